From an optimization exercise on the open Yosys and OpenROAD flow, aimed at small area, a short achievable clock period and few clock cycles per item; shortcuts taken in it are not production practice.
Function was checked by simulation only, so behaviour that the tests miss may differ from the original.
Runs are listed by start time; runs that overlapped did not see each other's results, and the first one shown may already differ from the original design.
The series may have gaps, and a smaller design here may also do less where the tests do not look.
Power figures rest on the tool's default switching activity, not on a simulated workload.

**flow/constraint.sdc**
```tcl
create_clock -name core_clock -period 20.0 [get_ports {clk}]
set_input_delay 4.0000 -clock core_clock [delete_from_list [all_inputs] [get_ports {clk}]]
set_output_delay 4.0000 -clock core_clock [all_outputs]
set_load 0.01 [all_outputs]
```
**flow/config.mk**
```make
export PLATFORM = sky130hd
export DESIGN_NAME = cc8_rx
export DESIGN_NICKNAME = cc8_rx
export VERILOG_FILES = /design/flow/design.v
export SDC_FILE = /design/flow/constraint.sdc
export NUM_CORES = 4
export LEC_CHECK = 0
export CAP_MARGIN = 20
export CORE_MARGIN = 2
export CORE_UTILIZATION = 40
export SLEW_MARGIN = 20
```
**flow/run.sh**
```bash
#!/bin/bash
# synth_recipe.tcl (not shown) runs the flow's synth.tcl, then flattens the netlist and writes it again
# the make line also repeats each setting of config.mk as NAME=value (left out here)
make -C /OpenROAD-flow-scripts/flow DESIGN_CONFIG=/design/flow/config.mk WORK_HOME=/design/flow/orfs CLKGATE_MAP_FILE= SYNTH_SCRIPT=/design/flow/synth_recipe.tcl finish
```
**flow/design.v**
```verilog
`timescale 1ns/1ps
module cc8_rx (
    input  wire         clk,
    input  wire         rst,         
    input  wire         in_valid,
    input  wire [15:0]  in_edge,     
    input  wire         in_last,     
    output wire         in_ready,
    output reg          out_valid,   
    output wire [127:0] rxb,         
    output wire [7:0]   nbits,       
    output wire         dec_err,     
    output wire [7:0]   zrun_cnt,    
    output wire [4:0]   oct_cnt,     
    output wire [7:0]   crc          
);
    localparam [1:0] S_EDGE = 2'd0,
                     S_PAD  = 2'd1,
                     S_CRC  = 2'd2,
                     S_DONE = 2'd3;
    localparam [7:0] CAP = 8'd128;
    reg [1:0]   state;
    reg         first;       
    reg [15:0]  prev_edge;
    reg         lvl;         
    reg [3:0]   pos;         
    reg [127:0] bits;
    reg [7:0]   nb;
    reg [7:0]   zcnt;
    reg         err;
    reg [3:0]   crc_idx;
    reg [7:0]   crc_r;
    assign in_ready = (state == S_EDGE);
    assign rxb      = bits;
    assign nbits    = nb;
    assign dec_err  = err;
    assign zrun_cnt = zcnt;
    assign crc      = crc_r;
    assign oct_cnt  = (bits[3:0] == 4'd0) ? 5'd2 : ({1'b0, bits[3:0]} + 5'd1);
    wire [15:0] gap    = in_edge - prev_edge;
    wire [16:0] r_full = ({1'b0, gap} + 17'd5) / 17'd10;
    wire        at_start = (pos == 4'd0);
    wire [16:0] r_adj    = at_start ? (r_full - 17'd1) : r_full;
    wire [3:0]  pos_adj  = at_start ? 4'd1 : pos;
    wire [16:0] room_grp = 17'd9 - {13'd0, pos_adj};
    wire [16:0] room_cap = {9'd0, CAP - nb};
    wire [16:0] k_a      = (r_adj < room_grp) ? r_adj : room_grp;
    wire [16:0] k        = (k_a < room_cap) ? k_a : room_cap;
    wire [7:0]  nb_next  = nb + k[7:0];
    wire [3:0]  pos_sum  = pos_adj + k[3:0];
    wire [3:0]  pos_next = (pos_sum == 4'd9) ? 4'd0 : pos_sum;
    reg [127:0] bits_app;
    integer j;
    always @* begin
        bits_app = bits;
        for (j = 0; j < 128; j = j + 1)
            if ((j >= nb) && (j < nb_next))
                bits_app[j] = lvl;
    end
    reg [127:0] bits_pad;
    integer p;
    always @* begin
        bits_pad = bits;
        for (p = 0; p < 128; p = p + 1)
            if (p >= nb)
                bits_pad[p] = lvl;
    end
    function [7:0] crc8_step;
        input [7:0] c_in;
        input [7:0] b;
        integer t;
        reg [7:0] c;
        begin
            c = c_in ^ b;
            for (t = 0; t < 8; t = t + 1)
                c = c[0] ? ((c >> 1) ^ 8'hD9) : (c >> 1);
            crc8_step = c;
        end
    endfunction
    wire [7:0] crc_byte = bits[crc_idx*8 +: 8];
    wire accept   = in_valid && in_ready;
    wire decoding = !err && (nb != CAP);
    always @(posedge clk) begin
        if (rst) begin
            state     <= S_EDGE;
            first     <= 1'b1;
            prev_edge <= 16'd0;
            lvl       <= 1'b1;
            pos       <= 4'd0;
            bits      <= 128'd0;
            nb        <= 8'd0;
            zcnt      <= 8'd0;
            err       <= 1'b0;
            crc_idx   <= 4'd0;
            crc_r     <= 8'hFF;
            out_valid <= 1'b0;
        end else begin
            out_valid <= 1'b0;
            case (state)
                S_EDGE: begin
                    if (accept) begin
                        prev_edge <= in_edge;
                        if (first) begin
                            first <= 1'b0;
                            lvl   <= 1'b1;
                        end else begin
                            lvl <= ~lvl;
                            if (decoding) begin
                                if (r_full == 17'd0) begin
                                    if (zcnt != 8'hFF)
                                        zcnt <= zcnt + 8'd1;
                                end else if (r_adj > 17'd8) begin
                                    err <= 1'b1;
                                end else begin
                                    bits <= bits_app;
                                    nb   <= nb_next;
                                    pos  <= pos_next;
                                end
                            end
                        end
                        if (in_last)
                            state <= S_PAD;
                    end
                end
                S_PAD: begin
                    if (!err)
                        bits <= bits_pad;
                    crc_idx <= 4'd0;
                    crc_r   <= 8'hFF;
                    state   <= S_CRC;
                end
                S_CRC: begin
                    crc_r   <= crc8_step(crc_r, crc_byte);
                    crc_idx <= crc_idx + 4'd1;
                    if ({1'b0, crc_idx} == oct_cnt - 5'd1) begin
                        out_valid <= 1'b1;
                        state     <= S_DONE;
                    end
                end
                S_DONE: begin
                    first <= 1'b1;
                    lvl   <= 1'b1;
                    pos   <= 4'd0;
                    bits  <= 128'd0;
                    nb    <= 8'd0;
                    zcnt  <= 8'd0;
                    err   <= 1'b0;
                    state <= S_EDGE;
                end
            endcase
        end
    end
endmodule
```
==> results of run 1 <==
[cells in the final DEF (no fill, tap or decap), types with 22 or more instances in the layout]
cell type,Yosys,layout
nand2_1,306,305
o21ai_0,115,113
xnor2_1,63,62
a211oi_1,42,42
nand3_1,48,47
dfxtp_1,182,181
o211ai_1,22,22
xor2_1,29,27
clkdlybuf4s50_1,0,179
nor2_1,177,171
inv_1,66,66
nor3_1,39,39
mux4_2,40,40
nand4_1,22,22
o221ai_1,26,26
mux2i_1,144,144
a21oi_1,158,158
buf_4,7,92
ha_1,65,65
[registers in the layout (all words and copies together) (netlist names)]
name and count:
crc_idx 4, err 1, prev_edge 16, state 2, first 1, nb 8
crc_r 8, bits 128, out_valid 1, zcnt 8, lvl 1, pos 4
[per-layer routing]
metal,global-route usage [%],vias to the layer above
met1,39.2,8515
met4,20.6,0
li1,-,8029
met3,5.32,174
met2,53.4,678
met5,0,-
[through the flow]
stage,instance area (sq um),utilization (%),instances,setup slack [ps]
final,19600,48.3,2782,1110
after global routing,19600,48.3,2782,7.21
after CTS,19500,48.0,2778,528
after detailed placement,18900,46.6,2746,90.9
after global placement,18900,46.6,2746,404
after floorplan,16400,-,2105,1910
[logic make-up after synthesis]
| kind of cell | count (synthesis) |
|---|---|
| buffers and inverters | 229 |
| adders and majority gates | 71 |
| xor gates and xnor gates | 92 |
| DFF | 182 |
| AOI/OAI and AO/OA | 597 |
| and+or+nand+nor | 748 |
| muxes | 186 |
[worst max-delay path: cells and delay by family]
kind            cells  cell delay [ps]
simple gates       23             5030
buf+inv             7             1320
fa+ha+maj           6             1760
mux                 1              170
compound gates     28             5820
xor+xnor            3             1180
[final timing paths]
| path | startpoint | end | slack, ps | depth (start not counted) |
|---|---|---|---|---|
| worst min-delay path | prev_edge[13] | prev_edge[13] | 460 | 2 |
| worst max register to register | prev_edge[0] | bits[72] | 4760 | 66 |
| worst min register to register | prev_edge[13] | prev_edge[13] | 460 | 2 |
| worst max-delay path | in_edge[0] | bits[72] | 1110 | 68 |
[layout make-up]
cell class                      count  area share (%)
Inverter                           68            1.31
Clock buffer                       18            2.19
Sequential cell                   182            18.6
Timing Repair Buffer              274            12.9
Tap cell                          532            3.39
Clock inverter                     14           0.720
Multi-Input combinational cell   1694            60.9
[timing repair]
item                                    CTS  global route
endpoints found under the setup margin    0           129
setup buffers                             0             4
resized for setup                         0            18
==> out/qor.yml, run 1 <==
status:
  status: "no timing/DRC/antenna violations"
synthesis:
  synth_simple_gate_area_share_pct: 21.2
  yosys_warnings: 1
  synth_compound_area_share_pct: 26.0
  synth-xor-area-share_pct: 4.90
  synthArstFlopShare_pct: 0
  syn_avg_cell_area_sq_um: 7.80
  synth.top_cell.area_share_pct: 22.2
  synth_edf_count: 0
  synth_common_cells: "nand2_1 (306), dfxtp_1 (182), nor2_1 (177)"
  synthFlopType: "dfxtp_1"
  syn_area_sq_um: 16400
  syn_inst: 2105
  synth_cell_type_count: 104
  yosys_register_bits: 182
  synth_area_leader_cell: "dfxtp_1"
  syn_nets: 2193
  synthAdderAreaFrac_pct: 5.50
  synthTopCellsByArea: "dfxtp_1 (22%), mux2i_1 (8.8%), nand2_1 (7.0%)"
  yosysMostFrequentCell: "nand2_1"
  synth_comb_area_leader: "compound AO/OA/AOI/OAI gates"
  yosys-mux-area-fraction_pct: 14.4
  ys_seq_area_share_pct: 22.2
place:
  numPortBuffers: 179
  dp_hpwl_um: 51600
  place_congestion: 1.01
floorplan:
  start_util_pct: 40.4
  rows: 74
  pin_count: 180
  die_h_um: 207
  dieWidth_um: 207
  core_area_sq_um: 40600
  dieArea_sq_um: 42700
setup_path:
  arrival_ps: 19300
  critPathSlowestCell: "xnor2_1"
  crit_type: "in -> reg"
  cpPeakStageDelay_ps: 640
  crit_path_end_kind: "flop"
  cpMostUsedCell: "a21oi_1"
  crit_path_max_fanout: 10
  cp.required_ps: 20410
  start_kind: "input port"
sta:
  fin_crit_ps: 18890
  slew_viol_final: 0
  tightestPinTransition_ps: 1030
  finClkSkew_ps: 13.2
  max_slew_margin_pct: 31.4
  max_freq_ghz: 0.0529
  worst_hold_slack_ps: 457
  fin_crit_sh_pct: 94.4
  grt_setup_unrepaired: "false"
  finalSetupViolations: 0
  hold_viol: 0
  setup-tns-final_ps: 0
clock_tree:
  cts_tree: "done"
  clk_pin_slew_ps: 80
  clk_latency_ps: 500
  postCtsHoldBufs: 0
  cts.sinks: 182
  cts-htree-levels: 4
  root_buffer: "clkbuf_16"
  clock_path_buffers: 2
  numCtsBuffers: 17
flow_run:
  drv_cap: 0
cells_and_area:
  multi_input_area_sq_um: 12000
  fin_nets: 2325
  regArea_sq_um: 3640
  drive_gt1_share_pct: 11.6
  diodes: 0
  area_growth_pct: 19.5
  final.fill_count: 4049
routing:
  route.met3.wl_um: 3850
  wl_met1_um: 28300
  vias_per_cell: 6.25
  drt_wl_total_um: 69300
  top_layer_used: "met4"
  route.detailed.drc: 0
  wl_met2_um: 32600
  dr.pass1.iters: 8
  vias: 17400
  wire_per_inst_um: 24.9
  ant_nets: 0
  drt-initial-drc-count: 1621
grt:
  antenna_found_initial: 0
  grt_pass1_vias: 16600
  grt_use_total_pct: 32.3
  gr-total-overflow: 0
  grt_max_degree: 94
  grt_pass1_wl_um: 104000
worst_hold_path:
  hold_class: "reg -> reg"
Testbench counts, summed over its fixed seeds: cycles 9,607, frames 192.
Power of run 1 is not shown: default switching activity piles up to over one toggle a cycle in this logic, so the estimate is an artifact.
==> run 2: changes to the inputs <==
==> flow/design.v (replaced) <==
`timescale 1ns/1ps
module cc8_rx (
    input  wire         clk,
    input  wire         rst,         
    input  wire         in_valid,
    input  wire [15:0]  in_edge,     
    input  wire         in_last,     
    output wire         in_ready,
    output reg          out_valid,   
    output wire [127:0] rxb,         
    output wire [7:0]   nbits,       
    output wire         dec_err,     
    output wire [7:0]   zrun_cnt,    
    output wire [4:0]   oct_cnt,     
    output wire [7:0]   crc          
);
    function [7:0] crc8_step;
        input [7:0] c_in;
        input [7:0] b;
        integer t;
        reg [7:0] c;
        begin
            c = c_in ^ b;
            for (t = 0; t < 8; t = t + 1)
                c = c[0] ? ((c >> 1) ^ 8'hD9) : (c >> 1);
            crc8_step = c;
        end
    endfunction
    reg         rdy;
    reg         v0, l0;
    reg [15:0]  e0;
    wire        acc = in_valid & rdy;
    assign in_ready = rdy;
    reg         v1, f1, l1, nf;
    reg [3:0]   r1;
    reg [15:0]  prev;
    wire [15:0] gap = e0 - prev;
    reg  [3:0]  r_c;
    always @* begin
        if (gap[15:7] != 9'd0) r_c = 4'd10;
        else if (gap[6:0] >= 7'd95) r_c = 4'd10;
        else if (gap[6:0] >= 7'd85) r_c = 4'd9;
        else if (gap[6:0] >= 7'd75) r_c = 4'd8;
        else if (gap[6:0] >= 7'd65) r_c = 4'd7;
        else if (gap[6:0] >= 7'd55) r_c = 4'd6;
        else if (gap[6:0] >= 7'd45) r_c = 4'd5;
        else if (gap[6:0] >= 7'd35) r_c = 4'd4;
        else if (gap[6:0] >= 7'd25) r_c = 4'd3;
        else if (gap[6:0] >= 7'd15) r_c = 4'd2;
        else if (gap[6:0] >= 7'd5)  r_c = 4'd1;
        else r_c = 4'd0;
    end
    reg [127:0] bits;
    reg [7:0]   nb;
    reg [3:0]   pos;
    reg         lv;          
    reg         err;
    reg [7:0]   zc;
    reg         fresh;       
    reg [7:0]   asm;         
    reg [7:0]   crc_r;
    reg         p1, p2;
    reg [3:0]   xr;          
    assign rxb      = bits;
    assign nbits    = nb;
    assign dec_err  = err;
    assign zrun_cnt = zc;
    assign crc      = crc_r;
    assign oct_cnt  = (bits[3:0] == 4'd0) ? 5'd2 : ({1'b0, bits[3:0]} + 5'd1);
    wire xact    = (xr != 4'd0) & ~p2;
    wire act_gap = v1 & ~f1 & ~xact;
    wire act_fst = v1 &  f1 & ~xact;
    wire act_p1  = p1 & ~xact;
    wire s1_hold = v1 & xact;
    wire [7:0] nb_e  = fresh ? 8'd0 : nb;
    wire [3:0] pos_e = fresh ? 4'd0 : pos;
    wire       lv_e  = fresh | lv;
    wire       err_e = ~fresh & err;
    wire [7:0] zc_e  = fresh ? 8'd0 : zc;
    wire       pv_e  = ~err_e & lv_e;     
    wire       pv_r  = ~err & lv;
    wire [4:0] ci = nb_e[7:3];
    wire [2:0] lo = nb_e[2:0];
    wire       v  = (p2 | xact) ? pv_r : (act_p1 ? pv_e : lv_e);
    reg  [7:0] asm_f;
    integer b;
    always @* begin
        for (b = 0; b < 8; b = b + 1)
            asm_f[b] = (b >= lo) ? v : asm[b];
    end
    wire [3:0] r      = r1;
    wire       at_st  = (pos_e == 4'd0);
    wire [3:0] r_adj  = at_st ? (r - 4'd1) : r;
    wire [3:0] pos_a  = at_st ? 4'd1 : pos_e;
    wire       dec    = ~err_e & ~nb_e[7];
    wire       zero   = (r == 4'd0);
    wire       bad    = (r_adj > 4'd8);
    wire [3:0] room_g = 4'd9 - pos_a;
    wire [7:0] room_c = 8'd128 - nb_e;
    wire [3:0] k_a    = (r_adj < room_g) ? r_adj : room_g;
    wire [3:0] k      = ({4'd0, k_a} < room_c) ? k_a : room_c[3:0];
    wire       app    = act_gap & dec & ~zero & ~bad;
    wire [7:0] nb_n   = nb_e + {4'd0, k};
    wire [3:0] pos_s  = pos_a + k;
    wire [3:0] pos_n  = (pos_s == 4'd9) ? 4'd0 : pos_s;
    wire       crs  = app & ({1'b0, lo} + k >= 4'd8);
    wire [4:0] oct_b  = (bits[3:0] == 4'd0) ? 5'd2 : ({1'b0, bits[3:0]} + 5'd1);
    wire [3:0] len_p1 = (ci == 5'd0) ? asm_f[3:0] : bits[3:0];
    wire [4:0] oct_p1 = (len_p1 == 4'd0) ? 5'd2 : ({1'b0, len_p1} + 5'd1);
    wire [5:0] mx     = {1'b0, oct_p1} - 6'd2 - {1'b0, ci};
    wire [3:0] m_x    = mx[5] ? 4'd0 : mx[3:0];
    wire [4:0] cr     = nb[7:3];             
    wire [5:0] cr1    = {1'b0, cr} + 6'd1;
    wire       in_oct = (ci == 5'd0) | (ci < oct_b);
    wire       crc_en = (crs & in_oct) | (act_p1 & in_oct) |
                        (p2 & (cr1 < {1'b0, oct_b})) | xact;
    wire [7:0] crc_b  = (fresh & ~(p2 | xact)) ? 8'hFF : crc_r;
    wire [7:0] crc_n  = crc8_step(crc_b, asm_f);
    reg [15:0] we;
    integer a;
    always @* begin
        for (a = 0; a < 16; a = a + 1)
            we[a] = ((crs | act_p1) & (ci == a)) | (p2 & (cr < a));
    end
    wire xlow = act_p1 ? (m_x != 4'd0) :
                p2     ? (xr != 4'd0) :
                xact   ? (xr >= 4'd2) : 1'b0;
    integer q;
    always @(posedge clk) begin
        e0 <= in_edge;
        l0 <= in_last;
        if (!s1_hold) begin
            f1 <= nf;
            l1 <= l0;
            r1 <= r_c;
            if (v0) prev <= e0;
        end
        for (q = 0; q < 16; q = q + 1)
            if (we[q]) bits[8*q +: 8] <= asm_f;
        if (act_gap | act_p1 | p2 | xact)
            crc_r <= crc_en ? crc_n : crc_b;
        if (act_gap | act_p1)
            asm <= (crs | act_p1) ? {8{v}} : asm_f;
        if (act_gap) begin
            lv  <= ~lv_e;
            nb  <= app ? nb_n : nb_e;
            pos <= app ? pos_n : pos_e;
            err <= err_e | (act_gap & dec & ~zero & bad);
            zc  <= (dec & zero & (zc_e != 8'hFF)) ? zc_e + 8'd1 : zc_e;
        end else if (act_p1) begin
            lv  <= lv_e;
            nb  <= nb_e;
            err <= err_e;
            zc  <= zc_e;
        end
        if (rst) begin
            rdy   <= 1'b1;
            v0    <= 1'b0;
            v1    <= 1'b0;
            nf    <= 1'b1;
            fresh <= 1'b0;
            p1    <= 1'b0;
            p2    <= 1'b0;
            xr    <= 4'd0;
            out_valid <= 1'b0;
        end else begin
            rdy <= ~(acc & in_last) & ~xlow;
            v0  <= acc;
            if (!s1_hold) begin
                v1 <= v0;
                if (v0) nf <= l0;
            end
            if (act_fst)
                fresh <= 1'b1;
            else if (act_gap | act_p1)
                fresh <= 1'b0;
            p1 <= ((act_gap | act_fst) & l1) | (p1 & ~act_p1);
            p2 <= act_p1;
            if (act_p1)
                xr <= m_x;
            else if (xact)
                xr <= xr - 4'd1;
            out_valid <= (p2 & (xr == 4'd0)) | (xact & (xr == 4'd1));
        end
    end
endmodule
==> run 2 against run 1 <==
  * Clock skew increased by 15 ps
  * Final cell count down 48%
  * Register-to-register slack improved by 7800 ps
  * Synthesized cell count down 57%
  * Via count is 56% lower
  * Non-clock buffer count fell by 88
  * Sequential cell count increased by 34
  * Clock-buffer cell count grew 10
  * Maximum frequency grew to 2.5 times the previous value
  * Critical path type is now reg -> reg
  * Critical endpoint is now bits[14]
  * Largest cell class is now sequential cells
  * Highest routed layer unchanged
==> out/qor.yml, run 2 <==
synthesis:
  yosys_warnings: 1  # unchanged
  synthArstFlopShare_pct: 0  # unchanged
  synth_common_cells: "edfxtp_1 (187), inv_1 (74), ha_1 (60)"  # was nand2_1 (306), dfxtp_1 (182), nor2_1 (177)
  synthFlopType: "edfxtp_1"  # was dfxtp_1
  syn_nets: 993  # was 2193
  synth_cell_type_count: 81  # was 104
  syn_area_sq_um: 10900  # was 16400 sq um
  syn_inst: 909  # was 2105
  synth_area_leader_cell: "edfxtp_1"  # was dfxtp_1
  synthTopCellsByArea: "edfxtp_1 (52%), ha_1 (6.9%), dfxtp_1 (5.3%)"  # was dfxtp_1 (22%), mux2i_1 (8.8%), nand2_1 (7.0%)
  yosys_register_bits: 216  # was 182
  ys_seq_area_share_pct: 57.0  # was 22.2%
  yosysMostFrequentCell: "edfxtp_1"  # was nand2_1
  synth_edf_count: 187  # was 0
  synth.top_cell.area_share_pct: 51.7  # was 22.2%
  syn_avg_cell_area_sq_um: 12.0  # was 7.80 sq um
worst_hold_path:
  hold_class: "reg -> reg"  # unchanged
  hp-start: "e0[0]"  # was prev_edge[13]
  min_path_cells: 0  # was 2
  holdPathEnd: "prev[0]"  # was prev_edge[13]
place:
  dp_hpwl_um: 19000  # was 51600 um
  dp.cells: 1410  # was 2746
  numPortBuffers: 179  # unchanged
  place_congestion: 0.832  # was 1.01
  place_area_sq_um: 13000  # was 18900 sq um
grt:
  antenna_found_initial: 0  # unchanged
  grt_pass1_wl_um: 40400  # was 104000 um
  grt_pass1_vias: 7309  # was 16.6k
  grt_use_total_pct: 17.8  # was 32.3%
  gr-total-overflow: 0  # unchanged
  grt_max_degree: 39  # was 94
sta:
  worst_hold_slack_ps: 423  # was 457 ps
  setup-tns-final_ps: 0  # unchanged
  max_slew_margin_pct: 26.9  # was 31.4%
  max_freq_ghz: 0.134  # was 0.0529 GHz
  finalSetupViolations: 0  # unchanged
  finClkSkew_ps: 28.7  # was 13.2 ps
  fin_crit_sh_pct: 37.3  # was 94.4%
  fin_crit_ps: 7450  # was 18890 ps
  grt_setup_unrepaired: "false"  # unchanged
  tightestPinTransition_ps: 1090  # was 1030 ps
  slew_viol_final: 0  # unchanged
  hold_viol: 0  # unchanged
clock_tree:
  cts-resized-gates: 0  # unchanged
  cts.sinks: 216  # was 182
  numCtsBuffers: 24  # was 17
  root_buffer: "clkbuf_16"  # unchanged
  clock_path_buffers: 3  # was 2
  clk_pin_slew_ps: 60  # was 80 ps
  clk_latency_ps: 530  # was 500 ps
  postCtsHoldBufs: 0  # unchanged
  post_cts_buffers: 0  # unchanged
  cts-htree-levels: 1  # was 4
  cts_tree: "done"  # unchanged
routing:
  vias_per_cell: 5.31  # was 6.25
  wire_per_inst_um: 17.8  # was 24.9 um
  drt_wl_total_um: 25800  # was 69300 um
  ant_nets: 0  # unchanged
  drt-initial-drc-count: 600  # was 1621
  dr.pass1.iters: 5  # was 8
  route.detailed.drc: 0  # unchanged
  vias: 7705  # was 17.4k
setup_path:
  cp.required_ps: 20130  # was 20410 ps
  crit_path_max_fanout: 16  # was 10
  reg2reg_depth: 22  # was 66
  arrival_ps: 7580  # was 19300 ps
  worstReg2RegEnd: "bits[14]"  # was bits[72]
  rr_startpoint: "pos[0]"  # was prev_edge[0]
  crit_type: "reg -> reg"  # was in -> reg
  start_kind: "flop"  # was input port
  crit_path_end_kind: "flop"  # unchanged
  rrSetupSlack_ps: 12550  # was 4760 ps
cells_and_area:
  fin_cells: 1452  # was 2782
  mostFrequentLayoutCells: "edfxtp_1 (187), clkdlybuf4s50_1 (179), inv_1 (74)"  # was nand2_1 (305), dfxtp_1 (181), clkdlybuf4s50_1 (179)
  drive_gt1_share_pct: 7.11  # was 11.6%
  fin_nets: 1179  # was 2325
  final_common_cell: "edfxtp_1"  # was nand2_1
  largest_reg_flops: 128  # unchanged
  regMostFlops: "bits"  # unchanged
  diodes: 0  # unchanged
  reg_top3: "bits (128), e0 (16), prev (16)"  # was bits (128), prev_edge (16)
  final_cell_area_sq_um: 13800  # was 19600 sq um
  final.fill_count: 2373  # was 4049
  area_growth_pct: 27.1  # was 19.5%
flow_run:
  drv_cap: 0  # unchanged
power_and_ir_drop:
  p_leak_nw: 5.11
  cellPowerDensity_nw_per_um2: 103
  ir_drop_mv: 0.0749
floorplan:
  dieWidth_um: 169  # was 207 um
  dieArea_sq_um: 28500  # was 42700 sq um
  die_h_um: 169  # was 207 um
  core_area_sq_um: 26800  # was 40600 sq um
  rows: 60  # was 74
  pin_count: 180  # unchanged
  start_util_pct: 40.5  # was 40.4%
status:
  status: "no timing/DRC/antenna violations"  # unchanged
==> run 2: changes by cell type after synthesis, sizes merged, moves of 107 or more <==
cell,change
nor2,-123
mux2i,-128
edfxtp,+187
dfxtp,-153
clkbuf,-107
a21oi,-110
nand2,-255
==> run 2: how the worst max path moves through the flow <==
stage               startpoint       end  slack (ps)  cells past startpoint
CTS                     pos[0]  bits[76]       12540                     22
global placement        pos[0]  bits[14]       12780                     21
detailed placement      pos[0]  bits[73]       12620                     21
floorplan                fresh  bits[56]       13170                     26
global route            pos[0]  bits[15]       12090                     22
finish                  pos[0]  bits[14]       12550                     22
==> run 2: routing by layer <==
metal	up-vias	wire length, um	global-route usage (%)
met5	-	0	0
met4	0	591	4.76
met3	43	1560	2.88
met2	287	11700	29.4
met1	3604	11900	24.5
li1	3771	-	-
==> run 2: logic make-up after synthesis <==
group,after synthesis,synth area share [%]
buffers and inverters,101,3.71
flip-flops,216,57.0
adder cells (fa/ha/maj),65,7.74
XOR/XNOR,54,4.48
AND/OR/NAND/NOR,249,12.0
AO/OA/AOI/OAI,195,12.2
multiplexers,29,2.86
==> run 2: cell type report <==
| class | count | area (sq um) | area share, % |
|---|---|---|---|
| Tap cell | 341 | 427 | 3.09 |
| Timing Repair Buffer | 186 | 1840 | 13.4 |
| Clock buffer | 28 | 637 | 4.61 |
| Inverter | 75 | 282 | 2.04 |
| Multi-Input combinational cell | 592 | 4280 | 31.0 |
| Sequential cell | 216 | 6200 | 44.9 |
| Clock inverter | 14 | 143 | 1.03 |
==> run 2: metrics by stage <==
stage	total power (W)	setup WS (ps)	util, %
after floorplan	0.000889	13170	-
after global placement	0.00100	12780	48.6
after detailed placement	0.00101	12620	48.6
after CTS	0.00144	12540	51.5
after global routing	0.00150	12090	51.5
final	0.00142	12550	51.5
==> run 2: worst max-delay path, stage by stage (launching register included) <==
cell and delay, ps:
edfxtp_1 410, or4_1 590, a21oi_1 200, xnor2_1 210, inv_1 80, ha_1 340, a211o_1 330, o31ai_1 350
mux2_2 400, ha_1 280, o21a_1 100, o21ai_0 130, a2111oi_4 440, o211ai_1 300, mux2_2 410, ha_1 280
a21o_1 120, a21o_1 190, and3_1 180, o311ai_0 230, o211ai_4 300, nand3_1 260, o31ai_1 920
==> run 2: report_power, final <==
| part | switching [W] | total, W | internal, W |
|---|---|---|---|
| sequential | 0.0000238 | 0.000572 | 0.000549 |
| clock | 0.000175 | 0.000430 | 0.000255 |
| combinational | 0.000240 | 0.000421 | 0.000181 |
| total | 0.000439 | 0.00142 | 0.000984 |
Testbench counts for the RTL of run 2, summed over its fixed seeds: cycles 7,968, frames 192.
==> run 3: changes to the inputs <==
--- a/flow/design.v
+++ b/flow/design.v
@@ -31,7 +31,7 @@
     reg [15:0]  e0;
     wire        acc = in_valid & rdy;
     assign in_ready = rdy;
-    reg         v1, f1, l1, nf;
+    reg         v1, l1;
     reg [3:0]   r1;
     reg [15:0]  prev;
     wire [15:0] gap = e0 - prev;
@@ -52,10 +52,11 @@
     end
     reg [127:0] bits;
     reg [7:0]   nb;
-    reg [3:0]   pos;
+    reg         sb;          
     reg         lv;          
     reg         err;
     reg [7:0]   zc;
+    reg         ef;          
     reg         fresh;       
     reg [7:0]   asm;         
     reg [7:0]   crc_r;
@@ -68,12 +69,12 @@
     assign crc      = crc_r;
     assign oct_cnt  = (bits[3:0] == 4'd0) ? 5'd2 : ({1'b0, bits[3:0]} + 5'd1);
     wire xact    = (xr != 4'd0) & ~p2;
-    wire act_gap = v1 & ~f1 & ~xact;
-    wire act_fst = v1 &  f1 & ~xact;
+    wire act_gap = v1 & ~ef & ~xact;
+    wire act_fst = v1 &  ef & ~xact;
     wire act_p1  = p1 & ~xact;
     wire s1_hold = v1 & xact;
     wire [7:0] nb_e  = fresh ? 8'd0 : nb;
-    wire [3:0] pos_e = fresh ? 4'd0 : pos;
+    wire       sb_e  = ~fresh & sb;
     wire       lv_e  = fresh | lv;
     wire       err_e = ~fresh & err;
     wire [7:0] zc_e  = fresh ? 8'd0 : zc;
@@ -81,29 +82,33 @@
     wire       pv_r  = ~err & lv;
     wire [4:0] ci = nb_e[7:3];
     wire [2:0] lo = nb_e[2:0];
-    wire       v  = (p2 | xact) ? pv_r : (act_p1 ? pv_e : lv_e);
-    reg  [7:0] asm_f;
-    integer b;
+    reg  [7:0] th;
     always @* begin
-        for (b = 0; b < 8; b = b + 1)
-            asm_f[b] = (b >= lo) ? v : asm[b];
+        case (lo)
+            3'd0: th = 8'b11111111;
+            3'd1: th = 8'b11111110;
+            3'd2: th = 8'b11111100;
+            3'd3: th = 8'b11111000;
+            3'd4: th = 8'b11110000;
+            3'd5: th = 8'b11100000;
+            3'd6: th = 8'b11000000;
+            default: th = 8'b10000000;
+        endcase
     end
+    wire       v     = (p2 | xact) ? pv_r : (act_p1 ? pv_e : lv_e);
+    wire [7:0] asm_f = (th & {8{v}}) | (~th & asm);
     wire [3:0] r      = r1;
-    wire       at_st  = (pos_e == 4'd0);
-    wire [3:0] r_adj  = at_st ? (r - 4'd1) : r;
-    wire [3:0] pos_a  = at_st ? 4'd1 : pos_e;
+    wire [3:0] r_adj  = r - {3'd0, ~sb_e};
+    wire [3:0] room   = 4'd8 - {1'b0, lo};
     wire       dec    = ~err_e & ~nb_e[7];
     wire       zero   = (r == 4'd0);
     wire       bad    = (r_adj > 4'd8);
-    wire [3:0] room_g = 4'd9 - pos_a;
-    wire [7:0] room_c = 8'd128 - nb_e;
-    wire [3:0] k_a    = (r_adj < room_g) ? r_adj : room_g;
-    wire [3:0] k      = ({4'd0, k_a} < room_c) ? k_a : room_c[3:0];
     wire       app    = act_gap & dec & ~zero & ~bad;
-    wire [7:0] nb_n   = nb_e + {4'd0, k};
-    wire [3:0] pos_s  = pos_a + k;
-    wire [3:0] pos_n  = (pos_s == 4'd9) ? 4'd0 : pos_s;
-    wire       crs  = app & ({1'b0, lo} + k >= 4'd8);
+    wire       fill   = (r_adj >= room);           
+    wire       crs    = app & fill;
+    wire [2:0] lo_n   = lo + r_adj[2:0];
+    wire [4:0] ci_n   = ci + 5'd1;
+    wire [7:0] nb_n   = fill ? {ci_n, 3'd0} : {ci, lo_n};
     wire [4:0] oct_b  = (bits[3:0] == 4'd0) ? 5'd2 : ({1'b0, bits[3:0]} + 5'd1);
     wire [3:0] len_p1 = (ci == 5'd0) ? asm_f[3:0] : bits[3:0];
     wire [4:0] oct_p1 = (len_p1 == 4'd0) ? 5'd2 : ({1'b0, len_p1} + 5'd1);
@@ -116,12 +121,15 @@
                         (p2 & (cr1 < {1'b0, oct_b})) | xact;
     wire [7:0] crc_b  = (fresh & ~(p2 | xact)) ? 8'hFF : crc_r;
     wire [7:0] crc_n  = crc8_step(crc_b, asm_f);
-    reg [15:0] we;
+    reg [15:0] dci, gtc;
     integer a;
     always @* begin
+        dci = 16'd0;
+        if (!ci[4]) dci[ci[3:0]] = 1'b1;
         for (a = 0; a < 16; a = a + 1)
-            we[a] = ((crs | act_p1) & (ci == a)) | (p2 & (cr < a));
+            gtc[a] = (cr[4] == 1'b0) && (a > cr[3:0]);
     end
+    wire [15:0] we = ({16{crs | act_p1}} & dci) | ({16{p2}} & gtc);
     wire xlow = act_p1 ? (m_x != 4'd0) :
                 p2     ? (xr != 4'd0) :
                 xact   ? (xr >= 4'd2) : 1'b0;
@@ -130,7 +138,6 @@
         e0 <= in_edge;
         l0 <= in_last;
         if (!s1_hold) begin
-            f1 <= nf;
             l1 <= l0;
             r1 <= r_c;
             if (v0) prev <= e0;
@@ -144,8 +151,8 @@
         if (act_gap) begin
             lv  <= ~lv_e;
             nb  <= app ? nb_n : nb_e;
-            pos <= app ? pos_n : pos_e;
-            err <= err_e | (act_gap & dec & ~zero & bad);
+            sb  <= app ? ~fill : sb_e;
+            err <= err_e | (dec & ~zero & bad);
             zc  <= (dec & zero & (zc_e != 8'hFF)) ? zc_e + 8'd1 : zc_e;
         end else if (act_p1) begin
             lv  <= lv_e;
@@ -157,7 +164,7 @@
             rdy   <= 1'b1;
             v0    <= 1'b0;
             v1    <= 1'b0;
-            nf    <= 1'b1;
+            ef    <= 1'b1;
             fresh <= 1'b0;
             p1    <= 1'b0;
             p2    <= 1'b0;
@@ -166,10 +173,10 @@
         end else begin
             rdy <= ~(acc & in_last) & ~xlow;
             v0  <= acc;
-            if (!s1_hold) begin
+            if (!s1_hold)
                 v1 <= v0;
-                if (v0) nf <= l0;
-            end
+            if (act_gap | act_fst)
+                ef <= l1;
             if (act_fst)
                 fresh <= 1'b1;
             else if (act_gap | act_p1)
==> run 3 against run 2 <==
  * Wire length fell by 9.1%
  * Sequential cell count fell by 4
  * Area after synthesis shrank 6.6%
  * Critical path type is now reg -> out
  * Clock-buffer cell count rose by 2
  * Critical endpoint is now oct_cnt[1]
  * Still clean on timing, DRC and antenna
  * Clock skew fell by 7.0 ps
  * Worst hold slack got worse by 18 ps
==> out/qor.yml, run 3 <==
clock_tree:
  cts-htree-levels: 1  # unchanged
  clk_pin_slew_ps: 60  # about the same
  cts-resized-gates: 0  # unchanged
  numCtsBuffers: 24  # unchanged
  root_buffer: "clkbuf_16"  # unchanged
  clk_latency_ps: 520  # was 530 ps
  postCtsHoldBufs: 0  # unchanged
  clock_path_buffers: 3  # unchanged
  cts.sinks: 212  # was 216
  post_cts_buffers: 0  # unchanged
  cts_tree: "done"  # unchanged
routing:
  drt-initial-drc-count: 511  # was 600
  vias: 6964  # was 7705
  ant_nets: 0  # unchanged
  drt_wl_total_um: 23400  # was 25800 um
  wire_per_inst_um: 17.2  # was 17.8 um
  vias_per_cell: 5.11  # was 5.31
  route.detailed.drc: 0  # unchanged
  dr.pass1.iters: 4  # was 5
power_and_ir_drop:
  cellPowerDensity_nw_per_um2: 114  # was 103 nW/um^2
  seqPwrFrac_pct: 37.7  # was 40.2%
  p_int_w: 0.00105  # was 0.000984 W
  p_total_w: 0.00151  # was 0.00142 W
  power.switching_w: 0.000453  # was 0.000439 W
  p_leak_nw: 4.91  # was 5.11 nW
  power.share.combinational_pct: 31.3  # was 29.6%
  netSwitchingFraction_pct: 30.0  # was 30.9%
  clockPowerShare_pct: 31.0  # was 30.2%
  ir_drop_mv: 0.0966  # was 0.0749 mV
cells_and_area:
  diodes: 0  # unchanged
  regMostFlops: "bits"  # unchanged
  drive_gt1_share_pct: 7.26  # was 7.11%
  reg_top3: "bits (128), e0 (16), prev (16)"  # unchanged
  regArea_sq_um: 6080  # was 6200 sq um
  final.fill_count: 2182  # was 2373
  largest_reg_flops: 128  # unchanged
  final_common_cell: "edfxtp_1"  # unchanged
  multi_input_area_sq_um: 3770  # was 4280 sq um
  fin_nets: 1095  # was 1179
  area_growth_pct: 30.2  # was 27.1%
  mostFrequentLayoutCells: "edfxtp_1 (183), clkdlybuf4s50_1 (179), nand2_1 (68)"  # was edfxtp_1 (187), clkdlybuf4s50_1 (179), inv_1 (74)
setup_path:
  cpPeakStageDelay_ps: 540  # was 920 ps
  crit_path_max_fanout: 8  # was 16
  critPathLaunch: "bits[0]"  # was pos[0]
  cpMostUsedCell: "inv_1"  # was ha_1
  critPathSlowestCell: "clkdlybuf4s50_1"  # was o31ai_1
  cp.required_ps: 16000  # was 20130 ps
  cp_top_family: "buffers and inverters"  # was compound AO/OA/AOI/OAI gates
  path_buf_inv: 3  # was 1
  worstSetupPathDepth: 6  # was 22
  rrSetupSlack_ps: 14230  # was 12550 ps
  arrival_ps: 2450  # was 7580 ps
  start_kind: "flop"  # unchanged
  worstReg2RegEnd: "rdy"  # was bits[14]
  cp_cell_sequence: "inv_1 -> ha_1 -> nor3b_1 -> nor2_1 -> inv_1 -> clkdlybuf4s50_1"  # was or4_1 -> a21oi_1 -> xnor2_1 -> inv_1 -> ha_1 -> a211o_1 -> o31ai_1 -> mux2_2 -> ha_1 -> o21a_1 -> o21ai_0 -> a2111oi_4 -> o211ai_1 -> mux2_2 -> ha_1 -> a21o_1 -> a21o_1 -> and3_1 -> o311ai_0 -> o211ai_4 -> nand3_1 -> o31ai_1
  crit_type: "reg -> out"  # was reg -> reg
  reg2reg_depth: 22  # unchanged
  rr_startpoint: "xr[0]"  # was pos[0]
  crit_path_end_kind: "output port"  # was flop
synthesis:
  synthArstFlopShare_pct: 0  # unchanged
  synth_edf_count: 183  # was 187
  synth_cell_type_count: 72  # was 81
  synth.top_cell.area_share_pct: 54.2  # was 51.7%
  yosys_register_bits: 212  # was 216
  syn_inst: 822  # was 909
  yosys_warnings: 1  # unchanged
  synthFlopType: "edfxtp_1"  # unchanged
  syn_nets: 902  # was 993
  ys_seq_area_share_pct: 59.9  # was 57.0%
  synth_common_cells: "edfxtp_1 (183), nand2_1 (68), nor2_1 (63)"  # was edfxtp_1 (187), inv_1 (74), ha_1 (60)
  syn_area_sq_um: 10100  # was 10900 sq um
  yosysMostFrequentCell: "edfxtp_1"  # unchanged
  synthTopCellsByArea: "edfxtp_1 (54%), ha_1 (7.2%), dfxtp_1 (5.7%)"  # was edfxtp_1 (52%), ha_1 (6.9%), dfxtp_1 (5.3%)
  syn_avg_cell_area_sq_um: 12.3  # was 12.0 sq um
  synth_area_leader_cell: "edfxtp_1"  # unchanged
floorplan:
  start_util_pct: 40.5  # about the same
  rows: 58  # was 60
  dieWidth_um: 163  # was 169 um
  pin_count: 180  # unchanged
  dieArea_sq_um: 26700  # was 28500 sq um
  die_h_um: 163  # was 169 um
  core_area_sq_um: 25000  # was 26800 sq um
worst_hold_path:
  min_path_cells: 0  # unchanged
  hold_class: "reg -> reg"  # unchanged
  hp-start: "l0"  # was e0[0]
  holdPathEnd: "l1"  # was prev[0]
sta:
  tightestPinTransition_ps: 1030  # was 1090 ps
  fin_crit_sh_pct: 32.3  # was 37.3%
  hold_viol: 0  # unchanged
  finalSetupViolations: 0  # unchanged
  grt_setup_unrepaired: "false"  # unchanged
  slew_viol_final: 0  # unchanged
  max_slew_margin_pct: 31.0  # was 26.9%
  max_freq_ghz: 0.155  # was 0.134 GHz
  fin_crit_ps: 6450  # was 7450 ps
  setup-tns-final_ps: 0  # unchanged
  finClkSkew_ps: 21.7  # was 28.7 ps
place:
  dp_hpwl_um: 16900  # was 19000 um
  numPortBuffers: 179  # unchanged
  place_congestion: 0.863  # was 0.832
flow_run:
  drv_cap: 0  # unchanged
grt:
  grt_max_degree: 26  # was 39
  gr-total-overflow: 0  # unchanged
  grt_pass1_wl_um: 36400  # was 40400 um
  grt_use_total_pct: 17.3  # was 17.8%
  antenna_found_initial: 0  # unchanged
  grt_pass1_vias: 6504  # was 7309
status:
  status: "no timing/DRC/antenna violations"  # unchanged
## run 3: cell types whose count changed after synthesis, sizes merged, moves of 7 or more
cell	delta
nand2b	-7
a21oi	-13
mux2	-9
mux2i	-8
inv	-16
nand3	-10
nor2b	+7
nand2	+17
nor2	+8
a32o	+7
## run 3: worst max path at each step
| stage | endpoint | slack [ps] |
|---|---|---|
| after CTS | oct_cnt[1] | 13530 |
| after global routing | oct_cnt[1] | 13420 |
| after floorplan | oct_cnt[1] | 14720 |
| after detailed placement | oct_cnt[1] | 14090 |
| final | oct_cnt[1] | 13550 |
| after global placement | oct_cnt[1] | 14130 |
## run 3: power groups by stage
stage / combinational [W] / clock, W / sequential (W)
2_1_floorplan: 0.000365 / 0 / 0.000572
3_3_place_gp: 0.000473 / 0 / 0.000577
3_5_place_dp: 0.000476 / 0 / 0.000577
4_1_cts: 0.000479 / 0.000477 / 0.000568
5_1_grt: 0.000525 / 0.000495 / 0.000572
6_report: 0.000472 / 0.000468 / 0.000568
## run 3: layout make-up
type | count | area share (%)
clock buffer | 30 | 4.87
clock inverter | 14 | 1.61
inverter | 59 | 1.68
multi-input combinational | 529 | 28.6
sequential | 212 | 46.0
tap | 330 | 3.13
timing repair buffer | 189 | 14.1
## run 3: kinds of logic (layout without fill, tap and decap cells)
group | after synthesis | after routing | synth area share (%)
AO/OA/AOI/OAI | 169 | 169 | 11.6
flip-flops | 212 | 212 | 59.9
adder cells (fa/ha/maj) | 60 | 60 | 7.55
buffers and inverters | 81 | 292 | 3.21
AND/OR/NAND/NOR | 230 | 230 | 11.0
multiplexers | 12 | 12 | 1.23
XOR/XNOR | 58 | 58 | 5.51
## run 3: through the flow
step | hold slack (ps) | cell area (sq um) | utilization, % | std cells | setup slack [ps]
after detailed placement | 395 | 12300 | 49.3 | 1319 | 14090
after floorplan | 386 | 10100 | - | 822 | 14720
after global placement | 393 | 12300 | 49.3 | 1319 | 14130
final | 405 | 13200 | 52.8 | 1363 | 13550
after CTS | 407 | 13200 | 52.7 | 1363 | 13530
after global routing | 420 | 13200 | 52.8 | 1363 | 13420
## run 3: routing by layer
metal,vias up,part of all wire [%],global-route usage [%]
li1,3412,-,-
met1,3307,44,22.8
met2,212,48,29.6
met3,33,6.2,2.97
met4,0,2.3,4.34
met5,-,0,0
Testbench counts for the RTL of run 3, summed over its fixed seeds: cycles 7,968, frames 192.
==> run 4: changes to the inputs <==
--- a/flow/design.v
+++ b/flow/design.v
@@ -34,22 +34,165 @@
     reg         v1, l1;
     reg [3:0]   r1;
     reg [15:0]  prev;
-    wire [15:0] gap = e0 - prev;
+    wire [6:0]  d;
+    wire [7:0]  bw;
+    assign bw[0] = 1'b0;
+    genvar gi;
+    generate
+        for (gi = 0; gi < 7; gi = gi + 1) begin : g_sub
+            assign d[gi]    = e0[gi] ^ prev[gi] ^ bw[gi];
+            assign bw[gi+1] = (~e0[gi] & prev[gi]) | (~(e0[gi] ^ prev[gi]) & bw[gi]);
+        end
+    endgenerate
+    wire [8:0]  eh = e0[15:7];
+    wire [8:0]  ph = prev[15:7];
+    wire [8:0]  nph = ~ph;
+    wire        z0 = (eh == ph);
+    wire [8:0]  zz;
+    assign zz[0] = ~(eh[0] ^ nph[0]);
+    generate
+        for (gi = 1; gi < 9; gi = gi + 1) begin : g_z
+            assign zz[gi] = ~((eh[gi] ^ nph[gi]) ^ (eh[gi-1] | nph[gi-1]));
+        end
+    endgenerate
+    wire        z1  = &zz;
+    wire        big = bw[7] ? ~z1 : ~z0;
+    reg  [3:0]  r_lo;
+    always @* begin
+        case (d)
+            7'd0: r_lo = 4'd0;
+            7'd1: r_lo = 4'd0;
+            7'd2: r_lo = 4'd0;
+            7'd3: r_lo = 4'd0;
+            7'd4: r_lo = 4'd0;
+            7'd5: r_lo = 4'd1;
+            7'd6: r_lo = 4'd1;
+            7'd7: r_lo = 4'd1;
+            7'd8: r_lo = 4'd1;
+            7'd9: r_lo = 4'd1;
+            7'd10: r_lo = 4'd1;
+            7'd11: r_lo = 4'd1;
+            7'd12: r_lo = 4'd1;
+            7'd13: r_lo = 4'd1;
+            7'd14: r_lo = 4'd1;
+            7'd15: r_lo = 4'd2;
+            7'd16: r_lo = 4'd2;
+            7'd17: r_lo = 4'd2;
+            7'd18: r_lo = 4'd2;
+            7'd19: r_lo = 4'd2;
+            7'd20: r_lo = 4'd2;
+            7'd21: r_lo = 4'd2;
+            7'd22: r_lo = 4'd2;
+            7'd23: r_lo = 4'd2;
+            7'd24: r_lo = 4'd2;
+            7'd25: r_lo = 4'd3;
+            7'd26: r_lo = 4'd3;
+            7'd27: r_lo = 4'd3;
+            7'd28: r_lo = 4'd3;
+            7'd29: r_lo = 4'd3;
+            7'd30: r_lo = 4'd3;
+            7'd31: r_lo = 4'd3;
+            7'd32: r_lo = 4'd3;
+            7'd33: r_lo = 4'd3;
+            7'd34: r_lo = 4'd3;
+            7'd35: r_lo = 4'd4;
+            7'd36: r_lo = 4'd4;
+            7'd37: r_lo = 4'd4;
+            7'd38: r_lo = 4'd4;
+            7'd39: r_lo = 4'd4;
+            7'd40: r_lo = 4'd4;
+            7'd41: r_lo = 4'd4;
+            7'd42: r_lo = 4'd4;
+            7'd43: r_lo = 4'd4;
+            7'd44: r_lo = 4'd4;
+            7'd45: r_lo = 4'd5;
+            7'd46: r_lo = 4'd5;
+            7'd47: r_lo = 4'd5;
+            7'd48: r_lo = 4'd5;
+            7'd49: r_lo = 4'd5;
+            7'd50: r_lo = 4'd5;
+            7'd51: r_lo = 4'd5;
+            7'd52: r_lo = 4'd5;
+            7'd53: r_lo = 4'd5;
+            7'd54: r_lo = 4'd5;
+            7'd55: r_lo = 4'd6;
+            7'd56: r_lo = 4'd6;
+            7'd57: r_lo = 4'd6;
+            7'd58: r_lo = 4'd6;
+            7'd59: r_lo = 4'd6;
+            7'd60: r_lo = 4'd6;
+            7'd61: r_lo = 4'd6;
+            7'd62: r_lo = 4'd6;
+            7'd63: r_lo = 4'd6;
+            7'd64: r_lo = 4'd6;
+            7'd65: r_lo = 4'd7;
+            7'd66: r_lo = 4'd7;
+            7'd67: r_lo = 4'd7;
+            7'd68: r_lo = 4'd7;
+            7'd69: r_lo = 4'd7;
+            7'd70: r_lo = 4'd7;
+            7'd71: r_lo = 4'd7;
+            7'd72: r_lo = 4'd7;
+            7'd73: r_lo = 4'd7;
+            7'd74: r_lo = 4'd7;
+            7'd75: r_lo = 4'd8;
+            7'd76: r_lo = 4'd8;
+            7'd77: r_lo = 4'd8;
+            7'd78: r_lo = 4'd8;
+            7'd79: r_lo = 4'd8;
+            7'd80: r_lo = 4'd8;
+            7'd81: r_lo = 4'd8;
+            7'd82: r_lo = 4'd8;
+            7'd83: r_lo = 4'd8;
+            7'd84: r_lo = 4'd8;
+            7'd85: r_lo = 4'd9;
+            7'd86: r_lo = 4'd9;
+            7'd87: r_lo = 4'd9;
+            7'd88: r_lo = 4'd9;
+            7'd89: r_lo = 4'd9;
+            7'd90: r_lo = 4'd9;
+            7'd91: r_lo = 4'd9;
+            7'd92: r_lo = 4'd9;
+            7'd93: r_lo = 4'd9;
+            7'd94: r_lo = 4'd9;
+            7'd95: r_lo = 4'd10;
+            7'd96: r_lo = 4'd10;
+            7'd97: r_lo = 4'd10;
+            7'd98: r_lo = 4'd10;
+            7'd99: r_lo = 4'd10;
+            7'd100: r_lo = 4'd10;
+            7'd101: r_lo = 4'd10;
+            7'd102: r_lo = 4'd10;
+            7'd103: r_lo = 4'd10;
+            7'd104: r_lo = 4'd10;
+            7'd105: r_lo = 4'd10;
+            7'd106: r_lo = 4'd10;
+            7'd107: r_lo = 4'd10;
+            7'd108: r_lo = 4'd10;
+            7'd109: r_lo = 4'd10;
+            7'd110: r_lo = 4'd10;
+            7'd111: r_lo = 4'd10;
+            7'd112: r_lo = 4'd10;
+            7'd113: r_lo = 4'd10;
+            7'd114: r_lo = 4'd10;
+            7'd115: r_lo = 4'd10;
+            7'd116: r_lo = 4'd10;
+            7'd117: r_lo = 4'd10;
+            7'd118: r_lo = 4'd10;
+            7'd119: r_lo = 4'd10;
+            7'd120: r_lo = 4'd10;
+            7'd121: r_lo = 4'd10;
+            7'd122: r_lo = 4'd10;
+            7'd123: r_lo = 4'd10;
+            7'd124: r_lo = 4'd10;
+            7'd125: r_lo = 4'd10;
+            7'd126: r_lo = 4'd10;
+            7'd127: r_lo = 4'd10;
+            default: r_lo = 4'd0;
+        endcase
+    end
     reg  [3:0]  r_c;
-    always @* begin
-        if (gap[15:7] != 9'd0) r_c = 4'd10;
-        else if (gap[6:0] >= 7'd95) r_c = 4'd10;
-        else if (gap[6:0] >= 7'd85) r_c = 4'd9;
-        else if (gap[6:0] >= 7'd75) r_c = 4'd8;
-        else if (gap[6:0] >= 7'd65) r_c = 4'd7;
-        else if (gap[6:0] >= 7'd55) r_c = 4'd6;
-        else if (gap[6:0] >= 7'd45) r_c = 4'd5;
-        else if (gap[6:0] >= 7'd35) r_c = 4'd4;
-        else if (gap[6:0] >= 7'd25) r_c = 4'd3;
-        else if (gap[6:0] >= 7'd15) r_c = 4'd2;
-        else if (gap[6:0] >= 7'd5)  r_c = 4'd1;
-        else r_c = 4'd0;
-    end
+    always @* r_c = big ? 4'd10 : r_lo;
     reg [127:0] bits;
     reg [7:0]   nb;
     reg         sb;          
@@ -61,14 +204,16 @@
     reg [7:0]   asm;         
     reg [7:0]   crc_r;
     reg         p1, p2;
-    reg [3:0]   xr;          
+    reg [3:0]   rem;         
+    reg         xm;          
     assign rxb      = bits;
     assign nbits    = nb;
     assign dec_err  = err;
     assign zrun_cnt = zc;
     assign crc      = crc_r;
-    assign oct_cnt  = (bits[3:0] == 4'd0) ? 5'd2 : ({1'b0, bits[3:0]} + 5'd1);
-    wire xact    = (xr != 4'd0) & ~p2;
+    reg  [4:0]  oc;
+    assign oct_cnt  = oc;
+    wire xact    = xm;
     wire act_gap = v1 & ~ef & ~xact;
     wire act_fst = v1 &  ef & ~xact;
     wire act_p1  = p1 & ~xact;
@@ -109,18 +254,17 @@
     wire [2:0] lo_n   = lo + r_adj[2:0];
     wire [4:0] ci_n   = ci + 5'd1;
     wire [7:0] nb_n   = fill ? {ci_n, 3'd0} : {ci, lo_n};
-    wire [4:0] oct_b  = (bits[3:0] == 4'd0) ? 5'd2 : ({1'b0, bits[3:0]} + 5'd1);
-    wire [3:0] len_p1 = (ci == 5'd0) ? asm_f[3:0] : bits[3:0];
-    wire [4:0] oct_p1 = (len_p1 == 4'd0) ? 5'd2 : ({1'b0, len_p1} + 5'd1);
-    wire [5:0] mx     = {1'b0, oct_p1} - 6'd2 - {1'b0, ci};
-    wire [3:0] m_x    = mx[5] ? 4'd0 : mx[3:0];
-    wire [4:0] cr     = nb[7:3];             
-    wire [5:0] cr1    = {1'b0, cr} + 6'd1;
-    wire       in_oct = (ci == 5'd0) | (ci < oct_b);
-    wire       crc_en = (crs & in_oct) | (act_p1 & in_oct) |
-                        (p2 & (cr1 < {1'b0, oct_b})) | xact;
+    wire       rnz    = (rem != 4'd0);
+    wire [3:0] rem_d  = rem - {3'd0, rnz};
+    wire [3:0] len_f  = asm_f[3:0];
+    wire [3:0] lmin   = (len_f == 4'd0) ? 4'd1 : len_f;
+    wire       c0     = (ci == 5'd0);
+    wire       inc    = c0 | rnz;
+    wire [3:0] rem_n  = c0 ? lmin : rem_d;        
+    wire       crc_en = ((crs | act_p1) & inc) | ((p2 | xact) & rnz);
     wire [7:0] crc_b  = (fresh & ~(p2 | xact)) ? 8'hFF : crc_r;
     wire [7:0] crc_n  = crc8_step(crc_b, asm_f);
+    wire [4:0] cr     = nb[7:3];             
     reg [15:0] dci, gtc;
     integer a;
     always @* begin
@@ -130,9 +274,8 @@
             gtc[a] = (cr[4] == 1'b0) && (a > cr[3:0]);
     end
     wire [15:0] we = ({16{crs | act_p1}} & dci) | ({16{p2}} & gtc);
-    wire xlow = act_p1 ? (m_x != 4'd0) :
-                p2     ? (xr != 4'd0) :
-                xact   ? (xr >= 4'd2) : 1'b0;
+    wire rge2 = (rem[3:1] != 3'd0);
+    wire xlow = act_p1 ? (rem_n[3:1] != 3'd0) : ((p2 | xact) & rge2);
     integer q;
     always @(posedge clk) begin
         e0 <= in_edge;
@@ -144,10 +287,16 @@
         end
         for (q = 0; q < 16; q = q + 1)
             if (we[q]) bits[8*q +: 8] <= asm_f;
+        if (we[0])
+            oc <= {1'b0, lmin} + 5'd1;
         if (act_gap | act_p1 | p2 | xact)
             crc_r <= crc_en ? crc_n : crc_b;
         if (act_gap | act_p1)
             asm <= (crs | act_p1) ? {8{v}} : asm_f;
+        if (crs | act_p1)
+            rem <= rem_n;
+        else if (p2 | xact)
+            rem <= rem_d;
         if (act_gap) begin
             lv  <= ~lv_e;
             nb  <= app ? nb_n : nb_e;
@@ -168,7 +317,7 @@
             fresh <= 1'b0;
             p1    <= 1'b0;
             p2    <= 1'b0;
-            xr    <= 4'd0;
+            xm    <= 1'b0;
             out_valid <= 1'b0;
         end else begin
             rdy <= ~(acc & in_last) & ~xlow;
@@ -183,11 +332,8 @@
                 fresh <= 1'b0;
             p1 <= ((act_gap | act_fst) & l1) | (p1 & ~act_p1);
             p2 <= act_p1;
-            if (act_p1)
-                xr <= m_x;
-            else if (xact)
-                xr <= xr - 4'd1;
-            out_valid <= (p2 & (xr == 4'd0)) | (xact & (xr == 4'd1));
+            xm <= (p2 | xact) & rge2;
+            out_valid <= (p2 | xact) & ~rge2;
         end
     end
 endmodule
==> run 4 against run 3 <==
  * Die area is 7.8% lower
  * Via count shrank 16%
  * Wire length fell by 12%
  * Synthesized cell count shrank 20%
  * Worst hold slack lost 0.85 ps
  * Largest cell class unchanged
  * Combinational power shrank 82%
==> out/qor.yml, run 4 <==
power_and_ir_drop:
  ir_drop_mv: 0.0468  # was 0.0966 mV
  p_leak_nw: 4.36  # was 4.91 nW
  cellPowerDensity_nw_per_um2: 83.7  # was 114 nW/um^2
clock_tree:
  cts-resized-gates: 0  # unchanged
  clk_latency_ps: 510  # was 520 ps
  postCtsHoldBufs: 0  # unchanged
  root_buffer: "clkbuf_16"  # unchanged
  cts-htree-levels: 1  # unchanged
  clk_pin_slew_ps: 60  # about the same
  cts.sinks: 218  # was 212
  numCtsBuffers: 23  # was 24
  post_cts_buffers: 0  # unchanged
  cts_tree: "done"  # unchanged
  clock_path_buffers: 3  # unchanged
synthesis:
  synthFlopType: "edfxtp_1"  # unchanged
  syn_nets: 717  # was 902
  synth_edf_count: 192  # was 183
  yosys_register_bits: 218  # was 212
  synth.top_cell.area_share_pct: 61.8  # was 54.2%
  syn_avg_cell_area_sq_um: 14.1  # was 12.3 sq um
  syn_inst: 661  # was 822
  yosys_warnings: 1  # unchanged
  synth_cell_type_count: 77  # was 72
  synth_area_leader_cell: "edfxtp_1"  # unchanged
  ys_seq_area_share_pct: 67.4  # was 59.9%
  synth_common_cells: "edfxtp_1 (192), nor2_1 (51), nand2_1 (49)"  # was edfxtp_1 (183), nand2_1 (68), nor2_1 (63)
  synthArstFlopShare_pct: 0  # unchanged
  synthTopCellsByArea: "edfxtp_1 (62%), dfxtp_1 (5.6%), ha_1 (3.9%)"  # was edfxtp_1 (54%), ha_1 (7.2%), dfxtp_1 (5.7%)
  yosysMostFrequentCell: "edfxtp_1"  # unchanged
  syn_area_sq_um: 9330  # was 10100 sq um
grt:
  antenna_found_initial: 0  # unchanged
  grt_max_degree: 37  # was 26
  gr-total-overflow: 0  # unchanged
  grt_pass1_wl_um: 31800  # was 36400 um
  grt_pass1_vias: 5814  # was 6504
  grt_use_total_pct: 16.6  # was 17.3%
cells_and_area:
  regMostFlops: "bits"  # unchanged
  drive_gt1_share_pct: 9.05  # was 7.26%
  mostFrequentLayoutCells: "edfxtp_1 (192), clkdlybuf4s50_1 (179), nor2_1 (50)"  # was edfxtp_1 (183), clkdlybuf4s50_1 (179), nand2_1 (68)
  area_growth_pct: 31.8  # was 30.2%
  largest_reg_flops: 128  # unchanged
  multi_input_area_sq_um: 2830  # was 3770 sq um
  fin_cells: 1186  # was 1363
  diodes: 0  # unchanged
  final_common_cell: "edfxtp_1"  # unchanged
  reg_top3: "bits (128), e0 (16), prev (16)"  # unchanged
  fin_nets: 912  # was 1095
  final.fill_count: 1878  # was 2182
  regArea_sq_um: 6290  # was 6080 sq um
worst_hold_path:
  hold_class: "reg -> reg"  # unchanged
  hp-start: "l0"  # unchanged
routing:
  drt-initial-drc-count: 210  # was 511
  ant_nets: 0  # unchanged
  vias_per_cell: 4.95  # was 5.11
  wire_per_inst_um: 17.4  # was 17.2 um
  dr.pass1.iters: 5  # was 4
  vias: 5872  # was 6964
  drt_wl_total_um: 20600  # was 23400 um
  route.detailed.drc: 0  # unchanged
sta:
  slew_viol_final: 0  # unchanged
  max_freq_ghz: 0.173  # was 0.155 GHz
  tightestPinTransition_ps: 1120  # was 1030 ps
  fin_crit_sh_pct: 28.9  # was 32.3%
  grt_setup_unrepaired: "false"  # unchanged
  fin_crit_ps: 5790  # was 6450 ps
  max_slew_margin_pct: 24.4  # was 31.0%
  hold_viol: 0  # unchanged
  setup-tns-final_ps: 0  # unchanged
  finClkSkew_ps: 14.9  # was 21.7 ps
  finalSetupViolations: 0  # unchanged
setup_path:
  reg2reg_depth: 13  # was 22
  crit_path_end_kind: "output port"  # unchanged
  start_kind: "flop"  # unchanged
  cp_cell_sequence: "clkdlybuf4s50_1"  # was inv_1 -> ha_1 -> nor3b_1 -> nor2_1 -> inv_1 -> clkdlybuf4s50_1
  rrSetupSlack_ps: 15550  # was 14230 ps
  cp_top_family: "buffers and inverters"  # unchanged
  critPathLaunch: "nb[5]"  # was bits[0]
  arrival_ps: 1790  # was 2450 ps
  crit_type: "reg -> out"  # unchanged
  worstSetupPathDepth: 1  # was 6
  crit_path_end: "nbits[5]"  # was oct_cnt[1]
  crit_path_max_fanout: 16  # was 8
  rr_startpoint: "fresh"  # was xr[0]
  cp.required_ps: 16000  # about the same
  cpPeakStageDelay_ps: 650  # was 540 ps
  worstReg2RegEnd: "bits[71]"  # was rdy
  path_buf_inv: 1  # was 3
  critPathSlowestCell: "clkdlybuf4s50_1"  # unchanged
place:
  numPortBuffers: 179  # unchanged
  place_congestion: 0.877  # was 0.863
  dp.cells: 1143  # was 1319
  dp_hpwl_um: 14600  # was 16900 um
floorplan:
  pin_count: 180  # unchanged
  start_util_pct: 41.0  # was 40.5%
  core_area_sq_um: 22800  # was 25000 sq um
  dieWidth_um: 157  # was 163 um
  rows: 55  # was 58
  dieArea_sq_um: 24600  # was 26700 sq um
  die_h_um: 157  # was 163 um
status:
  status: "no timing/DRC/antenna violations"  # unchanged
flow_run:
  drv_cap: 0  # unchanged
## run 4: cell count changes after synthesis, sizes merged, moves of 7 or more
cell,change
nand3,-7
a21o,-9
edfxtp,+9
ha,-29
inv,-20
nand2b,+10
nor2b,-7
nand2,-18
nor2,-11
a32o,-7
a21oi,-17
o21ai,-12
## run 4: logic make-up (layout without fill, tap and decap cells)
logic type | Yosys count | after routing | synth area share, %
simple gates | 188 | 188 | 10.3
mux | 9 | 9 | 1.18
xor+xnor | 59 | 59 | 6.07
fa+ha+maj | 36 | 36 | 5.39
flops | 218 | 218 | 67.4
compound gates | 95 | 95 | 7.16
buf+inv | 56 | 268 | 2.53
## run 4: worst min path at each step
stage | end | cells past startpoint | slack (ps)
finish | l1 | 0 | 400
global route | l1 | 0 | 420
CTS | l1 | 0 | 400
global placement | l1 | 0 | 390
floorplan | l1 | 0 | 390
detailed placement | l1 | 0 | 390
## run 4: per-layer routing
layer | GRT usage (%) | wire length (um) | part of all wire (%) | vias to the layer above
li1 | - | - | - | 2786
met1 | 21.5 | 8900 | 43 | 2841
met2 | 28.9 | 9860 | 48 | 214
met3 | 3.16 | 1490 | 7.2 | 31
met4 | 3.76 | 342 | 1.7 | 0
met5 | 0 | 0 | 0 | -
## run 4: cell type report
class	count	area share, %
Clock buffer	30	5.40
Clock inverter	12	1.02
Inverter	39	1.19
Multi-Input combinational cell	387	23.0
Sequential cell	218	51.1
Tap cell	313	3.18
Timing Repair Buffer	187	15.1
## run 4: power breakdown
| group | internal [W] | switching (W) |
|---|---|---|
| clock | 0.000262 | 0.000172 |
| combinational | 0.0000374 | 0.0000495 |
| sequential | 0.000504 | 0.00000460 |
| total | 0.000803 | 0.000226 |
## run 4: stage by stage
step / area, sq um / hold WS [ps] / total power [W] / util, % / setup WS (ps)
floorplan: 9330 / 386 / 0.000580 / - / 15300
global placement: 11500 / 392 / 0.000602 / 50.5 / 14810
detailed placement: 11500 / 391 / 0.000605 / 50.5 / 14750
CTS: 12300 / 404 / 0.00104 / 53.9 / 14200
global route: 12300 / 419 / 0.00107 / 54.0 / 14150
finish: 12300 / 404 / 0.00103 / 54.0 / 14210
Testbench counts for the RTL of run 4, summed over its fixed seeds: cycles 7,968, frames 192.
==> run 5: changes to the inputs <==
==> flow/flow/run.sh (new file) <==
#!/bin/bash
# Standard layout, except that the port buffers are the plain buf_1 cell
# instead of the delay buffer buffer_ports picks by default.
set -euo pipefail
bash standard.sh "BUFFER_PORTS_ARGS=-buffer_cell sky130_fd_sc_hd__buf_1" finish > flow_standard.log 2>&1
==> flow/standard.sh (new file) <==
#!/bin/bash
# synth_recipe.tcl (not shown) runs the flow's synth.tcl, then flattens the netlist and writes it again
# the make line also repeats each setting of config.mk as NAME=value (left out here)
make -C /OpenROAD-flow-scripts/flow DESIGN_CONFIG=/design/flow/config.mk WORK_HOME=/design/flow/orfs CLKGATE_MAP_FILE= SYNTH_SCRIPT=/design/flow/synth_recipe.tcl "${@:-finish}"
removed: flow/run.sh
==> run 5 against run 4 <==
  * Power down 2.4%
  * Cell area decreased by 9.4%
  * Sequential power barely moved
  * Maximum frequency increased by 8.0%
  * Highest routed layer unchanged
  * Still clean
  * Critical path depth unchanged
  * Critical path type unchanged
  * Utilization fell by 5.1 points
  * Via count shrank 2.7%
  * Largest power group unchanged
  * Register-to-register slack improved by 70 ps
  * Clock power shrank 4%
  * Sequential cell count did not move
  * Final cell count did not move
  * Combinational power shrank 6.1%
==> out/qor.yml, run 5 <==
status:
  status: "no timing/DRC/antenna violations"  # unchanged
setup_path:
  cp_top_family: "flip-flops"  # was buffers and inverters
  cp_cell_sequence: "buf_1"  # was clkdlybuf4s50_1
  start_kind: "flop"  # unchanged
  crit_path_end_kind: "output port"  # unchanged
  critPathSlowestCell: "edfxtp_1"  # was clkdlybuf4s50_1
  cpPeakStageDelay_ps: 600  # was 650 ps
  crit_path_max_fanout: 16  # unchanged
  arrival_ps: 1360  # was 1790 ps
  cp.required_ps: 16000  # about the same
  crit_type: "reg -> out"  # unchanged
  path_buf_inv: 1  # unchanged
power_and_ir_drop:
  ir_drop_mv: 0.0654  # was 0.0468 mV
  cellPowerDensity_nw_per_um2: 90.2  # was 83.7 nW/um^2
  p_leak_nw: 3.87  # was 4.36 nW
synthesis:
  synthFlopType: "edfxtp_1"  # unchanged
  synth_common_cells: "edfxtp_1 (192), nor2_1 (51), nand2_1 (49)"  # unchanged
  yosysMostFrequentCell: "edfxtp_1"  # unchanged
  syn_inst: 661  # unchanged
  synth_edf_count: 192  # unchanged
  synth_area_leader_cell: "edfxtp_1"  # unchanged
  synthTopCellsByArea: "edfxtp_1 (62%), dfxtp_1 (5.6%), ha_1 (3.9%)"  # unchanged
  syn_avg_cell_area_sq_um: 14.1  # unchanged
  syn_nets: 717  # unchanged
  synth.top_cell.area_share_pct: 61.8  # unchanged
  ys_seq_area_share_pct: 67.4  # unchanged
  synthArstFlopShare_pct: 0  # unchanged
  yosys_register_bits: 218  # unchanged
  syn_area_sq_um: 9330  # unchanged
  synth_cell_type_count: 77  # unchanged
  yosys_warnings: 1  # unchanged
cells_and_area:
  area_growth_pct: 19.4  # was 31.8%
  mostFrequentLayoutCells: "edfxtp_1 (192), buf_1 (179), nor2_1 (51)"  # was edfxtp_1 (192), clkdlybuf4s50_1 (179), nor2_1 (50)
  final_common_cell: "edfxtp_1"  # unchanged
  regMostFlops: "bits"  # unchanged
  largest_reg_flops: 128  # unchanged
  drive_gt1_share_pct: 8.93  # was 9.05%
  fin_cells: 1186  # unchanged
  fin_nets: 915  # was 912
  diodes: 0  # unchanged
  reg_top3: "bits (128), e0 (16), prev (16)"  # unchanged
clock_tree:
  clk_pin_slew_ps: 60  # about the same
  clock_path_buffers: 3  # unchanged
  cts.sinks: 218  # unchanged
  numCtsBuffers: 24  # was 23
  postCtsHoldBufs: 0  # unchanged
  cts-resized-gates: 0  # unchanged
  post_cts_buffers: 0  # unchanged
  cts-htree-levels: 1  # unchanged
  clk_latency_ps: 520  # was 510 ps
  cts_tree: "done"  # unchanged
  root_buffer: "clkbuf_16"  # unchanged
routing:
  wl_met1_um: 8440  # was 8900 um
  drt_wl_total_um: 19500  # was 20600 um
  route.met3.wl_um: 1410  # was 1490 um
  vias: 5713  # was 5872
  route.detailed.drc: 0  # unchanged
  wire_per_inst_um: 16.4  # was 17.4 um
  vias_per_cell: 4.82  # was 4.95
  wl_met2_um: 9220  # was 9860 um
  top_layer_used: "met4"  # unchanged
  ant_nets: 0  # unchanged
  drt-initial-drc-count: 251  # was 210
  dr.pass1.iters: 5  # unchanged
floorplan:
  dieArea_sq_um: 24600  # unchanged
  dieWidth_um: 157  # unchanged
  core_area_sq_um: 22800  # unchanged
  start_util_pct: 41.0  # unchanged
  pin_count: 180  # unchanged
  die_h_um: 157  # unchanged
  rows: 55  # unchanged
sta:
  fin_crit_sh_pct: 26.8  # was 28.9%
  finalSetupViolations: 0  # unchanged
  max_slew_margin_pct: 28.2  # was 24.4%
  slew_viol_final: 0  # unchanged
  tightestPinTransition_ps: 1070  # was 1120 ps
  grt_setup_unrepaired: "false"  # unchanged
  finClkSkew_ps: 11.5  # was 14.9 ps
  worst_slack_ps: 14650  # was 14210 ps
  hold_viol: 0  # unchanged
  max_freq_ghz: 0.187  # was 0.173 GHz
  fin_crit_ps: 5360  # was 5790 ps
  setup-tns-final_ps: 0  # unchanged
grt:
  antenna_found_initial: 0  # unchanged
  grt_pass1_vias: 5464  # was 5814
  grt_pass1_wl_um: 29800  # was 31800 um
  grt_use_total_pct: 15.6  # was 16.6%
  grt_max_degree: 36  # was 37
  gr-total-overflow: 0  # unchanged
place:
  place_congestion: 0.800  # was 0.877
  dp.cells: 1146  # was 1143
  dp_hpwl_um: 13500  # was 14600 um
  pre_cts_slack_ps: 15160  # was 14750 ps
  numPortBuffers: 179  # unchanged
worst_hold_path:
  hold_class: "reg -> reg"  # unchanged
flow_run:
  drv_cap: 0  # unchanged
## run 5: metrics by stage
step | total power (W) | hold WS (ps) | utilization [%] | instance area [sq um]
3_3_place_gp | 0.000599 | 391 | 45.6 | 10400
3_5_place_dp | 0.000600 | 411 | 45.6 | 10400
6_report | 0.00100 | 417 | 48.9 | 11100
2_1_floorplan | 0.000580 | 386 | - | 9330
4_1_cts | 0.00102 | 423 | 48.9 | 11100
5_1_grt | 0.00104 | 428 | 48.9 | 11100
## run 5: final timing paths
kind / slack [ps] / endpoint / depth (start not counted) / start
hold / removal: 420 / l1 / 0 / l0
setup / recovery: 14650 / nbits[5] / 1 / nb[5]
hold reg to reg: 420 / l1 / 0 / l0
setup reg to reg: 15620 / bits[68] / 13 / fresh
## run 5: layer usage
layer  GRT usage, %  vias to the layer above
met5              0                        -
met1           20.3                     2713
met2           26.1                      185
met3           3.74                       27
li1               -                     2788
met4           4.15                        0
## run 5: area by class of cell
type / instances / area [sq um]
well taps: 313 / 392
flip-flops and latches: 218 / 6290
repair buffers: 189 / 747
multi-input cells: 387 / 2820
clock buffers: 28 / 647
fillers: 2040 / 11600
inverters: 39 / 146
clock inverters: 12 / 101
## run 5: kinds of logic after synthesis
| logic type | share of synthesized area, % |
|---|---|
| muxes | 1.18 |
| and+or+nand+nor | 10.3 |
| adders and majority gates | 5.39 |
| AOI/OAI and AO/OA | 7.16 |
| DFF | 67.4 |
| buffers and inverters | 2.53 |
| xor gates and xnor gates | 6.07 |
## run 5: report_power, final
group | leakage, nW | switching, W | internal [W]
Clock | 0.374 | 0.000171 | 0.000244
Combinational | 1.54 | 0.0000484 | 0.0000331
Sequential | 1.95 | 0.00000446 | 0.000504
==> run 6: changes to the inputs <==
--- a/flow/config.mk
+++ b/flow/config.mk
@@ -7,5 +7,5 @@
 export LEC_CHECK = 0
 export CAP_MARGIN = 20
 export CORE_MARGIN = 2
-export CORE_UTILIZATION = 40
+export CORE_UTILIZATION = 70
 export SLEW_MARGIN = 20
==> run 6 against run 5 <==
  * Critical path depth is the same
  * Power decreased by 2.9%
  * Critical path type unchanged
  * Clock skew down 0.98 ps
  * Largest cell class unchanged
  * Setup slack lost 34 ps
  * Worst hold slack got worse by 1.0 ps
  * Non-clock buffer count decreased by 3
  * Sequential power about the same
  * Largest power group unchanged
  * Global-route usage rose by 14 points
  * Still clean
  * Combinational power up 3.3%
  * Maximum frequency decreased by 0.64%
  * Area after synthesis is the same
  * Clock power fell by 7.7%
  * Highest routed layer unchanged
==> out/qor.yml, run 6 <==
sta:
  hold_viol: 0  # unchanged
  fin_crit_ps: 5390  # was 5360 ps
  grt_setup_unrepaired: "false"  # unchanged
  setup-tns-final_ps: 0  # unchanged
  worst_slack_ps: 14610  # was 14650 ps
  max_slew_margin_pct: 29.0  # was 28.2%
  slew_viol_final: 0  # unchanged
  worst_hold_slack_ps: 416  # was 417 ps
  fin_crit_sh_pct: 26.9  # was 26.8%
  max_freq_ghz: 0.186  # was 0.187 GHz
  finClkSkew_ps: 10.5  # was 11.5 ps
  tightestPinTransition_ps: 1050  # was 1070 ps
  finalSetupViolations: 0  # unchanged
clock_tree:
  cts.sinks: 218  # unchanged
  cts-resized-gates: 0  # unchanged
  clk_latency_ps: 490  # was 520 ps
  clk_pin_slew_ps: 60  # about the same
  cts_tree: "done"  # unchanged
  cts-htree-levels: 1  # unchanged
  post_cts_buffers: 0  # unchanged
  root_buffer: "clkbuf_16"  # unchanged
  postCtsHoldBufs: 0  # unchanged
  numCtsBuffers: 21  # was 24
  clock_path_buffers: 3  # unchanged
power_and_ir_drop:
  ir_drop_mv: 0.0764  # was 0.0654 mV
  p_leak_nw: 3.80  # was 3.87 nW
  cellPowerDensity_nw_per_um2: 89.8  # was 90.2 nW/um^2
synthesis:
  syn_avg_cell_area_sq_um: 14.1  # unchanged
  yosys_register_bits: 218  # unchanged
  synth_area_leader_cell: "edfxtp_1"  # unchanged
  synthTopCellsByArea: "edfxtp_1 (62%), dfxtp_1 (5.6%), ha_1 (3.9%)"  # unchanged
  synth.top_cell.area_share_pct: 61.8  # unchanged
  synthArstFlopShare_pct: 0  # unchanged
  syn_area_sq_um: 9330  # unchanged
  synth_cell_type_count: 77  # unchanged
  synth_edf_count: 192  # unchanged
  synth_common_cells: "edfxtp_1 (192), nor2_1 (51), nand2_1 (49)"  # unchanged
  yosys_warnings: 1  # unchanged
  syn_inst: 661  # unchanged
  yosysMostFrequentCell: "edfxtp_1"  # unchanged
  syn_nets: 717  # unchanged
  synthFlopType: "edfxtp_1"  # unchanged
  ys_seq_area_share_pct: 67.4  # unchanged
routing:
  wire_per_inst_um: 19.9  # was 16.4 um
  vias: 6209  # was 5713
  ant_nets: 0  # unchanged
  dr.pass1.iters: 5  # unchanged
  vias_per_cell: 5.95  # was 4.82
  drt-initial-drc-count: 586  # was 251
  route.detailed.drc: 0  # unchanged
  drt_wl_total_um: 20800  # was 19500 um
cells_and_area:
  reg_top3: "bits (128), e0 (16), prev (16)"  # unchanged
  area_growth_pct: 16.5  # was 19.4%
  drive_gt1_share_pct: 7.95  # was 8.93%
  regMostFlops: "bits"  # unchanged
  final_common_cell: "edfxtp_1"  # unchanged
  multi_input_area_sq_um: 2830  # was 2820 sq um
  largest_reg_flops: 128  # unchanged
  fin_nets: 909  # was 915
  diodes: 0  # unchanged
  regArea_sq_um: 6290  # unchanged
  final.fill_count: 725  # was 2040
  mostFrequentLayoutCells: "edfxtp_1 (192), buf_1 (179), nor2_1 (51)"  # unchanged
setup_path:
  crit_path_max_fanout: 16  # unchanged
  rrSetupSlack_ps: 15750  # was 15620 ps
  arrival_ps: 1390  # was 1360 ps
  path_buf_inv: 1  # unchanged
  crit_type: "reg -> out"  # unchanged
  cp_top_family: "flip-flops"  # unchanged
  worstReg2RegEnd: "r1[1]"  # was bits[68]
  cp.required_ps: 16000  # about the same
  rr_startpoint: "e0[0]"  # was fresh
  start_kind: "flop"  # unchanged
  cpPeakStageDelay_ps: 660  # was 600 ps
  crit_path_end: "nbits[5]"  # unchanged
  reg2reg_depth: 14  # was 13
  crit_path_end_kind: "output port"  # unchanged
  cp_cell_sequence: "buf_1"  # unchanged
  critPathSlowestCell: "edfxtp_1"  # unchanged
  critPathLaunch: "nb[5]"  # unchanged
  worstSetupPathDepth: 1  # unchanged
grt:
  grt_pass1_vias: 6002  # was 5464
  grt_max_degree: 36  # unchanged
  grt_pass1_wl_um: 32500  # was 29800 um
  gr-total-overflow: 0  # unchanged
  antenna_found_initial: 0  # unchanged
  grt_use_total_pct: 29.5  # was 15.6%
floorplan:
  pin_count: 180  # unchanged
  dieArea_sq_um: 14300  # was 24600 sq um
  rows: 42  # was 55
  start_util_pct: 71.0  # was 41.0%
  dieWidth_um: 119  # was 157 um
  die_h_um: 119  # was 157 um
  core_area_sq_um: 13100  # was 22800 sq um
place:
  pre_cts_slack_ps: 15180  # was 15160 ps
  place_congestion: 0.895  # was 0.800
  dp_hpwl_um: 13800  # was 13500 um
  numPortBuffers: 179  # unchanged
status:
  status: "no timing/DRC/antenna violations"  # unchanged
flow_run:
  drv_cap: 0  # unchanged
worst_hold_path:
  hold_class: "reg -> reg"  # unchanged
## run 6: layout make-up
type / count / area share [%]
flip-flops and latches: 218 / 57.8
multi-input cells: 387 / 26.0
repair buffers: 186 / 6.66
clock buffers: 31 / 5.36
well taps: 176 / 2.03
inverters: 39 / 1.35
clock inverters: 7 / 0.805
## run 6: worst min-delay path by stage
stage / start / to / slack [ps] / cells past startpoint
2_1_floorplan: l0 / l1 / 390 / 0
3_3_place_gp: l0 / l1 / 390 / 0
3_5_place_dp: l0 / l1 / 400 / 0
4_1_cts: l0 / l1 / 420 / 0
5_1_grt: l0 / l1 / 420 / 0
6_report: l0 / l1 / 420 / 0
## run 6: logic make-up after synthesis
kind of cell	Yosys count	share of synthesized area (%)
xor+xnor	59	6.07
simple gates	188	10.3
buf+inv	56	2.53
compound gates	95	7.16
mux	9	1.18
fa+ha+maj	36	5.39
flops	218	67.4
## run 6: layer usage
metal	up-vias	global-route usage, %	part of all wire [%]
met3	58	3.98	7.6
met4	0	8.82	2.8
li1	2779	-	-
met2	367	50.2	50
met5	-	0	0
met1	3005	40.2	39
## run 6: power by group
group          switching, W  internal (W)
logic             0.0000510     0.0000333
registers        0.00000505      0.000504
clock network      0.000155      0.000228
total              0.000211      0.000765
## run 6: per-stage QoR
step / utilization, % / cells / total power, W / area [sq um]
after floorplan: - / 661 / 0.000580 / 9330
after global placement: 77.6 / 1006 / 0.000596 / 10200
after detailed placement: 77.6 / 1006 / 0.000600 / 10200
after CTS: 82.8 / 1044 / 0.000980 / 10900
after global routing: 82.8 / 1044 / 0.00101 / 10900
final: 82.8 / 1044 / 0.000976 / 10900
## run 6: worst reg2reg max path, stage by stage (launching register included)
cell,delay [ps]
dfxtp_1,320
inv_1,60
ha_1,150
fa_1,160
inv_1,50
fa_1,370
fa_1,410
fa_1,390
fa_1,380
fa_1,410
or3_1,360
nor4_1,370
a21oi_1,150
a31o_2,260
o21bai_1,160
==> run 7: changes to the inputs <==
--- a/flow/config.mk
+++ b/flow/config.mk
@@ -7,5 +7,7 @@
 export LEC_CHECK = 0
 export CAP_MARGIN = 20
 export CORE_MARGIN = 2
-export CORE_UTILIZATION = 70
+export CORE_UTILIZATION = 40
+export CTS_BUF_LIST = sky130_fd_sc_hd__clkbuf_4 sky130_fd_sc_hd__clkbuf_8
+export CTS_CLUSTER_SIZE = 30
 export SLEW_MARGIN = 20
==> run 7 against run 6 <==
  * Sequential power about the same
  * Via count shrank 5.9%
  * Clock-buffer cell count up 21
  * Utilization decreased by 34 points
  * Critical path depth stayed put
  * Cell area up 2.8%
  * Synthesized cell count did not move
  * Critical endpoint unchanged
  * Clock power up 9.1%
  * Non-clock buffer count rose by 3
  * Sequential share of layout area is 1.6 points lower
  * Combinational power shrank 3.2%
  * Area after synthesis stayed put
==> out/qor.yml, run 7 <==
worst_hold_path:
  hold_class: "reg -> reg"  # unchanged
  min_path_cells: 0  # unchanged
setup_path:
  cp_top_family: "flip-flops"  # unchanged
  worstSetupPathDepth: 1  # unchanged
  path_buf_inv: 1  # unchanged
  critPathSlowestCell: "edfxtp_1"  # unchanged
  crit_type: "reg -> out"  # unchanged
  start_kind: "flop"  # unchanged
  crit_path_end_kind: "output port"  # unchanged
  cpPeakStageDelay_ps: 610  # was 660 ps
  cp.required_ps: 16000  # about the same
  cp_cell_sequence: "buf_1"  # unchanged
  arrival_ps: 1350  # was 1390 ps
  crit_path_max_fanout: 16  # unchanged
  reg2reg_depth: 13  # was 14
floorplan:
  die_h_um: 157  # was 119 um
  start_util_pct: 41.0  # was 71.0%
  dieWidth_um: 157  # was 119 um
  dieArea_sq_um: 24600  # was 14300 sq um
  pin_count: 180  # unchanged
  rows: 55  # was 42
  core_area_sq_um: 22800  # was 13100 sq um
power_and_ir_drop:
  p_leak_nw: 3.90  # was 3.80 nW
  cellPowerDensity_nw_per_um2: 90.2  # was 89.8 nW/um^2
  ir_drop_mv: 0.0478  # was 0.0764 mV
synthesis:
  synthArstFlopShare_pct: 0  # unchanged
  synth_comb_area_leader: "simple AND/OR/NAND/NOR gates"  # unchanged
  synth_compound_area_share_pct: 7.16  # unchanged
  yosysMostFrequentCell: "edfxtp_1"  # unchanged
  synth_common_cells: "edfxtp_1 (192), nor2_1 (51), nand2_1 (49)"  # unchanged
  synth_edf_count: 192  # unchanged
  syn_area_sq_um: 9330  # unchanged
  yosys_register_bits: 218  # unchanged
  synth.top_cell.area_share_pct: 61.8  # unchanged
  ys_seq_area_share_pct: 67.4  # unchanged
  synthFlopType: "edfxtp_1"  # unchanged
  yosys-mux-area-fraction_pct: 1.18  # unchanged
  syn_nets: 717  # unchanged
  yosys_warnings: 1  # unchanged
  syn_avg_cell_area_sq_um: 14.1  # unchanged
  synthAdderAreaFrac_pct: 5.39  # unchanged
  syn_inst: 661  # unchanged
  synth_area_leader_cell: "edfxtp_1"  # unchanged
  synth-xor-area-share_pct: 6.07  # unchanged
  synth_cell_type_count: 77  # unchanged
  synth_simple_gate_area_share_pct: 10.3  # unchanged
  synthTopCellsByArea: "edfxtp_1 (62%), dfxtp_1 (5.6%), ha_1 (3.9%)"  # unchanged
routing:
  wire_per_inst_um: 16.3  # was 19.9 um
  drt-initial-drc-count: 256  # was 586
  route.detailed.drc: 0  # unchanged
  drt_wl_total_um: 19800  # was 20800 um
  dr.pass1.iters: 5  # unchanged
  ant_nets: 0  # unchanged
  vias: 5842  # was 6209
  vias_per_cell: 4.82  # was 5.95
cells_and_area:
  largest_reg_flops: 128  # unchanged
  mostFrequentLayoutCells: "edfxtp_1 (192), buf_1 (179), nor2_1 (51)"  # unchanged
  fin_nets: 928  # was 909
  reg_top3: "bits (128), e0 (16), prev (16)"  # unchanged
  area_growth_pct: 19.8  # was 16.5%
  diodes: 0  # unchanged
  final_common_cell: "edfxtp_1"  # unchanged
  drive_gt1_share_pct: 11.7  # was 7.95%
  regMostFlops: "bits"  # unchanged
  utilization_pct: 49.1  # was 82.8%
sta:
  fin_crit_ps: 5350  # was 5390 ps
  max_freq_ghz: 0.187  # was 0.186 GHz
  hold_viol: 0  # unchanged
  finClkSkew_ps: 23.5  # was 10.5 ps
  worst_slack_ps: 14650  # was 14610 ps
  grt_setup_unrepaired: "false"  # unchanged
  fin_crit_sh_pct: 26.8  # was 26.9%
  slew_viol_final: 0  # unchanged
  max_slew_margin_pct: 24.9  # was 29.0%
  setup-tns-final_ps: 0  # unchanged
  finalSetupViolations: 0  # unchanged
  worst_hold_slack_ps: 431  # was 416 ps
  tightestPinTransition_ps: 1120  # was 1050 ps
status:
  status: "no timing/DRC/antenna violations"  # unchanged
clock_tree:
  clk_latency_ps: 520  # was 490 ps
  cts_tree: "done"  # unchanged
  cts-resized-gates: 0  # unchanged
  cts.sinks: 218  # unchanged
  cts-htree-levels: 2  # was 1
  clock_path_buffers: 3  # unchanged
  clk_pin_slew_ps: 60  # about the same
  root_buffer: "clkbuf_8"  # was clkbuf_16
  numCtsBuffers: 37  # was 21
  post_cts_buffers: 0  # unchanged
  postCtsHoldBufs: 0  # unchanged
grt:
  grt_pass1_wl_um: 30200  # was 32500 um
  antenna_found_initial: 0  # unchanged
  grt_use_total_pct: 15.9  # was 29.5%
  gr-total-overflow: 0  # unchanged
  grt_pass1_vias: 5626  # was 6002
  grt_max_degree: 36  # unchanged
place:
  numPortBuffers: 179  # unchanged
  place_congestion: 0.800  # was 0.895
  pre_cts_slack_ps: 15160  # was 15180 ps
  dp_hpwl_um: 13500  # was 13800 um
flow_run:
  drv_cap: 0  # unchanged
-- run 7: cell counts after synthesis --
Identical to the previous run, type by type.
-- run 7: kinds of logic (layout without fill, tap and decap cells) --
logic type      after synthesis  count (layout)
mux                           9               9
flops                       218             218
buf+inv                      56             295
compound gates               95              95
simple gates                188             188
xor+xnor                     59              59
fa+ha+maj                    36              36
-- run 7: metrics by stage --
| stage | cells | area (sq um) | power [W] |
|---|---|---|---|
| 6_report | 1213 | 11200 | 0.00101 |
| 5_1_grt | 1213 | 11200 | 0.00105 |
| 4_1_cts | 1213 | 11200 | 0.00102 |
| 3_5_place_dp | 1146 | 10400 | 0.000600 |
| 3_3_place_gp | 1146 | 10400 | 0.000599 |
| 2_1_floorplan | 661 | 9330 | 0.000580 |
-- run 7: routing by layer --
layer	global-route usage [%]	routed length (um)	vias up
li1	-	-	2825
met1	20.5	8660	2778
met2	26.1	9270	199
met3	4.43	1440	40
met4	5.24	422	0
met5	0	0	-
-- run 7: final timing paths --
check | startpoint | to | slack [ps]
worst max-delay path | nb[5] | nbits[5] | 14650
worst min-delay path | e0[11] | prev[11] | 430
worst max register to register | fresh | bits[67] | 15620
worst min register to register | e0[11] | prev[11] | 430
-- run 7: final cells by class --
type                       count  area (sq um)
clock buffer                  52           634
sequential                   218          6290
fill                        2069         11600
multi-input combinational    387          2820
tap                          313           392
timing repair buffer         189           747
clock inverter                15           153
inverter                      39           146
-- run 7: power by group --
part / leakage [nW] / switching [W] / internal (W) / total [W]
Sequential: 1.95 / 0.00000450 / 0.000504 / 0.000508
Clock: 0.409 / 0.000174 / 0.000245 / 0.000418
Combinational: 1.54 / 0.0000485 / 0.0000331 / 0.0000816
Total: 3.90 / 0.000227 / 0.000782 / 0.00101
==> run 8: changes to the inputs <==
==> flow/flow/run.sh (replaced) <==
#!/bin/bash
set -euo pipefail
bash standard.sh "BUFFER_PORTS_ARGS=-buffer_cell sky130_fd_sc_hd__buf_1" "SETUP_SLACK_MARGIN=15" finish > flow_standard.log 2>&1
--- a/flow/config.mk
+++ b/flow/config.mk
@@ -8,6 +8,4 @@
 export CAP_MARGIN = 20
 export CORE_MARGIN = 2
 export CORE_UTILIZATION = 40
-export CTS_BUF_LIST = sky130_fd_sc_hd__clkbuf_4 sky130_fd_sc_hd__clkbuf_8
-export CTS_CLUSTER_SIZE = 30
 export SLEW_MARGIN = 20
==> run 8 against run 7 <==
  * Critical path type unchanged
  * Combinational power increased by 3.7%
  * Cell area increased by 3.5%
  * Power is 0.14% lower
==> out/qor.yml, run 8 <==
status:
  status: "no timing/DRC/antenna violations"  # unchanged
setup_path:
  rr_startpoint: "fresh"  # unchanged
  cpPeakStageDelay_ps: 450  # was 610 ps
  cp_cell_sequence: "buf_6"  # was buf_1
  path_buf_inv: 1  # unchanged
  crit_path_max_fanout: 2  # was 16
  crit_type: "reg -> out"  # unchanged
  critPathLaunch: "nb[5]"  # unchanged
  worstReg2RegEnd: "bits[68]"  # was bits[67]
  worstSetupPathDepth: 1  # unchanged
  start_kind: "flop"  # unchanged
  cp.required_ps: 16000  # about the same
  arrival_ps: 1130  # was 1350 ps
  reg2reg_depth: 13  # unchanged
  critPathSlowestCell: "edfxtp_1"  # unchanged
  rrSetupSlack_ps: 15630  # was 15620 ps
  crit_path_end_kind: "output port"  # unchanged
  cp_top_family: "flip-flops"  # unchanged
  crit_path_end: "nbits[5]"  # unchanged
synthesis:
  yosysMostFrequentCell: "edfxtp_1"  # unchanged
  syn_avg_cell_area_sq_um: 14.1  # unchanged
  yosys_warnings: 1  # unchanged
  synthArstFlopShare_pct: 0  # unchanged
  synth_edf_count: 192  # unchanged
  synth.top_cell.area_share_pct: 61.8  # unchanged
  syn_nets: 717  # unchanged
  syn_area_sq_um: 9330  # unchanged
  ys_seq_area_share_pct: 67.4  # unchanged
  synthFlopType: "edfxtp_1"  # unchanged
  yosys_register_bits: 218  # unchanged
  synth_cell_type_count: 77  # unchanged
  syn_inst: 661  # unchanged
  synth_area_leader_cell: "edfxtp_1"  # unchanged
  synthTopCellsByArea: "edfxtp_1 (62%), dfxtp_1 (5.6%), ha_1 (3.9%)"  # unchanged
  synth_common_cells: "edfxtp_1 (192), nor2_1 (51), nand2_1 (49)"  # unchanged
clock_tree:
  cts-htree-levels: 1  # was 2
  cts_tree: "done"  # unchanged
  root_buffer: "clkbuf_16"  # was clkbuf_8
  cts.sinks: 218  # unchanged
  clk_pin_slew_ps: 60  # about the same
  clock_path_buffers: 3  # unchanged
  postCtsHoldBufs: 0  # unchanged
  clk_latency_ps: 520  # about the same
  numCtsBuffers: 24  # was 37
power_and_ir_drop:
  p_total_w: 0.00101  # about the same
  power.share.combinational_pct: 8.4  # was 8.1%
  ir_drop_mv: 0.0655  # was 0.0478 mV
  p_leak_nw: 4.45  # was 3.90 nW
  cellPowerDensity_nw_per_um2: 87.0  # was 90.2 nW/um^2
  netSwitchingFraction_pct: 22.3  # was 22.5%
  seqPwrFrac_pct: 50.4  # about the same
  clockPowerShare_pct: 41.2  # was 41.5%
  power.switching_w: 0.000224  # was 0.000227 W
  p_int_w: 0.000782  # about the same
floorplan:
  die_h_um: 157  # unchanged
  start_util_pct: 41.0  # unchanged
  dieWidth_um: 157  # unchanged
  dieArea_sq_um: 24600  # unchanged
  pin_count: 180  # unchanged
  rows: 55  # unchanged
  core_area_sq_um: 22800  # unchanged
cells_and_area:
  reg_top3: "bits (128), e0 (16), prev (16)"  # unchanged
  final_common_cell: "edfxtp_1"  # unchanged
  mostFrequentLayoutCells: "edfxtp_1 (192), clkbuf_2 (127), nor2_1 (51)"  # was edfxtp_1 (192), buf_1 (179), nor2_1 (51)
  utilization_pct: 50.8  # was 49.1%
  area_growth_pct: 24.0  # was 19.8%
  regMostFlops: "bits"  # unchanged
  fin_nets: 943  # was 928
  diodes: 0  # unchanged
  drive_gt1_share_pct: 28.2  # was 11.7%
  largest_reg_flops: 128  # unchanged
  final.fill_count: 2006  # was 2069
grt:
  gr-total-overflow: 0  # unchanged
  grt_max_degree: 36  # unchanged
  grt_pass1_wl_um: 30300  # was 30200 um
  antenna_found_initial: 0  # unchanged
  grt_pass1_vias: 5571  # was 5626
  grt_use_total_pct: 15.9  # about the same
sta:
  grt_setup_unrepaired: "true"  # was false
  fin_crit_ps: 5130  # was 5350 ps
  setup-tns-final_ps: 0  # unchanged
  tightestPinTransition_ps: 1050  # was 1120 ps
  slew_viol_final: 0  # unchanged
  max_slew_margin_pct: 29.1  # was 24.9%
  fin_crit_sh_pct: 25.6  # was 26.8%
  finalSetupViolations: 0  # unchanged
  max_freq_ghz: 0.195  # was 0.187 GHz
  worst_hold_slack_ps: 416  # was 431 ps
  hold_viol: 0  # unchanged
  finClkSkew_ps: 11.6  # was 23.5 ps
routing:
  drt_wl_total_um: 19800  # about the same
  drt-initial-drc-count: 281  # was 256
  dr.pass1.iters: 4  # was 5
  route.detailed.drc: 0  # unchanged
  vias_per_cell: 4.77  # was 4.82
  vias: 5794  # was 5842
  wire_per_inst_um: 16.3  # about the same
  ant_nets: 0  # unchanged
place:
  numPortBuffers: 179  # unchanged
  place_congestion: 0.800  # unchanged
  dp_hpwl_um: 13500  # unchanged
flow_run:
  drv_cap: 0  # unchanged
worst_hold_path:
  hold_class: "reg -> reg"  # unchanged
## run 8: power groups by stage
stage | sequential, W | combinational (W) | clock (W)
2_1_floorplan | 0.000517 | 0.0000623 | 0
3_3_place_gp | 0.000518 | 0.0000817 | 0
3_5_place_dp | 0.000518 | 0.0000821 | 0
4_1_cts | 0.000508 | 0.0000853 | 0.000429
5_1_grt | 0.000508 | 0.0000956 | 0.000443
6_report | 0.000507 | 0.0000846 | 0.000415
## run 8: worst min-delay path by stage
stage                     start  end  slack [ps]  depth (start not counted)
after floorplan              l0   l1         390                          0
after global placement       l0   l1         390                          0
after detailed placement     l0   l1         410                          0
after CTS                    l0   l1         420                          0
after global routing         l0   l1         430                          0
final                        l0   l1         420                          0
## run 8: repair_timing
item,4_1_cts,5_1_grt
endpoints found under the setup margin,160,159
resized for setup,23,135
pin swaps,0,0
setup buffers,23,5
hold endpoints to repair,0,0
## run 8: final cells by class
class                           instances  area (sq um)  area share (%)
Sequential cell                       218          6290            54.3
Clock buffer                           28           647            5.59
Inverter                               39           146            1.26
Tap cell                              313           392            3.38
Multi-Input combinational cell        387          2820            24.4
Timing Repair Buffer                  217          1180            10.2
Clock inverter                         12           101           0.875
## run 8: metal layers
| metal | vias up | wire length (um) | track usage (%) | part of all wire, % |
|---|---|---|---|---|
| met5 | - | 0 | 0 | 0 |
| met4 | 0 | 419 | 4.37 | 2.1 |
| met3 | 29 | 1390 | 3.68 | 7.0 |
| met2 | 185 | 9390 | 26.6 | 47 |
| met1 | 2734 | 8650 | 20.7 | 44 |
| li1 | 2846 | - | - | - |
## run 8: cell families (layout without fill, tap and decap cells)
logic type      after synthesis  after routing  share of synthesized area, %
simple gates                188            188                          10.3
mux                           9              9                          1.18
buf+inv                      56            296                          2.53
xor+xnor                     59             59                          6.07
compound gates               95             95                          7.16
flops                       218            218                          67.4
fa+ha+maj                    36             36                          5.39
## run 8: through the flow
stage | instance area, sq um | worst slack (ps) | instances
final | 11600 | 14870 | 1214
after global routing | 11600 | 14840 | 1214
after CTS | 11400 | 14850 | 1209
after detailed placement | 10400 | 15160 | 1146
after global placement | 10400 | 15190 | 1146
after floorplan | 9330 | 15300 | 661
==> run 9: changes to the inputs <==
==> flow/flow/run.sh (replaced) <==
#!/bin/bash
set -euo pipefail
bash standard.sh "BUFFER_PORTS_ARGS=-buffer_cell sky130_fd_sc_hd__buf_1" "SETUP_SLACK_MARGIN=14.6" finish > flow_standard.log 2>&1
==> run 9 against run 8 <==
  * Global-route usage is 0.29 points lower
  * Register-to-register slack barely moved
  * Area after synthesis did not move
  * Utilization is 1.7 points lower
  * Power is essentially flat
  * Cell area shrank 3.4%
  * Still clean
==> out/qor.yml, run 9 <==
status:
  status: "no timing/DRC/antenna violations"  # unchanged
synthesis:
  ys_seq_area_share_pct: 67.4  # unchanged
  yosys_warnings: 1  # unchanged
  synth.top_cell.area_share_pct: 61.8  # unchanged
  synthFlopType: "edfxtp_1"  # unchanged
  syn_area_sq_um: 9330  # unchanged
  yosysMostFrequentCell: "edfxtp_1"  # unchanged
  syn_nets: 717  # unchanged
  synth_edf_count: 192  # unchanged
  synth_area_leader_cell: "edfxtp_1"  # unchanged
  syn_inst: 661  # unchanged
  syn_avg_cell_area_sq_um: 14.1  # unchanged
  synth_common_cells: "edfxtp_1 (192), nor2_1 (51), nand2_1 (49)"  # unchanged
  synthArstFlopShare_pct: 0  # unchanged
  yosys_register_bits: 218  # unchanged
  synth_cell_type_count: 77  # unchanged
  synthTopCellsByArea: "edfxtp_1 (62%), dfxtp_1 (5.6%), ha_1 (3.9%)"  # unchanged
grt:
  grt_max_degree: 36  # unchanged
  grt_pass1_vias: 5464  # was 5571
  grt_use_total_pct: 15.6  # was 15.9%
  gr-total-overflow: 0  # unchanged
  antenna_found_initial: 0  # unchanged
  grt_pass1_wl_um: 29800  # was 30300 um
routing:
  ant_nets: 0  # unchanged
  drt_wl_total_um: 19500  # was 19800 um
  vias: 5705  # was 5794
  dr.pass1.iters: 4  # unchanged
  route.detailed.drc: 0  # unchanged
  wire_per_inst_um: 16.3  # about the same
  vias_per_cell: 4.79  # was 4.77
  drt-initial-drc-count: 305  # was 281
cells_and_area:
  mostFrequentLayoutCells: "edfxtp_1 (192), buf_1 (179), nor2_1 (51)"  # was edfxtp_1 (192), clkbuf_2 (127), nor2_1 (51)
  drive_gt1_share_pct: 9.45  # was 28.2%
  fin_nets: 920  # was 943
  reg_top3: "bits (128), e0 (16), prev (16)"  # unchanged
  regMostFlops: "bits"  # unchanged
  diodes: 0  # unchanged
  area_growth_pct: 19.8  # was 24.0%
  final.fill_count: 2036  # was 2006
  final_common_cell: "edfxtp_1"  # unchanged
  largest_reg_flops: 128  # unchanged
setup_path:
  cp_top_family: "flip-flops"  # unchanged
  cp.required_ps: 16000  # about the same
  rrSetupSlack_ps: 15640  # was 15630 ps
  start_kind: "flop"  # unchanged
  arrival_ps: 1320  # was 1130 ps
  crit_type: "reg -> out"  # unchanged
  crit_path_end_kind: "output port"  # unchanged
  cp_cell_sequence: "buf_1"  # was buf_6
  path_buf_inv: 1  # unchanged
  worstReg2RegEnd: "bits[68]"  # unchanged
  cpPeakStageDelay_ps: 580  # was 450 ps
  reg2reg_depth: 13  # unchanged
  critPathSlowestCell: "edfxtp_1"  # unchanged
  crit_path_max_fanout: 12  # was 2
  rr_startpoint: "fresh"  # unchanged
place:
  numPortBuffers: 179  # unchanged
  pre_cts_slack_ps: 15160  # unchanged
  place_congestion: 0.800  # unchanged
  dp_hpwl_um: 13500  # unchanged
power_and_ir_drop:
  cellPowerDensity_nw_per_um2: 90.0  # was 87.0 nW/um^2
  p_leak_nw: 3.89  # was 4.45 nW
  ir_drop_mv: 0.0655  # about the same
clock_tree:
  postCtsHoldBufs: 0  # unchanged
  cts-htree-levels: 1  # unchanged
  numCtsBuffers: 24  # unchanged
  clk_pin_slew_ps: 60  # about the same
  clock_path_buffers: 3  # unchanged
  clk_latency_ps: 520  # about the same
  root_buffer: "clkbuf_16"  # unchanged
  cts_tree: "done"  # unchanged
  cts.sinks: 218  # unchanged
sta:
  tightestPinTransition_ps: 1060  # was 1050 ps
  max_freq_ghz: 0.188  # was 0.195 GHz
  fin_crit_ps: 5320  # was 5130 ps
  fin_crit_sh_pct: 26.6  # was 25.6%
  worst_slack_ps: 14680  # was 14870 ps
  finalSetupViolations: 0  # unchanged
  grt_setup_unrepaired: "false"  # was true
  setup-tns-final_ps: 0  # unchanged
  hold_viol: 0  # unchanged
  slew_viol_final: 0  # unchanged
  finClkSkew_ps: 8.81  # was 11.6 ps
  max_slew_margin_pct: 28.6  # was 29.1%
worst_hold_path:
  min_path_cells: 0  # unchanged
  hold_class: "reg -> reg"  # unchanged
  hp-start: "l0"  # unchanged
  holdPathEnd: "l1"  # unchanged
floorplan:
  dieWidth_um: 157  # unchanged
  core_area_sq_um: 22800  # unchanged
  rows: 55  # unchanged
  start_util_pct: 41.0  # unchanged
  pin_count: 180  # unchanged
  dieArea_sq_um: 24600  # unchanged
  die_h_um: 157  # unchanged
flow_run:
  drv_cap: 0  # unchanged
==> run 9: cell counts after synthesis <==
No cell type changed its count.
==> run 9: layout make-up <==
class	count	area (sq um)	area share, %
Sequential cell	218	6290	56.2
Multi-Input combinational cell	387	2820	25.3
Timing Repair Buffer	194	785	7.02
Clock buffer	28	647	5.79
Tap cell	313	392	3.50
Inverter	39	146	1.31
Clock inverter	12	101	0.906
==> run 9: stage by stage <==
step	utilization, %	cell area, sq um	std cells	hold slack [ps]	power (W)
6_report	49.1	11200	1191	416	0.00101
4_1_cts	48.9	11100	1186	423	0.00102
3_5_place_dp	45.6	10400	1146	411	0.000600
2_1_floorplan	-	9330	661	386	0.000580
3_3_place_gp	45.6	10400	1146	391	0.000599
5_1_grt	49.1	11200	1191	428	0.00104
==> run 9: what timing repair did <==
| item | CTS | global route |
|---|---|---|
| setup buffers | 0 | 5 |
| setup endpoints to repair | 0 | 1 |
| resized for setup | 0 | 0 |
==> run 9: worst max-delay path by stage <==
| stage | from | to | slack [ps] | cells past startpoint |
|---|---|---|---|---|
| finish | nb[6] | nbits[6] | 14680 | 1 |
| floorplan | rst | rdy | 15300 | 4 |
| global route | nb[6] | nbits[6] | 14600 | 1 |
| CTS | nb[5] | nbits[5] | 14610 | 1 |
| global placement | nb[5] | nbits[5] | 15190 | 1 |
| detailed placement | rst | rdy | 15160 | 4 |
==> run 9: cells by family (layout without fill, tap and decap cells) <==
logic type               after synthesis  count (layout)  synth area share [%]
AND/OR/NAND/NOR                      188             188                  10.3
adder cells (fa/ha/maj)               36              36                  5.39
AO/OA/AOI/OAI                         95              95                  7.16
multiplexers                           9               9                  1.18
XOR/XNOR                              59              59                  6.07
buffers and inverters                 56             273                  2.53
flip-flops                           218             218                  67.4
==> run 9: layer usage <==
layer | up-vias | wire [um] | share of wire (%) | GRT usage (%)
met5 | - | 0 | 0 | 0
met4 | 0 | 430 | 2.2 | 4.15
met3 | 30 | 1360 | 7.0 | 3.74
met2 | 177 | 9120 | 47 | 26.1
met1 | 2697 | 8560 | 44 | 20.3
li1 | 2801 | - | - | -
==> run 9: power by group <==
part           switching (W)  leakage, nW  total (W)  internal [W]
sequential        0.00000442         1.95   0.000508      0.000504
clock               0.000172        0.374   0.000416      0.000244
combinational      0.0000485         1.57  0.0000818     0.0000333
total               0.000225         3.89    0.00101      0.000781
==> run 10: changes to the inputs <==
==> flow/flow/run.sh (replaced) <==
#!/bin/bash
# Standard layout, except that the port buffers are the plain buf_1 cell
# instead of the delay buffer buffer_ports picks by default.
set -euo pipefail
bash standard.sh "BUFFER_PORTS_ARGS=-buffer_cell sky130_fd_sc_hd__buf_1" finish > flow_standard.log 2>&1
--- a/flow/config.mk
+++ b/flow/config.mk
@@ -8,4 +8,7 @@
 export CAP_MARGIN = 20
 export CORE_MARGIN = 2
 export CORE_UTILIZATION = 40
+export CTS_BUF_LIST = sky130_fd_sc_hd__clkbuf_16
+export CTS_CLUSTER_DIAMETER = 300
+export CTS_CLUSTER_SIZE = 25
 export SLEW_MARGIN = 20
==> run 10 against run 9 <==
  * Still clean
  * Maximum frequency barely moved
  * Critical endpoint is now nbits[5]
  * Register-to-register slack got worse by 30 ps
  * Worst hold slack improved by 11 ps
  * Largest cell class unchanged
  * Clock-buffer cell count fell by 15
  * Wire length fell by 1.9%
  * Non-clock buffer count fell by 5
  * Largest power group unchanged
  * Clock skew rose by 7.7 ps
  * Final cell count fell by 2.1%
  * Via count fell by 1.3%
==> out/qor.yml, run 10 <==
cells_and_area:
  diodes: 0  # unchanged
  largest_reg_flops: 128  # unchanged
  utilization_pct: 47.2  # was 49.1%
  regMostFlops: "bits"  # unchanged
  multi_input_area_sq_um: 2820  # unchanged
  drive_gt1_share_pct: 6.57  # was 9.45%
  reg_top3: "bits (128), e0 (16), prev (16)"  # unchanged
  regArea_sq_um: 6290  # unchanged
  mostFrequentLayoutCells: "edfxtp_1 (192), buf_1 (179), nor2_1 (51)"  # unchanged
  final_common_cell: "edfxtp_1"  # unchanged
  final.fill_count: 2077  # was 2036
  fin_nets: 903  # was 920
  area_growth_pct: 15.2  # was 19.8%
floorplan:
  start_util_pct: 41.0  # unchanged
  die_h_um: 157  # unchanged
  rows: 55  # unchanged
  core_area_sq_um: 22800  # unchanged
  dieArea_sq_um: 24600  # unchanged
  pin_count: 180  # unchanged
  dieWidth_um: 157  # unchanged
setup_path:
  cp.required_ps: 16000  # about the same
  cp_cell_sequence: "buf_1"  # unchanged
  critPathSlowestCell: "edfxtp_1"  # unchanged
  cp_top_family: "flip-flops"  # unchanged
  arrival_ps: 1320  # about the same
  path_buf_inv: 1  # unchanged
  start_kind: "flop"  # unchanged
  crit_path_max_fanout: 16  # was 12
  crit_type: "reg -> out"  # unchanged
  crit_path_end_kind: "output port"  # unchanged
  cpPeakStageDelay_ps: 630  # was 580 ps
clock_tree:
  cts.sinks: 218  # unchanged
  postCtsHoldBufs: 0  # unchanged
  cts-resized-gates: 0  # unchanged
  clock_path_buffers: 3  # unchanged
  clk_pin_slew_ps: 100  # was 60 ps
  root_buffer: "clkbuf_16"  # unchanged
  post_cts_buffers: 0  # unchanged
  clk_latency_ps: 470  # was 520 ps
  numCtsBuffers: 12  # was 24
  cts_tree: "done"  # unchanged
  cts-htree-levels: 1  # unchanged
grt:
  grt_pass1_vias: 5339  # was 5464
  grt_pass1_wl_um: 29200  # was 29800 um
  grt_use_total_pct: 15.2  # was 15.6%
  gr-total-overflow: 0  # unchanged
  grt_max_degree: 36  # unchanged
  antenna_found_initial: 0  # unchanged
synthesis:
  syn_nets: 717  # unchanged
  syn_inst: 661  # unchanged
  ys_seq_area_share_pct: 67.4  # unchanged
  synth_edf_count: 192  # unchanged
  syn_avg_cell_area_sq_um: 14.1  # unchanged
  synth_area_leader_cell: "edfxtp_1"  # unchanged
  yosys_warnings: 1  # unchanged
  synthArstFlopShare_pct: 0  # unchanged
  synth.top_cell.area_share_pct: 61.8  # unchanged
  yosys_register_bits: 218  # unchanged
  synthFlopType: "edfxtp_1"  # unchanged
  synth_common_cells: "edfxtp_1 (192), nor2_1 (51), nand2_1 (49)"  # unchanged
  synth_cell_type_count: 77  # unchanged
  syn_area_sq_um: 9330  # unchanged
  synthTopCellsByArea: "edfxtp_1 (62%), dfxtp_1 (5.6%), ha_1 (3.9%)"  # unchanged
  yosysMostFrequentCell: "edfxtp_1"  # unchanged
power_and_ir_drop:
  clockPowerShare_pct: 30.2  # was 41.3%
  cellPowerDensity_nw_per_um2: 78.5  # was 90.0 nW/um^2
  netSwitchingFraction_pct: 22.4  # about the same
  power.share.combinational_pct: 9.7  # was 8.1%
  ir_drop_mv: 0.0694  # was 0.0655 mV
  seqPwrFrac_pct: 60.1  # was 50.5%
  p_leak_nw: 3.69  # was 3.89 nW
  power.switching_w: 0.000189  # was 0.000225 W
  p_int_w: 0.000655  # was 0.000781 W
routing:
  vias_per_cell: 4.83  # was 4.79
  wire_per_inst_um: 16.4  # was 16.3 um
  drt_wl_total_um: 19100  # was 19500 um
  route.detailed.drc: 0  # unchanged
  ant_nets: 0  # unchanged
  vias: 5632  # was 5705
  dr.pass1.iters: 7  # was 4
  drt-initial-drc-count: 274  # was 305
sta:
  hold_viol: 0  # unchanged
  setup-tns-final_ps: 0  # unchanged
  tightestPinTransition_ps: 1070  # was 1060 ps
  finalSetupViolations: 0  # unchanged
  fin_crit_sh_pct: 26.6  # about the same
  slew_viol_final: 0  # unchanged
  fin_crit_ps: 5320  # about the same
  grt_setup_unrepaired: "false"  # unchanged
  finClkSkew_ps: 16.5  # was 8.81 ps
  max_slew_margin_pct: 28.2  # was 28.6%
  max_freq_ghz: 0.188  # about the same
flow_run:
  drv_cap: 0  # unchanged
place:
  dp_hpwl_um: 13500  # unchanged
  place_congestion: 0.800  # unchanged
  numPortBuffers: 179  # unchanged
worst_hold_path:
  hold_class: "reg -> reg"  # unchanged
status:
  status: "no timing/DRC/antenna violations"  # unchanged
==> run 10: routing by layer <==
| metal | vias up | global-route usage [%] | part of all wire, % |
|---|---|---|---|
| li1 | 2754 | - | - |
| met1 | 2691 | 20.5 | 45 |
| met2 | 167 | 25.5 | 47 |
| met3 | 20 | 2.91 | 6.6 |
| met4 | 0 | 3.28 | 1.2 |
| met5 | - | 0 | 0 |
==> run 10: final timing paths <==
check,from,end,slack (ps),cells past startpoint
worst max-delay path,nb[5],nbits[5],14680,1
worst min-delay path,l0,l1,430,0
worst max register to register,fresh,bits[68],15610,13
worst min register to register,l0,l1,430,0
==> run 10: cell type report <==
type	count	area share (%)
clock inverter	7	0.291
sequential	218	58.5
inverter	39	1.36
multi-input combinational	387	26.3
timing repair buffer	189	6.95
clock buffer	13	3.03
tap	313	3.64
==> run 10: cells by family (layout without fill, tap and decap cells) <==
family          Yosys count  after routing  synth area share, %
xor+xnor                 59             59                 6.07
fa+ha+maj                36             36                 5.39
buf+inv                  56            248                 2.53
compound gates           95             95                 7.16
mux                       9              9                 1.18
flops                   218            218                 67.4
simple gates            188            188                 10.3
==> run 10: power by group through the flow <==
stage	combinational, W	sequential [W]	clock (W)
final	0.0000816	0.000507	0.000255
after global routing	0.0000924	0.000508	0.000281
after CTS	0.0000830	0.000508	0.000265
after detailed placement	0.0000821	0.000518	0
after global placement	0.0000817	0.000518	0
after floorplan	0.0000623	0.000517	0
==> run 10: through the flow <==
step                instances  setup WS (ps)  instance area [sq um]  total power (W)  hold slack, ps
finish                   1166          14680                  10800         0.000844             427
global route             1166          14590                  10800         0.000881             441
CTS                      1166          14650                  10800         0.000855             433
detailed placement       1146          15160                  10400         0.000600             411
global placement         1146          15190                  10400         0.000599             391
floorplan                 661          15300                   9330         0.000580             386
==> run 11: changes to the inputs <==
--- a/flow/config.mk
+++ b/flow/config.mk
@@ -8,7 +8,7 @@
 export CAP_MARGIN = 20
 export CORE_MARGIN = 2
 export CORE_UTILIZATION = 40
-export CTS_BUF_LIST = sky130_fd_sc_hd__clkbuf_16
-export CTS_CLUSTER_DIAMETER = 300
-export CTS_CLUSTER_SIZE = 25
+export CTS_BUF_LIST = sky130_fd_sc_hd__clkbuf_8
+export CTS_CLUSTER_DIAMETER = 200
+export CTS_CLUSTER_SIZE = 16
 export SLEW_MARGIN = 20
==> run 11 against run 10 <==
  * Still clean on timing, DRC and antenna
  * Utilization fell by 0.40 points
  * Clock skew rose by 17 ps
  * Area after synthesis did not move
  * Wire length rose by 1.3%
  * Die area did not move
  * Critical path type unchanged
  * Largest cell class unchanged
==> out/qor.yml, run 11 <==
synthesis:
  synth-xor-area-share_pct: 6.07  # unchanged
  synth_area_leader_cell: "edfxtp_1"  # unchanged
  yosys-mux-area-fraction_pct: 1.18  # unchanged
  syn_nets: 717  # unchanged
  synthAdderAreaFrac_pct: 5.39  # unchanged
  synth_cell_type_count: 77  # unchanged
  synth.top_cell.area_share_pct: 61.8  # unchanged
  yosys_warnings: 1  # unchanged
  synthArstFlopShare_pct: 0  # unchanged
  synth_comb_area_leader: "simple AND/OR/NAND/NOR gates"  # unchanged
  ys_seq_area_share_pct: 67.4  # unchanged
  syn_inst: 661  # unchanged
  syn_avg_cell_area_sq_um: 14.1  # unchanged
  synth_common_cells: "edfxtp_1 (192), nor2_1 (51), nand2_1 (49)"  # unchanged
  yosys_register_bits: 218  # unchanged
  synthTopCellsByArea: "edfxtp_1 (62%), dfxtp_1 (5.6%), ha_1 (3.9%)"  # unchanged
  synth_edf_count: 192  # unchanged
  synth_simple_gate_area_share_pct: 10.3  # unchanged
  yosysMostFrequentCell: "edfxtp_1"  # unchanged
  synth_compound_area_share_pct: 7.16  # unchanged
  synthFlopType: "edfxtp_1"  # unchanged
  syn_area_sq_um: 9330  # unchanged
cells_and_area:
  reg_top3: "bits (128), e0 (16), prev (16)"  # unchanged
  final_common_cell: "edfxtp_1"  # unchanged
  area_growth_pct: 14.2  # was 15.2%
  mostFrequentLayoutCells: "edfxtp_1 (192), buf_1 (179), nor2_1 (51)"  # unchanged
  fin_nets: 908  # was 903
  drive_gt1_share_pct: 7.13  # was 6.57%
  regMostFlops: "bits"  # unchanged
  largest_reg_flops: 128  # unchanged
  diodes: 0  # unchanged
setup_path:
  crit_path_end_kind: "output port"  # unchanged
  arrival_ps: 1380  # was 1320 ps
  cp_top_family: "flip-flops"  # unchanged
  worstSetupPathDepth: 1  # unchanged
  start_kind: "flop"  # unchanged
  path_buf_inv: 1  # unchanged
  reg2reg_depth: 13  # unchanged
  crit_path_max_fanout: 16  # unchanged
  cp_cell_sequence: "buf_1"  # unchanged
  cp.required_ps: 16000  # about the same
  cpPeakStageDelay_ps: 630  # about the same
  crit_type: "reg -> out"  # unchanged
  critPathSlowestCell: "edfxtp_1"  # unchanged
routing:
  vias: 5644  # was 5632
  ant_nets: 0  # unchanged
  drt-initial-drc-count: 284  # was 274
  dr.pass1.iters: 5  # was 7
  wire_per_inst_um: 16.6  # was 16.4 um
  route.detailed.drc: 0  # unchanged
  vias_per_cell: 4.83  # about the same
  drt_wl_total_um: 19300  # was 19100 um
sta:
  finalSetupViolations: 0  # unchanged
  hold_viol: 0  # unchanged
  finClkSkew_ps: 33.4  # was 16.5 ps
  fin_crit_sh_pct: 26.9  # was 26.6%
  slew_viol_final: 0  # unchanged
  tightestPinTransition_ps: 1100  # was 1070 ps
  fin_crit_ps: 5380  # was 5320 ps
  setup-tns-final_ps: 0  # unchanged
  grt_setup_unrepaired: "false"  # unchanged
  max_freq_ghz: 0.186  # was 0.188 GHz
  max_slew_margin_pct: 25.7  # was 28.2%
floorplan:
  die_h_um: 157  # unchanged
  start_util_pct: 41.0  # unchanged
  core_area_sq_um: 22800  # unchanged
  rows: 55  # unchanged
  dieArea_sq_um: 24600  # unchanged
  dieWidth_um: 157  # unchanged
  pin_count: 180  # unchanged
grt:
  antenna_found_initial: 0  # unchanged
  gr-total-overflow: 0  # unchanged
  grt_use_total_pct: 15.5  # was 15.2%
  grt_pass1_wl_um: 29600  # was 29200 um
  grt_max_degree: 36  # unchanged
  grt_pass1_vias: 5397  # was 5339
clock_tree:
  clk_pin_slew_ps: 110  # was 100 ps
  post_cts_buffers: 0  # unchanged
  cts.sinks: 218  # unchanged
  postCtsHoldBufs: 0  # unchanged
  root_buffer: "clkbuf_8"  # was clkbuf_16
  cts-htree-levels: 1  # unchanged
  cts_tree: "done"  # unchanged
  cts-resized-gates: 0  # unchanged
  clock_path_buffers: 3  # unchanged
  numCtsBuffers: 17  # was 12
  clk_latency_ps: 540  # was 470 ps
status:
  status: "no timing/DRC/antenna violations"  # unchanged
worst_hold_path:
  min_path_cells: 0  # unchanged
  hold_class: "reg -> reg"  # unchanged
power_and_ir_drop:
  p_total_w: 0.000807  # was 0.000844 W
  ir_drop_mv: 0.0504  # was 0.0694 mV
  cellPowerDensity_nw_per_um2: 75.7  # was 78.5 nW/um^2
  p_leak_nw: 3.64  # was 3.69 nW
place:
  numPortBuffers: 179  # unchanged
  place_congestion: 0.800  # unchanged
  dp_hpwl_um: 13500  # unchanged
flow_run:
  drv_cap: 0  # unchanged
## run 11: report_power, final
group	switching [W]	internal [W]	total (W)
clock	0.000139	0.0000793	0.000218
combinational	0.0000485	0.0000331	0.0000816
sequential	0.00000447	0.000503	0.000507
total	0.000192	0.000615	0.000807
## run 11: stage by stage
step / worst slack [ps] / std cells / hold WS [ps] / instance area (sq um) / util, %
global route: 14520 / 1169 / 433 / 10700 / 46.8
floorplan: 15300 / 661 / 386 / 9330 / -
CTS: 14580 / 1169 / 428 / 10700 / 46.8
detailed placement: 15160 / 1146 / 411 / 10400 / 45.6
finish: 14620 / 1169 / 423 / 10700 / 46.8
global placement: 15190 / 1146 / 391 / 10400 / 45.6
## run 11: routing by layer
layer | vias to the layer above | GRT usage [%] | part of all wire [%]
li1 | 2762 | - | -
met1 | 2683 | 20.7 | 44
met2 | 175 | 25.9 | 47
met3 | 24 | 3.05 | 6.3
met4 | 0 | 4.11 | 2.3
met5 | - | 0 | 0
## run 11: kinds of logic after synthesis
family	Yosys count
AO/OA/AOI/OAI	95
XOR/XNOR	59
adder cells (fa/ha/maj)	36
buffers and inverters	56
flip-flops	218
multiplexers	9
AND/OR/NAND/NOR	188
## run 11: cell type report
class | count | area [sq um]
fillers | 2087 | 12100
flip-flops and latches | 218 | 6290
multi-input cells | 387 | 2820
repair buffers | 189 | 747
well taps | 313 | 392
clock buffers | 17 | 234
inverters | 39 | 146
clock inverters | 6 | 31.3
## run 11: path summary, 6_finish.rpt
| check | start | to | slack (ps) |
|---|---|---|---|
| max | nb[5] | nbits[5] | 14620 |
| min | l0 | l1 | 420 |
| max reg2reg | fresh | bits[65] | 15640 |
| min reg2reg | l0 | l1 | 420 |
## run 11: worst register-to-register path, delay by kind of cell (launching register included)
| family | cells | cell delay (ps) |
|---|---|---|
| and+or+nand+nor | 7 | 1410 |
| AOI/OAI and AO/OA | 2 | 1110 |
| adders and majority gates | 2 | 390 |
| buffers and inverters | 1 | 370 |
| xor gates and xnor gates | 1 | 360 |
| DFF | 1 | 340 |
==> run 12: changes to the inputs <==
--- a/flow/design.v
+++ b/flow/design.v
@@ -45,18 +45,15 @@
         end
     endgenerate
     wire [8:0]  eh = e0[15:7];
-    wire [8:0]  ph = prev[15:7];
-    wire [8:0]  nph = ~ph;
-    wire        z0 = (eh == ph);
+    wire [8:0]  nph = ~prev[15:7];
     wire [8:0]  zz;
-    assign zz[0] = ~(eh[0] ^ nph[0]);
+    assign zz[0] = ~(eh[0] ^ nph[0] ^ ~bw[7]);
     generate
         for (gi = 1; gi < 9; gi = gi + 1) begin : g_z
             assign zz[gi] = ~((eh[gi] ^ nph[gi]) ^ (eh[gi-1] | nph[gi-1]));
         end
     endgenerate
-    wire        z1  = &zz;
-    wire        big = bw[7] ? ~z1 : ~z0;
+    wire        big = ~&zz;
     reg  [3:0]  r_lo;
     always @* begin
         case (d)
@@ -243,15 +240,14 @@
     wire       v     = (p2 | xact) ? pv_r : (act_p1 ? pv_e : lv_e);
     wire [7:0] asm_f = (th & {8{v}}) | (~th & asm);
     wire [3:0] r      = r1;
-    wire [3:0] r_adj  = r - {3'd0, ~sb_e};
-    wire [3:0] room   = 4'd8 - {1'b0, lo};
     wire       dec    = ~err_e & ~nb_e[7];
     wire       zero   = (r == 4'd0);
-    wire       bad    = (r_adj > 4'd8);
+    wire       bad    = (r == 4'd10) | (sb_e & (r == 4'd9));
     wire       app    = act_gap & dec & ~zero & ~bad;
-    wire       fill   = (r_adj >= room);           
+    wire [3:0] s_add  = {1'b0, lo} + (r - 4'd1) + {3'd0, sb_e};
+    wire       fill   = s_add[3];
     wire       crs    = app & fill;
-    wire [2:0] lo_n   = lo + r_adj[2:0];
+    wire [2:0] lo_n   = s_add[2:0];
     wire [4:0] ci_n   = ci + 5'd1;
     wire [7:0] nb_n   = fill ? {ci_n, 3'd0} : {ci, lo_n};
     wire       rnz    = (rem != 4'd0);
@@ -262,7 +258,8 @@
     wire       inc    = c0 | rnz;
     wire [3:0] rem_n  = c0 ? lmin : rem_d;        
     wire       crc_en = ((crs | act_p1) & inc) | ((p2 | xact) & rnz);
-    wire [7:0] crc_b  = (fresh & ~(p2 | xact)) ? 8'hFF : crc_r;
+    wire       crc_i  = fresh & (act_gap | act_p1);      
+    wire [7:0] crc_b  = crc_r | {8{crc_i}};
     wire [7:0] crc_n  = crc8_step(crc_b, asm_f);
     wire [4:0] cr     = nb[7:3];             
     reg [15:0] dci, gtc;
@@ -289,8 +286,8 @@
             if (we[q]) bits[8*q +: 8] <= asm_f;
         if (we[0])
             oc <= {1'b0, lmin} + 5'd1;
-        if (act_gap | act_p1 | p2 | xact)
-            crc_r <= crc_en ? crc_n : crc_b;
+        if (crc_en | crc_i)
+            crc_r <= crc_n | {8{~crc_en}};
         if (act_gap | act_p1)
             asm <= (crs | act_p1) ? {8{v}} : asm_f;
         if (crs | act_p1)
--- a/flow/config.mk
+++ b/flow/config.mk
@@ -8,7 +8,7 @@
 export CAP_MARGIN = 20
 export CORE_MARGIN = 2
 export CORE_UTILIZATION = 40
-export CTS_BUF_LIST = sky130_fd_sc_hd__clkbuf_8
-export CTS_CLUSTER_DIAMETER = 200
-export CTS_CLUSTER_SIZE = 16
+export CTS_BUF_LIST = sky130_fd_sc_hd__clkbuf_16
+export CTS_CLUSTER_DIAMETER = 300
+export CTS_CLUSTER_SIZE = 25
 export SLEW_MARGIN = 20
==> run 12 against run 11 <==
  * Still clean on timing, DRC and antenna
  * Worst hold slack lost 10 ps
  * Cell area is 2.9% lower
  * Critical path depth unchanged
  * Clock-buffer cell count down 4
  * Sequential cell count stayed put
  * Clock power grew 17%
  * Die area decreased by 4.0%
  * Utilization up 0.49 points
==> out/qor.yml, run 12 <==
floorplan:
  die_h_um: 154  # was 157 um
  dieArea_sq_um: 23600  # was 24600 sq um
  dieWidth_um: 154  # was 157 um
  start_util_pct: 40.9  # was 41.0%
  pin_count: 180  # unchanged
  core_area_sq_um: 21900  # was 22800 sq um
  rows: 54  # was 55
setup_path:
  critPathLaunch: "nb[5]"  # unchanged
  start_kind: "flop"  # unchanged
  crit_path_end_kind: "output port"  # unchanged
  crit_path_max_fanout: 15  # was 16
  arrival_ps: 1330  # was 1380 ps
  cpPeakStageDelay_ps: 610  # was 630 ps
  cp.required_ps: 16000  # about the same
  rr_startpoint: "fresh"  # unchanged
  cp_top_family: "flip-flops"  # unchanged
  critPathSlowestCell: "edfxtp_1"  # unchanged
  path_buf_inv: 1  # unchanged
  cp_cell_sequence: "buf_1"  # unchanged
  crit_type: "reg -> out"  # unchanged
flow_run:
  drv_cap: 0  # unchanged
synthesis:
  syn_avg_cell_area_sq_um: 14.4  # was 14.1 sq um
  synthFlopType: "edfxtp_1"  # unchanged
  synth_common_cells: "edfxtp_1 (192), nor2_1 (46), nand2_1 (45)"  # was edfxtp_1 (192), nor2_1 (51), nand2_1 (49)
  synth.top_cell.area_share_pct: 64.4  # was 61.8%
  yosysMostFrequentCell: "edfxtp_1"  # unchanged
  yosys_warnings: 1  # unchanged
  synth_edf_count: 192  # unchanged
  syn_nets: 669  # was 717
  synth_cell_type_count: 69  # was 77
  syn_area_sq_um: 8950  # was 9330 sq um
  synthTopCellsByArea: "edfxtp_1 (64%), dfxtp_1 (5.8%), xnor2_1 (3.6%)"  # was edfxtp_1 (62%), dfxtp_1 (5.6%), ha_1 (3.9%)
  synthArstFlopShare_pct: 0  # unchanged
  yosys_register_bits: 218  # unchanged
  syn_inst: 621  # was 661
  ys_seq_area_share_pct: 70.2  # was 67.4%
  synth_area_leader_cell: "edfxtp_1"  # unchanged
routing:
  wl_met2_um: 9320  # was 9070 um
  vias: 5493  # was 5644
  dr.pass1.iters: 5  # unchanged
  drt-initial-drc-count: 380  # was 284
  top_layer_used: "met4"  # unchanged
  route.met3.wl_um: 1340  # was 1220 um
  vias_per_cell: 5.05  # was 4.83
  drt_wl_total_um: 19700  # was 19300 um
  ant_nets: 0  # unchanged
  route.detailed.drc: 0  # unchanged
  wire_per_inst_um: 18.1  # was 16.6 um
  wl_met1_um: 8510  # was 8600 um
grt:
  gr-total-overflow: 0  # unchanged
  grt_pass1_vias: 5327  # was 5397
  grt_pass1_wl_um: 30800  # was 29600 um
  grt_use_total_pct: 16.5  # was 15.5%
  antenna_found_initial: 0  # unchanged
  grt_max_degree: 41  # was 36
power_and_ir_drop:
  ir_drop_mv: 0.0579  # was 0.0504 mV
  p_total_w: 0.000822  # was 0.000807 W
  p_int_w: 0.000644  # was 0.000615 W
  power.switching_w: 0.000178  # was 0.000192 W
  cellPowerDensity_nw_per_um2: 79.4  # was 75.7 nW/um^2
  seqPwrFrac_pct: 61.3  # was 62.9%
  p_leak_nw: 3.48  # was 3.64 nW
  clockPowerShare_pct: 30.9  # was 27.0%
  netSwitchingFraction_pct: 21.7  # was 23.8%
  power.share.combinational_pct: 7.7  # was 10.1%
clock_tree:
  root_buffer: "clkbuf_16"  # was clkbuf_8
  clk_latency_ps: 470  # was 540 ps
  clock_path_buffers: 3  # unchanged
  clk_pin_slew_ps: 110  # about the same
  cts.sinks: 218  # unchanged
  cts_tree: "done"  # unchanged
  cts-resized-gates: 0  # unchanged
  post_cts_buffers: 0  # unchanged
  cts-htree-levels: 1  # unchanged
  postCtsHoldBufs: 0  # unchanged
  numCtsBuffers: 12  # was 17
sta:
  setup-tns-final_ps: 0  # unchanged
  slew_viol_final: 0  # unchanged
  worst_hold_slack_ps: 413  # was 423 ps
  finClkSkew_ps: 20.8  # was 33.4 ps
  fin_crit_ps: 5330  # was 5380 ps
  tightestPinTransition_ps: 1010  # was 1100 ps
  max_freq_ghz: 0.188  # was 0.186 GHz
  fin_crit_sh_pct: 26.6  # was 26.9%
  worst_slack_ps: 14670  # was 14620 ps
  hold_viol: 0  # unchanged
  grt_setup_unrepaired: "false"  # unchanged
  max_slew_margin_pct: 32.6  # was 25.7%
  finalSetupViolations: 0  # unchanged
cells_and_area:
  drive_gt1_share_pct: 5.82  # was 7.13%
  diodes: 0  # unchanged
  utilization_pct: 47.3  # was 46.8%
  reg_top3: "bits (128), e0 (16), prev (16)"  # unchanged
  mostFrequentLayoutCells: "edfxtp_1 (192), buf_1 (179), nor2_1 (46)"  # was edfxtp_1 (192), buf_1 (179), nor2_1 (51)
  regMostFlops: "bits"  # unchanged
  area_growth_pct: 15.6  # was 14.2%
  fin_nets: 854  # was 908
  final_common_cell: "edfxtp_1"  # unchanged
  largest_reg_flops: 128  # unchanged
worst_hold_path:
  hold_class: "reg -> reg"  # unchanged
  hp-start: "l0"  # unchanged
status:
  status: "no timing/DRC/antenna violations"  # unchanged
place:
  pre_cts_slack_ps: 15190  # was 15160 ps
  place_congestion: 0.837  # was 0.800
  dp_hpwl_um: 13800  # was 13500 um
  numPortBuffers: 179  # unchanged
## run 12: cell types whose count changed in the layout (fill, tap and decap cells not counted), sizes merged, moves of 5 or more
cell,before,now
nor2,52,47
nor3,17,11
inv,43,34
nor2b,14,19
ha,29,21
## run 12: worst register-to-register path, cell delays in order (launching register included)
cell,delay (ps)
dfxtp_1,320
buf_4,360
or2b_1,370
xor2_1,290
ha_1,280
a21o_1,180
a21oi_1,180
xnor3_1,330
nand2_2,170
nand2_1,250
and2_1,190
nand2_1,120
o22ai_1,790
## run 12: stage by stage
stage               instances  cell area (sq um)
floorplan                 621               8950
global placement         1072              10000
detailed placement       1072              10000
CTS                      1088              10300
global route             1088              10400
finish                   1088              10400
## run 12: area by class of cell
type | count | area [sq um]
Clock buffer | 13 | 325
Clock inverter | 3 | 16.3
Fill cell | 2013 | 11500
Inverter | 31 | 116
Multi-Input combinational cell | 354 | 2510
Sequential cell | 218 | 6290
Tap cell | 280 | 350
Timing Repair Buffer | 189 | 747
## run 12: routing by layer
metal,global-route usage (%),vias to the layer above
met3,3.10,35
met2,27.1,209
met1,22.5,2647
met5,0,-
met4,4.63,0
li1,-,2602
## run 12: worst paths after layout
path | to | slack [ps] | depth (start not counted)
worst max-delay path | nbits[5] | 14670 | 1
worst min register to register | l1 | 410 | 0
worst max register to register | bits[119] | 15790 | 12
worst min-delay path | l1 | 410 | 0
## run 12: kinds of logic (layout without fill, tap and decap cells)
| group | count (synthesis) | in the layout | synth area share [%] |
|---|---|---|---|
| and+or+nand+nor | 177 | 177 | 9.83 |
| muxes | 3 | 3 | 0.349 |
| DFF | 218 | 218 | 70.2 |
| adders and majority gates | 28 | 28 | 4.50 |
| buffers and inverters | 49 | 236 | 2.26 |
| AOI/OAI and AO/OA | 90 | 90 | 6.79 |
| xor gates and xnor gates | 56 | 56 | 6.05 |
## run 12: power by group through the flow
stage | logic (W) | clock network (W) | registers (W)
final | 0.0000637 | 0.000254 | 0.000504
after global routing | 0.0000719 | 0.000277 | 0.000505
after CTS | 0.0000643 | 0.000263 | 0.000504
after detailed placement | 0.0000637 | 0 | 0.000514
after global placement | 0.0000631 | 0 | 0.000514
after floorplan | 0.0000476 | 0 | 0.000514
Testbench counts for the RTL of run 12, summed over its fixed seeds: cycles 7,968, frames 192.
==> run 13: changes to the inputs <==
--- a/flow/config.mk
+++ b/flow/config.mk
@@ -7,7 +7,7 @@
 export LEC_CHECK = 0
 export CAP_MARGIN = 20
 export CORE_MARGIN = 2
-export CORE_UTILIZATION = 40
+export CORE_UTILIZATION = 65
 export CTS_BUF_LIST = sky130_fd_sc_hd__clkbuf_16
 export CTS_CLUSTER_DIAMETER = 300
 export CTS_CLUSTER_SIZE = 25
==> run 13 against run 12 <==
  * Cell area is 1.4% lower
  * Critical path depth stayed put
  * Final cell count is 9.5% lower
  * Register-to-register slack worse by 50 ps
  * Clock-buffer cell count stayed put
  * First-iteration DRC count is 39% higher
  * Critical endpoint unchanged
  * Highest routed layer unchanged
==> out/qor.yml, run 13 <==
synthesis:
  syn_nets: 669  # unchanged
  yosysMostFrequentCell: "edfxtp_1"  # unchanged
  synthTopCellsByArea: "edfxtp_1 (64%), dfxtp_1 (5.8%), xnor2_1 (3.6%)"  # unchanged
  synth.top_cell.area_share_pct: 64.4  # unchanged
  syn_avg_cell_area_sq_um: 14.4  # unchanged
  ys_seq_area_share_pct: 70.2  # unchanged
  syn_inst: 621  # unchanged
  yosys_warnings: 1  # unchanged
  synth_area_leader_cell: "edfxtp_1"  # unchanged
  synthArstFlopShare_pct: 0  # unchanged
  syn_area_sq_um: 8950  # unchanged
  synth_cell_type_count: 69  # unchanged
  synth_edf_count: 192  # unchanged
  synth_common_cells: "edfxtp_1 (192), nor2_1 (46), nand2_1 (45)"  # unchanged
  synthFlopType: "edfxtp_1"  # unchanged
  yosys_register_bits: 218  # unchanged
status:
  status: "no timing/DRC/antenna violations"  # unchanged
power_and_ir_drop:
  cellPowerDensity_nw_per_um2: 80.1  # was 79.4 nW/um^2
  ir_drop_mv: 0.0935  # was 0.0579 mV
  p_leak_nw: 3.47  # was 3.48 nW
setup_path:
  cp_top_family: "flip-flops"  # unchanged
  critPathSlowestCell: "edfxtp_1"  # unchanged
  cp_cell_sequence: "buf_1"  # unchanged
  cp.required_ps: 16000  # about the same
  start_kind: "flop"  # unchanged
  crit_path_max_fanout: 15  # unchanged
  rr_startpoint: "fresh"  # unchanged
  arrival_ps: 1310  # was 1330 ps
  critPathLaunch: "nb[5]"  # unchanged
  crit_type: "reg -> out"  # unchanged
  path_buf_inv: 1  # unchanged
  crit_path_end_kind: "output port"  # unchanged
  cpPeakStageDelay_ps: 610  # about the same
place:
  numPortBuffers: 179  # unchanged
  place_area_sq_um: 9840  # was 10000 sq um
  place_congestion: 0.889  # was 0.837
  dp_hpwl_um: 12600  # was 13800 um
  dp.cells: 965  # was 1072
clock_tree:
  postCtsHoldBufs: 0  # unchanged
  cts-resized-gates: 0  # unchanged
  numCtsBuffers: 12  # unchanged
  cts_tree: "done"  # unchanged
  clock_path_buffers: 3  # unchanged
  root_buffer: "clkbuf_16"  # unchanged
  cts.sinks: 218  # unchanged
  cts-htree-levels: 1  # unchanged
  clk_pin_slew_ps: 90  # was 110 ps
  post_cts_buffers: 0  # unchanged
  clk_latency_ps: 460  # was 470 ps
cells_and_area:
  fin_cells: 985  # was 1088
  drive_gt1_share_pct: 5.56  # was 5.82%
  largest_reg_flops: 128  # unchanged
  mostFrequentLayoutCells: "edfxtp_1 (192), buf_1 (179), nor2_1 (46)"  # unchanged
  area_growth_pct: 14.0  # was 15.6%
  final_common_cell: "edfxtp_1"  # unchanged
  reg_top3: "bits (128), e0 (16), prev (16)"  # unchanged
  diodes: 0  # unchanged
  regMostFlops: "bits"  # unchanged
  final_cell_area_sq_um: 10200  # was 10400 sq um
  final.fill_count: 872  # was 2013
  fin_nets: 851  # was 854
floorplan:
  dieArea_sq_um: 14700  # was 23600 sq um
  dieWidth_um: 121  # was 154 um
  core_area_sq_um: 13300  # was 21900 sq um
  pin_count: 180  # unchanged
  die_h_um: 121  # was 154 um
  rows: 42  # was 54
  start_util_pct: 67.1  # was 40.9%
sta:
  tightestPinTransition_ps: 1010  # about the same
  max_slew_margin_pct: 32.2  # was 32.6%
  fin_crit_ps: 5310  # was 5330 ps
  setup-tns-final_ps: 0  # unchanged
  finClkSkew_ps: 14.7  # was 20.8 ps
  max_freq_ghz: 0.188  # about the same
  finalSetupViolations: 0  # unchanged
  grt_setup_unrepaired: "false"  # unchanged
  hold_viol: 0  # unchanged
  fin_crit_sh_pct: 26.6  # about the same
  slew_viol_final: 0  # unchanged
routing:
  wire_per_inst_um: 18.4  # was 18.1 um
  drt_wl_total_um: 18200  # was 19700 um
  route.detailed.drc: 0  # unchanged
  vias: 5612  # was 5493
  drt-initial-drc-count: 527  # was 380
  ant_nets: 0  # unchanged
  vias_per_cell: 5.70  # was 5.05
  dr.pass1.iters: 5  # unchanged
grt:
  grt_pass1_wl_um: 28100  # was 30800 um
  gr-total-overflow: 0  # unchanged
  antenna_found_initial: 0  # unchanged
  grt_max_degree: 41  # unchanged
  grt_pass1_vias: 5366  # was 5327
  grt_use_total_pct: 24.8  # was 16.5%
worst_hold_path:
  hold_class: "reg -> reg"  # unchanged
  hp-start: "l0"  # unchanged
flow_run:
  drv_cap: 0  # unchanged
==> run 13: power breakdown <==
part           internal, W  switching (W)  leakage [nW]
sequential        0.000500     0.00000361          1.94
combinational    0.0000253      0.0000392          1.34
clock             0.000119       0.000130         0.197
total             0.000645       0.000173          3.47
==> run 13: through the flow <==
step / total power, W / hold slack (ps) / setup slack, ps / utilization, %
global placement: 0.000574 / 389 / 15230 / 73.8
detailed placement: 0.000578 / 408 / 15180 / 73.8
floorplan: 0.000562 / 386 / 15330 / -
finish: 0.000818 / 422 / 14690 / 76.5
global route: 0.000845 / 422 / 14630 / 76.5
CTS: 0.000821 / 429 / 14690 / 76.4
==> run 13: kinds of logic (layout without fill, tap and decap cells) <==
group / count (synthesis) / in the layout / synth area share, %
AOI/OAI and AO/OA: 90 / 90 / 6.79
muxes: 3 / 3 / 0.349
adders and majority gates: 28 / 28 / 4.50
buffers and inverters: 49 / 237 / 2.26
and+or+nand+nor: 177 / 177 / 9.83
xor gates and xnor gates: 56 / 56 / 6.05
DFF: 218 / 218 / 70.2
==> run 13: final cells by class <==
type                            instances  area [sq um]  area share [%]
Sequential cell                       218          6290            61.6
Tap cell                              176           220            2.16
Inverter                               31           116            1.14
Timing Repair Buffer                  186           724            7.10
Clock inverter                          7          31.3           0.306
Clock buffer                           13           325            3.19
Multi-Input combinational cell        354          2500            24.5
==> run 13: path summary, 6_finish.rpt <==
check,to,slack (ps),cells after the start
min reg2reg,l1,420,0
max,nbits[5],14690,1
min,l1,420,0
max reg2reg,bits[70],15740,12
==> run 13: metal layers <==
layer  global-route usage [%]  up-vias  share of wire, %  wire (um)
met5                        0        -                 0          0
met4                     6.54        0               2.3        420
met3                     5.08       26               7.0       1270
met2                     41.5      223                49       8880
met1                     33.8     2752                42       7590
li1                         -     2611                 -          -
==> run 14: changes to the inputs <==
--- a/flow/design.v
+++ b/flow/design.v
@@ -200,7 +200,9 @@
     reg         fresh;       
     reg [7:0]   asm;         
     reg [7:0]   crc_r;
-    reg         p1, p2;
+    reg         p1;          
+    reg         sp;          
+    reg         xl;          
     reg [3:0]   rem;         
     reg         xm;          
     assign rxb      = bits;
@@ -237,7 +239,7 @@
             default: th = 8'b10000000;
         endcase
     end
-    wire       v     = (p2 | xact) ? pv_r : (act_p1 ? pv_e : lv_e);
+    wire       v     = xact ? pv_r : (act_p1 ? pv_e : lv_e);
     wire [7:0] asm_f = (th & {8{v}}) | (~th & asm);
     wire [3:0] r      = r1;
     wire       dec    = ~err_e & ~nb_e[7];
@@ -257,22 +259,38 @@
     wire       c0     = (ci == 5'd0);
     wire       inc    = c0 | rnz;
     wire [3:0] rem_n  = c0 ? lmin : rem_d;        
-    wire       crc_en = ((crs | act_p1) & inc) | ((p2 | xact) & rnz);
+    wire       crc_en = ((crs | act_p1) & inc) | (xact & rnz);
     wire       crc_i  = fresh & (act_gap | act_p1);      
     wire [7:0] crc_b  = crc_r | {8{crc_i}};
     wire [7:0] crc_n  = crc8_step(crc_b, asm_f);
     wire [4:0] cr     = nb[7:3];             
+    wire       last   = act_gap & l1;
+    wire       lastf  = act_fst & l1;
+    wire       err_n  = err_e | (dec & ~zero & bad);
+    wire       pre    = last & ~crs;
+    wire       pv_n   = ~err_n & ~lv_e;
+    wire [7:0] wd     = pre ? {8{pv_n}} : asm_f;
+    wire [4:0] gi_x   = xact ? cr : ci;
+    wire       lz     = (lo == 3'd0);
+    wire       rge2   = (rem[3:1] != 3'd0);
+    wire       rge3   = (rem[3:2] != 2'd0) | (&rem[1:0]);
+    wire       rn2    = (rem_n[3:1] != 3'd0);
+    wire       xm_p1  = xl | (rem_n != 4'd0);
+    wire       xm_n   = act_p1 ? xm_p1 : (xact & rge2);
+    wire       p1_n   = last | lastf | (p1 & ~act_p1);
+    wire       sp_n   = lastf | (last & ((ci == 5'd0) | (crs ? (lo_n != 3'd0) | rge3 : rge2)))
+                      | (sp & ~act_p1);
+    wire       st2    = (act_p1 & xm_p1) ? rn2 : (xact & rge2) ? rge3 : (p1_n & sp_n);
     reg [15:0] dci, gtc;
     integer a;
     always @* begin
         dci = 16'd0;
         if (!ci[4]) dci[ci[3:0]] = 1'b1;
         for (a = 0; a < 16; a = a + 1)
-            gtc[a] = (cr[4] == 1'b0) && (a > cr[3:0]);
+            gtc[a] = (gi_x[4] == 1'b0) && (a > gi_x[3:0]);
     end
-    wire [15:0] we = ({16{crs | act_p1}} & dci) | ({16{p2}} & gtc);
-    wire rge2 = (rem[3:1] != 3'd0);
-    wire xlow = act_p1 ? (rem_n[3:1] != 3'd0) : ((p2 | xact) & rge2);
+    wire [15:0] we = ({16{crs | act_p1}} & dci) |
+                     ({16{pre | (xact & xl) | (act_p1 & lz)}} & gtc);
     integer q;
     always @(posedge clk) begin
         e0 <= in_edge;
@@ -283,7 +301,7 @@
             if (v0) prev <= e0;
         end
         for (q = 0; q < 16; q = q + 1)
-            if (we[q]) bits[8*q +: 8] <= asm_f;
+            if (we[q]) bits[8*q +: 8] <= wd;
         if (we[0])
             oc <= {1'b0, lmin} + 5'd1;
         if (crc_en | crc_i)
@@ -292,13 +310,13 @@
             asm <= (crs | act_p1) ? {8{v}} : asm_f;
         if (crs | act_p1)
             rem <= rem_n;
-        else if (p2 | xact)
+        else if (xact)
             rem <= rem_d;
         if (act_gap) begin
             lv  <= ~lv_e;
             nb  <= app ? nb_n : nb_e;
             sb  <= app ? ~fill : sb_e;
-            err <= err_e | (dec & ~zero & bad);
+            err <= err_n;
             zc  <= (dec & zero & (zc_e != 8'hFF)) ? zc_e + 8'd1 : zc_e;
         end else if (act_p1) begin
             lv  <= lv_e;
@@ -313,11 +331,12 @@
             ef    <= 1'b1;
             fresh <= 1'b0;
             p1    <= 1'b0;
-            p2    <= 1'b0;
+            sp    <= 1'b0;
+            xl    <= 1'b0;
             xm    <= 1'b0;
             out_valid <= 1'b0;
         end else begin
-            rdy <= ~(acc & in_last) & ~xlow;
+            rdy <= ~st2;
             v0  <= acc;
             if (!s1_hold)
                 v1 <= v0;
@@ -327,10 +346,11 @@
                 fresh <= 1'b1;
             else if (act_gap | act_p1)
                 fresh <= 1'b0;
-            p1 <= ((act_gap | act_fst) & l1) | (p1 & ~act_p1);
-            p2 <= act_p1;
-            xm <= (p2 | xact) & rge2;
-            out_valid <= (p2 | xact) & ~rge2;
+            p1  <= p1_n;
+            sp  <= sp_n;
+            xl  <= (last & crs & (lo_n != 3'd0)) | (xl & ~xact);
+            xm  <= xm_n;
+            out_valid <= (act_p1 & ~xm_p1) | (xact & ~rge2);
         end
     end
 endmodule
--- a/flow/config.mk
+++ b/flow/config.mk
@@ -7,7 +7,7 @@
 export LEC_CHECK = 0
 export CAP_MARGIN = 20
 export CORE_MARGIN = 2
-export CORE_UTILIZATION = 65
+export CORE_UTILIZATION = 40
 export CTS_BUF_LIST = sky130_fd_sc_hd__clkbuf_16
 export CTS_CLUSTER_DIAMETER = 300
 export CTS_CLUSTER_SIZE = 25
==> run 14 against run 13 <==
  * First-iteration DRC count down 24%
  * Utilization down 29 points
  * Clock power is 2% higher
  * Sequential cell count grew 1
  * Wire length increased by 8.0%
  * Synthesized cell count increased by 9.3%
  * Clock-buffer cell count unchanged
  * Critical endpoint is now nbits[6]
  * Largest cell class unchanged
  * Largest power group unchanged
==> out/qor.yml, run 14 <==
status:
  status: "no timing/DRC/antenna violations"  # unchanged
place:
  numPortBuffers: 179  # unchanged
  place_area_sq_um: 10300  # was 9840 sq um
  dp_hpwl_um: 13500  # was 12600 um
  place_congestion: 0.837  # was 0.889
  dp.cells: 1132  # was 965
sta:
  max_freq_ghz: 0.184  # was 0.188 GHz
  fin_crit_ps: 5420  # was 5310 ps
  grt_setup_unrepaired: "false"  # unchanged
  finClkSkew_ps: 15.3  # was 14.7 ps
  finalSetupViolations: 0  # unchanged
  max_slew_margin_pct: 29.2  # was 32.2%
  hold_viol: 0  # unchanged
  fin_crit_sh_pct: 27.1  # was 26.6%
  slew_viol_final: 0  # unchanged
  setup-tns-final_ps: 0  # unchanged
  tightestPinTransition_ps: 1060  # was 1010 ps
clock_tree:
  clock_path_buffers: 3  # unchanged
  cts.sinks: 219  # was 218
  numCtsBuffers: 12  # unchanged
  cts-htree-levels: 1  # unchanged
  post_cts_buffers: 0  # unchanged
  cts-resized-gates: 0  # unchanged
  root_buffer: "clkbuf_16"  # unchanged
  postCtsHoldBufs: 0  # unchanged
  cts_tree: "done"  # unchanged
  clk_pin_slew_ps: 100  # was 90 ps
  clk_latency_ps: 470  # was 460 ps
routing:
  vias: 5827  # was 5612
  vias_per_cell: 5.06  # was 5.70
  ant_nets: 0  # unchanged
  drt-initial-drc-count: 402  # was 527
  drt_wl_total_um: 19600  # was 18200 um
  dr.pass1.iters: 5  # unchanged
  route.detailed.drc: 0  # unchanged
  wire_per_inst_um: 17.0  # was 18.4 um
synthesis:
  synth_common_cells: "edfxtp_1 (192), nor2_1 (57), nand2_1 (55)"  # was edfxtp_1 (192), nor2_1 (46), nand2_1 (45)
  syn_nets: 728  # was 669
  synthTopCellsByArea: "edfxtp_1 (62%), dfxtp_1 (5.8%), xnor2_1 (3.2%)"  # was edfxtp_1 (64%), dfxtp_1 (5.8%), xnor2_1 (3.6%)
  syn_avg_cell_area_sq_um: 13.7  # was 14.4 sq um
  ys_seq_area_share_pct: 68.0  # was 70.2%
  synth.top_cell.area_share_pct: 62.1  # was 64.4%
  yosys_warnings: 1  # unchanged
  synth_edf_count: 192  # unchanged
  yosys_register_bits: 219  # was 218
  synth_cell_type_count: 57  # was 69
  syn_area_sq_um: 9280  # was 8950 sq um
  yosysMostFrequentCell: "edfxtp_1"  # unchanged
  synthArstFlopShare_pct: 0  # unchanged
  synth_area_leader_cell: "edfxtp_1"  # unchanged
  syn_inst: 679  # was 621
  synthFlopType: "edfxtp_1"  # unchanged
setup_path:
  worstSetupPathDepth: 1  # unchanged
  arrival_ps: 1420  # was 1310 ps
  cp_cell_sequence: "buf_1"  # unchanged
  path_buf_inv: 1  # unchanged
  crit_path_max_fanout: 18  # was 15
  critPathSlowestCell: "edfxtp_1"  # unchanged
  start_kind: "flop"  # unchanged
  cp.required_ps: 16000  # about the same
  crit_path_end_kind: "output port"  # unchanged
  crit_type: "reg -> out"  # unchanged
  reg2reg_depth: 13  # was 12
  cpPeakStageDelay_ps: 710  # was 610 ps
  cp_top_family: "flip-flops"  # unchanged
grt:
  grt_pass1_wl_um: 30300  # was 28100 um
  grt_use_total_pct: 15.7  # was 24.8%
  antenna_found_initial: 0  # unchanged
  gr-total-overflow: 0  # unchanged
  grt_max_degree: 33  # was 41
  grt_pass1_vias: 5468  # was 5366
cells_and_area:
  final_cell_area_sq_um: 10700  # was 10200 sq um
  final_common_cell: "edfxtp_1"  # unchanged
  fin_nets: 910  # was 851
  regMostFlops: "bits"  # unchanged
  diodes: 0  # unchanged
  area_growth_pct: 15.0  # was 14.0%
  largest_reg_flops: 128  # unchanged
  fin_cells: 1152  # was 985
  reg_top3: "bits (128), e0 (16), prev (16)"  # unchanged
  drive_gt1_share_pct: 5.19  # was 5.56%
  mostFrequentLayoutCells: "edfxtp_1 (192), buf_1 (179), nor2_1 (56)"  # was edfxtp_1 (192), buf_1 (179), nor2_1 (46)
power_and_ir_drop:
  ir_drop_mv: 0.0756  # was 0.0935 mV
  cellPowerDensity_nw_per_um2: 78.0  # was 80.1 nW/um^2
  p_leak_nw: 3.59  # was 3.47 nW
floorplan:
  dieWidth_um: 156  # was 121 um
  rows: 55  # was 42
  die_h_um: 156  # was 121 um
  dieArea_sq_um: 24400  # was 14700 sq um
  pin_count: 180  # unchanged
  start_util_pct: 40.9  # was 67.1%
  core_area_sq_um: 22700  # was 13300 sq um
flow_run:
  drv_cap: 0  # unchanged
worst_hold_path:
  min_path_cells: 0  # unchanged
  hold_class: "reg -> reg"  # unchanged
[run 14: cell count changes after synthesis, moves of 4 or more]
cell and change:
nand2_1 +10, nand4_1 +5, a21oi_1 +15, clkbuf_1 +9, o31ai_1 +7, mux2i_1 +8, nand3_1 -5, inv_1 +7
o2bb2ai_1 +4, o21ai_0 -5, nor2_1 +11
[run 14: per-layer routing]
layer  track usage, %  vias up  share of wire [%]
met5                0        -                  0
met4             3.15        0                1.4
met3             2.88       23                6.4
met2             27.1      207                 48
met1             21.0     2781                 44
li1                 -     2816                  -
[run 14: metrics by stage]
step	total power [W]	hold WS, ps	setup WS (ps)	util [%]
3_5_place_dp	0.000589	391	15090	45.4
3_3_place_gp	0.000588	393	15090	45.4
6_report	0.000832	415	14580	47.0
4_1_cts	0.000844	416	14560	47.0
5_1_grt	0.000868	419	14490	47.0
2_1_floorplan	0.000570	386	15350	-
[run 14: area by class of cell]
class	count	area [sq um]
Tap cell	285	357
Fill cell	2077	12000
Inverter	38	143
Multi-Input combinational cell	397	2740
Clock inverter	7	31.3
Sequential cell	219	6310
Timing Repair Buffer	193	777
Clock buffer	13	325
[run 14: power breakdown]
part	internal, W	leakage, nW	switching (W)
Sequential	0.000503	1.95	0.00000422
Combinational	0.0000288	1.45	0.0000413
Clock	0.000119	0.196	0.000136
[run 14: final timing paths]
path,start,endpoint,slack [ps]
setup / recovery,nb[6],nbits[6],14580
hold / removal,l0,l1,420
setup reg to reg,fresh,bits[20],15260
hold reg to reg,l0,l1,420
[run 14: cell families (layout without fill, tap and decap cells)]
kind of cell / count (synthesis) / count (layout) / synth area share (%)
flip-flops: 219 / 219 / 68.0
AO/OA/AOI/OAI: 110 / 110 / 7.73
buffers and inverters: 63 / 251 / 2.59
AND/OR/NAND/NOR: 186 / 186 / 9.42
multiplexers: 16 / 16 / 1.86
XOR/XNOR: 56 / 56 / 5.97
adder cells (fa/ha/maj): 29 / 29 / 4.48
Testbench counts for the RTL of run 14, summed over its fixed seeds: cycles 7,840, frames 192.
==> run 15: changes to the inputs <==
==> flow/design.v: back to that of run 12 <==
==> flow/flow/run.sh (replaced) <==
#!/bin/bash
set -euo pipefail
bash standard.sh "BUFFER_PORTS_ARGS=-buffer_cell sky130_fd_sc_hd__buf_1" "SETUP_SLACK_MARGIN=14.8" finish > flow_standard.log 2>&1
==> run 15 against run 14 <==
  * Worst hold slack got worse by 2.0 ps
  * Combinational power decreased by 8.0%
  * Synthesized cell count decreased by 8.5%
  * Final cell count decreased by 4.8%
  * Wire length increased by 1.0%
  * Sequential share of layout area increased by 1.3 points
  * Power decreased by 1.2%
  * Cell area decreased by 2.4%
  * Area after synthesis decreased by 3.5%
  * Via count decreased by 5.3%
  * Highest routed layer unchanged
  * Critical path type unchanged
==> out/qor.yml, run 15 <==
synthesis:
  synth_cell_type_count: 69  # was 57
  syn_avg_cell_area_sq_um: 14.4  # was 13.7 sq um
  yosys_register_bits: 218  # was 219
  syn_nets: 669  # was 728
  yosysMostFrequentCell: "edfxtp_1"  # unchanged
  synth.top_cell.area_share_pct: 64.4  # was 62.1%
  synth_common_cells: "edfxtp_1 (192), nor2_1 (46), nand2_1 (45)"  # was edfxtp_1 (192), nor2_1 (57), nand2_1 (55)
  syn_inst: 621  # was 679
  ys_seq_area_share_pct: 70.2  # was 68.0%
  yosys_warnings: 1  # unchanged
  syn_area_sq_um: 8950  # was 9280 sq um
  synth_edf_count: 192  # unchanged
  synthArstFlopShare_pct: 0  # unchanged
  synth_area_leader_cell: "edfxtp_1"  # unchanged
  synthTopCellsByArea: "edfxtp_1 (64%), dfxtp_1 (5.8%), xnor2_1 (3.6%)"  # was edfxtp_1 (62%), dfxtp_1 (5.8%), xnor2_1 (3.2%)
  synthFlopType: "edfxtp_1"  # unchanged
sta:
  tightestPinTransition_ps: 1020  # was 1060 ps
  setup-tns-final_ps: 0  # unchanged
  hold_viol: 0  # unchanged
  fin_crit_ps: 5140  # was 5420 ps
  finClkSkew_ps: 21.5  # was 15.3 ps
  grt_setup_unrepaired: "false"  # unchanged
  max_slew_margin_pct: 32.1  # was 29.2%
  slew_viol_final: 0  # unchanged
  finalSetupViolations: 0  # unchanged
  fin_crit_sh_pct: 25.7  # was 27.1%
  worst_hold_slack_ps: 413  # was 415 ps
  max_freq_ghz: 0.195  # was 0.184 GHz
cells_and_area:
  fin_nets: 863  # was 910
  area_growth_pct: 16.4  # was 15.0%
  diodes: 0  # unchanged
  reg_top3: "bits (128), e0 (16), prev (16)"  # unchanged
  largest_reg_flops: 128  # unchanged
  drive_gt1_share_pct: 6.85  # was 5.19%
  utilization_pct: 47.6  # was 47.0%
  final_common_cell: "edfxtp_1"  # unchanged
  final_cell_area_sq_um: 10400  # was 10700 sq um
  regMostFlops: "bits"  # unchanged
  mostFrequentLayoutCells: "edfxtp_1 (192), buf_1 (179), nor2_1 (46)"  # was edfxtp_1 (192), buf_1 (179), nor2_1 (56)
grt:
  antenna_found_initial: 0  # unchanged
  gr-total-overflow: 0  # unchanged
  grt_pass1_vias: 5349  # was 5468
  grt_pass1_wl_um: 30900  # was 30300 um
  grt_max_degree: 41  # was 33
  grt_use_total_pct: 16.5  # was 15.7%
power_and_ir_drop:
  ir_drop_mv: 0.0580  # was 0.0756 mV
  cellPowerDensity_nw_per_um2: 78.9  # was 78.0 nW/um^2
  p_leak_nw: 3.53  # was 3.59 nW
  p_total_w: 0.000822  # was 0.000832 W
setup_path:
  critPathLaunch: "nb[0]"  # was nb[6]
  reg2reg_depth: 12  # was 13
  path_buf_inv: 1  # unchanged
  rr_startpoint: "fresh"  # unchanged
  worstReg2RegEnd: "bits[119]"  # was bits[20]
  crit_path_end_kind: "output port"  # unchanged
  cp_cell_sequence: "buf_1"  # unchanged
  cp.required_ps: 16000  # about the same
  worstSetupPathDepth: 1  # unchanged
  crit_path_end: "nbits[0]"  # was nbits[6]
  rrSetupSlack_ps: 15790  # was 15260 ps
  cp_top_family: "flip-flops"  # unchanged
  crit_type: "reg -> out"  # unchanged
  arrival_ps: 1140  # was 1420 ps
  critPathSlowestCell: "edfxtp_1"  # unchanged
  crit_path_max_fanout: 6  # was 18
  cpPeakStageDelay_ps: 490  # was 710 ps
  start_kind: "flop"  # unchanged
place:
  dp_hpwl_um: 13800  # was 13500 um
  place_congestion: 0.837  # about the same
  numPortBuffers: 179  # unchanged
  place_area_sq_um: 10000  # was 10300 sq um
routing:
  wire_per_inst_um: 18.1  # was 17.0 um
  route.detailed.drc: 0  # unchanged
  drt_wl_total_um: 19800  # was 19600 um
  vias: 5518  # was 5827
  dr.pass1.iters: 5  # unchanged
  vias_per_cell: 5.03  # was 5.06
  drt-initial-drc-count: 423  # was 402
  ant_nets: 0  # unchanged
floorplan:
  dieArea_sq_um: 23600  # was 24400 sq um
  start_util_pct: 40.9  # about the same
  rows: 54  # was 55
  dieWidth_um: 154  # was 156 um
  die_h_um: 154  # was 156 um
  pin_count: 180  # unchanged
  core_area_sq_um: 21900  # was 22700 sq um
clock_tree:
  clock_path_buffers: 3  # unchanged
  clk_latency_ps: 470  # about the same
  cts_tree: "done"  # unchanged
  cts.sinks: 218  # was 219
  cts-resized-gates: 0  # unchanged
  numCtsBuffers: 12  # unchanged
  cts-htree-levels: 1  # unchanged
  clk_pin_slew_ps: 110  # was 100 ps
  root_buffer: "clkbuf_16"  # unchanged
flow_run:
  drv_cap: 0  # unchanged
status:
  status: "no timing/DRC/antenna violations"  # unchanged
worst_hold_path:
  hold_class: "reg -> reg"  # unchanged
run 15: cell types whose count changed in the layout (fill, tap and decap cells not counted), sizes merged, moves of 7 or more:
cell | previous run | this run
inv | 44 | 34
a21oi | 32 | 19
o31ai | 9 | 2
nand2 | 55 | 46
nor2 | 57 | 47
mux2i | 12 | 2
run 15: layout make-up:
cell class,count,area (sq um)
repair buffers,198,815
clock buffers,13,325
inverters,31,116
clock inverters,3,16.3
fillers,2002,11500
multi-input cells,354,2510
well taps,280,350
flip-flops and latches,218,6290
run 15: metrics by stage:
step	cells	setup WS, ps
after floorplan	621	15330
after global placement	1072	15210
after detailed placement	1072	15190
after CTS	1093	14820
after global routing	1097	14800
final	1097	14860
run 15: repair_timing:
item,CTS,global route
hold buffers,0,0
setup buffers,5,4
gates cloned,0,0
endpoints found under the setup margin,5,2
run 15: power breakdown:
group	switching (W)	total [W]	internal [W]	leakage [nW]
clock network	0.000136	0.000254	0.000118	0.175
logic	0.0000388	0.0000645	0.0000257	1.41
registers	0.00000311	0.000504	0.000500	1.94
total	0.000178	0.000822	0.000644	3.53
run 15: how the worst min path moves through the flow:
stage	depth (start not counted)	slack, ps	start	to
global placement	0	390	l0	l1
floorplan	0	390	l0	l1
global route	0	430	l0	l1
detailed placement	0	390	l0	l1
finish	0	410	l0	l1
CTS	0	420	l0	l1
run 15: per-layer routing:
layer	share of wire, %	GRT usage (%)	vias to the layer above
met5	0	0	-
met4	2.8	4.63	0
met3	6.5	3.10	33
met2	47	27.2	202
met1	44	22.5	2663
li1	-	-	2620
run 15: cell families (layout without fill, tap and decap cells):
group | Yosys count | count (layout) | synth area share [%]
AOI/OAI and AO/OA | 90 | 90 | 6.79
xor gates and xnor gates | 56 | 56 | 6.05
adders and majority gates | 28 | 28 | 4.50
buffers and inverters | 49 | 245 | 2.26
DFF | 218 | 218 | 70.2
muxes | 3 | 3 | 0.349
and+or+nand+nor | 177 | 177 | 9.83
Testbench counts for the RTL of run 15, summed over its fixed seeds: cycles 7,968, frames 192.
==> run 16: changes to the inputs <==
==> flow/flow/run.sh (replaced) <==
#!/bin/bash
set -euo pipefail
bash standard.sh "BUFFER_PORTS_ARGS=-buffer_cell sky130_fd_sc_hd__buf_1" "SETUP_SLACK_MARGIN=14.95" finish > flow_standard.log 2>&1
==> run 16 against run 15 <==
  * Sequential share of layout area decreased by 1.1 points
  * Critical path type unchanged
  * Non-clock buffer count increased by 18
  * Combinational power increased by 2%
  * Highest routed layer unchanged
  * Worst hold slack about the same
  * Sequential power about the same
  * Setup slack improved by 60 ps
==> out/qor.yml, run 16 <==
status:
  status: "no timing/DRC/antenna violations"  # unchanged
place:
  place_area_sq_um: 10000  # unchanged
  numPortBuffers: 179  # unchanged
  place_congestion: 0.837  # unchanged
  dp_hpwl_um: 13800  # unchanged
synthesis:
  yosys_register_bits: 218  # unchanged
  synth.top_cell.area_share_pct: 64.4  # unchanged
  synthTopCellsByArea: "edfxtp_1 (64%), dfxtp_1 (5.8%), xnor2_1 (3.6%)"  # unchanged
  syn_nets: 669  # unchanged
  synth_edf_count: 192  # unchanged
  ys_seq_area_share_pct: 70.2  # unchanged
  yosys_warnings: 1  # unchanged
  synthArstFlopShare_pct: 0  # unchanged
  synthFlopType: "edfxtp_1"  # unchanged
  syn_inst: 621  # unchanged
  synth_cell_type_count: 69  # unchanged
  syn_avg_cell_area_sq_um: 14.4  # unchanged
  syn_area_sq_um: 8950  # unchanged
  yosysMostFrequentCell: "edfxtp_1"  # unchanged
  synth_area_leader_cell: "edfxtp_1"  # unchanged
  synth_common_cells: "edfxtp_1 (192), nor2_1 (46), nand2_1 (45)"  # unchanged
clock_tree:
  cts-htree-levels: 1  # unchanged
  postCtsHoldBufs: 0  # unchanged
  clk_latency_ps: 470  # about the same
  numCtsBuffers: 12  # unchanged
  clock_path_buffers: 3  # unchanged
  clk_pin_slew_ps: 110  # about the same
  cts_tree: "done"  # unchanged
  cts.sinks: 218  # unchanged
  root_buffer: "clkbuf_16"  # unchanged
grt:
  gr-total-overflow: 0  # unchanged
  grt_use_total_pct: 16.6  # was 16.5%
  grt_max_degree: 41  # unchanged
  grt_pass1_wl_um: 31100  # was 30900 um
  grt_pass1_vias: 5418  # was 5349
  antenna_found_initial: 0  # unchanged
power_and_ir_drop:
  p_total_w: 0.000823  # was 0.000822 W
  power.switching_w: 0.000178  # about the same
  clockPowerShare_pct: 30.9  # about the same
  cellPowerDensity_nw_per_um2: 77.6  # was 78.9 nW/um^2
  seqPwrFrac_pct: 61.1  # was 61.2%
  power.share.combinational_pct: 8.0  # was 7.8%
  p_int_w: 0.000645  # was 0.000644 W
  p_leak_nw: 3.69  # was 3.53 nW
  netSwitchingFraction_pct: 21.7  # about the same
  ir_drop_mv: 0.0580  # about the same
cells_and_area:
  diodes: 0  # unchanged
  area_growth_pct: 18.5  # was 16.4%
  final_common_cell: "edfxtp_1"  # unchanged
  mostFrequentLayoutCells: "edfxtp_1 (192), buf_1 (152), nor2_1 (46)"  # was edfxtp_1 (192), buf_1 (179), nor2_1 (46)
  drive_gt1_share_pct: 12.1  # was 6.85%
  final.fill_count: 1988  # was 2002
  fin_nets: 881  # was 863
  reg_top3: "bits (128), e0 (16), prev (16)"  # unchanged
  regMostFlops: "bits"  # unchanged
  largest_reg_flops: 128  # unchanged
  final_cell_area_sq_um: 10600  # was 10400 sq um
  utilization_pct: 48.5  # was 47.6%
setup_path:
  cp_cell_sequence: "buf_6"  # was buf_1
  path_buf_inv: 1  # unchanged
  critPathSlowestCell: "edfxtp_1"  # unchanged
  worstReg2RegEnd: "bits[119]"  # unchanged
  cpPeakStageDelay_ps: 450  # was 490 ps
  rrSetupSlack_ps: 15800  # was 15790 ps
  cp.required_ps: 16000  # about the same
  reg2reg_depth: 12  # unchanged
  cp_top_family: "flip-flops"  # unchanged
  rr_startpoint: "fresh"  # unchanged
  crit_path_end_kind: "output port"  # unchanged
  crit_type: "reg -> out"  # unchanged
  crit_path_max_fanout: 2  # was 6
  arrival_ps: 1080  # was 1140 ps
  start_kind: "flop"  # unchanged
sta:
  tightestPinTransition_ps: 1010  # was 1020 ps
  max_freq_ghz: 0.197  # was 0.195 GHz
  slew_viol_final: 0  # unchanged
  fin_crit_ps: 5080  # was 5140 ps
  setup-tns-final_ps: 0  # unchanged
  finClkSkew_ps: 20.7  # was 21.5 ps
  fin_crit_sh_pct: 25.4  # was 25.7%
  finalSetupViolations: 0  # unchanged
  grt_setup_unrepaired: "true"  # was false
  hold_viol: 0  # unchanged
  max_slew_margin_pct: 32.5  # was 32.1%
floorplan:
  die_h_um: 154  # unchanged
  rows: 54  # unchanged
  core_area_sq_um: 21900  # unchanged
  pin_count: 180  # unchanged
  start_util_pct: 40.9  # unchanged
  dieWidth_um: 154  # unchanged
  dieArea_sq_um: 23600  # unchanged
routing:
  wire_per_inst_um: 17.9  # was 18.1 um
  drt-initial-drc-count: 389  # was 423
  ant_nets: 0  # unchanged
  vias: 5611  # was 5518
  drt_wl_total_um: 20000  # was 19800 um
  dr.pass1.iters: 4  # was 5
  route.detailed.drc: 0  # unchanged
  vias_per_cell: 5.03  # about the same
worst_hold_path:
  min_path_cells: 0  # unchanged
  holdPathEnd: "l1"  # unchanged
  hold_class: "reg -> reg"  # unchanged
  hp-start: "l0"  # unchanged
flow_run:
  drv_cap: 0  # unchanged
## run 16: worst max-delay path by stage
stage          startpoint       end  slack [ps]  cells past startpoint
2_1_floorplan         rst       rdy       15330                      4
3_3_place_gp        nb[6]  nbits[6]       15210                      1
3_5_place_dp        nb[6]  nbits[6]       15190                      1
4_1_cts             nb[5]  nbits[5]       14900                      1
5_1_grt             nb[5]  nbits[5]       14880                      1
6_report            nb[5]  nbits[5]       14920                      1
## run 16: cell families (layout without fill, tap and decap cells)
logic type	count (synthesis)	count (layout)	synth area share [%]
fa+ha+maj	28	28	4.50
simple gates	177	177	9.83
xor+xnor	56	56	6.05
flops	218	218	70.2
mux	3	3	0.349
buf+inv	49	263	2.26
compound gates	90	90	6.79
## run 16: power groups by stage
stage               Clock [W]  Sequential (W)  Combinational, W
CTS                  0.000263        0.000503         0.0000660
global placement            0        0.000514         0.0000631
finish               0.000254        0.000503         0.0000658
detailed placement          0        0.000514         0.0000637
global route         0.000277        0.000504         0.0000741
floorplan                   0        0.000514         0.0000476
## run 16: layout make-up
cell class                      instances  area (sq um)  share of cell area (%)
Sequential cell                       218          6290                    59.3
Tap cell                              280           350                    3.30
Inverter                               31           116                    1.10
Multi-Input combinational cell        354          2510                    23.7
Timing Repair Buffer                  216          1000                    9.45
Clock buffer                           13           325                    3.07
Clock inverter                          3          16.3                   0.153
## run 16: timing repair
action                     4_1_cts  5_1_grt
setup endpoints to repair       23       28
setup buffers                   22        5
gates resized for setup          7       26
## run 16: through the flow
step / setup slack, ps / hold WS (ps) / std cells
after detailed placement: 15190 / 392 / 1072
after global routing: 14880 / 427 / 1115
after global placement: 15210 / 392 / 1072
after floorplan: 15330 / 386 / 621
after CTS: 14900 / 416 / 1110
final: 14920 / 413 / 1115
## run 16: per-layer routing
layer  global-route usage, %  vias up  share of wire, %
met2                    27.5      205                47
met4                    4.63        0               2.7
met3                    3.10       35               6.4
met5                       0        -                 0
met1                    22.6     2714                44
li1                        -     2657                 -
==> run 17: changes to the inputs <==
==> flow/flow/run.sh (replaced) <==
#!/bin/bash
set -euo pipefail
bash standard.sh "BUFFER_PORTS_ARGS=-buffer_cell sky130_fd_sc_hd__buf_1" "SETUP_SLACK_MARGIN=15.1" finish > flow_standard.log 2>&1
==> run 17 against run 16 <==
  * Area after synthesis is the same
  * Power is essentially flat
  * Register-to-register slack lost 20 ps
  * Critical path type unchanged
  * Largest cell class unchanged
  * Largest power group unchanged
==> out/qor.yml, run 17 <==
worst_hold_path:
  hold_class: "reg -> reg"  # unchanged
  min_path_cells: 0  # unchanged
routing:
  vias: 5586  # was 5611
  drt-initial-drc-count: 418  # was 389
  drt_wl_total_um: 20000  # about the same
  vias_per_cell: 5.01  # was 5.03
  wire_per_inst_um: 17.9  # about the same
  ant_nets: 0  # unchanged
  dr.pass1.iters: 4  # unchanged
  route.detailed.drc: 0  # unchanged
synthesis:
  syn_avg_cell_area_sq_um: 14.4  # unchanged
  synth_simple_gate_area_share_pct: 9.83  # unchanged
  yosys-mux-area-fraction_pct: 0.349  # unchanged
  ys_seq_area_share_pct: 70.2  # unchanged
  synthAdderAreaFrac_pct: 4.50  # unchanged
  synth_edf_count: 192  # unchanged
  yosys_warnings: 1  # unchanged
  syn_area_sq_um: 8950  # unchanged
  synth.top_cell.area_share_pct: 64.4  # unchanged
  syn_nets: 669  # unchanged
  synth_area_leader_cell: "edfxtp_1"  # unchanged
  syn_inst: 621  # unchanged
  synth_comb_area_leader: "simple AND/OR/NAND/NOR gates"  # unchanged
  yosysMostFrequentCell: "edfxtp_1"  # unchanged
  synthTopCellsByArea: "edfxtp_1 (64%), dfxtp_1 (5.8%), xnor2_1 (3.6%)"  # unchanged
  synth_cell_type_count: 69  # unchanged
  synthFlopType: "edfxtp_1"  # unchanged
  synthArstFlopShare_pct: 0  # unchanged
  yosys_register_bits: 218  # unchanged
  synth-xor-area-share_pct: 6.05  # unchanged
  synth_compound_area_share_pct: 6.79  # unchanged
  synth_common_cells: "edfxtp_1 (192), nor2_1 (46), nand2_1 (45)"  # unchanged
sta:
  tightestPinTransition_ps: 1050  # was 1010 ps
  fin_crit_sh_pct: 25.4  # about the same
  worst_hold_slack_ps: 413  # about the same
  max_freq_ghz: 0.197  # about the same
  finClkSkew_ps: 21.5  # was 20.7 ps
  finalSetupViolations: 0  # unchanged
  hold_viol: 0  # unchanged
  slew_viol_final: 0  # unchanged
  max_slew_margin_pct: 29.9  # was 32.5%
  fin_crit_ps: 5080  # about the same
  grt_setup_unrepaired: "true"  # unchanged
  setup-tns-final_ps: 0  # unchanged
  worst_slack_ps: 14920  # about the same
cells_and_area:
  area_growth_pct: 20.4  # was 18.5%
  fin_nets: 882  # was 881
  diodes: 0  # unchanged
  mostFrequentLayoutCells: "edfxtp_1 (192), clkbuf_2 (85), nor2_1 (46)"  # was edfxtp_1 (192), buf_1 (152), nor2_1 (46)
  largest_reg_flops: 128  # unchanged
  regMostFlops: "bits"  # unchanged
  drive_gt1_share_pct: 25.5  # was 12.1%
  final_common_cell: "edfxtp_1"  # unchanged
  reg_top3: "bits (128), e0 (16), prev (16)"  # unchanged
power_and_ir_drop:
  cellPowerDensity_nw_per_um2: 76.5  # was 77.6 nW/um^2
  ir_drop_mv: 0.0579  # was 0.0580 mV
  p_leak_nw: 4.02  # was 3.69 nW
  p_total_w: 0.000824  # was 0.000823 W
setup_path:
  worstSetupPathDepth: 1  # unchanged
  crit_type: "reg -> out"  # unchanged
  cpPeakStageDelay_ps: 460  # was 450 ps
  cp_top_family: "flip-flops"  # unchanged
  reg2reg_depth: 12  # unchanged
  critPathSlowestCell: "edfxtp_1"  # unchanged
  cp_cell_sequence: "buf_6"  # unchanged
  cp.required_ps: 16000  # about the same
  crit_path_max_fanout: 2  # unchanged
  path_buf_inv: 1  # unchanged
  start_kind: "flop"  # unchanged
  crit_path_end_kind: "output port"  # unchanged
  arrival_ps: 1080  # about the same
status:
  status: "no timing/DRC/antenna violations"  # unchanged
clock_tree:
  clock_path_buffers: 3  # unchanged
  cts-htree-levels: 1  # unchanged
  root_buffer: "clkbuf_16"  # unchanged
  postCtsHoldBufs: 0  # unchanged
  clk_pin_slew_ps: 110  # about the same
  cts_tree: "done"  # unchanged
  numCtsBuffers: 12  # unchanged
  cts.sinks: 218  # unchanged
  clk_latency_ps: 470  # about the same
floorplan:
  die_h_um: 154  # unchanged
  core_area_sq_um: 21900  # unchanged
  rows: 54  # unchanged
  start_util_pct: 40.9  # unchanged
  pin_count: 180  # unchanged
  dieWidth_um: 154  # unchanged
  dieArea_sq_um: 23600  # unchanged
grt:
  antenna_found_initial: 0  # unchanged
  grt_max_degree: 41  # unchanged
  gr-total-overflow: 0  # unchanged
  grt_pass1_vias: 5422  # was 5418
  grt_pass1_wl_um: 31200  # was 31100 um
  grt_use_total_pct: 16.6  # about the same
place:
  pre_cts_slack_ps: 15190  # unchanged
  numPortBuffers: 179  # unchanged
  dp_hpwl_um: 13800  # unchanged
  place_congestion: 0.837  # unchanged
flow_run:
  drv_cap: 0  # unchanged
[run 17: changes by cell type in the layout (fill, tap and decap cells not counted)]
cell	delta
buf_4	+1
buf_6	+4
dfxtp_2	+2
dfxtp_1	-2
buf_2	+42
buf_1	-109
clkbuf_2	+63
[run 17: final cells by class]
cell class                      instances  area, sq um
Fill cell                            1950        11100
Inverter                               31          116
Sequential cell                       218         6290
Clock buffer                           13          325
Multi-Input combinational cell        354         2510
Timing Repair Buffer                  217         1170
Tap cell                              280          350
Clock inverter                          3         16.3
[run 17: worst paths after layout]
path                             from         to  slack, ps
worst min-delay path               l0         l1        410
worst max register to register  fresh  bits[119]      15780
worst max-delay path            nb[5]   nbits[5]      14920
worst min register to register     l0         l1        410
[run 17: logic make-up (layout without fill, tap and decap cells)]
kind of cell | Yosys count | count (layout)
flip-flops | 218 | 218
adder cells (fa/ha/maj) | 28 | 28
buffers and inverters | 49 | 264
multiplexers | 3 | 3
AND/OR/NAND/NOR | 177 | 177
XOR/XNOR | 56 | 56
AO/OA/AOI/OAI | 90 | 90
[run 17: metal layers]
metal	GRT usage [%]	vias to the layer above	part of all wire (%)
li1	-	2659	-
met1	22.6	2694	44
met2	27.6	198	47
met3	3.13	35	6.3
met4	4.63	0	2.6
met5	0	-	0
[run 17: what timing repair did]
action,CTS,global route
gates resized for setup,56,92
endpoints found under the setup margin,160,160
setup buffers,22,6
[run 17: per-stage QoR]
stage	cells	utilization, %	cell area [sq um]
2_1_floorplan	621	-	8950
3_3_place_gp	1072	45.7	10000
3_5_place_dp	1072	45.7	10000
4_1_cts	1110	48.4	10600
5_1_grt	1116	49.2	10800
6_report	1116	49.2	10800
[run 17: power by group]
group	leakage, nW	internal, W	switching, W
logic	1.91	0.0000269	0.0000392
clock network	0.175	0.000118	0.000137
registers	1.94	0.000500	0.00000294
==> run 18: changes to the inputs <==
==> flow/flow/run.sh (replaced) <==
#!/bin/bash
# The standard layout (standard.sh) with three changes of how it is made:
#  - port buffers are buf_1 instead of the delay buffer buffer_ports picks,
#  - repair_timing aims at a setup slack of 14.8 ns (the clock stays 20 ns),
#  - CTS inserts no dummy loads.
set -euo pipefail
CTS="-sink_clustering_enable -repair_clock_nets -sink_clustering_size 25 -sink_clustering_max_diameter 300 -buf_list sky130_fd_sc_hd__clkbuf_16 -dont_use_dummy_load"
bash standard.sh "BUFFER_PORTS_ARGS=-buffer_cell sky130_fd_sc_hd__buf_1" \
    "SETUP_SLACK_MARGIN=14.8" "CTS_ARGS=$CTS" finish > flow_standard.log 2>&1
==> flow/config.mk (replaced) <==
export PLATFORM = sky130hd
export DESIGN_NAME = cc8_rx
export DESIGN_NICKNAME = cc8_rx
export VERILOG_FILES = /design/flow/design.v
export SDC_FILE = /design/flow/constraint.sdc
export NUM_CORES = 4
export LEC_CHECK = 0
export CAP_MARGIN = 20
export CORE_MARGIN = 2
export CORE_UTILIZATION = 65
export SLEW_MARGIN = 20
==> run 18 against run 17 <==
  * Still clean
  * Clock skew shrank 0.78 ps
  * Setup slack got worse by 46 ps
  * Cell area down 5.5%
  * Clock power is 9.0% lower
  * Power down 2.8%
  * Wire length decreased by 7.2%
  * Clock-buffer cell count fell by 1
  * Largest cell class unchanged
  * Largest power group unchanged
==> out/qor.yml, run 18 <==
power_and_ir_drop:
  ir_drop_mv: 0.0780  # was 0.0579 mV
  p_total_w: 0.000801  # was 0.000824 W
  cellPowerDensity_nw_per_um2: 78.6  # was 76.5 nW/um^2
  p_leak_nw: 3.45  # was 4.02 nW
sta:
  fin_crit_sh_pct: 25.7  # was 25.4%
  setup-tns-final_ps: 0  # unchanged
  tightestPinTransition_ps: 1030  # was 1050 ps
  finClkSkew_ps: 20.7  # was 21.5 ps
  grt_setup_unrepaired: "false"  # was true
  worst_hold_slack_ps: 430  # was 413 ps
  hold_viol: 0  # unchanged
  max_slew_margin_pct: 30.5  # was 29.9%
  fin_crit_ps: 5130  # was 5080 ps
  slew_viol_final: 0  # unchanged
  finalSetupViolations: 0  # unchanged
  max_freq_ghz: 0.195  # was 0.197 GHz
routing:
  vias: 5617  # was 5586
  drt-initial-drc-count: 555  # was 418
  route.detailed.drc: 0  # unchanged
  ant_nets: 0  # unchanged
  dr.pass1.iters: 5  # was 4
  vias_per_cell: 5.72  # was 5.01
  drt_wl_total_um: 18600  # was 20000 um
  wire_per_inst_um: 18.9  # was 17.9 um
setup_path:
  rrSetupSlack_ps: 15700  # was 15780 ps
  start_kind: "flop"  # unchanged
  cpPeakStageDelay_ps: 510  # was 460 ps
  crit_path_max_fanout: 7  # was 2
  worstSetupPathDepth: 1  # unchanged
  reg2reg_depth: 12  # unchanged
  cp_top_family: "flip-flops"  # unchanged
  rr_startpoint: "fresh"  # unchanged
  path_buf_inv: 1  # unchanged
  critPathLaunch: "nb[2]"  # was nb[5]
  crit_path_end_kind: "output port"  # unchanged
  critPathSlowestCell: "edfxtp_1"  # unchanged
  cp_cell_sequence: "buf_1"  # was buf_6
  worstReg2RegEnd: "bits[70]"  # was bits[119]
  cp.required_ps: 16000  # about the same
  arrival_ps: 1130  # was 1080 ps
  crit_type: "reg -> out"  # unchanged
grt:
  grtUsageMet1_pct: 34.2  # was 22.6%
  grt_use_met2_pct: 42.9  # was 27.6%
  grt_max_degree: 41  # unchanged
  grt_pass1_wl_um: 28500  # was 31200 um
  grt_pass1_vias: 5377  # was 5422
  antenna_found_initial: 0  # unchanged
  use_met3_pct: 4.89  # was 3.13%
  gr-total-overflow: 0  # unchanged
  grt_use_total_pct: 25.4  # was 16.6%
  gr-max-usage-layer: "met2"  # unchanged
worst_hold_path:
  min_path_cells: 0  # unchanged
  holdPathEnd: "prev[11]"  # was l1
  hp-start: "e0[11]"  # was l0
  hold_class: "reg -> reg"  # unchanged
floorplan:
  pin_count: 180  # unchanged
  core_area_sq_um: 13300  # was 21900 sq um
  rows: 42  # was 54
  dieArea_sq_um: 14700  # was 23600 sq um
  start_util_pct: 67.1  # was 40.9%
  die_h_um: 121  # was 154 um
  dieWidth_um: 121  # was 154 um
synthesis:
  synthFlopType: "edfxtp_1"  # unchanged
  yosys_warnings: 1  # unchanged
  synthArstFlopShare_pct: 0  # unchanged
  synth.top_cell.area_share_pct: 64.4  # unchanged
  yosysMostFrequentCell: "edfxtp_1"  # unchanged
  syn_inst: 621  # unchanged
  syn_nets: 669  # unchanged
  synthTopCellsByArea: "edfxtp_1 (64%), dfxtp_1 (5.8%), xnor2_1 (3.6%)"  # unchanged
  syn_avg_cell_area_sq_um: 14.4  # unchanged
  ys_seq_area_share_pct: 70.2  # unchanged
  yosys_register_bits: 218  # unchanged
  synth_common_cells: "edfxtp_1 (192), nor2_1 (46), nand2_1 (45)"  # unchanged
  syn_area_sq_um: 8950  # unchanged
  synth_cell_type_count: 69  # unchanged
  synth_edf_count: 192  # unchanged
  synth_area_leader_cell: "edfxtp_1"  # unchanged
place:
  numPortBuffers: 179  # unchanged
  dp_hpwl_um: 12600  # was 13800 um
  place_area_sq_um: 9840  # was 10000 sq um
  place_congestion: 0.889  # was 0.837
clock_tree:
  root_buffer: "clkbuf_16"  # unchanged
  postCtsHoldBufs: 0  # unchanged
  clk_pin_slew_ps: 90  # was 110 ps
  numCtsBuffers: 12  # unchanged
  clock_path_buffers: 3  # unchanged
  cts.sinks: 218  # unchanged
  clk_latency_ps: 460  # was 470 ps
  cts-resized-gates: 0  # was 56
  cts_tree: "done"  # unchanged
  cts-htree-levels: 1  # unchanged
cells_and_area:
  mostFrequentLayoutCells: "edfxtp_1 (192), buf_1 (179), nor2_1 (46)"  # was edfxtp_1 (192), clkbuf_2 (85), nor2_1 (46)
  reg_top3: "bits (128), e0 (16), prev (16)"  # unchanged
  fin_nets: 856  # was 882
  diodes: 0  # unchanged
  final_cell_area_sq_um: 10200  # was 10800 sq um
  drive_gt1_share_pct: 5.96  # was 25.5%
  utilization_pct: 76.3  # was 49.2%
  final.fill_count: 866  # was 1950
  regMostFlops: "bits"  # unchanged
  final_common_cell: "edfxtp_1"  # unchanged
  area_growth_pct: 13.8  # was 20.4%
  largest_reg_flops: 128  # unchanged
status:
  status: "no timing/DRC/antenna violations"  # unchanged
flow_run:
  drv_cap: 0  # unchanged
==> run 18: cell count changes in the layout (fill, tap and decap cells not counted), moves of 2 or more <==
cell / before / now
buf_1: 43 / 179
clkbuf_2: 85 / 0
buf_2: 44 / 0
buf_4: 38 / 12
buf_6: 7 / 0
dfxtp_1: 24 / 26
dfxtp_2: 2 / 0
inv_1: 33 / 31
==> run 18: worst max-delay path by stage <==
| stage | end |
|---|---|
| after floorplan | rdy |
| after global placement | nbits[5] |
| after detailed placement | rdy |
| after CTS | nbits[3] |
| after global routing | nbits[0] |
| final | nbits[2] |
==> run 18: per-layer routing <==
metal	vias up	wire length, um	part of all wire, %
li1	2603	-	-
met2	236	9190	49
met5	-	0	0
met1	2750	7590	41
met4	0	454	2.4
met3	28	1360	7.3
==> run 18: logic make-up (layout without fill, tap and decap cells) <==
family,count (synthesis),count (layout),synth area share (%)
buf+inv,49,234,2.26
fa+ha+maj,28,28,4.50
flops,218,218,70.2
xor+xnor,56,56,6.05
compound gates,90,90,6.79
mux,3,3,0.349
simple gates,177,177,9.83
==> run 18: metrics by stage <==
step	setup WS, ps	std cells
finish	14870	982
floorplan	15330	621
CTS	14820	981
global placement	15230	965
global route	14820	982
detailed placement	15180	965
==> run 18: cell type report <==
type | instances | area [sq um] | share of cell area (%)
Sequential cell | 218 | 6290 | 61.7
Clock buffer | 12 | 300 | 2.95
Timing Repair Buffer | 191 | 762 | 7.48
Inverter | 31 | 116 | 1.14
Multi-Input combinational cell | 354 | 2500 | 24.6
Tap cell | 176 | 220 | 2.16
==> run 18: power breakdown <==
group          switching, W  leakage [nW]  internal (W)
sequential       0.00000332          1.94      0.000501
clock              0.000124         0.148      0.000108
combinational     0.0000401          1.36     0.0000256
==> run 18: repair_timing <==
item / CTS / global route
endpoints found under the setup margin: 4 / 1
setup buffers: 4 / 1
pin swaps: 0 / 0
==> run 19: changes to the inputs <==
==> flow/flow/run.sh (replaced) <==
#!/bin/bash
# The standard layout (standard.sh) with three changes of how it is made:
#  - port buffers are buf_1 instead of the delay buffer buffer_ports picks,
#  - repair_timing aims at a setup slack of 14.8 ns (the clock stays 20 ns),
#  - CTS inserts no dummy loads.
set -euo pipefail
CTS="-sink_clustering_enable -repair_clock_nets -sink_clustering_size 20 -sink_clustering_max_diameter 300 -buf_list sky130_fd_sc_hd__clkbuf_16 -dont_use_dummy_load"
bash standard.sh "BUFFER_PORTS_ARGS=-buffer_cell sky130_fd_sc_hd__buf_1" \
    "SETUP_SLACK_MARGIN=14.8" "CTS_ARGS=$CTS" finish > flow_standard.log 2>&1
==> run 19 against run 18 <==
  * Still clean
  * Die area did not move
  * Sequential cell count did not move
  * Sequential power barely moved
  * Worst hold slack got worse by 1.8 ps
  * Critical endpoint unchanged
==> out/qor.yml, run 19 <==
power_and_ir_drop:
  cellPowerDensity_nw_per_um2: 80.1  # was 78.6 nW/um^2
  clockPowerShare_pct: 30.6  # was 28.9%
  ir_drop_mv: 0.0670  # was 0.0780 mV
  power.switching_w: 0.000169  # was 0.000167 W
  power.share.combinational_pct: 8.0  # was 8.2%
  netSwitchingFraction_pct: 20.7  # was 20.9%
  p_leak_nw: 3.48  # was 3.45 nW
  p_int_w: 0.000651  # was 0.000634 W
  seqPwrFrac_pct: 61.4  # was 62.9%
synthesis:
  yosys_register_bits: 218  # unchanged
  syn_avg_cell_area_sq_um: 14.4  # unchanged
  synthArstFlopShare_pct: 0  # unchanged
  synthFlopType: "edfxtp_1"  # unchanged
  syn_nets: 669  # unchanged
  synthTopCellsByArea: "edfxtp_1 (64%), dfxtp_1 (5.8%), xnor2_1 (3.6%)"  # unchanged
  synth_comb_area_leader: "simple AND/OR/NAND/NOR gates"  # unchanged
  synth_edf_count: 192  # unchanged
  synthAdderAreaFrac_pct: 4.50  # unchanged
  synth-xor-area-share_pct: 6.05  # unchanged
  yosysMostFrequentCell: "edfxtp_1"  # unchanged
  synth_compound_area_share_pct: 6.79  # unchanged
  synth_area_leader_cell: "edfxtp_1"  # unchanged
  yosys_warnings: 1  # unchanged
  synth_cell_type_count: 69  # unchanged
  synth.top_cell.area_share_pct: 64.4  # unchanged
  synth_common_cells: "edfxtp_1 (192), nor2_1 (46), nand2_1 (45)"  # unchanged
  synth_simple_gate_area_share_pct: 9.83  # unchanged
  syn_inst: 621  # unchanged
  syn_area_sq_um: 8950  # unchanged
  ys_seq_area_share_pct: 70.2  # unchanged
  yosys-mux-area-fraction_pct: 0.349  # unchanged
place:
  dp_hpwl_um: 12600  # unchanged
  place_congestion: 0.889  # unchanged
  numPortBuffers: 179  # unchanged
  place_area_sq_um: 9840  # unchanged
sta:
  finClkSkew_ps: 11.9  # was 20.7 ps
  fin_crit_sh_pct: 25.6  # was 25.7%
  tightestPinTransition_ps: 1000  # was 1030 ps
  setup-tns-final_ps: 0  # unchanged
  fin_crit_ps: 5130  # about the same
  grt_setup_unrepaired: "false"  # unchanged
  max_freq_ghz: 0.195  # about the same
  hold_viol: 0  # unchanged
  max_slew_margin_pct: 32.6  # was 30.5%
  slew_viol_final: 0  # unchanged
  finalSetupViolations: 0  # unchanged
floorplan:
  dieArea_sq_um: 14700  # unchanged
  die_h_um: 121  # unchanged
  core_area_sq_um: 13300  # unchanged
  rows: 42  # unchanged
  start_util_pct: 67.1  # unchanged
  pin_count: 180  # unchanged
  dieWidth_um: 121  # unchanged
setup_path:
  crit_type: "reg -> out"  # unchanged
  worstReg2RegEnd: "bits[68]"  # was bits[70]
  path_buf_inv: 1  # unchanged
  cpPeakStageDelay_ps: 500  # was 510 ps
  cp_cell_sequence: "buf_1"  # unchanged
  crit_path_max_fanout: 7  # unchanged
  rrSetupSlack_ps: 15730  # was 15700 ps
  cp_top_family: "flip-flops"  # unchanged
  worstSetupPathDepth: 1  # unchanged
  start_kind: "flop"  # unchanged
  rr_startpoint: "fresh"  # unchanged
  reg2reg_depth: 12  # unchanged
  arrival_ps: 1130  # about the same
  cp.required_ps: 16000  # about the same
  critPathSlowestCell: "edfxtp_1"  # unchanged
  crit_path_end_kind: "output port"  # unchanged
  critPathLaunch: "nb[2]"  # unchanged
cells_and_area:
  regMostFlops: "bits"  # unchanged
  mostFrequentLayoutCells: "edfxtp_1 (192), buf_1 (179), nor2_1 (46)"  # unchanged
  largest_reg_flops: 128  # unchanged
  final_common_cell: "edfxtp_1"  # unchanged
  reg_top3: "bits (128), e0 (16), prev (16)"  # unchanged
  area_growth_pct: 14.4  # was 13.8%
  final.fill_count: 873  # was 866
  diodes: 0  # unchanged
  final_cell_area_sq_um: 10200  # about the same
  drive_gt1_share_pct: 6.30  # was 5.96%
  fin_nets: 859  # was 856
routing:
  wire_per_inst_um: 18.5  # was 18.9 um
  ant_nets: 0  # unchanged
  dr.pass1.iters: 7  # was 5
  vias: 5609  # was 5617
  route.detailed.drc: 0  # unchanged
  drt_wl_total_um: 18300  # was 18600 um
  vias_per_cell: 5.69  # was 5.72
  drt-initial-drc-count: 529  # was 555
grt:
  grt_pass1_vias: 5411  # was 5377
  antenna_found_initial: 0  # unchanged
  grt_use_total_pct: 24.8  # was 25.4%
  grt_max_degree: 41  # unchanged
  grt_pass1_wl_um: 28100  # was 28500 um
  gr-total-overflow: 0  # unchanged
clock_tree:
  cts.sinks: 218  # unchanged
  cts-htree-levels: 1  # unchanged
  postCtsHoldBufs: 0  # unchanged
  clk_latency_ps: 460  # about the same
  clk_pin_slew_ps: 80  # was 90 ps
  root_buffer: "clkbuf_16"  # unchanged
  clock_path_buffers: 3  # unchanged
  cts_tree: "done"  # unchanged
  numCtsBuffers: 14  # was 12
worst_hold_path:
  holdPathEnd: "l1"  # was prev[11]
  hold_class: "reg -> reg"  # unchanged
  min_path_cells: 0  # unchanged
  hp-start: "l0"  # was e0[11]
status:
  status: "no timing/DRC/antenna violations"  # unchanged
flow_run:
  drv_cap: 0  # unchanged
[run 19: cell counts after synthesis]
No cell type changed its count.
[run 19: cell families after synthesis]
family | count (synthesis)
AOI/OAI and AO/OA | 90
xor gates and xnor gates | 56
adders and majority gates | 28
buffers and inverters | 49
DFF | 218
muxes | 3
and+or+nand+nor | 177
[run 19: power by group through the flow]
stage,Clock (W),Sequential (W),Combinational (W)
final,0.000251,0.000504,0.0000653
after global routing,0.000271,0.000504,0.0000721
after CTS,0.000257,0.000504,0.0000645
after detailed placement,0,0.000515,0.0000633
after global placement,0,0.000514,0.0000601
after floorplan,0,0.000514,0.0000476
[run 19: area by class of cell]
type | count | area, sq um | area share, %
clock buffers | 14 | 350 | 3.42
inverters | 31 | 116 | 1.14
well taps | 176 | 220 | 2.15
multi-input cells | 354 | 2500 | 24.5
repair buffers | 192 | 767 | 7.49
flip-flops and latches | 218 | 6290 | 61.4
[run 19: metrics by stage]
step	total power (W)	hold slack, ps	cells	util [%]	worst slack (ps)
final	0.000820	428	985	76.8	14870
after global routing	0.000848	426	985	76.8	14820
after CTS	0.000825	427	983	76.6	14810
after detailed placement	0.000578	408	965	73.8	15180
after global placement	0.000574	389	965	73.8	15230
after floorplan	0.000562	386	621	-	15330
[run 19: worst max path at each step]
| stage | slack [ps] | to |
|---|---|---|
| after floorplan | 15330 | rdy |
| after global placement | 15230 | nbits[5] |
| after detailed placement | 15180 | rdy |
| after CTS | 14810 | nbits[3] |
| after global routing | 14820 | nbits[0] |
| final | 14870 | nbits[2] |
[run 19: timing repair]
item / CTS / global route
hold endpoints to repair: 0 / 0
gates resized for setup: 0 / 0
setup endpoints to repair: 4 / 1
setup buffers: 4 / 1
pin swaps: 0 / 0
[run 19: per-layer routing]
| metal | vias up | share of wire [%] | GRT usage (%) |
|---|---|---|---|
| met1 | 2744 | 41 | 32.7 |
| met2 | 231 | 50 | 42.9 |
| met4 | 0 | 1.9 | 6.11 |
| li1 | 2613 | - | - |
| met3 | 21 | 7.9 | 4.79 |
| met5 | - | 0 | 0 |
==> run 20: changes to the inputs <==
--- a/flow/design.v
+++ b/flow/design.v
@@ -272,7 +272,8 @@
     end
     wire [15:0] we = ({16{crs | act_p1}} & dci) | ({16{p2}} & gtc);
     wire rge2 = (rem[3:1] != 3'd0);
-    wire xlow = act_p1 ? (rem_n[3:1] != 3'd0) : ((p2 | xact) & rge2);
+    wire rge3 = (rem[3:2] != 2'd0) | (&rem[1:0]);
+    wire xlow = act_p1 ? (c0 | rge3) : ((p2 | xact) & rge2);
     integer q;
     always @(posedge clk) begin
         e0 <= in_edge;
@@ -284,8 +285,7 @@
         end
         for (q = 0; q < 16; q = q + 1)
             if (we[q]) bits[8*q +: 8] <= asm_f;
-        if (we[0])
-            oc <= {1'b0, lmin} + 5'd1;
+        oc <= (bits[3:0] == 4'd0) ? 5'd2 : ({1'b0, bits[3:0]} + 5'd1);
         if (crc_en | crc_i)
             crc_r <= crc_n | {8{~crc_en}};
         if (act_gap | act_p1)
==> flow/flow/run.sh (replaced) <==
#!/bin/bash
# The standard layout (standard.sh) with three changes of how it is made:
#  - port buffers are buf_1 instead of the delay buffer buffer_ports picks,
#  - repair_timing aims at a setup slack of 14.8 ns (the clock stays 20 ns),
#  - CTS inserts no dummy loads.
set -euo pipefail
CTS="-sink_clustering_enable -repair_clock_nets -sink_clustering_size 25 -sink_clustering_max_diameter 300 -buf_list sky130_fd_sc_hd__clkbuf_16 -dont_use_dummy_load"
bash standard.sh "BUFFER_PORTS_ARGS=-buffer_cell sky130_fd_sc_hd__buf_1" \
    "SETUP_SLACK_MARGIN=14.8" "CTS_ARGS=$CTS" finish > flow_standard.log 2>&1
==> run 20 against run 19 <==
  * Cell area is 0.15% higher
  * Non-clock buffer count is 1 lower
  * Area after synthesis increased by 1.2%
  * Sequential power barely moved
  * Worst hold slack worse by 0.50 ps
  * Final cell count rose by 0.61%
  * Synthesized cell count rose by 1.3%
  * Global-route usage rose by 0.37 points
  * Sequential cell count unchanged
  * Register-to-register slack got worse by 160 ps
  * Via count rose by 1.1%
==> out/qor.yml, run 20 <==
floorplan:
  dieWidth_um: 122  # was 121 um
  rows: 43  # was 42
  pin_count: 180  # unchanged
  core_area_sq_um: 13700  # was 13300 sq um
  start_util_pct: 66.0  # was 67.1%
  dieArea_sq_um: 14900  # was 14700 sq um
  die_h_um: 122  # was 121 um
routing:
  vias: 5670  # was 5609
  route.detailed.drc: 0  # unchanged
  ant_nets: 0  # unchanged
  drt-initial-drc-count: 409  # was 529
  drt_wl_total_um: 18900  # was 18300 um
  wire_per_inst_um: 19.1  # was 18.5 um
  vias_per_cell: 5.72  # was 5.69
  dr.pass1.iters: 5  # was 7
clock_tree:
  cts_tree: "done"  # unchanged
  clk_latency_ps: 460  # about the same
  postCtsHoldBufs: 0  # unchanged
  cts-htree-levels: 1  # unchanged
  clk_pin_slew_ps: 90  # was 80 ps
  cts.sinks: 218  # unchanged
  numCtsBuffers: 12  # was 14
  clock_path_buffers: 3  # unchanged
  cts-resized-gates: 0  # unchanged
  root_buffer: "clkbuf_16"  # unchanged
synthesis:
  synthTopCellsByArea: "edfxtp_1 (62%), dfxtp_1 (6.9%), xnor2_1 (3.3%)"  # was edfxtp_1 (64%), dfxtp_1 (5.8%), xnor2_1 (3.6%)
  syn_avg_cell_area_sq_um: 14.4  # about the same
  synth_common_cells: "edfxtp_1 (187), nand2_1 (44), nor2_1 (39)"  # was edfxtp_1 (192), nor2_1 (46), nand2_1 (45)
  synth.top_cell.area_share_pct: 62.0  # was 64.4%
  synth_area_leader_cell: "edfxtp_1"  # unchanged
  yosysMostFrequentCell: "edfxtp_1"  # unchanged
  ys_seq_area_share_pct: 68.8  # was 70.2%
  syn_nets: 679  # was 669
  synth_edf_count: 187  # was 192
  syn_inst: 629  # was 621
  synthFlopType: "edfxtp_1"  # unchanged
  synth_cell_type_count: 64  # was 69
  yosys_register_bits: 218  # unchanged
  synthArstFlopShare_pct: 0  # unchanged
  yosys_warnings: 1  # unchanged
  syn_area_sq_um: 9060  # was 8950 sq um
cells_and_area:
  regMostFlops: "bits"  # unchanged
  area_growth_pct: 13.3  # was 14.4%
  mostFrequentLayoutCells: "edfxtp_1 (187), buf_1 (179), nand2_1 (44)"  # was edfxtp_1 (192), buf_1 (179), nor2_1 (46)
  reg_top3: "bits (128), e0 (16), prev (16)"  # unchanged
  drive_gt1_share_pct: 5.18  # was 6.30%
  fin_nets: 863  # was 859
  diodes: 0  # unchanged
  final_common_cell: "edfxtp_1"  # unchanged
  largest_reg_flops: 128  # unchanged
setup_path:
  crit_path_max_fanout: 6  # was 7
  crit_type: "reg -> out"  # unchanged
  worstReg2RegEnd: "bits[35]"  # was bits[68]
  cp_top_family: "flip-flops"  # unchanged
  crit_path_end_kind: "output port"  # unchanged
  reg2reg_depth: 9  # was 12
  start_kind: "flop"  # unchanged
  cpPeakStageDelay_ps: 460  # was 500 ps
  critPathSlowestCell: "edfxtp_1"  # unchanged
  cp_cell_sequence: "buf_1"  # unchanged
  cp.required_ps: 16000  # about the same
  rrSetupSlack_ps: 15570  # was 15730 ps
  path_buf_inv: 1  # unchanged
  rr_startpoint: "fresh"  # unchanged
  arrival_ps: 1160  # was 1130 ps
grt:
  antenna_found_initial: 0  # unchanged
  gr-total-overflow: 0  # unchanged
  grt_pass1_wl_um: 28700  # was 28100 um
  grt_pass1_vias: 5424  # was 5411
  grt_use_total_pct: 25.2  # was 24.8%
  grt_max_degree: 34  # was 41
sta:
  finalSetupViolations: 0  # unchanged
  max_slew_margin_pct: 26.4  # was 32.6%
  finClkSkew_ps: 24.5  # was 11.9 ps
  grt_setup_unrepaired: "false"  # unchanged
  hold_viol: 0  # unchanged
  fin_crit_sh_pct: 25.8  # was 25.6%
  worst_slack_ps: 14840  # was 14870 ps
  slew_viol_final: 0  # unchanged
  tightestPinTransition_ps: 1100  # was 1000 ps
  fin_crit_ps: 5160  # was 5130 ps
  setup-tns-final_ps: 0  # unchanged
  max_freq_ghz: 0.194  # was 0.195 GHz
power_and_ir_drop:
  ir_drop_mv: 0.0634  # was 0.0670 mV
  p_leak_nw: 3.52  # was 3.48 nW
  cellPowerDensity_nw_per_um2: 77.9  # was 80.1 nW/um^2
worst_hold_path:
  min_path_cells: 0  # unchanged
  holdPathEnd: "l1"  # unchanged
  hp-start: "l0"  # unchanged
  hold_class: "reg -> reg"  # unchanged
place:
  numPortBuffers: 179  # unchanged
  place_congestion: 0.965  # was 0.889
  pre_cts_slack_ps: 15140  # was 15180 ps
  dp_hpwl_um: 13300  # was 12600 um
status:
  status: "no timing/DRC/antenna violations"  # unchanged
flow_run:
  drv_cap: 0  # unchanged
## run 20: logic make-up after synthesis
kind of cell / after synthesis / share of synthesized area, %
flip-flops: 218 / 68.8
XOR/XNOR: 54 / 6.46
adder cells (fa/ha/maj): 31 / 4.83
multiplexers: 15 / 1.80
AND/OR/NAND/NOR: 171 / 9.46
buffers and inverters: 59 / 2.64
AO/OA/AOI/OAI: 81 / 5.97
## run 20: stage by stage
stage	area [sq um]	total power (W)	std cells	util (%)	hold slack [ps]
finish	10300	0.000799	991	74.8	428
global route	10300	0.000824	991	74.8	446
CTS	10200	0.000801	986	74.5	435
detailed placement	9900	0.000573	971	72.2	406
global placement	9900	0.000570	971	72.2	403
floorplan	9060	0.000557	629	-	386
## run 20: repair_timing
item,in CTS,in global routing
setup buffers,3,5
pin swaps,0,0
setup endpoints to repair,3,2
## run 20: area by class of cell
class | instances | area [sq um]
sequential | 218 | 6240
fill | 889 | 3460
multi-input combinational | 352 | 2590
timing repair buffer | 191 | 762
clock buffer | 12 | 300
tap | 180 | 225
inverter | 38 | 143
## run 20: routing by layer
layer / global-route usage (%) / vias to the layer above / part of all wire [%]
met1: 35.0 / 2738 / 42
li1: - / 2630 / -
met2: 42.1 / 263 / 49
met5: 0 / - / 0
met4: 7.18 / 0 / 2.5
met3: 3.51 / 39 / 6.7
## run 20: worst reg2reg max path: cells and delay by family, from the launching register on
family,cells,cell delay (ps)
compound gates,3,1520
simple gates,2,980
xor+xnor,2,690
fa+ha+maj,1,350
flops,1,310
buf+inv,1,230
## run 20: where the power goes
group	leakage [nW]	internal (W)	switching [W]
sequential	1.93	0.000499	0.00000343
combinational	1.43	0.0000246	0.0000366
clock	0.148	0.000108	0.000127
## run 20: worst max path at each step
stage                from  endpoint  slack, ps  cells past startpoint
CTS                 nb[7]  nbits[7]      14820                      1
finish              nb[3]  nbits[3]      14840                      1
floorplan             rst       rdy      15310                      4
global route        nb[3]  nbits[3]      14800                      1
detailed placement  nb[6]  nbits[6]      15140                      1
global placement    nb[6]  nbits[6]      15170                      1
Testbench counts for the RTL of run 20, summed over its fixed seeds: cycles 7,968, frames 192.
==> run 21: changes to the inputs <==
--- a/flow/design.v
+++ b/flow/design.v
@@ -272,8 +272,7 @@
     end
     wire [15:0] we = ({16{crs | act_p1}} & dci) | ({16{p2}} & gtc);
     wire rge2 = (rem[3:1] != 3'd0);
-    wire rge3 = (rem[3:2] != 2'd0) | (&rem[1:0]);
-    wire xlow = act_p1 ? (c0 | rge3) : ((p2 | xact) & rge2);
+    wire xlow = act_p1 ? (rem_n[3:1] != 3'd0) : ((p2 | xact) & rge2);
     integer q;
     always @(posedge clk) begin
         e0 <= in_edge;
@@ -285,7 +284,8 @@
         end
         for (q = 0; q < 16; q = q + 1)
             if (we[q]) bits[8*q +: 8] <= asm_f;
-        oc <= (bits[3:0] == 4'd0) ? 5'd2 : ({1'b0, bits[3:0]} + 5'd1);
+        if (we[0])
+            oc <= {1'b0, lmin} + 5'd1;
         if (crc_en | crc_i)
             crc_r <= crc_n | {8{~crc_en}};
         if (act_gap | act_p1)
==> flow/flow/run.sh (replaced) <==
#!/bin/bash
# The standard layout (standard.sh) with three changes of how it is made:
#  - port buffers are buf_1 instead of the delay buffer buffer_ports picks,
#  - repair_timing aims at a setup slack of 14.87 ns (the clock stays 20 ns),
#  - CTS inserts no dummy loads.
set -euo pipefail
CTS="-sink_clustering_enable -repair_clock_nets -sink_clustering_size 25 -sink_clustering_max_diameter 300 -buf_list sky130_fd_sc_hd__clkbuf_16 -dont_use_dummy_load"
bash standard.sh "BUFFER_PORTS_ARGS=-buffer_cell sky130_fd_sc_hd__buf_1" \
    "SETUP_SLACK_MARGIN=14.87" "CTS_ARGS=$CTS" finish > flow_standard.log 2>&1
==> run 21 against run 20 <==
  * Still clean on timing, DRC and antenna
  * Sequential share of layout area is 0.68 points higher
  * Final cell count is 0.40% lower
  * Combinational power is 7.7% higher
  * Worst hold slack better by 2.9 ps
  * Synthesized cell count is 1.3% lower
  * Utilization is 1.8 points higher
  * Highest routed layer unchanged
  * Wire length is 1.1% lower
  * Sequential power hardly changed
  * Global-route usage is 0.25 points higher
  * Critical path depth stayed put
==> out/qor.yml, run 21 <==
status:
  status: "no timing/DRC/antenna violations"  # unchanged
synthesis:
  syn_inst: 621  # was 629
  synthTopCellsByArea: "edfxtp_1 (64%), dfxtp_1 (5.8%), xnor2_1 (3.6%)"  # was edfxtp_1 (62%), dfxtp_1 (6.9%), xnor2_1 (3.3%)
  synth_area_leader_cell: "edfxtp_1"  # unchanged
  synthArstFlopShare_pct: 0  # unchanged
  synth.top_cell.area_share_pct: 64.4  # was 62.0%
  yosys_register_bits: 218  # unchanged
  syn_area_sq_um: 8950  # was 9060 sq um
  yosysMostFrequentCell: "edfxtp_1"  # unchanged
  synth_common_cells: "edfxtp_1 (192), nor2_1 (46), nand2_1 (45)"  # was edfxtp_1 (187), nand2_1 (44), nor2_1 (39)
  syn_avg_cell_area_sq_um: 14.4  # about the same
  synth_cell_type_count: 69  # was 64
  ys_seq_area_share_pct: 70.2  # was 68.8%
  synth_edf_count: 192  # was 187
  yosys_warnings: 1  # unchanged
  syn_nets: 669  # was 679
  synthFlopType: "edfxtp_1"  # unchanged
cells_and_area:
  area_growth_pct: 14.2  # was 13.3%
  final_common_cell: "edfxtp_1"  # unchanged
  diodes: 0  # unchanged
  final_cell_area_sq_um: 10200  # was 10300 sq um
  largest_reg_flops: 128  # unchanged
  fin_nets: 861  # was 863
  regMostFlops: "bits"  # unchanged
  utilization_pct: 76.6  # was 74.8%
  reg_top3: "bits (128), e0 (16), prev (16)"  # unchanged
  drive_gt1_share_pct: 6.54  # was 5.18%
  mostFrequentLayoutCells: "edfxtp_1 (192), buf_1 (179), nor2_1 (46)"  # was edfxtp_1 (187), buf_1 (179), nand2_1 (44)
setup_path:
  reg2reg_depth: 12  # was 9
  arrival_ps: 1110  # was 1160 ps
  rrSetupSlack_ps: 15700  # was 15570 ps
  cp.required_ps: 16000  # about the same
  rr_startpoint: "fresh"  # unchanged
  crit_path_end_kind: "output port"  # unchanged
  worstReg2RegEnd: "bits[70]"  # was bits[35]
  crit_path_max_fanout: 3  # was 6
  crit_type: "reg -> out"  # unchanged
  cpPeakStageDelay_ps: 480  # was 460 ps
  cp_cell_sequence: "buf_1"  # unchanged
  path_buf_inv: 1  # unchanged
  cp_top_family: "flip-flops"  # unchanged
  critPathSlowestCell: "edfxtp_1"  # unchanged
  start_kind: "flop"  # unchanged
sta:
  fin_crit_ps: 5110  # was 5160 ps
  finalSetupViolations: 0  # unchanged
  hold_viol: 0  # unchanged
  setup-tns-final_ps: 0  # unchanged
  max_freq_ghz: 0.196  # was 0.194 GHz
  grt_setup_unrepaired: "false"  # unchanged
  max_slew_margin_pct: 30.5  # was 26.4%
  tightestPinTransition_ps: 1030  # was 1100 ps
  finClkSkew_ps: 24.3  # was 24.5 ps
  fin_crit_sh_pct: 25.5  # was 25.8%
  slew_viol_final: 0  # unchanged
floorplan:
  core_area_sq_um: 13300  # was 13700 sq um
  dieWidth_um: 121  # was 122 um
  pin_count: 180  # unchanged
  rows: 42  # was 43
  start_util_pct: 67.1  # was 66.0%
  die_h_um: 121  # was 122 um
  dieArea_sq_um: 14700  # was 14900 sq um
grt:
  grt_use_total_pct: 25.4  # was 25.2%
  grt_max_degree: 41  # was 34
  grt_pass1_wl_um: 28600  # was 28700 um
  antenna_found_initial: 0  # unchanged
  gr-total-overflow: 0  # unchanged
  grt_pass1_vias: 5397  # was 5424
clock_tree:
  numCtsBuffers: 12  # unchanged
  cts-htree-levels: 1  # unchanged
  cts-resized-gates: 0  # unchanged
  cts_tree: "done"  # unchanged
  postCtsHoldBufs: 0  # unchanged
  clk_latency_ps: 460  # about the same
  clk_pin_slew_ps: 100  # was 90 ps
  clock_path_buffers: 3  # unchanged
  root_buffer: "clkbuf_16"  # unchanged
  cts.sinks: 218  # unchanged
routing:
  vias: 5603  # was 5670
  drt-initial-drc-count: 508  # was 409
  wire_per_inst_um: 19.0  # was 19.1 um
  ant_nets: 0  # unchanged
  dr.pass1.iters: 5  # unchanged
  vias_per_cell: 5.68  # was 5.72
  route.detailed.drc: 0  # unchanged
  drt_wl_total_um: 18700  # was 18900 um
flow_run:
  drv_cap: 0  # unchanged
worst_hold_path:
  hold_class: "reg -> reg"  # unchanged
  holdPathEnd: "l1"  # unchanged
  min_path_cells: 0  # unchanged
  hp-start: "l0"  # unchanged
power_and_ir_drop:
  ir_drop_mv: 0.0779  # was 0.0634 mV
  p_leak_nw: 3.47  # was 3.52 nW
  cellPowerDensity_nw_per_um2: 78.5  # was 77.9 nW/um^2
place:
  place_area_sq_um: 9840  # was 9900 sq um
  place_congestion: 0.889  # was 0.965
  dp_hpwl_um: 12600  # was 13300 um
  numPortBuffers: 179  # unchanged
-- run 21: cell count changes in the layout (fill, tap and decap cells not counted), sizes merged, moves of 4 or more --
cell    change
mux2i       -9
dfxtp       -5
edfxtp      +5
xor2        +4
a21oi       +4
a31oi       +5
a32o        -7
buf         +5
nor3b       -6
o22ai       +4
inv         -7
nor2        +8
-- run 21: layout make-up --
cell class,instances,area [sq um]
tap,176,220
multi-input combinational,354,2500
clock buffer,12,300
inverter,31,116
sequential,218,6290
timing repair buffer,196,800
fill,864,3120
-- run 21: worst register-to-register path, stage by stage, from the launching register on --
cell and delay [ps]:
dfxtp_1 320, buf_4 360, or2b_1 340, xor2_1 320, ha_1 290, a21o_1 170, a21oi_1 220, xnor3_1 340
nand2_2 150, nand2_1 210, and2_1 180, nand2_1 130, o41ai_2 900
-- run 21: worst max-delay path by stage --
stage / to / from / depth (start not counted) / slack [ps]
finish: crc[1] / crc_r[1] / 1 / 14890
global route: nbits[1] / nb[1] / 1 / 14860
CTS: nbits[1] / nb[1] / 1 / 14870
detailed placement: rdy / rst / 4 / 15180
global placement: nbits[5] / nb[5] / 1 / 15230
floorplan: rdy / rst / 4 / 15330
-- run 21: logic make-up (layout without fill, tap and decap cells) --
logic type	Yosys count	after routing	synth area share [%]
DFF	218	218	70.2
AOI/OAI and AO/OA	90	90	6.79
and+or+nand+nor	177	177	9.83
xor gates and xnor gates	56	56	6.05
muxes	3	3	0.349
adders and majority gates	28	28	4.50
buffers and inverters	49	239	2.26
-- run 21: through the flow --
stage          worst slack, ps  total power [W]  cells  hold WS [ps]
6_report                 14890         0.000802    987           431
5_1_grt                  14860         0.000827    987           435
4_1_cts                  14870         0.000805    983           432
3_5_place_dp             15180         0.000578    965           408
3_3_place_gp             15230         0.000574    965           389
2_1_floorplan            15330         0.000562    621           386
-- run 21: what timing repair did --
item / 4_1_cts / 5_1_grt
setup buffers: 6 / 4
hold endpoints to repair: 0 / 0
endpoints found under the setup margin: 6 / 3
-- run 21: power breakdown --
group          internal [W]  switching (W)
clock              0.000108       0.000125
combinational     0.0000257      0.0000403
sequential         0.000501     0.00000322
-- run 21: per-layer routing --
| layer | GRT usage, % | up-vias | part of all wire, % |
|---|---|---|---|
| met1 | 34.3 | 2730 | 41 |
| met3 | 4.89 | 27 | 7.1 |
| met5 | 0 | - | 0 |
| met2 | 43.0 | 233 | 49 |
| met4 | 6.61 | 0 | 2.5 |
| li1 | - | 2613 | - |
Testbench counts for the RTL of run 21, summed over its fixed seeds: cycles 7,968, frames 192.
==> run 22: changes to the inputs <==
==> flow/flow/run.sh (replaced) <==
#!/bin/bash
# The standard layout (standard.sh) with three changes of how it is made:
#  - port buffers are buf_1 instead of the delay buffer buffer_ports picks,
#  - repair_timing aims at a setup slack of 14.8 ns (the clock stays 20 ns),
#  - CTS inserts no dummy loads.
set -euo pipefail
CTS="-sink_clustering_enable -repair_clock_nets -sink_clustering_size 25 -sink_clustering_max_diameter 300 -buf_list sky130_fd_sc_hd__clkbuf_16 -dont_use_dummy_load"
bash standard.sh "BUFFER_PORTS_ARGS=-buffer_cell sky130_fd_sc_hd__buf_1" \
    "SETUP_SLACK_MARGIN=14.8" "CTS_ARGS=$CTS" finish > flow_standard.log 2>&1
--- a/flow/config.mk
+++ b/flow/config.mk
@@ -7,5 +7,5 @@
 export LEC_CHECK = 0
 export CAP_MARGIN = 20
 export CORE_MARGIN = 2
-export CORE_UTILIZATION = 65
+export CORE_UTILIZATION = 50
 export SLEW_MARGIN = 20
==> run 22 against run 21 <==
  * Register-to-register slack is essentially flat
  * Non-clock buffer count increased by 5
  * Setup slack lost 25 ps
  * Die area up 29%
  * Synthesized cell count stayed put
  * Cell area rose by 0.89%
  * Sequential cell count is the same
  * Final cell count up 5.5%
  * Area after synthesis unchanged
  * Sequential power hardly changed
  * Clock power up 2%
  * Largest cell class unchanged
==> out/qor.yml, run 22 <==
synthesis:
  syn_nets: 669  # unchanged
  synth_cell_type_count: 69  # unchanged
  synthArstFlopShare_pct: 0  # unchanged
  syn_inst: 621  # unchanged
  synthTopCellsByArea: "edfxtp_1 (64%), dfxtp_1 (5.8%), xnor2_1 (3.6%)"  # unchanged
  synthFlopType: "edfxtp_1"  # unchanged
  synth_common_cells: "edfxtp_1 (192), nor2_1 (46), nand2_1 (45)"  # unchanged
  syn_area_sq_um: 8950  # unchanged
  yosysMostFrequentCell: "edfxtp_1"  # unchanged
  syn_avg_cell_area_sq_um: 14.4  # unchanged
  yosys_register_bits: 218  # unchanged
  synth_area_leader_cell: "edfxtp_1"  # unchanged
  synth_edf_count: 192  # unchanged
  yosys_warnings: 1  # unchanged
  ys_seq_area_share_pct: 70.2  # unchanged
  synth.top_cell.area_share_pct: 64.4  # unchanged
cells_and_area:
  fin_cells: 1041  # was 987
  regArea_sq_um: 6290  # unchanged
  mostFrequentLayoutCells: "edfxtp_1 (192), buf_1 (179), nor2_1 (46)"  # unchanged
  drive_gt1_share_pct: 6.99  # was 6.54%
  fin_nets: 866  # was 861
  largest_reg_flops: 128  # unchanged
  multi_input_area_sq_um: 2500  # about the same
  regMostFlops: "bits"  # unchanged
  final.fill_count: 1465  # was 864
  area_growth_pct: 15.3  # was 14.2%
  diodes: 0  # unchanged
  final_common_cell: "edfxtp_1"  # unchanged
  reg_top3: "bits (128), e0 (16), prev (16)"  # unchanged
clock_tree:
  numCtsBuffers: 12  # unchanged
  cts-resized-gates: 0  # unchanged
  clk_pin_slew_ps: 100  # about the same
  cts.sinks: 218  # unchanged
  post_cts_buffers: 4  # was 6
  postCtsHoldBufs: 0  # unchanged
  cts_tree: "done"  # unchanged
  root_buffer: "clkbuf_16"  # unchanged
  clock_path_buffers: 3  # unchanged
  clk_latency_ps: 470  # was 460 ps
  cts-htree-levels: 1  # unchanged
flow_run:
  drv_cap: 0  # unchanged
setup_path:
  start_kind: "flop"  # unchanged
  path_buf_inv: 1  # unchanged
  rrSetupSlack_ps: 15700  # about the same
  cp_top_family: "flip-flops"  # unchanged
  crit_type: "reg -> out"  # unchanged
  cp_cell_sequence: "buf_1"  # unchanged
  cpPeakStageDelay_ps: 500  # was 480 ps
  crit_path_max_fanout: 7  # was 3
  cp.required_ps: 16000  # about the same
  critPathSlowestCell: "edfxtp_1"  # unchanged
  arrival_ps: 1130  # was 1110 ps
  crit_path_end_kind: "output port"  # unchanged
sta:
  finClkSkew_ps: 24.1  # was 24.3 ps
  fin_crit_ps: 5130  # was 5110 ps
  max_freq_ghz: 0.195  # was 0.196 GHz
  hold_viol: 0  # unchanged
  grt_setup_unrepaired: "false"  # unchanged
  tightestPinTransition_ps: 1190  # was 1030 ps
  worst_slack_ps: 14870  # was 14890 ps
  finalSetupViolations: 0  # unchanged
  slew_viol_final: 0  # unchanged
  fin_crit_sh_pct: 25.7  # was 25.5%
  setup-tns-final_ps: 0  # unchanged
  max_slew_margin_pct: 19.9  # was 30.5%
routing:
  route.detailed.drc: 0  # unchanged
  vias_per_cell: 5.33  # was 5.68
  drt_wl_total_um: 19300  # was 18700 um
  drt-initial-drc-count: 461  # was 508
  wire_per_inst_um: 18.6  # was 19.0 um
  ant_nets: 0  # unchanged
  dr.pass1.iters: 4  # was 5
  vias: 5553  # was 5603
floorplan:
  rows: 48  # was 42
  start_util_pct: 51.4  # was 67.1%
  dieWidth_um: 138  # was 121 um
  core_area_sq_um: 17400  # was 13300 sq um
  pin_count: 180  # unchanged
  dieArea_sq_um: 19000  # was 14700 sq um
  die_h_um: 138  # was 121 um
place:
  pre_cts_slack_ps: 15190  # was 15180 ps
  dp_hpwl_um: 13700  # was 12600 um
  place_congestion: 0.921  # was 0.889
  dp.cells: 1017  # was 965
  numPortBuffers: 179  # unchanged
power_and_ir_drop:
  clockPowerShare_pct: 29.4  # was 29.0%
  power.switching_w: 0.000170  # was 0.000168 W
  power.share.combinational_pct: 8.0  # was 8.2%
  ir_drop_mv: 0.0646  # was 0.0779 mV
  p_leak_nw: 3.50  # was 3.47 nW
  p_total_w: 0.000805  # was 0.000802 W
  cellPowerDensity_nw_per_um2: 78.0  # was 78.5 nW/um^2
  seqPwrFrac_pct: 62.6  # was 62.8%
  netSwitchingFraction_pct: 21.2  # was 21.0%
  p_int_w: 0.000634  # about the same
worst_hold_path:
  hold_class: "reg -> reg"  # unchanged
grt:
  grt_pass1_vias: 5366  # was 5397
  gr-total-overflow: 0  # unchanged
  antenna_found_initial: 0  # unchanged
  grt_max_degree: 40  # was 41
  grt_use_total_pct: 19.8  # was 25.4%
  grt_pass1_wl_um: 28800  # was 28600 um
status:
  status: "no timing/DRC/antenna violations"  # unchanged
==> run 22: power by group through the flow <==
stage / Sequential [W] / Combinational (W) / Clock [W]
floorplan: 0.000514 / 0.0000476 / 0
global placement: 0.000514 / 0.0000622 / 0
detailed placement: 0.000515 / 0.0000636 / 0
CTS: 0.000504 / 0.0000646 / 0.000245
global route: 0.000504 / 0.0000715 / 0.000260
finish: 0.000504 / 0.0000644 / 0.000237
==> run 22: layout make-up <==
class	count	share of cell area [%]
clock buffers	12	2.91
inverters	31	1.13
multi-input cells	354	24.2
flip-flops and latches	218	60.9
well taps	225	2.73
repair buffers	201	8.09
==> run 22: metrics by stage <==
stage | cell area, sq um | utilization [%] | hold slack [ps]
after CTS | 10300 | 58.9 | 420
after global routing | 10300 | 59.2 | 426
after global placement | 9930 | 57.0 | 389
final | 10300 | 59.2 | 414
after detailed placement | 9930 | 57.0 | 397
after floorplan | 8950 | - | 386
==> run 22: kinds of logic after synthesis <==
group,after synthesis,share of synthesized area (%)
fa+ha+maj,28,4.50
simple gates,177,9.83
buf+inv,49,2.26
flops,218,70.2
mux,3,0.349
compound gates,90,6.79
xor+xnor,56,6.05
==> run 22: worst paths after layout <==
kind / from / to / cells past startpoint
hold reg to reg: l0 / l1 / 0
setup / recovery: nb[2] / nbits[2] / 1
hold / removal: l0 / l1 / 0
setup reg to reg: nb[1] / bits[53] / 12
==> run 22: metal layers <==
layer | track usage (%) | share of wire (%)
met5 | 0 | 0
met4 | 3.57 | 1.3
met3 | 3.02 | 5.2
met2 | 34.2 | 50
met1 | 27.0 | 44
==> run 23: changes to the inputs <==
--- a/flow/design.v
+++ b/flow/design.v
@@ -28,32 +28,34 @@
     endfunction
     reg         rdy;
     reg         v0, l0;
-    reg [15:0]  e0;
+    reg [6:0]   e0;
+    reg [8:0]   lhi;
+    reg         h0, h1;
     wire        acc = in_valid & rdy;
     assign in_ready = rdy;
+    wire [8:0]  ih  = in_edge[15:7];
+    wire [8:0]  nlh = ~lhi;
+    wire [8:0]  zz;
+    assign zz[0] = ~(ih[0] ^ nlh[0]);
+    genvar gi;
+    generate
+        for (gi = 1; gi < 9; gi = gi + 1) begin : g_z
+            assign zz[gi] = ~((ih[gi] ^ nlh[gi]) ^ (ih[gi-1] | nlh[gi-1]));
+        end
+    endgenerate
     reg         v1, l1;
     reg [3:0]   r1;
-    reg [15:0]  prev;
+    reg [6:0]   prev;
     wire [6:0]  d;
     wire [7:0]  bw;
     assign bw[0] = 1'b0;
-    genvar gi;
     generate
         for (gi = 0; gi < 7; gi = gi + 1) begin : g_sub
             assign d[gi]    = e0[gi] ^ prev[gi] ^ bw[gi];
             assign bw[gi+1] = (~e0[gi] & prev[gi]) | (~(e0[gi] ^ prev[gi]) & bw[gi]);
         end
     endgenerate
-    wire [8:0]  eh = e0[15:7];
-    wire [8:0]  nph = ~prev[15:7];
-    wire [8:0]  zz;
-    assign zz[0] = ~(eh[0] ^ nph[0] ^ ~bw[7]);
-    generate
-        for (gi = 1; gi < 9; gi = gi + 1) begin : g_z
-            assign zz[gi] = ~((eh[gi] ^ nph[gi]) ^ (eh[gi-1] | nph[gi-1]));
-        end
-    endgenerate
-    wire        big = ~&zz;
+    wire        big = bw[7] ? ~h1 : ~h0;
     reg  [3:0]  r_lo;
     always @* begin
         case (d)
@@ -275,7 +277,10 @@
     wire xlow = act_p1 ? (rem_n[3:1] != 3'd0) : ((p2 | xact) & rge2);
     integer q;
     always @(posedge clk) begin
-        e0 <= in_edge;
+        e0 <= in_edge[6:0];
+        h0 <= (ih == lhi);
+        h1 <= &zz;
+        if (acc) lhi <= ih;
         l0 <= in_last;
         if (!s1_hold) begin
             l1 <= l0;
--- a/flow/config.mk
+++ b/flow/config.mk
@@ -7,5 +7,5 @@
 export LEC_CHECK = 0
 export CAP_MARGIN = 20
 export CORE_MARGIN = 2
-export CORE_UTILIZATION = 50
+export CORE_UTILIZATION = 65
 export SLEW_MARGIN = 20
==> run 23 against run 22 <==
  * Clock power is 3% lower
  * Combinational power decreased by 2%
  * Still clean on timing, DRC and antenna
  * Largest power group unchanged
  * Via count fell by 1.7%
  * Sequential power fell by 3%
  * Critical endpoint is now nbits[0]
  * Maximum frequency down 0.45%
==> out/qor.yml, run 23 <==
cells_and_area:
  reg_top3: "bits (128), lhi (9)"  # was bits (128), e0 (16), prev (16)
  regMostFlops: "bits"  # unchanged
  drive_gt1_share_pct: 7.13  # was 6.99%
  largest_reg_flops: 128  # unchanged
  final_common_cell: "edfxtp_1"  # unchanged
  diodes: 0  # unchanged
  fin_nets: 849  # was 866
  mostFrequentLayoutCells: "edfxtp_1 (192), buf_1 (179), nand2_1 (48)"  # was edfxtp_1 (192), buf_1 (179), nor2_1 (46)
  area_growth_pct: 14.3  # was 15.3%
  fin_cells: 975  # was 1041
power_and_ir_drop:
  p_leak_nw: 3.43  # was 3.50 nW
  cellPowerDensity_nw_per_um2: 77.4  # was 78.0 nW/um^2
  ir_drop_mv: 0.0691  # was 0.0646 mV
routing:
  wire_per_inst_um: 18.0  # was 18.6 um
  vias_per_cell: 5.60  # was 5.33
  drt_wl_total_um: 17600  # was 19300 um
  route.detailed.drc: 0  # unchanged
  vias: 5457  # was 5553
  ant_nets: 0  # unchanged
  dr.pass1.iters: 5  # was 4
  drt-initial-drc-count: 422  # was 461
clock_tree:
  clk_pin_slew_ps: 90  # was 100 ps
  cts_tree: "done"  # unchanged
  root_buffer: "clkbuf_16"  # unchanged
  clock_path_buffers: 3  # unchanged
  cts.sinks: 211  # was 218
  clk_latency_ps: 460  # was 470 ps
  cts-resized-gates: 0  # unchanged
  cts-htree-levels: 1  # unchanged
  numCtsBuffers: 12  # unchanged
  postCtsHoldBufs: 0  # unchanged
setup_path:
  critPathSlowestCell: "edfxtp_1"  # unchanged
  crit_path_end_kind: "output port"  # unchanged
  crit_type: "reg -> out"  # unchanged
  path_buf_inv: 1  # unchanged
  cpPeakStageDelay_ps: 520  # was 500 ps
  rrSetupSlack_ps: 15460  # was 15700 ps
  cp_cell_sequence: "buf_1"  # unchanged
  crit_path_max_fanout: 6  # was 7
  cp_top_family: "flip-flops"  # unchanged
  cp.required_ps: 16000  # about the same
  start_kind: "flop"  # unchanged
  arrival_ps: 1160  # was 1130 ps
sta:
  setup-tns-final_ps: 0  # unchanged
  fin_crit_ps: 5160  # was 5130 ps
  hold_viol: 0  # unchanged
  fin_crit_sh_pct: 25.8  # was 25.7%
  slew_viol_final: 0  # unchanged
  finClkSkew_ps: 33.7  # was 24.1 ps
  tightestPinTransition_ps: 1020  # was 1190 ps
  finalSetupViolations: 0  # unchanged
  max_freq_ghz: 0.194  # was 0.195 GHz
  max_slew_margin_pct: 31.2  # was 19.9%
  grt_setup_unrepaired: "false"  # unchanged
floorplan:
  die_h_um: 121  # was 138 um
  rows: 42  # was 48
  pin_count: 180  # unchanged
  dieArea_sq_um: 14600  # was 19000 sq um
  core_area_sq_um: 13200  # was 17400 sq um
  dieWidth_um: 121  # was 138 um
  start_util_pct: 66.8  # was 51.4%
place:
  dp.cells: 956  # was 1017
  place_congestion: 0.905  # was 0.921
  dp_hpwl_um: 12300  # was 13700 um
  numPortBuffers: 179  # unchanged
synthesis:
  synth.top_cell.area_share_pct: 65.2  # was 64.4%
  synthTopCellsByArea: "edfxtp_1 (65%), dfxtp_1 (4.3%), ha_1 (3.0%)"  # was edfxtp_1 (64%), dfxtp_1 (5.8%), xnor2_1 (3.6%)
  ys_seq_area_share_pct: 69.5  # was 70.2%
  syn_inst: 611  # was 621
  syn_avg_cell_area_sq_um: 14.5  # was 14.4 sq um
  synthFlopType: "edfxtp_1"  # unchanged
  yosysMostFrequentCell: "edfxtp_1"  # unchanged
  synth_area_leader_cell: "edfxtp_1"  # unchanged
  synth_edf_count: 192  # unchanged
  syn_nets: 659  # was 669
  yosys_register_bits: 211  # was 218
  yosys_warnings: 1  # unchanged
  synth_common_cells: "edfxtp_1 (192), nand2_1 (48), nor2_1 (47)"  # was edfxtp_1 (192), nor2_1 (46), nand2_1 (45)
  synth_cell_type_count: 68  # was 69
  synthArstFlopShare_pct: 0  # unchanged
  syn_area_sq_um: 8840  # was 8950 sq um
grt:
  grt_pass1_wl_um: 27300  # was 28800 um
  grt_max_degree: 26  # was 40
  grt_use_total_pct: 24.4  # was 19.8%
  gr-total-overflow: 0  # unchanged
  grt_pass1_vias: 5213  # was 5366
  antenna_found_initial: 0  # unchanged
flow_run:
  drv_cap: 0  # unchanged
worst_hold_path:
  hold_class: "reg -> reg"  # unchanged
status:
  status: "no timing/DRC/antenna violations"  # unchanged
==> run 23: cell types whose count changed after synthesis, sizes merged, moves of 5 or more <==
cell   before  now
dfxtp      26   19
xnor2      38   31
nand3      12    6
o21ai      30   25
o22ai       7   12
xor2       15   20
==> run 23: kinds of logic after synthesis <==
group	synth area share (%)
flops	69.5
simple gates	10.1
compound gates	6.79
xor+xnor	6.17
buf+inv	2.36
fa+ha+maj	4.56
mux	0.524
==> run 23: cell type report <==
| type | instances | area [sq um] |
|---|---|---|
| sequential | 211 | 6150 |
| timing repair buffer | 193 | 777 |
| tap | 176 | 220 |
| inverter | 35 | 131 |
| clock buffer | 12 | 300 |
| fill | 827 | 3140 |
| multi-input combinational | 348 | 2530 |
==> run 23: what timing repair did <==
action / CTS / global route
hold endpoints to repair: 0 / 0
setup buffers: 5 / 2
setup endpoints to repair: 5 / 2
==> run 23: metrics by stage <==
step	worst slack [ps]	area (sq um)	power, W	utilization, %	hold slack [ps]
after floorplan	14850	8840	0.000545	-	386
after global placement	14700	9740	0.000559	73.5	394
after detailed placement	14700	9740	0.000561	73.6	397
after CTS	14830	10100	0.000785	76.1	421
after global routing	14810	10100	0.000808	76.3	422
final	14840	10100	0.000782	76.3	421
==> run 23: metal layers <==
layer	wire length (um)	global-route usage (%)	vias to the layer above
li1	-	-	2584
met1	7190	32.0	2628
met2	9070	44.2	220
met3	961	2.64	25
met4	366	5.74	0
met5	0	0	-
==> run 23: final timing paths <==
kind / start / end / depth (start not counted)
min: e0[1] / prev[1] / 0
min reg2reg: e0[1] / prev[1] / 0
max reg2reg: fresh / bits[106] / 11
max: nb[0] / nbits[0] / 1
==> run 23: worst reg2reg max path: stages, from the launching register on <==
cell,delay (ps)
dfxtp_1,730
buf_4,350
nor2b_1,130
xnor2_1,290
ha_1,300
a21o_1,190
a21oi_1,190
xnor3_1,290
nand2_2,130
and2_1,270
or3_4,460
o22ai_1,800
==> run 23: power breakdown <==
| group | switching [W] | internal, W | leakage [nW] |
|---|---|---|---|
| registers | 0.00000334 | 0.000486 | 1.88 |
| clock network | 0.000122 | 0.000108 | 0.148 |
| logic | 0.0000376 | 0.0000254 | 1.40 |
| total | 0.000163 | 0.000619 | 3.43 |
Testbench counts for the RTL of run 23, summed over its fixed seeds: cycles 7,968, frames 192.
==> run 24: changes to the inputs <==
==> flow/flow/run.sh (replaced) <==
#!/bin/bash
# The standard layout (standard.sh) with three changes of how it is made:
#  - port buffers are buf_1 instead of the delay buffer buffer_ports picks,
#  - repair_timing aims at a setup slack of 14.8 ns (the clock stays 20 ns),
#  - CTS inserts no dummy loads.
set -euo pipefail
CTS="-sink_clustering_enable -repair_clock_nets -sink_clustering_size 28 -sink_clustering_max_diameter 300 -buf_list sky130_fd_sc_hd__clkbuf_16 -dont_use_dummy_load"
bash standard.sh "BUFFER_PORTS_ARGS=-buffer_cell sky130_fd_sc_hd__buf_1" \
    "SETUP_SLACK_MARGIN=14.8" "CTS_ARGS=$CTS" finish > flow_standard.log 2>&1
==> run 24 against run 23 <==
  * Wire length is 0.72% lower
  * Still clean on timing, DRC and antenna
  * Maximum frequency is 0.44% higher
  * Via count hardly changed
  * Sequential share of layout area is 0.24 points higher
  * Critical path type unchanged
  * Synthesized cell count stayed put
==> out/qor.yml, run 24 <==
synthesis:
  yosys_warnings: 1  # unchanged
  ys_seq_area_share_pct: 69.5  # unchanged
  yosys_register_bits: 211  # unchanged
  synthFlopType: "edfxtp_1"  # unchanged
  synth_edf_count: 192  # unchanged
  synthArstFlopShare_pct: 0  # unchanged
  yosysMostFrequentCell: "edfxtp_1"  # unchanged
  synth_area_leader_cell: "edfxtp_1"  # unchanged
  synth_cell_type_count: 68  # unchanged
  syn_nets: 659  # unchanged
  synthTopCellsByArea: "edfxtp_1 (65%), dfxtp_1 (4.3%), ha_1 (3.0%)"  # unchanged
  synth.top_cell.area_share_pct: 65.2  # unchanged
  synth_common_cells: "edfxtp_1 (192), nand2_1 (48), nor2_1 (47)"  # unchanged
  syn_inst: 611  # unchanged
  syn_avg_cell_area_sq_um: 14.5  # unchanged
  syn_area_sq_um: 8840  # unchanged
clock_tree:
  clk_pin_slew_ps: 110  # was 90 ps
  clk_latency_ps: 460  # about the same
  clock_path_buffers: 3  # unchanged
  post_cts_buffers: 5  # unchanged
  cts-resized-gates: 0  # unchanged
  cts_tree: "done"  # unchanged
  cts.sinks: 211  # unchanged
  cts-htree-levels: 1  # unchanged
  numCtsBuffers: 11  # was 12
  postCtsHoldBufs: 0  # unchanged
  root_buffer: "clkbuf_16"  # unchanged
routing:
  drt-initial-drc-count: 373  # was 422
  vias: 5456  # was 5457
  vias_per_cell: 5.61  # was 5.60
  ant_nets: 0  # unchanged
  dr.pass1.iters: 5  # unchanged
  wire_per_inst_um: 18.0  # about the same
  drt_wl_total_um: 17500  # was 17600 um
  route.detailed.drc: 0  # unchanged
setup_path:
  rrSetupSlack_ps: 15480  # was 15460 ps
  rr_startpoint: "fresh"  # unchanged
  critPathSlowestCell: "edfxtp_1"  # unchanged
  cp_cell_sequence: "buf_1"  # unchanged
  path_buf_inv: 1  # unchanged
  crit_path_max_fanout: 7  # was 6
  critPathLaunch: "nb[2]"  # was nb[0]
  cp_top_family: "flip-flops"  # unchanged
  start_kind: "flop"  # unchanged
  arrival_ps: 1130  # was 1160 ps
  cp.required_ps: 16000  # about the same
  crit_type: "reg -> out"  # unchanged
  crit_path_end_kind: "output port"  # unchanged
  cpPeakStageDelay_ps: 460  # was 520 ps
sta:
  hold_viol: 0  # unchanged
  fin_crit_ps: 5130  # was 5160 ps
  finClkSkew_ps: 30.9  # was 33.7 ps
  max_freq_ghz: 0.195  # was 0.194 GHz
  worst_slack_ps: 14870  # was 14840 ps
  grt_setup_unrepaired: "false"  # unchanged
  max_slew_margin_pct: 30.2  # was 31.2%
  fin_crit_sh_pct: 25.7  # was 25.8%
  worst_hold_slack_ps: 425  # was 421 ps
  setup-tns-final_ps: 0  # unchanged
  finalSetupViolations: 0  # unchanged
  slew_viol_final: 0  # unchanged
  tightestPinTransition_ps: 1050  # was 1020 ps
cells_and_area:
  largest_reg_flops: 128  # unchanged
  final_common_cell: "edfxtp_1"  # unchanged
  reg_top3: "bits (128), lhi (9)"  # unchanged
  final_cell_area_sq_um: 10100  # about the same
  fin_cells: 972  # was 975
  regMostFlops: "bits"  # unchanged
  drive_gt1_share_pct: 6.78  # was 7.13%
  area_growth_pct: 13.8  # was 14.3%
  fin_nets: 846  # was 849
  diodes: 0  # unchanged
  mostFrequentLayoutCells: "edfxtp_1 (192), buf_1 (179), nand2_1 (48)"  # unchanged
place:
  dp.cells: 956  # unchanged
  dp_hpwl_um: 12300  # unchanged
  pre_cts_slack_ps: 14700  # unchanged
  place_congestion: 0.905  # unchanged
  numPortBuffers: 179  # unchanged
  place_area_sq_um: 9740  # unchanged
flow_run:
  drv_cap: 0  # unchanged
power_and_ir_drop:
  p_leak_nw: 3.40  # was 3.43 nW
  ir_drop_mv: 0.0777  # was 0.0691 mV
  cellPowerDensity_nw_per_um2: 76.9  # was 77.4 nW/um^2
floorplan:
  core_area_sq_um: 13200  # unchanged
  pin_count: 180  # unchanged
  dieWidth_um: 121  # unchanged
  start_util_pct: 66.8  # unchanged
  die_h_um: 121  # unchanged
  rows: 42  # unchanged
  dieArea_sq_um: 14600  # unchanged
status:
  status: "no timing/DRC/antenna violations"  # unchanged
grt:
  antenna_found_initial: 1  # was 0
  grt_use_total_pct: 24.3  # was 24.4%
  gr-total-overflow: 0  # unchanged
  grt_pass1_wl_um: 27100  # was 27300 um
  grt_pass1_vias: 5201  # was 5213
  grt_max_degree: 29  # was 26
worst_hold_path:
  hp-start: "l0"  # was e0[1]
  hold_class: "reg -> reg"  # unchanged
## run 24: cell counts after synthesis
Identical to the previous run, type by type.
## run 24: kinds of logic after synthesis
group	count (synthesis)	synth area share, %
AOI/OAI and AO/OA	88	6.79
xor gates and xnor gates	53	6.17
adders and majority gates	28	4.56
buffers and inverters	52	2.36
DFF	211	69.5
muxes	4	0.524
and+or+nand+nor	175	10.1
## run 24: area by class of cell
| cell class | count | area (sq um) |
|---|---|---|
| Fill cell | 835 | 3180 |
| Clock buffer | 11 | 275 |
| Multi-Input combinational cell | 348 | 2530 |
| Timing Repair Buffer | 191 | 762 |
| Tap cell | 176 | 220 |
| Inverter | 35 | 131 |
| Sequential cell | 211 | 6150 |
## run 24: path summary, 6_finish.rpt
check | end | depth (start not counted)
setup / recovery | nbits[2] | 1
hold reg to reg | l1 | 0
hold / removal | l1 | 0
setup reg to reg | bits[106] | 11
## run 24: where the power goes
part / switching [W] / internal (W)
sequential: 0.00000338 / 0.000486
combinational: 0.0000380 / 0.0000253
clock: 0.000122 / 0.0000992
## run 24: layer usage
layer	GRT usage, %	up-vias	part of all wire, %
met5	0	-	0.19
met4	6.69	2	2.4
met3	3.49	30	6.2
met2	42.4	236	51
met1	32.2	2614	40
li1	-	2574	-
## run 24: through the flow
step	utilization [%]	total power (W)
floorplan	-	0.000545
global placement	73.5	0.000559
detailed placement	73.6	0.000561
CTS	75.9	0.000777
global route	76.0	0.000796
finish	76.0	0.000774
==> run 25: changes to the inputs <==
==> flow/flow/run.sh (replaced) <==
#!/bin/bash
# The standard layout (standard.sh) with three changes of how it is made:
#  - port buffers are buf_1 instead of the delay buffer buffer_ports picks,
#  - repair_timing aims at a setup slack of 14.87 ns (the clock stays 20 ns),
#  - CTS inserts no dummy loads.
set -euo pipefail
CTS="-sink_clustering_enable -repair_clock_nets -sink_clustering_size 25 -sink_clustering_max_diameter 300 -buf_list sky130_fd_sc_hd__clkbuf_16 -dont_use_dummy_load"
bash standard.sh "BUFFER_PORTS_ARGS=-buffer_cell sky130_fd_sc_hd__buf_1" \
    "SETUP_SLACK_MARGIN=14.87" "CTS_ARGS=$CTS" finish > flow_standard.log 2>&1
==> run 25 against run 24 <==
  * Still clean on timing, DRC and antenna
  * Wire length rose by 0.91%
  * Power increased by 1.3%
  * Maximum frequency increased by 1.1%
  * Final cell count up 0.72%
  * Via count rose by 0.53%
  * Clock skew grew 1.3 ps
  * Non-clock buffer count up 6
  * Sequential power about the same
  * Critical path depth is the same
  * Critical path type unchanged
  * Critical endpoint is now zrun_cnt[2]
  * Largest power group unchanged
  * Highest routed layer is now met4
==> out/qor.yml, run 25 <==
status:
  status: "no timing/DRC/antenna violations"  # unchanged
floorplan:
  rows: 42  # unchanged
  core_area_sq_um: 13200  # unchanged
  dieArea_sq_um: 14600  # unchanged
  start_util_pct: 66.8  # unchanged
  die_h_um: 121  # unchanged
  dieWidth_um: 121  # unchanged
  pin_count: 180  # unchanged
power_and_ir_drop:
  p_int_w: 0.000619  # was 0.000610 W
  clockPowerShare_pct: 29.4  # was 28.6%
  p_leak_nw: 3.45  # was 3.40 nW
  p_total_w: 0.000784  # was 0.000774 W
  power.switching_w: 0.000164  # was 0.000163 W
  power.share.combinational_pct: 8.2  # about the same
  seqPwrFrac_pct: 62.4  # was 63.2%
  cellPowerDensity_nw_per_um2: 77.4  # was 76.9 nW/um^2
  ir_drop_mv: 0.0668  # was 0.0777 mV
  netSwitchingFraction_pct: 21.0  # was 21.1%
place:
  pre_cts_slack_ps: 14710  # was 14700 ps
  place_area_sq_um: 9770  # was 9740 sq um
  place_congestion: 0.904  # was 0.905
  numPortBuffers: 179  # unchanged
  dp_hpwl_um: 12200  # was 12300 um
sta:
  tightestPinTransition_ps: 930  # was 1050 ps
  max_freq_ghz: 0.197  # was 0.195 GHz
  grt_setup_unrepaired: "false"  # unchanged
  finClkSkew_ps: 32.2  # was 30.9 ps
  hold_viol: 0  # unchanged
  setup-tns-final_ps: 0  # unchanged
  max_slew_margin_pct: 38.0  # was 30.2%
  fin_crit_ps: 5080  # was 5130 ps
  slew_viol_final: 0  # unchanged
  worst_slack_ps: 14920  # was 14870 ps
  fin_crit_sh_pct: 25.4  # was 25.7%
  finalSetupViolations: 0  # unchanged
setup_path:
  rrSetupSlack_ps: 15980  # was 15480 ps
  cpPeakStageDelay_ps: 470  # was 460 ps
  cp_top_family: "flip-flops"  # unchanged
  cp_cell_sequence: "buf_1"  # unchanged
  crit_path_end_kind: "output port"  # unchanged
  critPathSlowestCell: "edfxtp_1"  # unchanged
  cp.required_ps: 16000  # about the same
  arrival_ps: 1080  # was 1130 ps
  crit_type: "reg -> out"  # unchanged
  start_kind: "flop"  # unchanged
  path_buf_inv: 1  # unchanged
  crit_path_max_fanout: 6  # was 7
synthesis:
  yosysMostFrequentCell: "edfxtp_1"  # unchanged
  yosys_register_bits: 211  # unchanged
  yosys_warnings: 1  # unchanged
  syn_inst: 611  # unchanged
  synthFlopType: "edfxtp_1"  # unchanged
  syn_area_sq_um: 8840  # unchanged
  syn_nets: 659  # unchanged
  synthArstFlopShare_pct: 0  # unchanged
  synth_edf_count: 192  # unchanged
  ys_seq_area_share_pct: 69.5  # unchanged
  synth_area_leader_cell: "edfxtp_1"  # unchanged
  syn_avg_cell_area_sq_um: 14.5  # unchanged
  synthTopCellsByArea: "edfxtp_1 (65%), dfxtp_1 (4.3%), ha_1 (3.0%)"  # unchanged
  synth.top_cell.area_share_pct: 65.2  # unchanged
  synth_common_cells: "edfxtp_1 (192), nand2_1 (48), nor2_1 (47)"  # unchanged
  synth_cell_type_count: 68  # unchanged
clock_tree:
  cts_tree: "done"  # unchanged
  cts-htree-levels: 1  # unchanged
  clk_pin_slew_ps: 90  # was 110 ps
  post_cts_buffers: 8  # was 5
  cts.sinks: 211  # unchanged
  postCtsHoldBufs: 0  # unchanged
  cts-resized-gates: 0  # unchanged
  numCtsBuffers: 12  # was 11
  root_buffer: "clkbuf_16"  # unchanged
  clock_path_buffers: 3  # unchanged
  clk_latency_ps: 450  # was 460 ps
cells_and_area:
  reg_top3: "bits (128), lhi (9)"  # unchanged
  drive_gt1_share_pct: 7.47  # was 6.78%
  area_growth_pct: 14.5  # was 13.8%
  final_cell_area_sq_um: 10100  # about the same
  mostFrequentLayoutCells: "edfxtp_1 (192), buf_1 (179), nand2_1 (48)"  # unchanged
  diodes: 0  # unchanged
  largest_reg_flops: 128  # unchanged
  final_common_cell: "edfxtp_1"  # unchanged
  regMostFlops: "bits"  # unchanged
  utilization_pct: 76.5  # was 76.0%
  fin_nets: 853  # was 846
grt:
  grt_use_total_pct: 24.5  # was 24.3%
  grt_pass1_wl_um: 27600  # was 27100 um
  gr-total-overflow: 0  # unchanged
  grt_pass1_vias: 5344  # was 5201
  antenna_found_initial: 0  # was 1
  grt_max_degree: 34  # was 29
routing:
  vias_per_cell: 5.60  # was 5.61
  drt_wl_total_um: 17600  # was 17500 um
  dr.pass1.iters: 5  # unchanged
  drt-initial-drc-count: 539  # was 373
  wire_per_inst_um: 18.0  # about the same
  vias: 5485  # was 5456
  route.detailed.drc: 0  # unchanged
  ant_nets: 0  # unchanged
worst_hold_path:
  hold_class: "reg -> reg"  # unchanged
flow_run:
  drv_cap: 0  # unchanged
==> run 25: logic make-up (layout without fill, tap and decap cells) <==
family	count (synthesis)	after routing	synth area share (%)
AO/OA/AOI/OAI	88	88	6.79
buffers and inverters	52	244	2.36
flip-flops	211	211	69.5
AND/OR/NAND/NOR	175	175	10.1
multiplexers	4	4	0.524
adder cells (fa/ha/maj)	28	28	4.56
XOR/XNOR	53	53	6.17
==> run 25: metal layers <==
layer / track usage [%] / wire length [um]
met2: 43.2 / 9090
met4: 6.83 / 365
met3: 2.92 / 1210
met5: 0 / 0
met1: 32.5 / 6950
==> run 25: cell type report <==
| cell class | instances | area, sq um |
|---|---|---|
| Inverter | 35 | 131 |
| Fill cell | 876 | 3110 |
| Clock buffer | 12 | 300 |
| Timing Repair Buffer | 197 | 805 |
| Sequential cell | 211 | 6150 |
| Tap cell | 176 | 220 |
| Multi-Input combinational cell | 348 | 2530 |
==> run 25: power groups by stage <==
stage,Combinational (W),Clock (W),Sequential (W)
after CTS,0.0000640,0.000235,0.000489
final,0.0000644,0.000230,0.000489
after detailed placement,0.0000624,0,0.000500
after global placement,0.0000596,0,0.000499
after global routing,0.0000715,0.000249,0.000490
after floorplan,0.0000467,0,0.000499
==> run 25: final timing paths <==
check,startpoint,depth (start not counted),end
setup / recovery,zc[2],1,zrun_cnt[2]
hold / removal,l0,0,l1
setup reg to reg,fresh,11,bits[119]
hold reg to reg,l0,0,l1
==> run 25: per-stage QoR <==
step / hold WS [ps] / std cells
2_1_floorplan: 386 / 611
3_3_place_gp: 394 / 958
3_5_place_dp: 400 / 959
4_1_cts: 423 / 979
5_1_grt: 432 / 979
6_report: 419 / 979
==> run 26: changes to the inputs <==
==> flow/flow/run.sh (replaced) <==
#!/bin/bash
# The standard layout (standard.sh) with three changes of how it is made:
#  - port buffers are buf_1 instead of the delay buffer buffer_ports picks,
#  - repair_timing aims at a setup slack of 14.87 ns (the clock stays 20 ns),
#  - CTS clusters up to 28 flip-flops per clkbuf_16 and inserts no dummy loads.
# Each tool's full output goes to the ORFS logs under orfs/logs/, and
# standard.sh's own output to flow_standard.log.
set -euo pipefail
CTS="-sink_clustering_enable -repair_clock_nets -sink_clustering_size 28 -sink_clustering_max_diameter 300 -buf_list sky130_fd_sc_hd__clkbuf_16 -dont_use_dummy_load"
bash standard.sh "BUFFER_PORTS_ARGS=-buffer_cell sky130_fd_sc_hd__buf_1" \
    "SETUP_SLACK_MARGIN=14.87" "CTS_ARGS=$CTS" finish > flow_standard.log 2>&1
==> run 26 against run 25 <==
  * Highest routed layer unchanged
  * Still clean on timing, DRC and antenna
  * Global-route usage shrank 0.41 points
  * Maximum frequency shrank 0.59%
  * Cell area shrank 0.17%
==> out/qor.yml, run 26 <==
synthesis:
  synth_area_leader_cell: "edfxtp_1"  # unchanged
  synthArstFlopShare_pct: 0  # unchanged
  synth_common_cells: "edfxtp_1 (192), nand2_1 (48), nor2_1 (47)"  # unchanged
  synth_cell_type_count: 68  # unchanged
  yosys_warnings: 1  # unchanged
  yosysMostFrequentCell: "edfxtp_1"  # unchanged
  syn_area_sq_um: 8840  # unchanged
  yosys_register_bits: 211  # unchanged
  syn_inst: 611  # unchanged
  syn_nets: 659  # unchanged
  synth_edf_count: 192  # unchanged
  ys_seq_area_share_pct: 69.5  # unchanged
  synth.top_cell.area_share_pct: 65.2  # unchanged
  synthFlopType: "edfxtp_1"  # unchanged
  syn_avg_cell_area_sq_um: 14.5  # unchanged
  synthTopCellsByArea: "edfxtp_1 (65%), dfxtp_1 (4.3%), ha_1 (3.0%)"  # unchanged
worst_hold_path:
  hold_class: "reg -> reg"  # unchanged
grt:
  grt_use_total_pct: 24.1  # was 24.5%
  antenna_found_initial: 0  # unchanged
  grt_pass1_wl_um: 27200  # was 27600 um
  grt_pass1_vias: 5267  # was 5344
  gr-total-overflow: 0  # unchanged
  grt_max_degree: 34  # unchanged
setup_path:
  crit_path_end_kind: "output port"  # unchanged
  path_buf_inv: 1  # unchanged
  cp.required_ps: 16000  # about the same
  crit_path_max_fanout: 6  # unchanged
  start_kind: "flop"  # unchanged
  arrival_ps: 1110  # was 1080 ps
  crit_type: "reg -> out"  # unchanged
  cpPeakStageDelay_ps: 480  # was 470 ps
  critPathSlowestCell: "edfxtp_1"  # unchanged
  cp_cell_sequence: "buf_1"  # unchanged
  cp_top_family: "flip-flops"  # unchanged
cells_and_area:
  regMostFlops: "bits"  # unchanged
  drive_gt1_share_pct: 7.47  # unchanged
  diodes: 0  # unchanged
  utilization_pct: 76.4  # was 76.5%
  fin_cells: 979  # unchanged
  fin_nets: 853  # unchanged
  area_growth_pct: 14.3  # was 14.5%
  mostFrequentLayoutCells: "edfxtp_1 (192), buf_1 (179), nand2_1 (48)"  # unchanged
  final_cell_area_sq_um: 10100  # about the same
  reg_top3: "bits (128), lhi (9)"  # unchanged
  final_common_cell: "edfxtp_1"  # unchanged
  largest_reg_flops: 128  # unchanged
sta:
  worst_slack_ps: 14890  # was 14920 ps
  finClkSkew_ps: 34.8  # was 32.2 ps
  tightestPinTransition_ps: 929  # was 930 ps
  slew_viol_final: 0  # unchanged
  setup-tns-final_ps: 0  # unchanged
  max_freq_ghz: 0.196  # was 0.197 GHz
  finalSetupViolations: 0  # unchanged
  fin_crit_sh_pct: 25.5  # was 25.4%
  max_slew_margin_pct: 38.1  # was 38.0%
  hold_viol: 0  # unchanged
  fin_crit_ps: 5110  # was 5080 ps
  grt_setup_unrepaired: "false"  # unchanged
routing:
  drt-initial-drc-count: 492  # was 539
  dr.pass1.iters: 6  # was 5
  route.detailed.drc: 0  # unchanged
  wire_per_inst_um: 17.9  # was 18.0 um
  vias_per_cell: 5.63  # was 5.60
  vias: 5515  # was 5485
  drt_wl_total_um: 17500  # was 17600 um
  ant_nets: 0  # unchanged
clock_tree:
  cts_tree: "done"  # unchanged
  root_buffer: "clkbuf_16"  # unchanged
  cts.sinks: 211  # unchanged
  numCtsBuffers: 11  # was 12
  cts-htree-levels: 1  # unchanged
  postCtsHoldBufs: 0  # unchanged
  clk_latency_ps: 460  # was 450 ps
  clk_pin_slew_ps: 100  # was 90 ps
  clock_path_buffers: 3  # unchanged
floorplan:
  pin_count: 180  # unchanged
  core_area_sq_um: 13200  # unchanged
  die_h_um: 121  # unchanged
  start_util_pct: 66.8  # unchanged
  rows: 42  # unchanged
  dieArea_sq_um: 14600  # unchanged
  dieWidth_um: 121  # unchanged
place:
  place_area_sq_um: 9770  # unchanged
  dp_hpwl_um: 12200  # unchanged
  numPortBuffers: 179  # unchanged
  place_congestion: 0.904  # unchanged
  pre_cts_slack_ps: 14710  # unchanged
  dp.cells: 959  # unchanged
flow_run:
  drv_cap: 0  # unchanged
status:
  status: "no timing/DRC/antenna violations"  # unchanged
power_and_ir_drop:
  cellPowerDensity_nw_per_um2: 76.7  # was 77.4 nW/um^2
  p_leak_nw: 3.44  # was 3.45 nW
  ir_drop_mv: 0.0636  # was 0.0668 mV
[run 26: cell counts after synthesis]
Identical to the previous run, type by type.
[run 26: final timing paths]
path,slack [ps],from,endpoint,cells past startpoint
max,14890,zc[2],zrun_cnt[2],1
min,440,e0[0],prev[0],0
max reg2reg,15970,fresh,bits[104],11
min reg2reg,440,e0[0],prev[0],0
[run 26: cell type report]
class	count	area, sq um
inverters	35	131
clock buffers	11	275
repair buffers	198	812
flip-flops and latches	211	6150
fillers	874	3130
well taps	176	220
multi-input cells	348	2530
[run 26: logic make-up (layout without fill, tap and decap cells)]
kind of cell | after synthesis | count (layout) | share of synthesized area, %
buffers and inverters | 52 | 244 | 2.36
AOI/OAI and AO/OA | 88 | 88 | 6.79
and+or+nand+nor | 175 | 175 | 10.1
xor gates and xnor gates | 53 | 53 | 6.17
adders and majority gates | 28 | 28 | 4.56
muxes | 4 | 4 | 0.524
DFF | 211 | 211 | 69.5
[run 26: stage by stage]
| stage | hold WS, ps | total power (W) |
|---|---|---|
| 4_1_cts | 439 | 0.000776 |
| 5_1_grt | 450 | 0.000799 |
| 3_5_place_dp | 400 | 0.000562 |
| 3_3_place_gp | 394 | 0.000559 |
| 2_1_floorplan | 386 | 0.000546 |
| 6_report | 439 | 0.000775 |
[run 26: what timing repair did]
item,4_1_cts,5_1_grt
resized for setup,0,0
endpoints found under the setup margin,8,1
setup buffers,8,1
[run 26: layer usage]
layer  vias up  share of wire (%)  track usage (%)
li1       2587                  -                -
met1      2670                 40             31.9
met2       233                 52             42.8
met3        25                5.8             2.83
met4         0                2.0             6.25
met5         -                  0                0
[run 26: power by group]
group	total, W	switching (W)	leakage (nW)	internal (W)
registers	0.000489	0.00000300	1.88	0.000486
clock network	0.000222	0.000123	0.136	0.0000992
logic	0.0000640	0.0000384	1.42	0.0000256
==> run 27: changes to the inputs <==
==> flow/flow/run.sh (replaced) <==
#!/bin/bash
# The standard layout (standard.sh) with three changes of how it is made:
#  - port buffers are buf_1 instead of the delay buffer buffer_ports picks,
#  - repair_timing aims at a setup slack of 14.93 ns (the clock stays 20 ns),
#  - CTS clusters up to 28 flip-flops per clkbuf_16 and inserts no dummy loads.
# Each tool's full output goes to the ORFS logs under orfs/logs/, and
# standard.sh's own output to flow_standard.log.
set -euo pipefail
CTS="-sink_clustering_enable -repair_clock_nets -sink_clustering_size 28 -sink_clustering_max_diameter 300 -buf_list sky130_fd_sc_hd__clkbuf_16 -dont_use_dummy_load"
bash standard.sh "BUFFER_PORTS_ARGS=-buffer_cell sky130_fd_sc_hd__buf_1" \
    "SETUP_SLACK_MARGIN=14.93" "CTS_ARGS=$CTS" finish > flow_standard.log 2>&1
==> run 27 against run 26 <==
  * Cell area increased by 1.6%
  * Clock skew shrank 7.3 ps
  * Maximum frequency rose by 0.62%
  * Setup slack gained 31 ps
  * Clock power barely moved
  * Utilization increased by 1.2 points
  * Largest cell class unchanged
==> out/qor.yml, run 27 <==
status:
  status: "no timing/DRC/antenna violations"  # unchanged
sta:
  max_freq_ghz: 0.197  # was 0.196 GHz
  fin_crit_sh_pct: 25.4  # was 25.5%
  worst_hold_slack_ps: 424  # was 439 ps
  grt_setup_unrepaired: "true"  # was false
  worst_slack_ps: 14920  # was 14890 ps
  finClkSkew_ps: 27.5  # was 34.8 ps
  setup-tns-final_ps: 0  # unchanged
  hold_viol: 0  # unchanged
  finalSetupViolations: 0  # unchanged
  max_slew_margin_pct: 33.6  # was 38.1%
  slew_viol_final: 0  # unchanged
  tightestPinTransition_ps: 986  # was 929 ps
  fin_crit_ps: 5080  # was 5110 ps
cells_and_area:
  area_growth_pct: 16.2  # was 14.3%
  mostFrequentLayoutCells: "edfxtp_1 (192), buf_1 (172), nand2_1 (48)"  # was edfxtp_1 (192), buf_1 (179), nand2_1 (48)
  regMostFlops: "bits"  # unchanged
  reg_top3: "bits (128), lhi (9)"  # unchanged
  drive_gt1_share_pct: 10.4  # was 7.47%
  largest_reg_flops: 128  # unchanged
  fin_nets: 868  # was 853
  final_common_cell: "edfxtp_1"  # unchanged
  diodes: 0  # unchanged
routing:
  dr.pass1.iters: 5  # was 6
  vias_per_cell: 5.60  # was 5.63
  route.detailed.drc: 0  # unchanged
  vias: 5567  # was 5515
  drt_wl_total_um: 17800  # was 17500 um
  ant_nets: 0  # unchanged
  wire_per_inst_um: 17.9  # about the same
  drt-initial-drc-count: 387  # was 492
power_and_ir_drop:
  p_total_w: 0.000773  # was 0.000775 W
  cellPowerDensity_nw_per_um2: 75.2  # was 76.7 nW/um^2
  p_leak_nw: 3.53  # was 3.44 nW
  ir_drop_mv: 0.0744  # was 0.0636 mV
synthesis:
  synthTopCellsByArea: "edfxtp_1 (65%), dfxtp_1 (4.3%), ha_1 (3.0%)"  # unchanged
  ys_seq_area_share_pct: 69.5  # unchanged
  synthFlopType: "edfxtp_1"  # unchanged
  synth_cell_type_count: 68  # unchanged
  syn_nets: 659  # unchanged
  synth_area_leader_cell: "edfxtp_1"  # unchanged
  synth.top_cell.area_share_pct: 65.2  # unchanged
  synth_common_cells: "edfxtp_1 (192), nand2_1 (48), nor2_1 (47)"  # unchanged
  synth_edf_count: 192  # unchanged
  syn_avg_cell_area_sq_um: 14.5  # unchanged
  yosys_warnings: 1  # unchanged
  syn_inst: 611  # unchanged
  synthArstFlopShare_pct: 0  # unchanged
  syn_area_sq_um: 8840  # unchanged
  yosysMostFrequentCell: "edfxtp_1"  # unchanged
  yosys_register_bits: 211  # unchanged
floorplan:
  die_h_um: 121  # unchanged
  start_util_pct: 66.8  # unchanged
  pin_count: 180  # unchanged
  dieArea_sq_um: 14600  # unchanged
  core_area_sq_um: 13200  # unchanged
  rows: 42  # unchanged
  dieWidth_um: 121  # unchanged
setup_path:
  critPathLaunch: "nb[5]"  # was zc[2]
  arrival_ps: 1080  # was 1110 ps
  cpPeakStageDelay_ps: 460  # was 480 ps
  cp.required_ps: 16000  # about the same
  start_kind: "flop"  # unchanged
  cp_top_family: "flip-flops"  # unchanged
  rr_startpoint: "fresh"  # unchanged
  critPathSlowestCell: "edfxtp_1"  # unchanged
  crit_path_max_fanout: 2  # was 6
  path_buf_inv: 1  # unchanged
  crit_type: "reg -> out"  # unchanged
  crit_path_end_kind: "output port"  # unchanged
  cp_cell_sequence: "buf_6"  # was buf_1
clock_tree:
  clk_pin_slew_ps: 100  # about the same
  cts-htree-levels: 1  # unchanged
  clock_path_buffers: 3  # unchanged
  root_buffer: "clkbuf_16"  # unchanged
  clk_latency_ps: 460  # about the same
  postCtsHoldBufs: 0  # unchanged
  numCtsBuffers: 11  # unchanged
  cts.sinks: 211  # unchanged
  cts_tree: "done"  # unchanged
place:
  dp_hpwl_um: 12200  # about the same
  place_congestion: 0.876  # was 0.904
  pre_cts_slack_ps: 14710  # about the same
  numPortBuffers: 179  # unchanged
grt:
  use_met3_pct: 3.21  # was 2.83%
  grt_pass1_wl_um: 27700  # was 27200 um
  gr-max-usage-layer: "met2"  # unchanged
  grt_max_degree: 34  # unchanged
  grtUsageMet1_pct: 31.4  # was 31.9%
  grt_pass1_vias: 5400  # was 5267
  gr-total-overflow: 0  # unchanged
  grt_use_total_pct: 24.5  # was 24.1%
  grt_use_met2_pct: 45.0  # was 42.8%
  antenna_found_initial: 0  # unchanged
flow_run:
  drv_cap: 0  # unchanged
worst_hold_path:
  hp-start: "l0"  # was e0[0]
  hold_class: "reg -> reg"  # unchanged
-- run 27: changes by cell type in the layout (fill, tap and decap cells not counted), moves of 3 or more --
cell / change
buf_4: +16
buf_1: -7
clkbuf_2: +4
buf_6: +3
-- run 27: timing repair --
item                                    CTS  global route
gates resized for setup                   2            12
setup buffers                            14            12
endpoints found under the setup margin   13            16
-- run 27: area by class of cell --
type                    count  area (sq um)
repair buffers            213           955
fillers                   859          2970
clock buffers              11           275
flip-flops and latches    211          6150
well taps                 176           220
inverters                  35           131
multi-input cells         348          2550
-- run 27: routing by layer --
| layer | up-vias | part of all wire, % |
|---|---|---|
| li1 | 2623 | - |
| met5 | - | 0 |
| met2 | 223 | 53 |
| met4 | 0 | 1.5 |
| met1 | 2698 | 39 |
| met3 | 23 | 6.4 |
-- run 27: worst paths after layout --
kind / slack (ps) / cells past startpoint / endpoint
worst max-delay path: 14920 / 1 / nbits[5]
worst min register to register: 420 / 0 / l1
worst max register to register: 15900 / 11 / bits[104]
worst min-delay path: 420 / 0 / l1
-- run 27: cell families after synthesis --
| group | after synthesis | share of synthesized area [%] |
|---|---|---|
| AOI/OAI and AO/OA | 88 | 6.79 |
| xor gates and xnor gates | 53 | 6.17 |
| and+or+nand+nor | 175 | 10.1 |
| adders and majority gates | 28 | 4.56 |
| muxes | 4 | 0.524 |
| buffers and inverters | 52 | 2.36 |
| DFF | 211 | 69.5 |
-- run 27: power breakdown --
part	switching [W]	leakage, nW	internal, W
logic	0.0000386	1.52	0.0000266
registers	0.00000304	1.88	0.000486
clock network	0.000120	0.136	0.0000991
-- run 27: per-stage QoR --
stage          std cells  util, %  cell area [sq um]
2_1_floorplan        611        -               8870
3_3_place_gp         957     73.8               9770
3_5_place_dp         957     73.8               9770
4_1_cts              982     76.7              10200
5_1_grt              994     77.6              10300
6_report             994     77.6              10300
==> run 28: changes to the inputs <==
==> flow/flow/run.sh (replaced) <==
#!/bin/bash
# The standard layout (standard.sh) with three changes of how it is made:
#  - port buffers are buf_1 instead of the delay buffer buffer_ports picks,
#  - repair_timing aims at a setup slack of 14.87 ns (the clock stays 20 ns),
#  - CTS clusters up to 25 flip-flops per clkbuf_16 and inserts no dummy loads.
# Each tool's full output goes to the ORFS logs under orfs/logs/, and
# standard.sh's own output to flow_standard.log.
set -euo pipefail
CTS="-sink_clustering_enable -repair_clock_nets -sink_clustering_size 25 -sink_clustering_max_diameter 300 -buf_list sky130_fd_sc_hd__clkbuf_16 -dont_use_dummy_load"
bash standard.sh "BUFFER_PORTS_ARGS=-buffer_cell sky130_fd_sc_hd__buf_1" \
    "SETUP_SLACK_MARGIN=14.87" "CTS_ARGS=$CTS" finish > flow_standard.log 2>&1
==> run 28 against run 27 <==
  * Worst hold slack lost 4.5 ps
  * Sequential share of layout area grew 0.86 points
  * Via count is 1.5% lower
  * First-iteration DRC count is 39% higher
  * Synthesized cell count did not move
  * Critical path depth is the same
  * Utilization down 1.1 points
  * Clock skew rose by 4.7 ps
  * Still clean
  * Sequential power hardly changed
  * Largest power group unchanged
  * Cell area is 1.4% lower
  * Clock-buffer cell count rose by 1
==> out/qor.yml, run 28 <==
grt:
  gr-total-overflow: 0  # unchanged
  grt_max_degree: 34  # unchanged
  antenna_found_initial: 0  # unchanged
  grt_use_total_pct: 24.5  # about the same
  grt_pass1_vias: 5344  # was 5400
  grt_pass1_wl_um: 27600  # was 27700 um
power_and_ir_drop:
  seqPwrFrac_pct: 62.4  # was 63.3%
  cellPowerDensity_nw_per_um2: 77.4  # was 75.2 nW/um^2
  netSwitchingFraction_pct: 21.0  # was 20.9%
  ir_drop_mv: 0.0668  # was 0.0744 mV
  p_total_w: 0.000784  # was 0.000773 W
  power.switching_w: 0.000164  # was 0.000161 W
  clockPowerShare_pct: 29.4  # was 28.3%
  p_leak_nw: 3.45  # was 3.53 nW
  p_int_w: 0.000619  # was 0.000612 W
  power.share.combinational_pct: 8.2  # was 8.4%
floorplan:
  core_area_sq_um: 13200  # unchanged
  rows: 42  # unchanged
  dieWidth_um: 121  # unchanged
  start_util_pct: 66.8  # unchanged
  die_h_um: 121  # unchanged
  pin_count: 180  # unchanged
  dieArea_sq_um: 14600  # unchanged
cells_and_area:
  regMostFlops: "bits"  # unchanged
  area_growth_pct: 14.5  # was 16.2%
  drive_gt1_share_pct: 7.47  # was 10.4%
  largest_reg_flops: 128  # unchanged
  final_common_cell: "edfxtp_1"  # unchanged
  fin_nets: 853  # was 868
  utilization_pct: 76.5  # was 77.6%
  final.fill_count: 876  # was 859
  reg_top3: "bits (128), lhi (9)"  # unchanged
  multi_input_area_sq_um: 2530  # was 2550 sq um
  regArea_sq_um: 6150  # unchanged
  mostFrequentLayoutCells: "edfxtp_1 (192), buf_1 (179), nand2_1 (48)"  # was edfxtp_1 (192), buf_1 (172), nand2_1 (48)
  diodes: 0  # unchanged
routing:
  drt-initial-drc-count: 539  # was 387
  ant_nets: 0  # unchanged
  wire_per_inst_um: 18.0  # was 17.9 um
  dr.pass1.iters: 5  # unchanged
  route.detailed.drc: 0  # unchanged
  drt_wl_total_um: 17600  # was 17800 um
  vias_per_cell: 5.60  # about the same
  vias: 5485  # was 5567
synthesis:
  syn_avg_cell_area_sq_um: 14.5  # unchanged
  synth_edf_count: 192  # unchanged
  syn_area_sq_um: 8840  # unchanged
  synthArstFlopShare_pct: 0  # unchanged
  syn_inst: 611  # unchanged
  ys_seq_area_share_pct: 69.5  # unchanged
  synthTopCellsByArea: "edfxtp_1 (65%), dfxtp_1 (4.3%), ha_1 (3.0%)"  # unchanged
  synth_area_leader_cell: "edfxtp_1"  # unchanged
  syn_nets: 659  # unchanged
  yosys_warnings: 1  # unchanged
  synth_cell_type_count: 68  # unchanged
  synth_common_cells: "edfxtp_1 (192), nand2_1 (48), nor2_1 (47)"  # unchanged
  synth.top_cell.area_share_pct: 65.2  # unchanged
  yosysMostFrequentCell: "edfxtp_1"  # unchanged
  yosys_register_bits: 211  # unchanged
  synthFlopType: "edfxtp_1"  # unchanged
status:
  status: "no timing/DRC/antenna violations"  # unchanged
clock_tree:
  postCtsHoldBufs: 0  # unchanged
  cts-resized-gates: 0  # was 2
  cts-htree-levels: 1  # unchanged
  clock_path_buffers: 3  # unchanged
  clk_pin_slew_ps: 90  # was 100 ps
  cts_tree: "done"  # unchanged
  clk_latency_ps: 450  # was 460 ps
  root_buffer: "clkbuf_16"  # unchanged
  cts.sinks: 211  # unchanged
  numCtsBuffers: 12  # was 11
setup_path:
  cp_cell_sequence: "buf_1"  # was buf_6
  crit_path_end_kind: "output port"  # unchanged
  cp.required_ps: 16000  # about the same
  arrival_ps: 1080  # about the same
  crit_path_end: "zrun_cnt[2]"  # was nbits[5]
  worstReg2RegEnd: "bits[119]"  # was bits[104]
  rr_startpoint: "fresh"  # unchanged
  critPathLaunch: "zc[2]"  # was nb[5]
  critPathSlowestCell: "edfxtp_1"  # unchanged
  rrSetupSlack_ps: 15980  # was 15900 ps
  reg2reg_depth: 11  # unchanged
  cpPeakStageDelay_ps: 470  # was 460 ps
  crit_path_max_fanout: 6  # was 2
  path_buf_inv: 1  # unchanged
  worstSetupPathDepth: 1  # unchanged
  cp_top_family: "flip-flops"  # unchanged
  crit_type: "reg -> out"  # unchanged
  start_kind: "flop"  # unchanged
sta:
  tightestPinTransition_ps: 930  # was 986 ps
  max_freq_ghz: 0.197  # about the same
  finalSetupViolations: 0  # unchanged
  grt_setup_unrepaired: "false"  # was true
  max_slew_margin_pct: 38.0  # was 33.6%
  slew_viol_final: 0  # unchanged
  hold_viol: 0  # unchanged
  setup-tns-final_ps: 0  # unchanged
  fin_crit_ps: 5080  # about the same
  fin_crit_sh_pct: 25.4  # about the same
  finClkSkew_ps: 32.2  # was 27.5 ps
place:
  dp_hpwl_um: 12200  # about the same
  numPortBuffers: 179  # unchanged
  place_congestion: 0.904  # was 0.876
worst_hold_path:
  hold_class: "reg -> reg"  # unchanged
flow_run:
  drv_cap: 0  # unchanged
## run 28: cell types whose count changed in the layout (fill, tap and decap cells not counted), moves of 3 or more
| cell | previous run | this run |
|---|---|---|
| clkbuf_2 | 4 | 0 |
| buf_1 | 172 | 179 |
| buf_6 | 3 | 0 |
| buf_4 | 34 | 17 |
## run 28: layout make-up
class                           count  share of cell area [%]
Sequential cell                   211                    60.7
Tap cell                          176                    2.17
Clock buffer                       12                    2.96
Inverter                           35                    1.30
Timing Repair Buffer              197                    7.94
Multi-Input combinational cell    348                    24.9
## run 28: worst min path at each step
stage,endpoint,cells after the start,start
detailed placement,l1,0,l0
CTS,l1,0,l0
finish,l1,0,l0
global route,l1,0,l0
floorplan,l1,0,l0
global placement,l1,0,l0
## run 28: cells by family after synthesis
family	after synthesis	share of synthesized area, %
muxes	4	0.524
DFF	211	69.5
AOI/OAI and AO/OA	88	6.79
adders and majority gates	28	4.56
buffers and inverters	52	2.36
xor gates and xnor gates	53	6.17
and+or+nand+nor	175	10.1
## run 28: routing by layer
metal	share of wire, %	global-route usage, %	routed length (um)
met1	39	32.5	6950
met2	52	43.2	9090
met3	6.9	2.92	1210
met4	2.1	6.83	365
met5	0	0	0
## run 28: power groups by stage
stage / clock network (W) / registers [W] / logic (W)
2_1_floorplan: 0 / 0.000499 / 0.0000467
3_3_place_gp: 0 / 0.000499 / 0.0000596
3_5_place_dp: 0 / 0.000500 / 0.0000624
4_1_cts: 0.000235 / 0.000489 / 0.0000640
5_1_grt: 0.000249 / 0.000490 / 0.0000715
6_report: 0.000230 / 0.000489 / 0.0000644
## run 28: per-stage QoR
stage	std cells	cell area, sq um	hold slack [ps]	worst slack (ps)
after global placement	958	9760	394	14740
after detailed placement	959	9770	400	14710
after floorplan	611	8850	386	14880
after global routing	979	10100	432	14880
final	979	10100	419	14920
after CTS	979	10100	423	14910
## run 28: repair_timing
item / CTS / global route
endpoints found under the hold margin: 0 / 0
endpoints found under the setup margin: 8 / 0
setup buffers: 8 / 0

==> port drivers added, routing unchanged <==
How much do the figures lean on ideal ports? The routed layouts below were timed once more, with nothing changed but the port constraints.
Step 1, drivers: a clkbuf_16 drives clk and a buf_2 each remaining input, both assumed.
Step 2 also shifts input and output timing later by t, the mid clock arrival at the registers, as if the neighbouring blocks saw the same clock.
Slacks: ideal / step 1 / step 2; pairs: ideal / step 1.
run | t, ns | setup slack, ns | hold WS [ns] | slew at the worst register clock pin (ns)
run 1 | 0.554 | 1.112 / 1.150 / 0.596 | 0.457 / 0.457 / 0.457 | 0.08 / 0.08
run 2 | 0.558 | 12.549 / 12.549 / 12.549 | 0.423 / 0.423 / 0.423 | 0.07 / 0.07
run 3 | 0.553 | 13.550 / 13.507 / 14.060 | 0.405 / 0.405 / 0.405 | 0.07 / 0.07
run 4 | 0.544 | 14.214 / 14.170 / 14.715 | 0.404 / 0.404 / 0.404 | 0.06 / 0.06
run 5 | 0.557 | 14.645 / 14.601 / 15.106 | 0.417 / 0.417 / 0.417 | 0.06 / 0.06
run 6 | 0.526 | 14.611 / 14.571 / 15.097 | 0.416 / 0.416 / 0.416 | 0.06 / 0.06
run 7 | 0.552 | 14.646 / 14.605 / 15.134 | 0.431 / 0.431 / 0.431 | 0.06 / 0.06
run 8 | 0.558 | 14.874 / 14.829 / 15.105 | 0.416 / 0.416 / 0.416 | 0.06 / 0.06
run 9 | 0.559 | 14.678 / 14.634 / 15.127 | 0.416 / 0.416 / 0.416 | 0.06 / 0.06
run 10 | 0.504 | 14.675 / 14.631 / 15.117 | 0.427 / 0.427 / 0.427 | 0.11 / 0.11
run 11 | 0.559 | 14.619 / 14.578 / 15.116 | 0.423 / 0.423 / 0.423 | 0.12 / 0.12
run 12 | 0.505 | 14.673 / 14.629 / 15.134 | 0.413 / 0.413 / 0.413 | 0.11 / 0.11
run 13 | 0.494 | 14.685 / 14.646 / 15.126 | 0.422 / 0.422 / 0.422 | 0.09 / 0.09
run 14 | 0.504 | 14.579 / 14.534 / 15.038 | 0.415 / 0.415 / 0.415 | 0.10 / 0.10
run 15 | 0.505 | 14.859 / 14.814 / 15.187 | 0.413 / 0.413 / 0.413 | 0.11 / 0.11
run 16 | 0.506 | 14.919 / 14.874 / 15.179 | 0.413 / 0.413 / 0.413 | 0.11 / 0.11
run 17 | 0.506 | 14.915 / 14.870 / 15.177 | 0.413 / 0.413 / 0.413 | 0.11 / 0.11
run 18 | 0.487 | 14.869 / 14.830 / 15.157 | 0.430 / 0.430 / 0.430 | 0.09 / 0.09
run 19 | 0.488 | 14.873 / 14.832 / 15.161 | 0.428 / 0.428 / 0.428 | 0.08 / 0.08
run 20 | 0.494 | 14.839 / 14.796 / 15.113 | 0.428 / 0.428 / 0.428 | 0.11 / 0.11
run 21 | 0.491 | 14.892 / 14.853 / 15.153 | 0.431 / 0.431 / 0.431 | 0.10 / 0.10
run 22 | 0.496 | 14.867 / 14.825 / 15.175 | 0.414 / 0.414 / 0.414 | 0.10 / 0.10
run 23 | 0.486 | 14.844 / 14.802 / 14.679 | 0.421 / 0.421 / 0.421 | 0.10 / 0.10
run 24 | 0.488 | 14.867 / 14.826 / 14.701 | 0.425 / 0.425 / 0.425 | 0.11 / 0.11
run 25 | 0.482 | 14.921 / 14.878 / 14.707 | 0.419 / 0.419 / 0.419 | 0.10 / 0.10
run 26 | 0.488 | 14.890 / 14.847 / 14.716 | 0.439 / 0.439 / 0.439 | 0.11 / 0.11
run 27 | 0.484 | 14.922 / 14.879 / 14.718 | 0.424 / 0.424 / 0.424 | 0.10 / 0.10
run 28 | 0.482 | 14.921 / 14.878 / 14.707 | 0.419 / 0.419 / 0.419 | 0.10 / 0.10
After both steps every run listed still meets setup and hold. For run 1, which loses most, drivers alone change the setup slack by +0.038 ns; drivers and shift together by -0.516 ns.
